Source: an optimization exercise on an open RTL-to-GDS flow (aim: small area). Production flows keep margins and buffers that such runs may drop.
In this exercise RTL edits were held to simulation tests only and were not proved equivalent to the original.
Runs are listed by start time; runs that overlapped did not see each other's results, and the first one shown may already differ from the original design.
Not every run is shown, and edits may drop behaviour that the tests do not exercise.
No activity file was given, so power comes from the tool's default toggle rates.

**design/flow/run.sh**
```bash
#!/bin/bash
# synth_recipe.tcl (not shown) runs the flow's synth.tcl, then flattens the netlist and writes it again
# the make line also repeats each setting of config.mk as NAME=value (left out here)
make -C /OpenROAD-flow-scripts/flow DESIGN_CONFIG=/design/flow/config.mk WORK_HOME=/design/flow/orfs CLKGATE_MAP_FILE= SYNTH_SCRIPT=/design/flow/synth_recipe.tcl finish
```
**design/flow/config.mk**
```make
export PLATFORM = sky130hd
export DESIGN_NAME = pidmc
export DESIGN_NICKNAME = pidmc
export VERILOG_FILES = /design/flow/design.v
export SDC_FILE = /design/flow/constraint.sdc
export NUM_CORES = 4
export LEC_CHECK = 0
export CAP_MARGIN = 20
export CORE_MARGIN = 2
export CORE_UTILIZATION = 40
export SLEW_MARGIN = 20
```
**design/flow/constraint.sdc**
```tcl
create_clock -name core_clock -period 100.0 [get_ports {clk}]
set_input_delay 20.0000 -clock core_clock [delete_from_list [all_inputs] [get_ports {clk}]]
set_output_delay 20.0000 -clock core_clock [all_outputs]
set_load 0.01 [all_outputs]
```
**design/flow/design.v**
```verilog
module pidmc (
    input  wire        clk,
    input  wire        rst,         
    input  wire        start,
    input  wire        tick_fast,
    input  wire        tick_med,
    input  wire        tick_ctrl,
    input  wire        pulse,
    input  wire        ready,
    input  wire [15:0] adc,
    output wire [7:0]  duty,
    output wire        init_done,
    output wire        lcd_rs,
    output wire        lcd_rw,
    output wire        lcd_e,
    output wire [7:0]  lcd_d
);
    localparam [1:0] TS_IDLE = 2'd0, TS_SETUP = 2'd1, TS_EHI = 2'd2, TS_SETTLE = 2'd3;
    localparam [5:0] S_DIV = 6'd0, S_TARGET = 6'd1, S_CSENTER = 6'd2, S_PULSES = 6'd3,
                     S_CSEXIT = 6'd4, S_MEASURE = 6'd5, S_DUTY = 6'd6, S_RETC = 6'd7;
    localparam [2:0] S_SEL = 3'd0, S_HOME = 3'd1, S_HOMEW = 3'd2, S_LINE2 = 3'd3,
                     S_LINE2W = 3'd4, S_CHAR = 3'd5, S_CHARW = 3'd6, S_RETM = 3'd7;
    localparam [1:0] S_TICK = 2'd0, S_CMD = 2'd1, S_CMDW = 2'd2, S_RETF = 2'd3;
    function [7:0] template_char(input [4:0] i);
        case (i)
            5'd0:  template_char = 8'h54;  
            5'd1:  template_char = 8'h41;  
            5'd2:  template_char = 8'h52;  
            5'd3:  template_char = 8'h47;  
            5'd4:  template_char = 8'h45;  
            5'd5:  template_char = 8'h54;  
            5'd6:  template_char = 8'h20;
            5'd7:  template_char = 8'h52;  
            5'd8:  template_char = 8'h50;  
            5'd9:  template_char = 8'h4D;  
            5'd10: template_char = 8'h2D;  
            5'd11: template_char = 8'h20;
            5'd16: template_char = 8'h41;  
            5'd17: template_char = 8'h43;  
            5'd18: template_char = 8'h54;  
            5'd19: template_char = 8'h55;  
            5'd20: template_char = 8'h41;  
            5'd21: template_char = 8'h4C;  
            5'd22: template_char = 8'h20;
            5'd23: template_char = 8'h52;  
            5'd24: template_char = 8'h50;  
            5'd25: template_char = 8'h4D;  
            5'd26: template_char = 8'h2D;  
            5'd27: template_char = 8'h20;
            default: template_char = 8'h30;
        endcase
    endfunction
    reg [7:0]  duty_r;
    reg        init_done_r;
    reg [1:0]  ts;
    reg        tw_rs;
    reg [7:0]  tw_d;
    reg [3:1]  pend, act;
    reg        ien, ien_save, bg_started;
    reg [5:0]  hpc_ctrl;
    reg [2:0]  hpc_med;
    reg [1:0]  hpc_fast;
    reg [6:0]  sample_cnt;
    reg [4:0]  init_ms;
    reg [5:0]  cursor;
    reg [5:0]  pa;
    reg [3:0]  pc3, pc2, pc1;
    reg        pc0;
    reg        thi;
    reg [3:0]  t3, t2, t1;
    reg        t0;
    reg [3:0]  m3, m2, m1;
    reg        m0;
    reg        c3;
    reg [3:0]  c2, c1, c0;
    reg [11:0] r;
    assign duty      = duty_r;
    assign init_done = init_done_r;
    assign lcd_rs    = tw_rs;
    assign lcd_rw    = 1'b0;
    assign lcd_d     = tw_d;
    assign lcd_e     = (ts == TS_EHI);
    wire disp_fast = ien & pend[3] & ~act[3];
    wire disp_med  = ien & pend[2] & ~act[3] & ~act[2] & ~disp_fast;
    wire disp_ctrl = ien & pend[1] & ~act[3] & ~act[2] & ~act[1] & ~disp_fast & ~disp_med;
    wire disp      = disp_fast | disp_med | disp_ctrl;
    wire run_fast = ~disp & act[3];
    wire run_med  = ~disp & ~act[3] & act[2];
    wire run_ctrl = ~disp & ~act[3] & ~act[2] & act[1];
    wire ts_idle  = (ts == TS_IDLE);
    wire        adc_hi = |adc[15:12];
    wire        adc_lo = ~|adc[15:10];
    wire [11:0] a_cl   = adc_hi ? 12'hFFF : adc_lo ? 12'h400 : adc[11:0];
    wire [11:0] rx   = {r[8:0], r[11:9]};     
    wire [11:0] ry   = {r[10:0], r[11]};      
    wire [12:0] rs_s = {1'b0, rx} + {1'b0, ry};
    wire        r_c  = rs_s[12] | (&rs_s[11:0]);
    wire [11:0] r_n  = rs_s[11:0] + {11'd0, r_c};
    wire [3:0]  r_d  = {1'b0, r[11:9]} + {3'd0, r[11]} + {3'd0, r_c};
    reg         r_up;
    always @(*) begin
        case (hpc_ctrl[1:0])
            2'd1:    r_up = (r_n >= 12'd4075);
            2'd2:    r_up = (r_n >= 12'd3891);
            default: r_up = r_n[11];
        endcase
    end
    wire [3:0]  r_dig = (r_d == 4'd9 && r_up) ? 4'd0 : r_d + {3'd0, r_up};
    wire m_below = ~thi & (t3 == 4'd0) & ((t2 < 4'd2) | ((t2 == 4'd2) & (t1 < 4'd5)));
    wire m_above = thi | (t3 >= 4'd2) | ((t3 == 4'd1) & ((t2 != 4'd0) | (t1 != 4'd0) | t0));
    reg [3:0] dig;
    always @(*) begin
        case ({cursor[4], cursor[1:0]})
            3'd0: dig = {3'd0, c3};
            3'd1: dig = c2;
            3'd2: dig = c1;
            3'd3: dig = c0;
            3'd4: dig = m3;
            3'd5: dig = m2;
            3'd6: dig = m1;
            default: dig = {1'b0, m0, 1'b0, m0};
        endcase
    end
    wire [7:0] fb_char = (cursor[3:2] == 2'b11) ? {4'h3, dig} : template_char(cursor[4:0]);
    wire [4:0] init_ms_inc = init_ms + 5'd1;
    reg        sched_hit;
    always @(*) begin
        case (init_ms_inc)
            5'd16, 5'd21, 5'd22, 5'd23, 5'd24, 5'd25, 5'd27, 5'd28: sched_hit = 1'b1;
            default: sched_hit = 1'b0;
        endcase
    end
    reg [7:0] sched_cmd;
    always @(*) begin
        case (init_ms)
            5'd24:   sched_cmd = 8'h08;
            5'd25:   sched_cmd = 8'h01;
            5'd27:   sched_cmd = 8'h06;
            5'd28:   sched_cmd = 8'h0C;
            default: sched_cmd = 8'h38;
        endcase
    end
    wire init_last = (init_ms == 5'd28);
    wire init_done_set = run_fast && hpc_fast == S_CMDW && ts_idle && init_last;
    wire pulses_op     = run_ctrl && hpc_ctrl == S_PULSES;
    wire count_pulse   = pulse && (init_done_r || init_done_set);
    wire [6:0] sample_inc = sample_cnt + 7'd1;
    wire       pc_wrap = pa[5] & (pc3 == 4'd7) & (pc2 == 4'd6) & (pc1 == 4'd7) & pc0;
    wire       cy1 = pc0;
    wire       cy2 = cy1 & (pc1 == 4'd9);
    wire       cy3 = cy2 & (pc2 == 4'd9);
    wire       cy4 = cy3 & (pc3 == 4'd9);
    wire [3:1] ticks = {tick_fast, tick_med, tick_ctrl};
    integer j;
    always @(posedge clk or posedge rst) begin
        if (rst) begin
            duty_r      <= 8'h80;
            init_done_r <= 1'b0;
            ts          <= TS_IDLE;
            tw_rs       <= 1'b0;
            tw_d        <= 8'd0;
            pend        <= 3'b000;
            act         <= 3'b000;
            ien         <= 1'b0;
            bg_started  <= 1'b0;
            sample_cnt  <= 7'd0;
            init_ms     <= 5'd0;
            cursor      <= 6'd0;
            pa          <= 6'd0;
            pc3         <= 4'd0;
            pc2         <= 4'd0;
            pc1         <= 4'd0;
            pc0         <= 1'b0;
            m3          <= 4'd0;
            m2          <= 4'd0;
            m1          <= 4'd0;
            m0          <= 1'b0;
            c3          <= 1'b0;
            c2          <= 4'd0;
            c1          <= 4'd0;
            c0          <= 4'd0;
        end else begin
            case (ts)
                TS_SETUP:  ts <= TS_EHI;
                TS_EHI:    ts <= TS_SETTLE;
                TS_SETTLE: if (ready) ts <= TS_IDLE;
                default:   ;
            endcase
            if (disp) begin
                if (disp_fast) act[3] <= 1'b1;
                if (disp_med)  act[2] <= 1'b1;
                if (disp_ctrl) act[1] <= 1'b1;
            end else if (run_ctrl) begin
                if (hpc_ctrl[5]) begin
                    case (hpc_ctrl[4:0])
                        5'd12: c3 <= (r >= 12'd4093);
                        5'd13: c2 <= r_dig;
                        5'd14: c1 <= r_dig;
                        5'd15: c0 <= r_dig;
                        5'd28: m3 <= t3;
                        5'd29: m2 <= t2;
                        5'd30: m1 <= t1;
                        5'd31: m0 <= t0;
                        default: ;
                    endcase
                end else begin
                    case (hpc_ctrl[2:0])
                        3'd0: begin
                            if (sample_inc == 7'd100) sample_cnt <= 7'd0;
                            else                      sample_cnt <= sample_inc;
                        end
                        3'd2: ien <= 1'b0;
                        3'd4: ien <= ien_save;
                        3'd6: begin
                            if (m_below)      duty_r <= duty_r - 8'd1;
                            else if (m_above) duty_r <= duty_r + 8'd1;
                        end
                        3'd7: act[1] <= 1'b0;
                        default: ;
                    endcase
                end
            end else if (run_med) begin
                case (hpc_med)
                    S_HOME: begin
                        tw_rs <= 1'b0;
                        tw_d  <= 8'h02;
                        ts    <= TS_SETUP;
                    end
                    S_HOMEW: if (ts_idle) cursor <= 6'd0;
                    S_LINE2: begin
                        tw_rs <= 1'b0;
                        tw_d  <= 8'hC0;
                        ts    <= TS_SETUP;
                    end
                    S_CHAR: begin
                        tw_rs <= 1'b1;
                        tw_d  <= fb_char;
                        ts    <= TS_SETUP;
                    end
                    S_CHARW: if (ts_idle) cursor <= cursor + 6'd1;
                    S_RETM: act[2] <= 1'b0;
                    default: ;
                endcase
            end else if (run_fast) begin
                case (hpc_fast)
                    S_TICK: if (!init_done_r) init_ms <= init_ms_inc;
                    S_CMD: begin
                        tw_rs <= 1'b0;
                        tw_d  <= sched_cmd;
                        ts    <= TS_SETUP;
                    end
                    S_CMDW: if (ts_idle && init_last) init_done_r <= 1'b1;
                    default: act[3] <= 1'b0;
                endcase
            end
            if (start && !bg_started) begin
                ien        <= 1'b1;
                bg_started <= 1'b1;
            end
            if (pulses_op) begin
                pa  <= 6'd0;
                pc3 <= 4'd0;
                pc2 <= 4'd0;
                pc1 <= 4'd0;
                pc0 <= count_pulse;
            end else if (count_pulse) begin
                if (pc_wrap) begin
                    pa  <= 6'd0;
                    pc3 <= 4'd0;
                    pc2 <= 4'd0;
                    pc1 <= 4'd0;
                    pc0 <= 1'b0;
                end else begin
                    pc0 <= ~pc0;
                    if (cy1) pc1 <= (pc1 == 4'd9) ? 4'd0 : pc1 + 4'd1;
                    if (cy2) pc2 <= (pc2 == 4'd9) ? 4'd0 : pc2 + 4'd1;
                    if (cy3) pc3 <= (pc3 == 4'd9) ? 4'd0 : pc3 + 4'd1;
                    if (cy4) pa  <= pa + 6'd1;
                end
            end
            for (j = 1; j <= 3; j = j + 1) begin
                if ((j == 3 && disp_fast) || (j == 2 && disp_med) || (j == 1 && disp_ctrl))
                    pend[j] <= ticks[j];
                else if (ticks[j])
                    pend[j] <= 1'b1;
            end
        end
    end
    always @(posedge clk) begin
        if (disp) begin
            if (disp_fast) hpc_fast <= S_TICK;
            if (disp_med)  hpc_med  <= S_SEL;
            if (disp_ctrl) hpc_ctrl <= S_DIV;
        end else if (run_ctrl) begin
            if (hpc_ctrl[5]) begin
                hpc_ctrl <= (hpc_ctrl[4:0] == 5'd31) ? S_DUTY : hpc_ctrl + 6'd1;
                if (hpc_ctrl[4:2] == 3'b011 && hpc_ctrl[1:0] != 2'd0)
                    r <= r_n;
            end else begin
                case (hpc_ctrl[2:0])
                    3'd0: hpc_ctrl <= (sample_inc == 7'd100) ? S_TARGET : S_RETC;
                    3'd1: begin
                        r        <= a_cl;
                        hpc_ctrl <= S_CSENTER;
                    end
                    3'd2: begin
                        ien_save <= ien;
                        hpc_ctrl <= S_PULSES;
                    end
                    3'd3: begin
                        thi      <= (pa != 6'd0);
                        t3       <= pc3;
                        t2       <= pc2;
                        t1       <= pc1;
                        t0       <= pc0;
                        hpc_ctrl <= S_CSEXIT;
                    end
                    3'd4: hpc_ctrl <= S_MEASURE;
                    3'd5: hpc_ctrl <= 6'd32;
                    3'd6: hpc_ctrl <= S_RETC;
                    default: ;
                endcase
            end
        end else if (run_med) begin
            case (hpc_med)
                S_SEL: begin
                    if (!init_done_r)         hpc_med <= S_RETM;
                    else if (cursor == 6'd32) hpc_med <= S_HOME;
                    else if (cursor == 6'd16) hpc_med <= S_LINE2;
                    else                      hpc_med <= S_CHAR;
                end
                S_HOME:   hpc_med <= S_HOMEW;
                S_HOMEW:  if (ts_idle) hpc_med <= S_RETM;
                S_LINE2:  hpc_med <= S_LINE2W;
                S_LINE2W: if (ts_idle) hpc_med <= S_CHAR;
                S_CHAR:   hpc_med <= S_CHARW;
                S_CHARW:  if (ts_idle) hpc_med <= S_RETM;
                default:  ;
            endcase
        end else if (run_fast) begin
            case (hpc_fast)
                S_TICK:  hpc_fast <= (!init_done_r && sched_hit) ? S_CMD : S_RETF;
                S_CMD:   hpc_fast <= S_CMDW;
                S_CMDW:  if (ts_idle) hpc_fast <= S_RETF;
                default: ;
            endcase
        end
    end
endmodule
```
==> summary.md, run 1 <==
| Metric | Value |
|---|---|
| Placed Instances | 1174 |
| Critical Path Start Type | input pin |
| Global-route wire length before repair | 32930 um |
| CP cell instances | clkdlybuf4s50_1 -> or4_1 -> o31ai_2 -> o22ai_1 |
| Int Power | 0.1088 mW |
| # resized after CTS | 0 |
| Final period util | 21.90% |
| TNS Setup | 0 ns |
| Syn_nets | 977 |
| Rows | 52 |
| GRT met1 Usage | 27.68% |
| CP Max Fanout | 13 |
| I/O Buffers | 42 |
| Setup Buffers After CTS | 0 |
| Netlist cell types | 77 |
| Sequential cell fraction of total power | 41.9% |
| GR peak layer | met2 |
| Post-CTS Hold Buffers | 0 |
| Met3 Use GR | 3.354% |
| GR Util met2 | 28.64% |
| CTS H-Tree Depth | 4 |
| Mapped Avg Cell Area | 9.140 um^2 |
| Fill cell count | 1961 |
| TritonCTS Buffers | 17 |
| Cell Count, Final, Fillers Out | 1206 |
| Comb pwr share | 21.3% |
| Synth top area share | 27.41% |
| Top FF cell, synth | dfrtp_1 |
| Pre-CTS WS | 77.31 ns |
| Endpoints failing setup | 0 |
| Routed WL | 19520 um |
| WP data arrival | 22.03 ns |
| Synth area leaders | dfrtp_1 (27%), edfxtp_1 (14%), ha_1 (7.8%) |
| Placer Congestion | 0.8716 |
| PwrDens | 17.13 mW/mm^2 |
| Root buffer selected by CTS | clkbuf_16 |
| Core ar. | 0.02017 mm^2 |
| # Max-Cap Violations | 0 |
| Dpl hpwl | 14370 um |
| Fin crit period | 21.90 ns |
| Worst-Margin Slew | 1.030 ns |
| Register area share after synthesis | 41.62% |
| Achievable Freq | 45.67 MHz |
| Worst path slowest cell | or4_1 |
| CP endpoint kind | register |
| Leakage | 3.786 nW |
| #FFs+latches synth | 129 |
| RSZ-0062 raised after global routing | no |
| Commonest non-fill, non-tap cell in the layout | nand2_1 |
| CTS tree | done |
| Crit path kind | input pin to register |
| Worst path max stage delay | 0.76 ns |
| Synth-to-layout area growth | 14.28% |
| Vias per cell | 5.562 |
| Initial Utilization | 40.74% |
| GR Overflow Total | 0 |
| Post-Syn Area | 0.008217 mm^2 |
| Reg2reg path depth | 22 |
| Die area | 0.02170 mm^2 |
| Vias post-DR | 6708 |
| Syn. warnings | 1 |
| EDFF count, synth | 38 |
| Max-slew headroom | 30.41% |
| Die height | 147.3 um |
| Reg2reg setup slack | 93.30 ns |
| Layout net count | 1001 |
| Vias in the first global route | 6412 |
| Ports | 44 |
| Share of cells above drive strength 1 | 6.944% |
| Pre-Repair DR Iteration Count | 5 |
| Crit path capture | r[8] |
| Max Slew Vio Count | 0 |
| Final antenna-violating net count | 0 |
| Asr flop ratio synth | 70.54% |
| Sw power | 0.05202 mW |
| Reg-to-Reg End | c0[2] |
| Commonest non-fill, non-tap cells in the layout | nand2_1 (114), dfrtp_1 (90), nor2_1 (70), o21ai_0 (63), ha_1 (51) |
| Synthesized instance count | 899 |
| GRT Total Usage | 18.85% |
| Reg2Reg Launch Point | r[11] |
| Worst IR drop on VDD | 0.01263 mV |
| Tightest Hold Check Type | register to register |
| Status | no timing/DRC/antenna violations |
| Clock share of power | 36.8% |
| Crit path required time | 100.14 ns |
| Clk slew on worst S/H paths | 0.06 ns |
| DRC errors left | 0 |
| # diodes | 0 |
| Final hold vios | 0 |
| Worst Slack Setup Final | 78.10 ns |
| Die Span X | 147.3 um |
| Switching share of power | 32.35% |
| Clock latency on the worst-skew pair | 0.42 ns |
| Clock buffer depth | 2 |
| Largest net degree at the start of global routing | 65 |
| Initial antenna violation count | 0 |
| Yosys top cell by area | dfrtp_1 |
| Crit. Startpoint | adc[13] |
| Initial DRC count | 536 |
| # clock sinks | 129 |
| Clock skew | 0.009131 ns |
| Drt wl/cell | 16.18 um |
[through the flow]
stage | hold WS, ns | cell area (um^2) | util (%) | power [mW]
final | 0.4732 | 9390 | 46.56 | 0.1608
after global routing | 0.4959 | 9390 | 46.56 | 0.1702
after CTS | 0.4792 | 9385 | 46.53 | 0.1625
after detailed placement | 0.4637 | 8827 | 43.77 | 0.1027
after global placement | 0.4555 | 8827 | 43.77 | 0.1024
after floorplan | 0.4376 | 8217 | - | 0.09113
[flip-flops by register name, indices dropped and copies added (netlist names), 4 cells and up]
| register | cells |
|---|---|
| t1 | 4 |
| c1 | 4 |
| hpc_ctrl | 6 |
| duty_r | 8 |
| pa | 6 |
| t2 | 4 |
| tw_d | 8 |
| m1 | 4 |
| cursor | 6 |
| init_ms | 5 |
| r | 12 |
| t3 | 4 |
| c2 | 4 |
| m3 | 4 |
| pc2 | 4 |
| pc3 | 4 |
| m2 | 4 |
| c0 | 4 |
| sample_cnt | 7 |
| pc1 | 4 |
[kinds of logic after synthesis]
kind of cell | synth area share (%)
compound gates | 18.53
xor+xnor | 4.553
fa+ha+maj | 8.497
buf+inv | 4.005
flops | 41.62
mux | 2.939
other cells | 0.04564
simple gates | 19.81
[worst max-delay path, delay by kind of cell]
kind / cells / cell delay, ns
buffers and inverters: 1 / 0.39
AO/OA/AOI/OAI: 2 / 0.89
AND/OR/NAND/NOR: 1 / 0.76
[cell usage after synthesis, types with 4 or more instances]
library cell / number
nand2_1: 114
dfrtp_1: 90
nor2_1: 70
o21ai_0: 63
ha_1: 51
a21oi_1: 48
inv_1: 44
edfxtp_1: 38
nand3_1: 38
clkbuf_1: 34
nor3_1: 26
xnor2_1: 26
mux2_2: 17
nand4_1: 16
xor2_1: 14
nor2b_1: 13
o31ai_1: 13
and3_1: 12
o21ai_1: 11
o22ai_1: 11
a21o_1: 10
a31oi_1: 8
a211oi_1: 6
a221oi_1: 6
and2_1: 6
o21bai_1: 6
or4_1: 6
a222oi_1: 5
mux2i_1: 5
or3_1: 5
a22oi_1: 4
a311oi_1: 4
nand2b_1: 4
nor3b_1: 4
nor4_1: 4
o211ai_1: 4
[routing by layer]
layer  vias to the layer above  share of wire (%)
met5                         -                  0
met4                         0                1.2
met3                        17                3.9
met2                       126                 45
met1                      3229                 50
li1                       3336                  -
[layout make-up]
| cell class | instances | area (um^2) | area share, % |
|---|---|---|---|
| Clock inverter | 15 | 132.6 | 1.412 |
| Tap cell | 270 | 337.8 | 3.598 |
| Multi-Input combinational cell | 687 | 4473 | 47.63 |
| Inverter | 44 | 166.4 | 1.772 |
| Timing Repair Buffer | 44 | 435.4 | 4.637 |
| Sequential cell | 129 | 3420 | 36.42 |
| Clock buffer | 17 | 425.4 | 4.530 |
[worst min path at each step]
stage | from | cells past startpoint | end
3_3_place_gp | bg_started | 1 | bg_started
4_1_cts | tw_d[4] | 2 | tw_d[4]
2_1_floorplan | bg_started | 1 | bg_started
5_1_grt | bg_started | 1 | bg_started
3_5_place_dp | bg_started | 1 | bg_started
6_report | tw_d[4] | 2 | tw_d[4]
[power by group through the flow]
stage / Clock, mW / Combinational (mW) / Sequential, mW
after floorplan: 0 / 0.0260 / 0.0651
after global routing: 0.0628 / 0.0389 / 0.0685
final: 0.0592 / 0.0343 / 0.0674
after global placement: 0 / 0.0343 / 0.0681
after detailed placement: 0 / 0.0344 / 0.0683
after CTS: 0.0606 / 0.0345 / 0.0673
==> inputs of run 2 (changes only) <==
--- a/design/flow/design.v
+++ b/design/flow/design.v
@@ -22,31 +22,31 @@
                      S_LINE2W = 3'd4, S_CHAR = 3'd5, S_CHARW = 3'd6, S_RETM = 3'd7;
     localparam [1:0] S_TICK = 2'd0, S_CMD = 2'd1, S_CMDW = 2'd2, S_RETF = 2'd3;
-    function [7:0] template_char(input [4:0] i);
+    function [6:0] template_char(input [4:0] i);
         case (i)
-            5'd0:  template_char = 8'h54;  
-            5'd1:  template_char = 8'h41;  
-            5'd2:  template_char = 8'h52;  
-            5'd3:  template_char = 8'h47;  
-            5'd4:  template_char = 8'h45;  
-            5'd5:  template_char = 8'h54;  
-            5'd6:  template_char = 8'h20;
-            5'd7:  template_char = 8'h52;  
-            5'd8:  template_char = 8'h50;  
-            5'd9:  template_char = 8'h4D;  
-            5'd10: template_char = 8'h2D;  
-            5'd11: template_char = 8'h20;
-            5'd16: template_char = 8'h41;  
-            5'd17: template_char = 8'h43;  
-            5'd18: template_char = 8'h54;  
-            5'd19: template_char = 8'h55;  
-            5'd20: template_char = 8'h41;  
-            5'd21: template_char = 8'h4C;  
-            5'd22: template_char = 8'h20;
-            5'd23: template_char = 8'h52;  
-            5'd24: template_char = 8'h50;  
-            5'd25: template_char = 8'h4D;  
-            5'd26: template_char = 8'h2D;  
-            5'd27: template_char = 8'h20;
-            default: template_char = 8'h30;
+            5'd0:  template_char = 7'h54;  
+            5'd1:  template_char = 7'h41;  
+            5'd2:  template_char = 7'h52;  
+            5'd3:  template_char = 7'h47;  
+            5'd4:  template_char = 7'h45;  
+            5'd5:  template_char = 7'h54;  
+            5'd6:  template_char = 7'h20;
+            5'd7:  template_char = 7'h52;  
+            5'd8:  template_char = 7'h50;  
+            5'd9:  template_char = 7'h4D;  
+            5'd10: template_char = 7'h2D;  
+            5'd11: template_char = 7'h20;
+            5'd16: template_char = 7'h41;  
+            5'd17: template_char = 7'h43;  
+            5'd18: template_char = 7'h54;  
+            5'd19: template_char = 7'h55;  
+            5'd20: template_char = 7'h41;  
+            5'd21: template_char = 7'h4C;  
+            5'd22: template_char = 7'h20;
+            5'd23: template_char = 7'h52;  
+            5'd24: template_char = 7'h50;  
+            5'd25: template_char = 7'h4D;  
+            5'd26: template_char = 7'h2D;  
+            5'd27: template_char = 7'h20;
+            default: template_char = 7'h30;
         endcase
     endfunction
@@ -54,14 +54,12 @@
     reg        init_done_r;
     reg [1:0]  ts;
-    reg        tw_rs;
-    reg [7:0]  tw_d;
+    reg [6:0]  tw;            
     reg [3:1]  pend, act;
-    reg        ien, ien_save, bg_started;
+    reg        bg_started;
     reg [5:0]  hpc_ctrl;
     reg [2:0]  hpc_med;
     reg [1:0]  hpc_fast;
     reg [6:0]  sample_cnt;
-    reg [4:0]  init_ms;
-    reg [5:0]  cursor;
+    reg [5:0]  cursor;        
     reg [5:0]  pa;
     reg [3:0]  pc3, pc2, pc1;
@@ -75,10 +73,13 @@
     reg [3:0]  c2, c1, c0;
     reg [11:0] r;
+    wire d7 = (tw == 7'h40);
     assign duty      = duty_r;
     assign init_done = init_done_r;
-    assign lcd_rs    = tw_rs;
+    assign lcd_rs    = init_done_r & ~d7 & (tw[6] | tw[5]);
     assign lcd_rw    = 1'b0;
-    assign lcd_d     = tw_d;
+    assign lcd_d     = {d7, tw};
     assign lcd_e     = (ts == TS_EHI);
+    wire crit = act[1] & ((hpc_ctrl == S_PULSES) | (hpc_ctrl == S_CSEXIT));
+    wire ien  = bg_started & ~crit;
     wire disp_fast = ien & pend[3] & ~act[3];
     wire disp_med  = ien & pend[2] & ~act[3] & ~act[2] & ~disp_fast;
@@ -122,24 +123,24 @@
         endcase
     end
-    wire [7:0] fb_char = (cursor[3:2] == 2'b11) ? {4'h3, dig} : template_char(cursor[4:0]);
-    wire [4:0] init_ms_inc = init_ms + 5'd1;
+    wire [6:0] fb_char = (cursor[3:2] == 2'b11) ? {3'h3, dig} : template_char(cursor[4:0]);
+    wire [5:0] cursor_inc = cursor + 6'd1;
     reg        sched_hit;
     always @(*) begin
-        case (init_ms_inc)
+        case (cursor_inc[4:0])
             5'd16, 5'd21, 5'd22, 5'd23, 5'd24, 5'd25, 5'd27, 5'd28: sched_hit = 1'b1;
             default: sched_hit = 1'b0;
         endcase
     end
-    reg [7:0] sched_cmd;
+    reg [6:0] sched_cmd;
     always @(*) begin
-        case (init_ms)
-            5'd24:   sched_cmd = 8'h08;
-            5'd25:   sched_cmd = 8'h01;
-            5'd27:   sched_cmd = 8'h06;
-            5'd28:   sched_cmd = 8'h0C;
-            default: sched_cmd = 8'h38;
+        case (cursor[4:0])
+            5'd24:   sched_cmd = 7'h08;
+            5'd25:   sched_cmd = 7'h01;
+            5'd27:   sched_cmd = 7'h06;
+            5'd28:   sched_cmd = 7'h0C;
+            default: sched_cmd = 7'h38;
         endcase
     end
-    wire init_last = (init_ms == 5'd28);
+    wire init_last = (cursor[4:0] == 5'd28);
     wire init_done_set = run_fast && hpc_fast == S_CMDW && ts_idle && init_last;
     wire pulses_op     = run_ctrl && hpc_ctrl == S_PULSES;
@@ -158,18 +159,10 @@
             init_done_r <= 1'b0;
             ts          <= TS_IDLE;
-            tw_rs       <= 1'b0;
-            tw_d        <= 8'd0;
+            tw          <= 7'd0;
             pend        <= 3'b000;
             act         <= 3'b000;
-            ien         <= 1'b0;
             bg_started  <= 1'b0;
             sample_cnt  <= 7'd0;
-            init_ms     <= 5'd0;
             cursor      <= 6'd0;
-            pa          <= 6'd0;
-            pc3         <= 4'd0;
-            pc2         <= 4'd0;
-            pc1         <= 4'd0;
-            pc0         <= 1'b0;
             m3          <= 4'd0;
             m2          <= 4'd0;
@@ -210,6 +203,4 @@
                             else                      sample_cnt <= sample_inc;
                         end
-                        3'd2: ien <= 1'b0;
-                        3'd4: ien <= ien_save;
                         3'd6: begin
                             if (m_below)      duty_r <= duty_r - 8'd1;
@@ -223,20 +214,17 @@
                 case (hpc_med)
                     S_HOME: begin
-                        tw_rs <= 1'b0;
-                        tw_d  <= 8'h02;
-                        ts    <= TS_SETUP;
+                        tw <= 7'h02;
+                        ts <= TS_SETUP;
                     end
                     S_HOMEW: if (ts_idle) cursor <= 6'd0;
                     S_LINE2: begin
-                        tw_rs <= 1'b0;
-                        tw_d  <= 8'hC0;
-                        ts    <= TS_SETUP;
+                        tw <= 7'h40;
+                        ts <= TS_SETUP;
                     end
                     S_CHAR: begin
-                        tw_rs <= 1'b1;
-                        tw_d  <= fb_char;
-                        ts    <= TS_SETUP;
+                        tw <= fb_char;
+                        ts <= TS_SETUP;
                     end
-                    S_CHARW: if (ts_idle) cursor <= cursor + 6'd1;
+                    S_CHARW: if (ts_idle) cursor <= cursor_inc;
                     S_RETM: act[2] <= 1'b0;
                     default: ;
@@ -244,39 +232,17 @@
             end else if (run_fast) begin
                 case (hpc_fast)
-                    S_TICK: if (!init_done_r) init_ms <= init_ms_inc;
+                    S_TICK: if (!init_done_r) cursor <= cursor_inc;
                     S_CMD: begin
-                        tw_rs <= 1'b0;
-                        tw_d  <= sched_cmd;
-                        ts    <= TS_SETUP;
+                        tw <= sched_cmd;
+                        ts <= TS_SETUP;
+                    end
+                    S_CMDW: if (ts_idle && init_last) begin
+                        init_done_r <= 1'b1;
+                        cursor      <= 6'd0;
                     end
-                    S_CMDW: if (ts_idle && init_last) init_done_r <= 1'b1;
                     default: act[3] <= 1'b0;
                 endcase
             end
-            if (start && !bg_started) begin
-                ien        <= 1'b1;
-                bg_started <= 1'b1;
-            end
-            if (pulses_op) begin
-                pa  <= 6'd0;
-                pc3 <= 4'd0;
-                pc2 <= 4'd0;
-                pc1 <= 4'd0;
-                pc0 <= count_pulse;
-            end else if (count_pulse) begin
-                if (pc_wrap) begin
-                    pa  <= 6'd0;
-                    pc3 <= 4'd0;
-                    pc2 <= 4'd0;
-                    pc1 <= 4'd0;
-                    pc0 <= 1'b0;
-                end else begin
-                    pc0 <= ~pc0;
-                    if (cy1) pc1 <= (pc1 == 4'd9) ? 4'd0 : pc1 + 4'd1;
-                    if (cy2) pc2 <= (pc2 == 4'd9) ? 4'd0 : pc2 + 4'd1;
-                    if (cy3) pc3 <= (pc3 == 4'd9) ? 4'd0 : pc3 + 4'd1;
-                    if (cy4) pa  <= pa + 6'd1;
-                end
-            end
+            if (start) bg_started <= 1'b1;
             for (j = 1; j <= 3; j = j + 1) begin
                 if ((j == 3 && disp_fast) || (j == 2 && disp_med) || (j == 1 && disp_ctrl))
@@ -288,4 +254,25 @@
     end
     always @(posedge clk) begin
+        if (pulses_op || !init_done_r) begin
+            pa  <= 6'd0;
+            pc3 <= 4'd0;
+            pc2 <= 4'd0;
+            pc1 <= 4'd0;
+            pc0 <= count_pulse;
+        end else if (count_pulse) begin
+            if (pc_wrap) begin
+                pa  <= 6'd0;
+                pc3 <= 4'd0;
+                pc2 <= 4'd0;
+                pc1 <= 4'd0;
+                pc0 <= 1'b0;
+            end else begin
+                pc0 <= ~pc0;
+                if (cy1) pc1 <= (pc1 == 4'd9) ? 4'd0 : pc1 + 4'd1;
+                if (cy2) pc2 <= (pc2 == 4'd9) ? 4'd0 : pc2 + 4'd1;
+                if (cy3) pc3 <= (pc3 == 4'd9) ? 4'd0 : pc3 + 4'd1;
+                if (cy4) pa  <= pa + 6'd1;
+            end
+        end
         if (disp) begin
             if (disp_fast) hpc_fast <= S_TICK;
@@ -304,8 +291,5 @@
                         hpc_ctrl <= S_CSENTER;
                     end
-                    3'd2: begin
-                        ien_save <= ien;
-                        hpc_ctrl <= S_PULSES;
-                    end
+                    3'd2: hpc_ctrl <= S_PULSES;
                     3'd3: begin
                         thi      <= (pa != 6'd0);
--- a/design/flow/config.mk
+++ b/design/flow/config.mk
@@ -8,4 +8,5 @@
 export CAP_MARGIN = 20
 export CORE_MARGIN = 2
-export CORE_UTILIZATION = 40
+export CORE_UTILIZATION = 60
+export CTS_BUF_LIST = sky130_fd_sc_hd__clkbuf_4
 export SLEW_MARGIN = 20
==> run 2 against run 1 <==
  * Hold slack better by 0.012 ns
  * Global-route usage rose by 7.5 points
  * Critical endpoint is now lcd_d[7]
  * Still clean on timing, DRC and antenna
  * Largest cell class unchanged
  * Synthesized cell count fell by 3.4%
==> summary.md, run 2 <==
| Metric | Value |
|---|---|
| TNS Setup | 0 ns |
| Endpoints failing setup | 0 |
| Leakage | 3.455 nW |
| Worst-Margin Slew | 0.8416 ns |
| PwrDens | 20.00 mW/mm^2 |
| Hold Path End | bg_started |
| Post-CTS Hold Buffers | 0 |
| Design area | 0.008695 mm^2 |
| EDFF count, synth | 38 |
| Reg2reg path depth | 23 |
| Vias per cell | 6.041 |
| # Max-Cap Violations | 0 |
| DRC errors left | 0 |
| CTS H-Tree Depth | 4 |
| Clock latency on the worst-skew pair | 0.55 ns |
| Multi-input logic area | 0.004492 mm^2 |
| Max FFs per register | 12 |
| CP cell instances | or4b_2 -> nor4_1 -> clkdlybuf4s50_1 |
| Ports | 44 |
| Mapped Avg Cell Area | 9.119 um^2 |
| I/O Buffers | 42 |
| Vias in the first global route | 6142 |
| Int Power | 0.1064 mW |
| Final core occ | 68.07% |
| Drt wl/cell | 16.73 um |
| Register area | 0.003104 mm^2 |
| Final period util | 22.49% |
| Mux contribution to synthesized area | 4.252% |
| Netlist cell types | 88 |
| Worst path max stage delay | 0.67 ns |
| Most flop-heavy register | r |
| RSZ-0062 raised after global routing | no |
| Die Span X | 118.9 um |
| CTS tree | done |
| Synth-to-layout area growth | 9.848% |
| Clock skew | 0.02445 ns |
| Synth area leaders | dfrtp_1 (20%), edfxtp_1 (14%), ha_1 (7.4%) |
| Tightest Hold Check Type | register to register |
| Max Slew Vio Count | 0 |
| Hold slack final | 0.4851 ns |
| Post-Syn Area | 0.007915 mm^2 |
| Reg2Reg Launch Point | r[9] |
| TritonCTS Buffers | 17 |
| Crit path required time | 80.00 ns |
| Switching share of power | 38.84% |
| Worst Hold Launch | bg_started |
| Top flop regs | r (12), duty_r (8) |
| Post-synthesis adder-cell area fraction | 8.188% |
| Commonest non-fill, non-tap cell in the layout | nand2_1 |
| Vias post-DR | 6524 |
| GRT Total Usage | 26.39% |
| Rows | 41 |
| Reg-to-Reg End | c1[2] |
| Layout net count | 969 |
| Die area | 0.01413 mm^2 |
| Comb pwr share | 38.8% |
| Pre-Repair DR Iteration Count | 6 |
| Simple-Gate Fraction of Synth Area | 21.77% |
| Global-route wire length before repair | 30160 um |
| Status | no timing/DRC/antenna violations |
| Placed Instance Area | 0.008414 mm^2 |
| Die height | 118.9 um |
| Syn. warnings | 1 |
| Worst path slowest cell | or4b_2 |
| Clock buffer depth | 2 |
| Commonest non-fill, non-tap cells in the layout | nand2_1 (109), nor2_1 (94), dfrtp_1 (63), a21oi_1 (50), ha_1 (47) |
| Max-slew headroom | 43.65% |
| Clock share of power | 19.8% |
| CP endpoint kind | primary output |
| #FFs+latches synth | 120 |
| # diodes | 0 |
| Critical Path Start Type | register |
| Asr flop ratio synth | 53.33% |
| Final hold vios | 0 |
| Routed WL | 18070 um |
| Initial Utilization | 61.96% |
| Placed Instances | 1048 |
| Yosys top cell by area | dfrtp_1 |
| Dpl hpwl | 13520 um |
| Post-synthesis xor/xnor area fraction | 4.600% |
| Register area share after synthesis | 39.22% |
| Syn_nets | 942 |
| Placer Congestion | 0.9467 |
| Root buffer selected by CTS | clkbuf_4 |
| Initial antenna violation count | 0 |
| Initial DRC count | 556 |
| Share of cells above drive strength 1 | 10.46% |
| Crit path kind | register to primary output |
| Achievable Freq | 44.46 MHz |
| WP data arrival | 2.49 ns |
| Compound-gate portion of the synthesized area | 17.83% |
| Synth top area share | 19.92% |
| Final antenna-violating net count | 0 |
| # clock sinks | 120 |
| Clk slew on worst S/H paths | 0.10 ns |
| Fill cell count | 1002 |
| # resized after CTS | 0 |
| Fin crit period | 22.49 ns |
| Reg2reg setup slack | 93.73 ns |
| Sw power | 0.06753 mW |
| Setup Buffers After CTS | 0 |
| Core ar. | 0.01277 mm^2 |
| Worst IR drop on VDD | 0.01229 mV |
| Synthesized instance count | 868 |
| Largest net degree at the start of global routing | 55 |
| CP Max Fanout | 3 |
| GR Overflow Total | 0 |
| Combinational family with the most area after synthesis | simple AND/OR/NAND/NOR gates |
| WHS Path Cells | 1 |
| Cell Count, Final, Fillers Out | 1080 |
| Synth top cells by count | nand2_1 (109), nor2_1 (94), dfrtp_1 (63), a21oi_1 (50), ha_1 (47) |
| Top FF cell, synth | dfrtp_1 |
| Sequential cell fraction of total power | 41.4% |
| Most common cell in the netlist | nand2_1 |
-- run 2: area by class of cell --
cell class                 count  share of cell area [%]
clock buffer                  23                   1.986
clock inverter                 9                   1.180
inverter                      44                   1.900
multi-input combinational    667                   51.66
sequential                   120                   35.70
tap                          172                   2.475
timing repair buffer          45                   5.094
-- run 2: power by group through the flow --
| stage | clock network [mW] | logic (mW) | registers, mW |
|---|---|---|---|
| after floorplan | 0 | 0.0494 | 0.0675 |
| after global placement | 0 | 0.0650 | 0.0720 |
| after detailed placement | 0 | 0.0670 | 0.0728 |
| after CTS | 0.0349 | 0.0673 | 0.0718 |
| after global routing | 0.0369 | 0.0751 | 0.0737 |
| final | 0.0344 | 0.0675 | 0.0721 |
-- run 2: worst max-delay path by stage --
stage / start / to / cells past startpoint
global route: tw[3] / lcd_d[7] / 3
detailed placement: adc[13] / r[3] / 4
CTS: tw[3] / lcd_d[7] / 3
global placement: adc[13] / r[7] / 4
floorplan: adc[13] / r[3] / 4
finish: tw[3] / lcd_d[7] / 3
-- run 2: metrics by stage --
step / power [mW] / setup WS [ns]
after floorplan: 0.1168 / 78.33
after global placement: 0.1370 / 77.53
after detailed placement: 0.1398 / 77.41
after CTS: 0.1740 / 77.44
after global routing: 0.1857 / 77.37
final: 0.1739 / 77.51
-- run 2: logic make-up after synthesis --
kind of cell	count (synthesis)
compound gates	202
xor+xnor	39
fa+ha+maj	50
buf+inv	81
flops	120
mux	31
other cells	1
simple gates	344
-- run 2: per-layer routing --
layer | share of wire, % | up-vias | track usage [%]
met5 | 0 | - | 0
met4 | 1.3 | 0 | 8.631
met3 | 5.4 | 24 | 4.693
met2 | 48 | 210 | 42.92
met1 | 45 | 3093 | 35.85
li1 | - | 3197 | -
-- run 2: worst max-delay path: cells and delay by family, from the launching register on --
family	cells	cell delay, ns
buffers and inverters	1	0.60
and+or+nand+nor	2	0.96
DFF	1	0.39
==> inputs of run 3 (changes only) <==
==> design/flow/flow/run.sh (new file) <==
#!/bin/bash
# Own layout flow:
#  1. the standard synthesis, unchanged;
#  2. an area re-mapping of its combinational logic by ABC (the flip-flops and
#     tie cells stay the same instances, names and cell types), kept only if
#     a formal equivalence check against the standard netlist passes;
#  3. the standard layout, with the smallest buffer on the ports and a
#     clock tree of small clock buffers without dummy loads.
set -euo pipefail
R=orfs/results/sky130hd/pidmc/base
bash standard.sh synth > log_1_standard_synth.log 2>&1
cp $R/1_2_yosys.v std_synth.v
if yosys -s flow/reopt.ys > log_2_reopt_yosys.log 2>&1 && \
   yosys -s flow/eq.ys > log_3_equiv_yosys.log 2>&1; then
  cp reopt.v $R/1_2_yosys.v
  echo "re-mapped netlist used" > reopt_status.txt
else
  echo "re-mapping failed; standard netlist used" > reopt_status.txt
fi
rm -f $R/1_synth.odb $R/1_synth.sdc
export BUFFER_PORTS_ARGS="-buffer_cell sky130_fd_sc_hd__buf_1"
export CTS_ARGS="-sink_clustering_enable -repair_clock_nets -buf_list sky130_fd_sc_hd__clkbuf_4 -dont_use_dummy_load"
bash standard.sh finish > log_4_standard_layout.log 2>&1
==> design/flow/flow/eq.ys (new file) <==
# Formal check that the re-mapped netlist equals the standard synthesis.
read_liberty -ignore_miss_func /OpenROAD-flow-scripts/flow/platforms/sky130hd/lib/sky130_fd_sc_hd__tt_025C_1v80.lib
read_verilog std_synth.v
rename pidmc gold
read_verilog reopt.v
rename pidmc gate
flatten gold gate
opt_clean
async2sync
equiv_make gold gate eq
hierarchy -top eq
equiv_simple
equiv_induct
equiv_status -assert
==> design/flow/flow/reopt.ys (new file) <==
# Area re-mapping of the standard synthesis netlist: the flip-flops and tie
# cells are kept as they are (same instances, names and cell types); only the
# combinational cells between them are re-optimised by ABC for area.
read_liberty -ignore_miss_func /OpenROAD-flow-scripts/flow/platforms/sky130hd/lib/sky130_fd_sc_hd__tt_025C_1v80.lib
read_verilog std_synth.v
hierarchy -top pidmc
setattr -mod -set blackbox 1 sky130_fd_sc_hd__df* sky130_fd_sc_hd__edf* sky130_fd_sc_hd__sdf* sky130_fd_sc_hd__dl* sky130_fd_sc_hd__conb*
flatten
opt_clean -purge
tee -o reopt_before.txt stat -liberty /OpenROAD-flow-scripts/flow/platforms/sky130hd/lib/sky130_fd_sc_hd__tt_025C_1v80.lib
abc -liberty /OpenROAD-flow-scripts/flow/platforms/sky130hd/lib/sky130_fd_sc_hd__tt_025C_1v80.lib -dont_use sky130_fd_sc_hd__probe_p_8 -dont_use sky130_fd_sc_hd__probec_p_8 -dont_use sky130_fd_sc_hd__lpflow_* -script +strash;dc2;dch,-f;amap;strash;dc2;dch,-f;amap;mfs;strash;dc2;dch,-f;amap
setundef -zero
splitnets
opt_clean -purge
hilomap -singleton -hicell sky130_fd_sc_hd__conb_1 HI -locell sky130_fd_sc_hd__conb_1 LO
opt_clean -purge
check
tee -o reopt_after.txt stat -liberty /OpenROAD-flow-scripts/flow/platforms/sky130hd/lib/sky130_fd_sc_hd__tt_025C_1v80.lib
write_verilog -noattr -noexpr -nohex -nodec reopt.v
==> design/flow/standard.sh (new file) <==
#!/bin/bash
# synth_recipe.tcl (not shown) runs the flow's synth.tcl, then flattens the netlist and writes it again
# the make line also repeats each setting of config.mk as NAME=value (left out here)
make -C /OpenROAD-flow-scripts/flow DESIGN_CONFIG=/design/flow/config.mk WORK_HOME=/design/flow/orfs CLKGATE_MAP_FILE= SYNTH_SCRIPT=/design/flow/synth_recipe.tcl "${@:-finish}"
--- a/design/flow/config.mk
+++ b/design/flow/config.mk
@@ -9,4 +9,3 @@
 export CORE_MARGIN = 2
 export CORE_UTILIZATION = 60
-export CTS_BUF_LIST = sky130_fd_sc_hd__clkbuf_4
 export SLEW_MARGIN = 20
removed: design/flow/run.sh
==> run 3 against run 2 <==
  * Worst setup slack got worse by 0.058 ns
  * Wire length down 10%
  * Clock skew rose by 0.0097 ns
  * Highest routed layer unchanged
  * Register-to-register slack worse by 0.43 ns
  * Sequential share of layout area increased by 9.7 points
  * Largest power group unchanged
  * Combinational power fell by 29%
  * Cell area shrank 21%
  * Die area shrank 19%
  * Flip-flop and latch count stayed put
  * Critical path type is now input pin to register
  * Synthesized cell count down 11%
  * Largest cell class is now sequential cells
  * Sequential power fell by 6.0%
  * Count of clock-buffer cells in the layout fell by 6
==> summary.md, run 3 <==
| Metric | Value |
|---|---|
| Status | no timing/DRC/antenna violations |
| Worst Slack Setup Final | 77.45 ns |
| Mapped Avg Cell Area | 8.207 um^2 |
| Max-slew headroom | 36.68% |
| Achievable Freq | 44.35 MHz |
| Max FFs per register | 12 |
| I/O Buffers | 42 |
| Drt wl/cell | 16.65 um |
| RSZ-0062 raised after global routing | no |
| Dpl hpwl | 12270 um |
| Crit-path leading delay family | simple AND/OR/NAND/NOR gates |
| Routed WL | 16200 um |
| Final hold vios | 0 |
| Sw power | 0.05514 mW |
| Leakage | 2.414 nW |
| Vias post-DR | 6060 |
| GRT Total Usage | 30.27% |
| Clk slew on worst S/H paths | 0.09 ns |
| Reg2reg path depth | 35 |
| CP Depth | 16 |
| Vias in the first global route | 5696 |
| Die height | 106.9 um |
| Commonest non-fill, non-tap cell in the layout | nor2_1 |
| Ports | 44 |
| Vias per cell | 6.228 |
| # Max-Cap Violations | 0 |
| Crit path capture | pa[5] |
| Setup Buffers After CTS | 0 |
| Reg2reg setup slack | 93.30 ns |
| CP endpoint kind | register |
| PwrDens | 20.28 mW/mm^2 |
| Tightest Hold Check Type | register to register |
| Switching share of power | 39.75% |
| Reg-to-Reg End | c2[2] |
| Post-CTS Hold Buffers | 0 |
| Initial Utilization | 61.53% |
| Endpoints failing setup | 0 |
| Placed Instances | 955 |
| Critical path's most frequent cell | nor2_1 |
| Share of cells above drive strength 1 | 2.867% |
| Final antenna-violating net count | 0 |
| TritonCTS Buffers | 17 |
| Core ar. | 0.01032 mm^2 |
| CTS H-Tree Depth | 4 |
| Crit path required time | 100.45 ns |
| CTS tree | done |
| Die Span X | 106.9 um |
| Layout net count | 863 |
| Sequential cell fraction of total power | 48.9% |
| Clock latency on the worst-skew pair | 0.54 ns |
| Int Power | 0.08356 mW |
| Reg2Reg Launch Point | r[10] |
| Placer Congestion | 0.9781 |
| Worst path slowest cell | nor4_1 |
| # resized after CTS | 0 |
| Most flop-heavy register | r |
| Crit path kind | input pin to register |
| GR Overflow Total | 0 |
| Fill cell count | 872 |
| Initial antenna violation count | 0 |
| Final period util | 22.55% |
| Commonest non-fill, non-tap cells in the layout | nor2_1 (148), clkinv_1 (114), o21ai_0 (70), nand2_1 (67), dfrtp_1 (63) |
| Final core occ | 66.26% |
| Global-route wire length before repair | 27000 um |
| Initial DRC count | 563 |
| Cell Count, Final, Fillers Out | 973 |
| TNS Setup | 0 ns |
| Synth-to-layout area growth | 7.682% |
| Pre-Repair DR Iteration Count | 6 |
| Bufs and invs on worst path | 2 |
| WP data arrival | 22.99 ns |
| DRC errors left | 0 |
| Clock skew | 0.03412 ns |
| Root buffer selected by CTS | clkbuf_4 |
| Top flop regs | r (12), duty_r (8) |
| Largest net degree at the start of global routing | 65 |
| Critical Path Start Type | input pin |
| # clock sinks | 120 |
| Worst IR drop on VDD | 0.01078 mV |
| Worst path max stage delay | 0.49 ns |
| CP cell instances | buf_1 -> nand2_1 -> nor2_1 -> nand2_1 -> nor4_1 -> nor2_1 -> nor2_1 -> clkinv_1 -> nor4_1 -> o21ai_0 -> nor4_1 -> o211ai_1 -> nor2_1 -> and2_0 -> nor2_1 -> a211oi_1 |
| Comb pwr share | 34.6% |
| Clock buffer depth | 2 |
| Syn_nets | 798 |
| CP Max Fanout | 6 |
| Worst-Margin Slew | 0.9454 ns |
| Pre-CTS WS | 76.98 ns |
| Fin crit period | 22.55 ns |
| Max Slew Vio Count | 0 |
| Syn. warnings | 1 |
| Crit. Startpoint | pulse |
| Clock share of power | 16.6% |
| Synthesized instance count | 774 |
| Die area | 0.01143 mm^2 |
| Post-Syn Area | 0.006352 mm^2 |
| Rows | 37 |
| # diodes | 0 |
run 3: how the worst min path moves through the flow:
stage,startpoint,end,slack (ns),cells after the start
2_1_floorplan,sample_cnt[6],sample_cnt[6],0.42,1
3_3_place_gp,sample_cnt[6],sample_cnt[6],0.44,1
3_5_place_dp,sample_cnt[6],sample_cnt[6],0.46,1
4_1_cts,sample_cnt[6],sample_cnt[6],0.47,1
5_1_grt,pc2[0],t2[0],0.49,0
6_report,sample_cnt[6],sample_cnt[6],0.46,1
run 3: per-layer routing:
layer	global-route usage, %	vias up	part of all wire, %	routed length (um)
met3	6.930	50	8.6	1394
met2	49.77	288	47	7692
met4	11.13	0	2.0	329
met1	39.39	2817	42	6786
li1	-	2905	-	-
met5	0	-	0	0
run 3: final cells by class:
cell class | count | area [um^2] | area share, %
Timing Repair Buffer | 46 | 187.7 | 2.744
Multi-Input combinational cell | 539 | 2819 | 41.21
Tap cell | 136 | 170.2 | 2.488
Sequential cell | 120 | 3104 | 45.38
Inverter | 115 | 431.7 | 6.311
Clock buffer | 17 | 127.6 | 1.866
run 3: worst reg2reg max path, delay by kind of cell (launching register included):
| family | cells | cell delay, ns |
|---|---|---|
| simple gates | 15 | 2.59 |
| flops | 1 | 0.49 |
| buf+inv | 3 | 0.43 |
| compound gates | 17 | 3.08 |
run 3: stage by stage:
step / hold slack [ns] / instance area (um^2) / power, mW
floorplan: 0.4249 / 6352 / 0.1008
CTS: 0.4682 / 6830 / 0.1376
detailed placement: 0.4560 / 6703 / 0.1151
finish: 0.4648 / 6840 / 0.1387
global route: 0.4949 / 6840 / 0.1474
global placement: 0.4380 / 6703 / 0.1132
run 3: power by group through the flow:
stage / registers (mW) / clock network (mW) / logic (mW)
after floorplan: 0.0673 / 0 / 0.0335
after global placement: 0.0682 / 0 / 0.0450
after detailed placement: 0.0687 / 0 / 0.0465
after CTS: 0.0677 / 0.0233 / 0.0467
after global routing: 0.0690 / 0.0253 / 0.0532
final: 0.0678 / 0.0230 / 0.0479
==> inputs of run 4 (changes only) <==
==> design/flow/flow/run.sh (replaced) <==
#!/bin/bash
# Own layout flow:
#  1. the standard synthesis, unchanged;
#  2. an area re-mapping of its combinational logic by ABC (the flip-flops and
#     tie cells stay the same instances, names and cell types): several ABC
#     scripts are tried and the smallest netlist is kept, and only if a formal
#     equivalence check against the standard netlist passes;
#  3. the standard layout, with the smallest buffer on the ports and a
#     clock tree of small clock buffers without dummy loads.
set -uo pipefail
R=orfs/results/sky130hd/pidmc/base
bash standard.sh synth > log_1_standard_synth.log 2>&1 || exit 1
cp $R/1_2_yosys.v std_synth.v
I="strash;dc2;dch,-f;amap"
M="strash;dch,-f;map,-a"
SCRIPTS=("$I;$I;$I" "$I;$I;mfs;$I" "$I;$I;$I;$M;mfs;$I" "$I;$I;$I;$I;$I;$I"
         "$M;$I;$M;$I" "strash;dc2;dch,-f;amap,-A,8,-F,4;$I;$I"
         "$I;mfs;$I;mfs;$I;mfs;$I" "strash;ifraig;dc2;dch,-f;amap;$I;$I")
for k in "${!SCRIPTS[@]}"; do
  sed -e "s#@SCRIPT@#${SCRIPTS[$k]}#" -e "s#reopt_after.txt#reopt_after_$k.txt#" \
      -e "s#reopt_before.txt#reopt_before_$k.txt#" -e "s#reopt.v#reopt_$k.v#" \
      flow/reopt.ys > reopt_$k.ys
  yosys -s reopt_$k.ys > log_2_reopt_yosys_$k.log 2>&1 &
done
wait
best=""; besta=""
for k in "${!SCRIPTS[@]}"; do
  a=$(grep "Chip area" reopt_after_$k.txt 2>/dev/null | awk '{print $NF}')
  [ -n "$a" ] || continue
  if [ -z "$besta" ] || awk "BEGIN{exit !($a < $besta)}"; then best=$k; besta=$a; fi
done
echo "best script $best area $besta" > reopt_status.txt
if [ -n "$best" ]; then
  cp reopt_$best.v reopt.v
  if yosys -s flow/eq.ys > log_3_equiv_yosys.log 2>&1; then
    cp reopt.v $R/1_2_yosys.v
    echo "re-mapped netlist used" >> reopt_status.txt
  else
    echo "equivalence failed; standard netlist used" >> reopt_status.txt
  fi
fi
rm -f $R/1_synth.odb $R/1_synth.sdc
export BUFFER_PORTS_ARGS="-buffer_cell sky130_fd_sc_hd__buf_1"
export CTS_ARGS="-sink_clustering_enable -repair_clock_nets -buf_list sky130_fd_sc_hd__clkbuf_4 -dont_use_dummy_load"
bash standard.sh finish > log_4_standard_layout.log 2>&1
--- a/design/flow/flow/reopt.ys
+++ b/design/flow/flow/reopt.ys
@@ -9,5 +9,5 @@
 opt_clean -purge
 tee -o reopt_before.txt stat -liberty /OpenROAD-flow-scripts/flow/platforms/sky130hd/lib/sky130_fd_sc_hd__tt_025C_1v80.lib
-abc -liberty /OpenROAD-flow-scripts/flow/platforms/sky130hd/lib/sky130_fd_sc_hd__tt_025C_1v80.lib -dont_use sky130_fd_sc_hd__probe_p_8 -dont_use sky130_fd_sc_hd__probec_p_8 -dont_use sky130_fd_sc_hd__lpflow_* -script +strash;dc2;dch,-f;amap;strash;dc2;dch,-f;amap;mfs;strash;dc2;dch,-f;amap
+abc -liberty /OpenROAD-flow-scripts/flow/platforms/sky130hd/lib/sky130_fd_sc_hd__tt_025C_1v80.lib -dont_use sky130_fd_sc_hd__probe_p_8 -dont_use sky130_fd_sc_hd__probec_p_8 -dont_use sky130_fd_sc_hd__lpflow_* -script +@SCRIPT@
 setundef -zero
 splitnets
==> run 4 against run 3 <==
  * Still clean on timing, DRC and antenna
  * Total power unchanged
  * Register-to-register slack barely moved
  * Die area did not move
  * Combinational power is essentially flat
  * Area after synthesis stayed put
  * Sequential share of layout area is the same
  * Critical path depth unchanged
  * Cell area unchanged
  * Via count stayed put
  * Synthesized cell count is the same
  * First-iteration DRC count unchanged
  * Global-route usage unchanged
  * Largest cell class unchanged
==> summary.md, run 4 <==
| Metric | Value |
|---|---|
| Status | no timing/DRC/antenna violations |
| Achievable Freq | 44.35 MHz |
| Vias per cell | 6.228 |
| # clock sinks | 120 |
| Max FFs per register | 12 |
| Mapped Avg Cell Area | 8.207 um^2 |
| RSZ-0062 raised after global routing | no |
| Worst IR drop on VDD | 0.01078 mV |
| Dpl hpwl | 12270 um |
| Placer Congestion | 0.9781 |
| Design area | 0.006840 mm^2 |
| Rows | 37 |
| Crit path kind | input pin to register |
| Final period util | 22.55% |
| Tightest Hold Check Type | register to register |
| Ports | 44 |
| Cell Count, Final, Fillers Out | 973 |
| Vias post-DR | 6060 |
| Fin crit period | 22.55 ns |
| Initial Utilization | 61.53% |
| Layout net count | 863 |
| Crit path required time | 100.45 ns |
| Commonest non-fill, non-tap cells in the layout | nor2_1 (148), clkinv_1 (114), o21ai_0 (70), nand2_1 (67), dfrtp_1 (63) |
| PwrDens | 20.28 mW/mm^2 |
| Worst-Margin Slew | 0.9454 ns |
| # Max-Cap Violations | 0 |
| Clk slew on worst S/H paths | 0.09 ns |
| Drt wl/cell | 16.65 um |
| # diodes | 0 |
| Initial antenna violation count | 0 |
| Global-route wire length before repair | 27000 um |
| TNS Setup | 0 ns |
| Core ar. | 0.01032 mm^2 |
| Vias in the first global route | 5696 |
| Routed WL | 16200 um |
| Syn. warnings | 1 |
| Hold slack final | 0.4648 ns |
| Syn_nets | 798 |
| CTS H-Tree Depth | 4 |
| Endpoints failing setup | 0 |
| Leakage | 2.414 nW |
| Post-CTS Hold Buffers | 0 |
| Clock buffer depth | 2 |
| Die height | 106.9 um |
| CP endpoint kind | register |
| DRC errors left | 0 |
| Synth-to-layout area growth | 7.682% |
| Top flop regs | r (12), duty_r (8) |
| Max Slew Vio Count | 0 |
| Post-Syn Area | 0.006352 mm^2 |
| Share of cells above drive strength 1 | 2.867% |
| Commonest non-fill, non-tap cell in the layout | nor2_1 |
| Final antenna-violating net count | 0 |
| WP data arrival | 22.99 ns |
| GRT Total Usage | 30.27% |
| GR Overflow Total | 0 |
| Placed Instance Area | 0.006703 mm^2 |
| CTS tree | done |
| Pre-Repair DR Iteration Count | 6 |
| Setup Buffers After CTS | 0 |
| Max-slew headroom | 36.68% |
| Clock skew | 0.03412 ns |
| Placed Instances | 955 |
| Die area | 0.01143 mm^2 |
| TritonCTS Buffers | 17 |
| Clock latency on the worst-skew pair | 0.54 ns |
| I/O Buffers | 42 |
| Most flop-heavy register | r |
| # resized after CTS | 0 |
| CP Max Fanout | 6 |
| Final hold vios | 0 |
| Root buffer selected by CTS | clkbuf_4 |
| Initial DRC count | 563 |
| Die Span X | 106.9 um |
| Largest net degree at the start of global routing | 65 |
| Total power | 0.1387 mW |
| Synthesized instance count | 774 |
| Critical Path Start Type | input pin |
run 4: routing by layer:
metal	track usage (%)	routed length, um
met5	0	0
met2	49.77	7692
met4	11.13	329
met1	39.39	6786
met3	6.930	1394
run 4: where the power goes:
group	internal, mW	switching (mW)	total (mW)	leakage (nW)
registers	0.0603	0.00748	0.0678	1.34
logic	0.0155	0.0324	0.0479	0.993
clock network	0.00773	0.0152	0.0230	0.0782
total	0.0836	0.0551	0.139	2.41
run 4: worst paths after layout:
path	start	endpoint	slack [ns]	cells after the start
worst max-delay path	pulse	pa[5]	77.45	16
worst min-delay path	sample_cnt[6]	sample_cnt[6]	0.46	1
worst max register to register	r[10]	c2[2]	93.30	35
worst min register to register	sample_cnt[6]	sample_cnt[6]	0.46	1
max in group asynchronous	rst	init_done_r	79.76	3
min in group asynchronous	rst	ts[1]	19.66	3
run 4: critical path, stage by stage:
cell	delay (ns)
buf_1	0.09
nand2_1	0.14
nor2_1	0.16
nand2_1	0.11
nor4_1	0.28
nor2_1	0.11
nor2_1	0.20
clkinv_1	0.15
nor4_1	0.25
o21ai_0	0.20
nor4_1	0.49
o211ai_1	0.19
nor2_1	0.18
and2_0	0.21
nor2_1	0.05
a211oi_1	0.19
run 4: cell type report:
class                           count  area, um^2
Clock buffer                       17       127.6
Fill cell                         872        3483
Timing Repair Buffer               46       187.7
Inverter                          115       431.7
Multi-Input combinational cell    539        2819
Sequential cell                   120        3104
Tap cell                          136       170.2
run 4: metrics by stage:
step           util [%]  setup slack (ns)
2_1_floorplan         -             77.51
3_3_place_gp      64.93             77.11
3_5_place_dp      64.93             76.98
4_1_cts           66.16             77.53
5_1_grt           66.26             77.02
6_report          66.26             77.45
==> inputs of run 5 (changes only) <==
--- a/design/flow/design.v
+++ b/design/flow/design.v
@@ -51,4 +51,41 @@
         endcase
     endfunction
+    function [5:0] inc6(input [5:0] v);
+        integer i;
+        reg c;
+        begin
+            c = 1'b1;
+            for (i = 0; i < 6; i = i + 1) begin
+                inc6[i] = v[i] ^ c;
+                c = c & v[i];
+            end
+        end
+    endfunction
+    function [4:0] inc5(input [4:0] v);
+        integer i;
+        reg c;
+        begin
+            c = 1'b1;
+            for (i = 0; i < 5; i = i + 1) begin
+                inc5[i] = v[i] ^ c;
+                c = c & v[i];
+            end
+        end
+    endfunction
+    function [3:0] dinc(input [3:0] d);
+        dinc = {(d[3] & ~d[0]) | (d[2] & d[1] & d[0]), d[2] ^ (d[1] & d[0]),
+                (d[1] ^ d[0]) & ~d[3], ~d[0]};
+    endfunction
+    function [7:0] step8(input [7:0] v, input dn);
+        integer i;
+        reg c;
+        begin
+            c = 1'b1;
+            for (i = 0; i < 8; i = i + 1) begin
+                step8[i] = v[i] ^ c;
+                c = c & (v[i] ^ dn);
+            end
+        end
+    endfunction
     reg [7:0]  duty_r;
     reg        init_done_r;
@@ -95,8 +132,22 @@
     wire [11:0] rx   = {r[8:0], r[11:9]};     
     wire [11:0] ry   = {r[10:0], r[11]};      
-    wire [12:0] rs_s = {1'b0, rx} + {1'b0, ry};
-    wire        r_c  = rs_s[12] | (&rs_s[11:0]);
-    wire [11:0] r_n  = rs_s[11:0] + {11'd0, r_c};
-    wire [3:0]  r_d  = {1'b0, r[11:9]} + {3'd0, r[11]} + {3'd0, r_c};
+    wire [11:0] ryn  = ~ry;
+    wire [12:0] gk;
+    assign gk[0] = 1'b1;
+    genvar gi;
+    generate for (gi = 0; gi < 12; gi = gi + 1) begin : g_cmp
+        assign gk[gi+1] = (rx[gi] & ~ryn[gi]) | (~(rx[gi] ^ ryn[gi]) & gk[gi]);
+    end endgenerate
+    wire        r_c  = gk[12];
+    wire [12:0] rk;
+    wire [11:0] r_n;
+    assign rk[0] = r_c;
+    generate for (gi = 0; gi < 12; gi = gi + 1) begin : g_add
+        assign r_n[gi]  = rx[gi] ^ ry[gi] ^ rk[gi];
+        assign rk[gi+1] = (rx[gi] & ry[gi]) | (rk[gi] & (rx[gi] ^ ry[gi]));
+    end endgenerate
+    wire        rd_c1 = (r[9] & r[11]) | (r_c & (r[9] ^ r[11]));
+    wire        rd_c2 = r[10] & rd_c1;
+    wire [3:0]  r_d   = {r[11] & rd_c2, r[11] ^ rd_c2, r[10] ^ rd_c1, r[9] ^ r[11] ^ r_c};
     reg         r_up;
     always @(*) begin
@@ -107,5 +158,5 @@
         endcase
     end
-    wire [3:0]  r_dig = (r_d == 4'd9 && r_up) ? 4'd0 : r_d + {3'd0, r_up};
+    wire [3:0]  r_dig = r_up ? dinc(r_d) : r_d;
     wire m_below = ~thi & (t3 == 4'd0) & ((t2 < 4'd2) | ((t2 == 4'd2) & (t1 < 4'd5)));
     wire m_above = thi | (t3 >= 4'd2) | ((t3 == 4'd1) & ((t2 != 4'd0) | (t1 != 4'd0) | t0));
@@ -124,5 +175,5 @@
     end
     wire [6:0] fb_char = (cursor[3:2] == 2'b11) ? {3'h3, dig} : template_char(cursor[4:0]);
-    wire [5:0] cursor_inc = cursor + 6'd1;
+    wire [5:0] cursor_inc = inc6(cursor);
     reg        sched_hit;
     always @(*) begin
@@ -143,9 +194,13 @@
     end
     wire init_last = (cursor[4:0] == 5'd28);
+    wire [6:0] word = !init_done_r ? sched_cmd :
+                      cursor[5]    ? 7'h02 :
+                      hpc_med[1]   ? 7'h40 : fb_char;
     wire init_done_set = run_fast && hpc_fast == S_CMDW && ts_idle && init_last;
     wire pulses_op     = run_ctrl && hpc_ctrl == S_PULSES;
     wire count_pulse   = pulse && (init_done_r || init_done_set);
-    wire [6:0] sample_inc = sample_cnt + 7'd1;
-    wire       pc_wrap = pa[5] & (pc3 == 4'd7) & (pc2 == 4'd6) & (pc1 == 4'd7) & pc0;
+    wire [6:0] sample_inc = {sample_cnt[5:0], ~(sample_cnt[6] ^ sample_cnt[5])};
+    wire       sample_end = (sample_cnt == 7'h4B);
+    wire       pc_wrap = (pa == 6'h38) & (pc3 == 4'd7) & (pc2 == 4'd6) & (pc1 == 4'd7) & pc0;
     wire       cy1 = pc0;
     wire       cy2 = cy1 & (pc1 == 4'd9);
@@ -153,4 +208,7 @@
     wire       cy4 = cy3 & (pc3 == 4'd9);
     wire [3:1] ticks = {tick_fast, tick_med, tick_ctrl};
+    wire [7:0] duty_step   = step8(duty_r, m_below);
+    wire [5:0] pa_inc      = {pa[4:0], ~(pa[5] ^ pa[4])};
+    wire [4:0] hpc_fmt_inc = inc5(hpc_ctrl[4:0]);
     integer j;
     always @(posedge clk or posedge rst) begin
@@ -200,10 +258,9 @@
                     case (hpc_ctrl[2:0])
                         3'd0: begin
-                            if (sample_inc == 7'd100) sample_cnt <= 7'd0;
+                            if (sample_end) sample_cnt <= 7'd0;
                             else                      sample_cnt <= sample_inc;
                         end
                         3'd6: begin
-                            if (m_below)      duty_r <= duty_r - 8'd1;
-                            else if (m_above) duty_r <= duty_r + 8'd1;
+                            if (m_below | m_above) duty_r <= duty_step;
                         end
                         3'd7: act[1] <= 1'b0;
@@ -214,14 +271,14 @@
                 case (hpc_med)
                     S_HOME: begin
-                        tw <= 7'h02;
+                        tw <= word;
                         ts <= TS_SETUP;
                     end
                     S_HOMEW: if (ts_idle) cursor <= 6'd0;
                     S_LINE2: begin
-                        tw <= 7'h40;
+                        tw <= word;
                         ts <= TS_SETUP;
                     end
                     S_CHAR: begin
-                        tw <= fb_char;
+                        tw <= word;
                         ts <= TS_SETUP;
                     end
@@ -234,5 +291,5 @@
                     S_TICK: if (!init_done_r) cursor <= cursor_inc;
                     S_CMD: begin
-                        tw <= sched_cmd;
+                        tw <= word;
                         ts <= TS_SETUP;
                     end
@@ -269,8 +326,8 @@
             end else begin
                 pc0 <= ~pc0;
-                if (cy1) pc1 <= (pc1 == 4'd9) ? 4'd0 : pc1 + 4'd1;
-                if (cy2) pc2 <= (pc2 == 4'd9) ? 4'd0 : pc2 + 4'd1;
-                if (cy3) pc3 <= (pc3 == 4'd9) ? 4'd0 : pc3 + 4'd1;
-                if (cy4) pa  <= pa + 6'd1;
+                if (cy1) pc1 <= dinc(pc1);
+                if (cy2) pc2 <= dinc(pc2);
+                if (cy3) pc3 <= dinc(pc3);
+                if (cy4) pa  <= pa_inc;
             end
         end
@@ -281,10 +338,10 @@
         end else if (run_ctrl) begin
             if (hpc_ctrl[5]) begin
-                hpc_ctrl <= (hpc_ctrl[4:0] == 5'd31) ? S_DUTY : hpc_ctrl + 6'd1;
+                hpc_ctrl <= (hpc_ctrl[4:0] == 5'd31) ? S_DUTY : {1'b1, hpc_fmt_inc};
                 if (hpc_ctrl[4:2] == 3'b011 && hpc_ctrl[1:0] != 2'd0)
                     r <= r_n;
             end else begin
                 case (hpc_ctrl[2:0])
-                    3'd0: hpc_ctrl <= (sample_inc == 7'd100) ? S_TARGET : S_RETC;
+                    3'd0: hpc_ctrl <= sample_end ? S_TARGET : S_RETC;
                     3'd1: begin
                         r        <= a_cl;
==> run 5 against run 4 <==
  * Still clean on timing, DRC and antenna
  * Sequential power fell by 2%
  * Critical path depth is 4 lower
  * Synthesized cell count decreased by 2.5%
  * Register-to-register slack improved by 0.95 ns
  * Critical endpoint is now pa[1]
==> summary.md, run 5 <==
| Metric | Value |
|---|---|
| Status | no timing/DRC/antenna violations |
| Initial antenna violation count | 0 |
| Die Span X | 105.5 um |
| WHS Path Cells | 2 |
| Syn_nets | 779 |
| CTS H-Tree Depth | 4 |
| Layout net count | 843 |
| Syn. warnings | 1 |
| Vias per cell | 5.935 |
| # Max-Cap Violations | 0 |
| CTS tree | done |
| Drt wl/cell | 15.51 um |
| Placed Instance Area | 0.006535 mm^2 |
| Root buffer selected by CTS | clkbuf_4 |
| DRC errors left | 0 |
| Clock latency on the worst-skew pair | 0.50 ns |
| Post-CTS Hold Buffers | 0 |
| Setup Buffers After CTS | 0 |
| # resized after CTS | 0 |
| # clock sinks | 120 |
| PwrDens | 19.25 mW/mm^2 |
| Clk slew on worst S/H paths | 0.09 ns |
| Most flop-heavy register | r |
| Tightest Hold Check Type | register to register |
| TritonCTS Buffers | 17 |
| I/O Buffers | 42 |
| Top flop regs | r (12), duty_r (8) |
| Post-Syn Area | 0.006180 mm^2 |
| Vias post-DR | 5656 |
| Hold slack final | 0.4596 ns |
| Dpl hpwl | 11240 um |
| Commonest non-fill, non-tap cells in the layout | nor2_1 (183), clkinv_1 (110), dfrtp_1 (63), o21ai_0 (58), a21oi_1 (48) |
| Worst Hold Launch | pa[2] |
| Hold Path End | pa[2] |
| Commonest non-fill, non-tap cell in the layout | nor2_1 |
| # diodes | 0 |
| Total power | 0.1284 mW |
| Worst-Margin Slew | 1.031 ns |
| Max FFs per register | 12 |
| Largest net degree at the start of global routing | 65 |
| Core ar. | 0.01014 mm^2 |
| Max-slew headroom | 30.72% |
| CP cell instances | buf_1 -> nand3_1 -> nor2_1 -> clkinv_1 -> nor4_1 -> nand2_1 -> nor4_1 -> clkinv_1 -> nor4_1 -> clkinv_1 -> a22oi_1 -> nor2_1 |
| Leakage | 2.423 nW |
| Ports | 44 |
| Routed WL | 14780 um |
| Fin crit period | 22.63 ns |
| Achievable Freq | 44.19 MHz |
| Worst IR drop on VDD | 0.009551 mV |
| Mapped Avg Cell Area | 8.185 um^2 |
| Worst path max stage delay | 0.56 ns |
| Endpoints failing setup | 0 |
| Reg2Reg Launch Point | r[11] |
| Synth-to-layout area growth | 7.917% |
| GR Overflow Total | 0 |
| CP endpoint kind | register |
| CP Max Fanout | 5 |
| Synthesized instance count | 755 |
| Initial DRC count | 571 |
| Reg2reg path depth | 34 |
| Vias in the first global route | 5407 |
| Reg-to-Reg End | c0[3] |
| Pre-Repair DR Iteration Count | 5 |
| Crit path kind | input pin to register |
| Final core occ | 65.78% |
| TNS Setup | 0 ns |
| Die height | 105.5 um |
| GRT Total Usage | 28.23% |
| Placer Congestion | 0.9154 |
| Initial Utilization | 60.95% |
| Max Slew Vio Count | 0 |
| Final antenna-violating net count | 0 |
| Crit path required time | 100.37 ns |
| WP data arrival | 23.00 ns |
| Fill cell count | 915 |
| Clock skew | 0.04716 ns |
| Final hold vios | 0 |
| Critical Path Start Type | input pin |
| Rows | 37 |
| Global-route wire length before repair | 25080 um |
| Worst path slowest cell | nor4_1 |
| Die area | 0.01113 mm^2 |
| Reg2reg setup slack | 94.25 ns |
| Clock buffer depth | 2 |
| Final period util | 22.63% |
| RSZ-0062 raised after global routing | no |
| Share of cells above drive strength 1 | 2.815% |
| Design area | 0.006669 mm^2 |
run 5: stage by stage:
step | instances | setup slack [ns]
6_report | 953 | 77.37
5_1_grt | 953 | 76.87
4_1_cts | 953 | 77.47
3_5_place_dp | 936 | 76.95
3_3_place_gp | 936 | 77.11
2_1_floorplan | 755 | 77.66
run 5: worst max-delay path by stage:
stage,from,to,slack (ns)
final,pulse,pa[1],77.37
after global routing,pulse,pa[1],76.87
after CTS,pulse,pa[1],77.47
after detailed placement,pulse,pa[1],76.95
after global placement,pulse,pa[1],77.11
after floorplan,pulse,pa[1],77.66
run 5: per-layer routing:
metal / part of all wire, % / vias up / routed length, um / GRT usage, %
li1: - / 2782 / - / -
met1: 43 / 2631 / 6421 / 37.09
met2: 48 / 201 / 7122 / 45.85
met3: 5.5 / 42 / 808 / 5.380
met4: 2.9 / 0 / 429 / 12.10
met5: 0 / - / 0 / 0
run 5: area by class of cell:
type                            instances  area (um^2)  area share, %
Inverter                              111        416.7          6.248
Multi-Input combinational cell        524         2670          40.04
Clock buffer                           17        127.6          1.914
Sequential cell                       120         3104          46.55
Timing Repair Buffer                   45        180.2          2.702
Tap cell                              136        170.2          2.552
run 5: worst max-delay path: cells and delay by family:
| family | cells | cell delay, ns |
|---|---|---|
| AND/OR/NAND/NOR | 7 | 1.98 |
| AO/OA/AOI/OAI | 1 | 0.24 |
| buffers and inverters | 4 | 0.77 |
run 5: power breakdown:
group | total (mW) | switching [mW] | internal [mW]
Sequential | 0.0666 | 0.00678 | 0.0598
Clock | 0.0225 | 0.0147 | 0.00778
Combinational | 0.0394 | 0.0263 | 0.0130
Total | 0.128 | 0.0478 | 0.0806
==> inputs of run 6 (changes only) <==
--- a/design/flow/design.v
+++ b/design/flow/design.v
@@ -17,6 +17,6 @@
 );
     localparam [1:0] TS_IDLE = 2'd0, TS_SETUP = 2'd1, TS_EHI = 2'd2, TS_SETTLE = 2'd3;
-    localparam [5:0] S_DIV = 6'd0, S_TARGET = 6'd1, S_CSENTER = 6'd2, S_PULSES = 6'd3,
-                     S_CSEXIT = 6'd4, S_MEASURE = 6'd5, S_DUTY = 6'd6, S_RETC = 6'd7;
+    localparam [6:0] Q_TARGET = 7'd27, Q_PULSES = 7'd29, Q_CSEXIT = 7'd30,
+                     Q_RETC = 7'd65, Q_DIVEND = 7'd99;
     localparam [2:0] S_SEL = 3'd0, S_HOME = 3'd1, S_HOMEW = 3'd2, S_LINE2 = 3'd3,
                      S_LINE2W = 3'd4, S_CHAR = 3'd5, S_CHARW = 3'd6, S_RETM = 3'd7;
@@ -62,15 +62,4 @@
         end
     endfunction
-    function [4:0] inc5(input [4:0] v);
-        integer i;
-        reg c;
-        begin
-            c = 1'b1;
-            for (i = 0; i < 5; i = i + 1) begin
-                inc5[i] = v[i] ^ c;
-                c = c & v[i];
-            end
-        end
-    endfunction
     function [3:0] dinc(input [3:0] d);
         dinc = {(d[3] & ~d[0]) | (d[2] & d[1] & d[0]), d[2] ^ (d[1] & d[0]),
@@ -94,8 +83,8 @@
     reg [3:1]  pend, act;
     reg        bg_started;
-    reg [5:0]  hpc_ctrl;
+    reg [6:0]  cq;
+    reg        c_body, c_ret;
     reg [2:0]  hpc_med;
     reg [1:0]  hpc_fast;
-    reg [6:0]  sample_cnt;
     reg [5:0]  cursor;        
     reg [5:0]  pa;
@@ -117,5 +106,5 @@
     assign lcd_d     = {d7, tw};
     assign lcd_e     = (ts == TS_EHI);
-    wire crit = act[1] & ((hpc_ctrl == S_PULSES) | (hpc_ctrl == S_CSEXIT));
+    wire crit = act[1] & c_body & ((cq == Q_PULSES) | (cq == Q_CSEXIT));
     wire ien  = bg_started & ~crit;
     wire disp_fast = ien & pend[3] & ~act[3];
@@ -152,5 +141,5 @@
     reg         r_up;
     always @(*) begin
-        case (hpc_ctrl[1:0])
+        case (cq[1:0])
             2'd1:    r_up = (r_n >= 12'd4075);
             2'd2:    r_up = (r_n >= 12'd3891);
@@ -198,8 +187,19 @@
                       hpc_med[1]   ? 7'h40 : fb_char;
     wire init_done_set = run_fast && hpc_fast == S_CMDW && ts_idle && init_last;
-    wire pulses_op     = run_ctrl && hpc_ctrl == S_PULSES;
+    wire pulses_op     = run_ctrl && c_body && cq == Q_PULSES;
     wire count_pulse   = pulse && (init_done_r || init_done_set);
-    wire [6:0] sample_inc = {sample_cnt[5:0], ~(sample_cnt[6] ^ sample_cnt[5])};
-    wire       sample_end = (sample_cnt == 7'h4B);
+    function [6:0] inc7(input [6:0] v);
+        integer i;
+        reg c;
+        begin
+            c = 1'b1;
+            for (i = 0; i < 7; i = i + 1) begin
+                inc7[i] = v[i] ^ c;
+                c = c & v[i];
+            end
+        end
+    endfunction
+    wire [6:0] cq_inc = inc7(cq);
+    wire       fmt    = c_body & (cq[6:5] == 2'b01);
     wire       pc_wrap = (pa == 6'h38) & (pc3 == 4'd7) & (pc2 == 4'd6) & (pc1 == 4'd7) & pc0;
     wire       cy1 = pc0;
@@ -210,5 +210,4 @@
     wire [7:0] duty_step   = step8(duty_r, m_below);
     wire [5:0] pa_inc      = {pa[4:0], ~(pa[5] ^ pa[4])};
-    wire [4:0] hpc_fmt_inc = inc5(hpc_ctrl[4:0]);
     integer j;
     always @(posedge clk or posedge rst) begin
@@ -221,5 +220,5 @@
             act         <= 3'b000;
             bg_started  <= 1'b0;
-            sample_cnt  <= 7'd0;
+            cq          <= 7'd0;
             cursor      <= 6'd0;
             m3          <= 4'd0;
@@ -243,28 +242,26 @@
                 if (disp_ctrl) act[1] <= 1'b1;
             end else if (run_ctrl) begin
-                if (hpc_ctrl[5]) begin
-                    case (hpc_ctrl[4:0])
-                        5'd12: c3 <= (r >= 12'd4093);
-                        5'd13: c2 <= r_dig;
-                        5'd14: c1 <= r_dig;
-                        5'd15: c0 <= r_dig;
-                        5'd28: m3 <= t3;
-                        5'd29: m2 <= t2;
-                        5'd30: m1 <= t1;
-                        5'd31: m0 <= t0;
-                        default: ;
-                    endcase
+                if (!c_body) begin
+                    if (!c_ret) cq <= (cq == Q_DIVEND) ? Q_TARGET : cq_inc;
+                    else        act[1] <= 1'b0;
                 end else begin
-                    case (hpc_ctrl[2:0])
-                        3'd0: begin
-                            if (sample_end) sample_cnt <= 7'd0;
-                            else                      sample_cnt <= sample_inc;
-                        end
-                        3'd6: begin
-                            if (m_below | m_above) duty_r <= duty_step;
-                        end
-                        3'd7: act[1] <= 1'b0;
-                        default: ;
-                    endcase
+                    cq <= (cq == Q_RETC) ? 7'd0 : cq_inc;
+                    if (fmt) begin
+                        case (cq[4:0])
+                            5'd12: c3 <= (r >= 12'd4093);
+                            5'd13: c2 <= r_dig;
+                            5'd14: c1 <= r_dig;
+                            5'd15: c0 <= r_dig;
+                            5'd28: m3 <= t3;
+                            5'd29: m2 <= t2;
+                            5'd30: m1 <= t1;
+                            5'd31: m0 <= t0;
+                            default: ;
+                        endcase
+                    end
+                    if (cq == 7'd64) begin
+                        if (m_below | m_above) duty_r <= duty_step;
+                    end
+                    if (cq == Q_RETC) act[1] <= 1'b0;
                 end
             end else if (run_med) begin
@@ -335,31 +332,22 @@
             if (disp_fast) hpc_fast <= S_TICK;
             if (disp_med)  hpc_med  <= S_SEL;
-            if (disp_ctrl) hpc_ctrl <= S_DIV;
+            if (disp_ctrl) begin
+                c_body <= 1'b0;
+                c_ret  <= 1'b0;
+            end
         end else if (run_ctrl) begin
-            if (hpc_ctrl[5]) begin
-                hpc_ctrl <= (hpc_ctrl[4:0] == 5'd31) ? S_DUTY : {1'b1, hpc_fmt_inc};
-                if (hpc_ctrl[4:2] == 3'b011 && hpc_ctrl[1:0] != 2'd0)
-                    r <= r_n;
+            if (!c_body) begin
+                c_ret <= 1'b1;
+                if (!c_ret && cq == Q_DIVEND) c_body <= 1'b1;
             end else begin
-                case (hpc_ctrl[2:0])
-                    3'd0: hpc_ctrl <= sample_end ? S_TARGET : S_RETC;
-                    3'd1: begin
-                        r        <= a_cl;
-                        hpc_ctrl <= S_CSENTER;
-                    end
-                    3'd2: hpc_ctrl <= S_PULSES;
-                    3'd3: begin
-                        thi      <= (pa != 6'd0);
-                        t3       <= pc3;
-                        t2       <= pc2;
-                        t1       <= pc1;
-                        t0       <= pc0;
-                        hpc_ctrl <= S_CSEXIT;
-                    end
-                    3'd4: hpc_ctrl <= S_MEASURE;
-                    3'd5: hpc_ctrl <= 6'd32;
-                    3'd6: hpc_ctrl <= S_RETC;
-                    default: ;
-                endcase
+                if (cq == Q_TARGET) r <= a_cl;
+                if (fmt && cq[4:2] == 3'b011 && cq[1:0] != 2'd0) r <= r_n;
+                if (cq == Q_PULSES) begin
+                    thi <= (pa != 6'd0);
+                    t3  <= pc3;
+                    t2  <= pc2;
+                    t1  <= pc1;
+                    t0  <= pc0;
+                end
             end
         end else if (run_med) begin
==> run 6 against run 5 <==
  * Still clean on timing, DRC and antenna
  * Sequential power down 16%
  * Wire length down 2.0%
  * Maximum frequency up 4.0%
  * Utilization up 0.94 points
  * Flip-flop and latch count down 4
==> summary.md, run 6 <==
| Metric | Value |
|---|---|
| Vias in the first global route | 5205 |
| Crit path required time | 100.47 ns |
| Syn. warnings | 1 |
| Synthesized instance count | 741 |
| Crit path kind | input pin to register |
| Placed Instance Area | 0.006394 mm^2 |
| Initial antenna violation count | 0 |
| Final period util | 21.75% |
| Top flop regs | r (12), duty_r (8) |
| DRC errors left | 0 |
| Fill cell count | 875 |
| Leakage | 2.273 nW |
| RSZ-0062 raised after global routing | no |
| Placer Congestion | 0.9079 |
| Vias per cell | 5.956 |
| Synth-to-layout area growth | 8.065% |
| Critical Path Start Type | input pin |
| Achievable Freq | 45.97 MHz |
| Setup Buffers After CTS | 0 |
| Initial Utilization | 61.74% |
| Share of cells above drive strength 1 | 2.985% |
| # resized after CTS | 0 |
| Global-route wire length before repair | 24490 um |
| Post-CTS Hold Buffers | 0 |
| Fin crit period | 21.75 ns |
| Most flop-heavy register | r |
| Clock buffer depth | 2 |
| CTS tree | done |
| Final hold vios | 0 |
| TritonCTS Buffers | 17 |
| # diodes | 0 |
| Ports | 44 |
| Max Slew Vio Count | 0 |
| Initial DRC count | 384 |
| WP data arrival | 22.22 ns |
| # clock sinks | 116 |
| # Max-Cap Violations | 0 |
| Syn_nets | 765 |
| GRT Total Usage | 28.25% |
| Mapped Avg Cell Area | 8.144 um^2 |
| Tightest Hold Check Type | register to register |
| Max FFs per register | 12 |
| Die Span X | 104.3 um |
| Post-Syn Area | 0.006035 mm^2 |
| Die height | 104.3 um |
| PwrDens | 15.65 mW/mm^2 |
| Dpl hpwl | 11040 um |
| Drt wl/cell | 15.46 um |
| Commonest non-fill, non-tap cell in the layout | nor2_1 |
| Core ar. | 0.009774 mm^2 |
| GR Overflow Total | 0 |
| Design area | 0.006521 mm^2 |
| I/O Buffers | 42 |
| Clk slew on worst S/H paths | 0.09 ns |
| Routed WL | 14480 um |
| Pre-Repair DR Iteration Count | 7 |
| Root buffer selected by CTS | clkbuf_4 |
| CTS H-Tree Depth | 4 |
| Vias post-DR | 5581 |
| Largest net degree at the start of global routing | 65 |
| Commonest non-fill, non-tap cells in the layout | nor2_1 (175), clkinv_1 (101), dfrtp_1 (63), nand2_1 (56), o21ai_0 (56) |
| Worst-Margin Slew | 0.9960 ns |
| Status | no timing/DRC/antenna violations |
| Worst IR drop on VDD | 0.01025 mV |
| Clock skew | 0.04174 ns |
| TNS Setup | 0 ns |
| Rows | 36 |
| Final antenna-violating net count | 0 |
| Max-slew headroom | 33.09% |
| CP endpoint kind | register |
| Clock latency on the worst-skew pair | 0.56 ns |
| Die area | 0.01088 mm^2 |
| Layout net count | 830 |
| CP Max Fanout | 4 |
| Final core occ | 66.72% |
| Endpoints failing setup | 0 |
-- run 6: cell count changes in the layout (fill, tap and decap cells not counted), moves of 4 or more --
cell / change
nor2_1: -8
nor4_1: +4
clkinv_1: -9
o21a_1: -4
nand2_1: +15
edfxtp_1: -4
nor3_1: -20
a211oi_1: +6
a21oi_1: +5
-- run 6: layout make-up --
| type | instances | area [um^2] | area share, % |
|---|---|---|---|
| sequential | 116 | 2984 | 45.76 |
| inverter | 102 | 382.9 | 5.871 |
| multi-input combinational | 523 | 2673 | 40.98 |
| tap | 133 | 166.4 | 2.552 |
| timing repair buffer | 46 | 187.7 | 2.878 |
| clock buffer | 17 | 127.6 | 1.957 |
-- run 6: final timing paths --
| path | startpoint | endpoint | slack [ns] | depth (start not counted) |
|---|---|---|---|---|
| max in group asynchronous | rst | ts[0] | 79.78 | 3 |
| min reg2reg | pc3[0] | t3[0] | 0.43 | 0 |
| min in group asynchronous | rst | bg_started | 19.64 | 3 |
| min | pc3[0] | t3[0] | 0.43 | 0 |
| max reg2reg | r[10] | c2[2] | 94.23 | 31 |
| max | pulse | pc3[1] | 78.25 | 11 |
-- run 6: worst max-delay path, stage by stage --
cell       delay [ns]
buf_1            0.10
nand3_1          0.11
nor2_1           0.18
clkinv_1         0.13
nor4_1           0.27
clkinv_1         0.20
nor4_1           0.40
clkinv_1         0.23
a2111oi_0        0.41
a21oi_1          0.08
nor2_1           0.10
-- run 6: metrics by stage --
step	power, mW	setup WS, ns	hold slack, ns	std cells
final	0.1020	78.25	0.4303	937
after global routing	0.1079	77.97	0.4388	937
after CTS	0.1023	78.29	0.4259	937
after detailed placement	0.08036	77.77	0.4233	920
after global placement	0.07973	77.93	0.4248	920
after floorplan	0.07312	78.26	0.4161	741
-- run 6: power breakdown --
| part | total (mW) | switching [mW] | leakage, nW | internal (mW) |
|---|---|---|---|---|
| Clock | 0.0220 | 0.0143 | 0.0782 | 0.00771 |
| Sequential | 0.0559 | 0.00359 | 1.29 | 0.0523 |
| Combinational | 0.0241 | 0.0164 | 0.900 | 0.00778 |
-- run 6: layer usage --
layer / global-route usage [%] / vias up / wire length (um)
met2: 43.56 / 181 / 6599
met1: 38.86 / 2589 / 6615
li1: - / 2781 / -
met3: 7.206 / 30 / 949
met4: 10.14 / 0 / 319
met5: 0 / - / 0
==> inputs of run 7 (changes only) <==
--- a/design/flow/design.v
+++ b/design/flow/design.v
@@ -23,37 +23,19 @@
     localparam [1:0] S_TICK = 2'd0, S_CMD = 2'd1, S_CMDW = 2'd2, S_RETF = 2'd3;
     function [6:0] template_char(input [4:0] i);
-        case (i)
-            5'd0:  template_char = 7'h54;  
-            5'd1:  template_char = 7'h41;  
-            5'd2:  template_char = 7'h52;  
-            5'd3:  template_char = 7'h47;  
-            5'd4:  template_char = 7'h45;  
-            5'd5:  template_char = 7'h54;  
-            5'd6:  template_char = 7'h20;
-            5'd7:  template_char = 7'h52;  
-            5'd8:  template_char = 7'h50;  
-            5'd9:  template_char = 7'h4D;  
-            5'd10: template_char = 7'h2D;  
-            5'd11: template_char = 7'h20;
-            5'd16: template_char = 7'h41;  
-            5'd17: template_char = 7'h43;  
-            5'd18: template_char = 7'h54;  
-            5'd19: template_char = 7'h55;  
-            5'd20: template_char = 7'h41;  
-            5'd21: template_char = 7'h4C;  
-            5'd22: template_char = 7'h20;
-            5'd23: template_char = 7'h52;  
-            5'd24: template_char = 7'h50;  
-            5'd25: template_char = 7'h4D;  
-            5'd26: template_char = 7'h2D;  
-            5'd27: template_char = 7'h20;
-            default: template_char = 7'h30;
-        endcase
+        template_char = {
+            (i[0] & ~i[3]) | (~i[2] & ~i[3]) | (~i[1] & ~i[3]) | (~i[1] & ~i[2]),
+            (i[1] & i[3]) | (~i[0] & i[1] & i[2]) | (i[2] & i[3]),
+            (i[0] & i[1] & i[2]) | (~i[0] & ~i[2] & ~i[3] & ~i[4]) | (i[2] & i[3]) | (i[0] & i[2] & ~i[4]) | (i[1] & ~i[2] & ~i[3] & i[4]) | (~i[0] & ~i[1] & i[3]),
+            (i[0] & ~i[1] & i[2] & i[4]) | (i[0] & ~i[1] & i[3]) | (~i[0] & i[1] & i[3]),
+            (~i[0] & i[1] & i[3]) | (i[0] & ~i[1] & i[3]) | (~i[0] & i[1] & ~i[2] & i[4]) | (~i[0] & ~i[1] & ~i[3] & ~i[4]) | (i[0] & i[1] & ~i[2] & ~i[3]) | (i[0] & ~i[1] & i[2]),
+            (i[0] & i[1] & i[2]) | (i[0] & ~i[1] & ~i[2] & ~i[3] & i[4]) | (i[1] & ~i[2] & ~i[3] & ~i[4]),
+            (~i[0] & ~i[1] & i[2]) | (~i[0] & ~i[1] & ~i[3] & i[4]) | (i[0] & ~i[1] & ~i[2]) | (~i[0] & i[1] & i[3]) | (i[0] & ~i[2] & ~i[3])
+        };
     endfunction
-    function [5:0] inc6(input [5:0] v);
+    function [5:0] inc6(input [5:0] v, input en);
         integer i;
         reg c;
         begin
-            c = 1'b1;
+            c = en;
             for (i = 0; i < 6; i = i + 1) begin
                 inc6[i] = v[i] ^ c;
@@ -66,9 +48,9 @@
                 (d[1] ^ d[0]) & ~d[3], ~d[0]};
     endfunction
-    function [7:0] step8(input [7:0] v, input dn);
+    function [7:0] step8(input [7:0] v, input dn, input en);
         integer i;
         reg c;
         begin
-            c = 1'b1;
+            c = en;
             for (i = 0; i < 8; i = i + 1) begin
                 step8[i] = v[i] ^ c;
@@ -81,8 +63,11 @@
     reg [1:0]  ts;
     reg [6:0]  tw;            
-    reg [3:1]  pend, act;
+    reg [3:1]  pend;
+    reg [3:2]  act;
     reg        bg_started;
     reg [6:0]  cq;
-    reg        c_body, c_ret;
+    reg [1:0]  ck;
+    wire       act1   = |ck;
+    wire       c_body = &ck;
     reg [2:0]  hpc_med;
     reg [1:0]  hpc_fast;
@@ -106,13 +91,13 @@
     assign lcd_d     = {d7, tw};
     assign lcd_e     = (ts == TS_EHI);
-    wire crit = act[1] & c_body & ((cq == Q_PULSES) | (cq == Q_CSEXIT));
+    wire crit = act1 & c_body & ((cq == Q_PULSES) | (cq == Q_CSEXIT));
     wire ien  = bg_started & ~crit;
     wire disp_fast = ien & pend[3] & ~act[3];
     wire disp_med  = ien & pend[2] & ~act[3] & ~act[2] & ~disp_fast;
-    wire disp_ctrl = ien & pend[1] & ~act[3] & ~act[2] & ~act[1] & ~disp_fast & ~disp_med;
+    wire disp_ctrl = ien & pend[1] & ~act[3] & ~act[2] & ~act1 & ~disp_fast & ~disp_med;
     wire disp      = disp_fast | disp_med | disp_ctrl;
     wire run_fast = ~disp & act[3];
     wire run_med  = ~disp & ~act[3] & act[2];
-    wire run_ctrl = ~disp & ~act[3] & ~act[2] & act[1];
+    wire run_ctrl = ~disp & ~act[3] & ~act[2] & act1;
     wire ts_idle  = (ts == TS_IDLE);
     wire        adc_hi = |adc[15:12];
@@ -163,6 +148,7 @@
         endcase
     end
-    wire [6:0] fb_char = (cursor[3:2] == 2'b11) ? {3'h3, dig} : template_char(cursor[4:0]);
-    wire [5:0] cursor_inc = inc6(cursor);
+    wire [6:0] tmpl    = template_char(cursor[4:0]);
+    wire [6:0] fb_char = {tmpl[6:4], (cursor[3:2] == 2'b11) ? dig : tmpl[3:0]};
+    wire [5:0] cursor_inc = inc6(cursor, 1'b1);
     reg        sched_hit;
     always @(*) begin
@@ -183,4 +169,9 @@
     end
     wire init_last = (cursor[4:0] == 5'd28);
+    wire       cursor_clr = (run_med & (hpc_med == S_HOMEW) & ts_idle) |
+                            (run_fast & (hpc_fast == S_CMDW) & ts_idle & init_last);
+    wire       cursor_up  = (run_med & (hpc_med == S_CHARW) & ts_idle) |
+                            (run_fast & (hpc_fast == S_TICK) & ~init_done_r);
+    wire [5:0] cursor_next = cursor_clr ? 6'd0 : inc6(cursor, cursor_up);
     wire [6:0] word = !init_done_r ? sched_cmd :
                       cursor[5]    ? 7'h02 :
@@ -208,5 +199,6 @@
     wire       cy4 = cy3 & (pc3 == 4'd9);
     wire [3:1] ticks = {tick_fast, tick_med, tick_ctrl};
-    wire [7:0] duty_step   = step8(duty_r, m_below);
+    wire       duty_en     = run_ctrl & c_body & (cq == 7'd64) & (m_below | m_above);
+    wire [7:0] duty_next   = step8(duty_r, m_below, duty_en);
     wire [5:0] pa_inc      = {pa[4:0], ~(pa[5] ^ pa[4])};
     integer j;
@@ -218,5 +210,6 @@
             tw          <= 7'd0;
             pend        <= 3'b000;
-            act         <= 3'b000;
+            act         <= 2'b00;
+            ck          <= 2'd0;
             bg_started  <= 1'b0;
             cq          <= 7'd0;
@@ -231,4 +224,6 @@
             c0          <= 4'd0;
         end else begin
+            duty_r <= duty_next;
+            cursor <= cursor_next;
             case (ts)
                 TS_SETUP:  ts <= TS_EHI;
@@ -240,9 +235,13 @@
                 if (disp_fast) act[3] <= 1'b1;
                 if (disp_med)  act[2] <= 1'b1;
-                if (disp_ctrl) act[1] <= 1'b1;
+                if (disp_ctrl) ck <= 2'd1;
             end else if (run_ctrl) begin
                 if (!c_body) begin
-                    if (!c_ret) cq <= (cq == Q_DIVEND) ? Q_TARGET : cq_inc;
-                    else        act[1] <= 1'b0;
+                    if (!ck[1]) begin
+                        cq <= (cq == Q_DIVEND) ? Q_TARGET : cq_inc;
+                        ck <= (cq == Q_DIVEND) ? 2'd3 : 2'd2;
+                    end else begin
+                        ck <= 2'd0;
+                    end
                 end else begin
                     cq <= (cq == Q_RETC) ? 7'd0 : cq_inc;
@@ -260,8 +259,5 @@
                         endcase
                     end
-                    if (cq == 7'd64) begin
-                        if (m_below | m_above) duty_r <= duty_step;
-                    end
-                    if (cq == Q_RETC) act[1] <= 1'b0;
+                    if (cq == Q_RETC) ck <= 2'd0;
                 end
             end else if (run_med) begin
@@ -271,5 +267,4 @@
                         ts <= TS_SETUP;
                     end
-                    S_HOMEW: if (ts_idle) cursor <= 6'd0;
                     S_LINE2: begin
                         tw <= word;
@@ -280,5 +275,4 @@
                         ts <= TS_SETUP;
                     end
-                    S_CHARW: if (ts_idle) cursor <= cursor_inc;
                     S_RETM: act[2] <= 1'b0;
                     default: ;
@@ -286,5 +280,4 @@
             end else if (run_fast) begin
                 case (hpc_fast)
-                    S_TICK: if (!init_done_r) cursor <= cursor_inc;
                     S_CMD: begin
                         tw <= word;
@@ -293,6 +286,6 @@
                     S_CMDW: if (ts_idle && init_last) begin
                         init_done_r <= 1'b1;
-                        cursor      <= 6'd0;
                     end
+                    S_TICK: ;
                     default: act[3] <= 1'b0;
                 endcase
@@ -332,13 +325,6 @@
             if (disp_fast) hpc_fast <= S_TICK;
             if (disp_med)  hpc_med  <= S_SEL;
-            if (disp_ctrl) begin
-                c_body <= 1'b0;
-                c_ret  <= 1'b0;
-            end
         end else if (run_ctrl) begin
-            if (!c_body) begin
-                c_ret <= 1'b1;
-                if (!c_ret && cq == Q_DIVEND) c_body <= 1'b1;
-            end else begin
+            if (c_body) begin
                 if (cq == Q_TARGET) r <= a_cl;
                 if (fmt && cq[4:2] == 3'b011 && cq[1:0] != 2'd0) r <= r_n;
==> run 7 against run 6 <==
  * Clock power hardly changed
  * Maximum frequency is 0.29% lower
  * Worst setup slack worse by 0.063 ns
  * Non-clock buffer count is 3 lower
  * Synthesized cell count is 1.8% lower
  * Still clean on timing, DRC and antenna
  * Cell count is 1.7% lower
  * Die area is 1.1% lower
  * Critical endpoint is now lcd_rs
  * Area after synthesis is 1.2% lower
  * Flip-flop and latch count is 1 lower
  * Utilization is 0.64 points lower
==> summary.md, run 7 <==
| Metric | Value |
|---|---|
| Status | no timing/DRC/antenna violations |
| Largest net degree at the start of global routing | 66 |
| PwrDens | 17.35 mW/mm^2 |
| CP endpoint kind | primary output |
| Final period util | 21.82% |
| Clk slew on worst S/H paths | 0.10 ns |
| Final hold vios | 0 |
| Die height | 103.7 um |
| Crit. Startpoint | tw[5] |
| Leakage | 2.236 nW |
| # clock sinks | 115 |
| Dpl hpwl | 11160 um |
| Total power | 0.1115 mW |
| Syn_nets | 752 |
| GRT Total Usage | 28.79% |
| Top flop regs | r (12), duty_r (8) |
| Drt wl/cell | 15.84 um |
| RSZ-0062 raised after global routing | no |
| Vias in the first global route | 5166 |
| Root buffer selected by CTS | clkbuf_4 |
| Crit path kind | register to primary output |
| DRC errors left | 0 |
| Global-route wire length before repair | 24760 um |
| Final core occ | 66.08% |
| # diodes | 0 |
| Layout net count | 814 |
| Endpoints failing setup | 0 |
| Synthesized instance count | 728 |
| # resized after CTS | 0 |
| Max Slew Vio Count | 0 |
| Clock buffer depth | 2 |
| CP Max Fanout | 4 |
| Most flop-heavy register | r |
| Final antenna-violating net count | 0 |
| Post-CTS Hold Buffers | 0 |
| Clock skew | 0.04149 ns |
| Clock latency on the worst-skew pair | 0.55 ns |
| TNS Setup | 0 ns |
| Achievable Freq | 45.84 MHz |
| Pre-Repair DR Iteration Count | 6 |
| WP data arrival | 1.82 ns |
| I/O Buffers | 42 |
| Die Span X | 103.7 um |
| Share of cells above drive strength 1 | 2.792% |
| Vias post-DR | 5549 |
| Reg2reg setup slack | 94.76 ns |
| Rows | 36 |
| Critical Path Start Type | register |
| Setup Buffers After CTS | 0 |
| Mapped Avg Cell Area | 8.191 um^2 |
| Die area | 0.01075 mm^2 |
| Crit path required time | 80.00 ns |
| Ports | 44 |
| Initial antenna violation count | 0 |
| Max-slew headroom | 41.39% |
| Syn. warnings | 1 |
| Commonest non-fill, non-tap cell in the layout | nor2_1 |
| Routed WL | 14590 um |
| # Max-Cap Violations | 0 |
| TritonCTS Buffers | 17 |
| Worst Slack Setup Final | 78.18 ns |
| Max FFs per register | 12 |
| CTS H-Tree Depth | 4 |
| Worst IR drop on VDD | 0.01047 mV |
| GR Overflow Total | 0 |
| Commonest non-fill, non-tap cells in the layout | nor2_1 (149), clkinv_1 (112), o21ai_0 (67), dfrtp_1 (64), nand2_1 (57) |
| Worst Hold Launch | pc2[3] |
| Reg2Reg Launch Point | r[11] |
| Initial Utilization | 61.29% |
| Initial DRC count | 573 |
| CTS tree | done |
| Synth-to-layout area growth | 7.805% |
| Core ar. | 0.009729 mm^2 |
| Post-Syn Area | 0.005963 mm^2 |
| Vias per cell | 6.025 |
| Fin crit period | 21.82 ns |
| Placer Congestion | 0.9247 |
| Tightest Hold Check Type | register to register |
| Worst-Margin Slew | 0.8750 ns |
| Pre-CTS WS | 78.22 ns |
run 7: cell count changes in the layout (fill, tap and decap cells not counted), moves of 6 or more:
cell      previous run  this run
clkinv_1           101       112
a211oi_1            15         7
o221a_1              1         8
o21ai_0             56        67
a21oi_1             53        43
nor2_1             175       149
o22ai_1             29        23
nor4_1              13         6
nand3_1             11        21
run 7: where the power goes:
group / internal, mW / leakage (nW) / total (mW) / switching [mW]
sequential: 0.0531 / 1.25 / 0.0602 / 0.00713
clock: 0.00770 / 0.0782 / 0.0222 / 0.0145
combinational: 0.00927 / 0.912 / 0.0292 / 0.0199
total: 0.0700 / 2.24 / 0.112 / 0.0415
run 7: critical path, cell delays in order, from the launching register on:
cell	delay, ns
dfrtp_1	0.41
nor4_1	0.30
nor4bb_1	0.33
nor3_1	0.09
buf_1	0.14
run 7: per-layer routing:
metal  vias up  track usage (%)  share of wire [%]
met5         -                0                  0
met4         0            8.977                1.9
met3        31            7.237                7.7
met2       201            45.32                 46
met1      2602            39.58                 44
li1       2715                -                  -
run 7: metrics by stage:
stage	hold slack, ns	instances	instance area, um^2
floorplan	0.4161	728	5963
global placement	0.4231	904	6295
detailed placement	0.4326	904	6297
CTS	0.4468	921	6425
global route	0.4674	921	6429
finish	0.4442	921	6429
run 7: final cells by class:
type                            instances  area (um^2)
Fill cell                             861         3301
Sequential cell                       115         2949
Multi-Input combinational cell        500         2596
Inverter                              113        424.2
Tap cell                              133        166.4
Timing Repair Buffer                   43        165.2
Clock buffer                           17        127.6
run 7: worst paths after layout:
path / endpoint / cells after the start
hold reg to reg: t2[3] / 0
min in group asynchronous: cursor[3] / 3
setup reg to reg: c1[2] / 34
setup / recovery: lcd_rs / 4
hold / removal: t2[3] / 0
max in group asynchronous: bg_started / 3
==> inputs of run 8 (changes only) <==
--- a/design/flow/design.v
+++ b/design/flow/design.v
@@ -151,21 +151,20 @@
     wire [6:0] fb_char = {tmpl[6:4], (cursor[3:2] == 2'b11) ? dig : tmpl[3:0]};
     wire [5:0] cursor_inc = inc6(cursor, 1'b1);
-    reg        sched_hit;
-    always @(*) begin
-        case (cursor_inc[4:0])
-            5'd16, 5'd21, 5'd22, 5'd23, 5'd24, 5'd25, 5'd27, 5'd28: sched_hit = 1'b1;
-            default: sched_hit = 1'b0;
-        endcase
-    end
-    reg [6:0] sched_cmd;
-    always @(*) begin
-        case (cursor[4:0])
-            5'd24:   sched_cmd = 7'h08;
-            5'd25:   sched_cmd = 7'h01;
-            5'd27:   sched_cmd = 7'h06;
-            5'd28:   sched_cmd = 7'h0C;
-            default: sched_cmd = 7'h38;
-        endcase
-    end
+    function [6:0] sched_cmd_f(input [4:0] i);
+        sched_cmd_f = {
+            1'b0,
+            (~i[3]),
+            (~i[3]),
+            (i[2]) | (~i[0]),
+            (~i[0] & ~i[1] & i[2]) | (i[1] & i[3]),
+            (i[1] & i[3]),
+            (i[0] & ~i[1] & ~i[2])
+        };
+    endfunction
+    function sched_hit_f(input [4:0] i);
+        sched_hit_f = (i[2] & ~i[3] & i[4]) | (i[1] & i[3] & i[4]) | (~i[0] & ~i[2] & i[3] & i[4]) | (i[0] & i[1] & i[2] & i[3]);
+    endfunction
+    wire       sched_hit = sched_hit_f(cursor[4:0]);
+    wire [6:0] sched_cmd = sched_cmd_f(cursor[4:0]);
     wire init_last = (cursor[4:0] == 5'd28);
     wire       cursor_clr = (run_med & (hpc_med == S_HOMEW) & ts_idle) |
==> design/flow/flow/run.sh (replaced) <==
#!/bin/bash
# Own layout flow:
#  1. the standard synthesis, unchanged;
#  2. an area re-mapping of its combinational logic by ABC: the flip-flops
#     and tie cells stay the same instances, names and cell types.  The ABC
#     scripts in flow/abc_scripts.txt are run on the netlist, the smallest
#     result is kept and fed to the next round (a few rounds); the final
#     netlist is used only if a formal equivalence check against the
#     standard netlist passes;
#  3. the standard layout, with the smallest buffer on the ports and a
#     clock tree of small clock buffers without dummy loads.
set -uo pipefail
R=orfs/results/sky130hd/pidmc/base
bash standard.sh synth > log_1_standard_synth.log 2>&1 || exit 1
cp $R/1_2_yosys.v std_synth.v
mkdir -p reopt
cp std_synth.v reopt/cur.v
best_area=""
echo "re-mapping rounds" > reopt_status.txt
for round in 1 2 3 4 5 6 7 8; do
  k=0
  while read -r S; do
    sed -e "s#@SCRIPT@#$S#" -e "s#std_synth.v#reopt/cur.v#" \
        -e "s#reopt_after.txt#reopt/after_${round}_$k.txt#" \
        -e "s#reopt_before.txt#reopt/before_${round}_$k.txt#" \
        -e "s#reopt.v#reopt/net_${round}_$k.v#" flow/reopt.ys > reopt/r_${round}_$k.ys
    timeout 600 yosys -s reopt/r_${round}_$k.ys > reopt/log_yosys_${round}_$k.log 2>&1 &
    k=$((k+1))
    if (( k % 8 == 0 )); then wait; fi
  done < flow/abc_scripts.txt
  wait
  rb=""; ra=""
  for f in reopt/after_${round}_*.txt; do
    a=$(grep "Chip area" $f 2>/dev/null | awk '{print $NF}')
    [ -n "$a" ] || continue
    if [ -z "$ra" ] || awk "BEGIN{exit !($a < $ra)}"; then ra=$a; rb=${f#reopt/after_}; rb=${rb%.txt}; fi
  done
  [ -n "$rb" ] || break
  echo "round $round: best $rb area $ra" >> reopt_status.txt
  cp reopt/net_$rb.v reopt/cur.v
  if [ -z "$best_area" ] || awk "BEGIN{exit !($ra < $best_area)}"; then
    best_area=$ra; cp reopt/net_$rb.v reopt.v
  fi
done
echo "best area $best_area" >> reopt_status.txt
if [ -n "$best_area" ] && yosys -s flow/eq.ys > log_3_equiv_yosys.log 2>&1; then
  cp reopt.v $R/1_2_yosys.v
  echo "re-mapped netlist used" >> reopt_status.txt
else
  echo "re-mapping or equivalence failed; standard netlist used" >> reopt_status.txt
fi
rm -f $R/1_synth.odb $R/1_synth.sdc
export BUFFER_PORTS_ARGS="-buffer_cell sky130_fd_sc_hd__buf_1"
export CTS_ARGS="-sink_clustering_enable -repair_clock_nets -buf_list sky130_fd_sc_hd__clkbuf_4 -dont_use_dummy_load"
bash standard.sh finish > log_4_standard_layout.log 2>&1
==> design/flow/flow/abc_scripts.txt (new file) <==
strash;dc2;dch,-f;amap;strash;dc2;dch,-f;amap;strash;dc2;dch,-f;amap
strash;dc2;dch,-f;amap;strash;dc2;dch,-f;amap;mfs;strash;dc2;dch,-f;amap
strash;dc2;dch,-f;amap;strash;dc2;dch,-f;amap;strash;dc2;dch,-f;amap;strash;dch,-f;map,-a;mfs;strash;dc2;dch,-f;amap
strash;dc2;dch,-f;amap;strash;dc2;dch,-f;amap;strash;dc2;dch,-f;amap;strash;dc2;dch,-f;amap;strash;dc2;dch,-f;amap;strash;dc2;dch,-f;amap
strash;dch,-f;map,-a;strash;dc2;dch,-f;amap;strash;dch,-f;map,-a;strash;dc2;dch,-f;amap
strash;dc2;dch,-f;amap,-A,8,-F,4;strash;dc2;dch,-f;amap;strash;dc2;dch,-f;amap
strash;dc2;dch,-f;amap;mfs;strash;dc2;dch,-f;amap;mfs;strash;dc2;dch,-f;amap;mfs;strash;dc2;dch,-f;amap
strash;ifraig;dc2;dch,-f;amap;strash;dc2;dch,-f;amap;strash;dc2;dch,-f;amap
strash;dc2;dch,-f;amap;strash;dc2;dch,-f;amap;strash;dc2;dch,-f;amap;mfs,-W,4,-M,5000;strash;dc2;dch,-f;amap
strash;dc2;resub,-K,8,-N,2;dc2;dch,-f;amap;strash;dc2;dch,-f;amap;strash;dc2;dch,-f;amap
strash;dc2;rewrite,-l;refactor,-l;balance,-l;rewrite,-l;dch,-f;amap;strash;dc2;dch,-f;amap;strash;dc2;dch,-f;amap
strash;dc2;dch,-f,-C,10000;amap,-A,20;strash;dc2;dch,-f;amap;strash;dc2;dch,-f;amap
strash;balance;rewrite;refactor;balance;rewrite;rewrite,-z;balance;refactor,-z;rewrite,-z;balance;dch,-f;amap;strash;dc2;dch,-f;amap
strash;dch,-f;amap;strash;dch,-f;amap;strash;dch,-f;amap;mfs;strash;dch,-f;amap
strash;dc2;dch,-f;map,-a;mfs;strash;dc2;dch,-f;amap;mfs;strash;dc2;dch,-f;amap
strash;fraig;dc2;dch,-f;amap;strash;dc2;dch,-f;amap;strash;dc2;dch,-f;amap;strash;dc2;dch,-f;amap
==> run 8 against run 7 <==
  * Utilization down 0.22 points
  * Worst setup slack worse by 0.28 ns
  * Via count down 4.3%
  * Cell count down 3.0%
  * Non-clock buffer count up 1
  * Sequential power up 2%
  * Combinational power up 17%
  * Total power up 5.4%
  * Area after synthesis down 2.1%
  * Clock skew down 0.0072 ns
  * Hold slack better by 0.021 ns
  * Clock power about the same
  * Critical endpoint unchanged
  * Largest power group unchanged
==> summary.md, run 8 <==
| Metric | Value |
|---|---|
| Status | no timing/DRC/antenna violations |
| CTS H-Tree Depth | 4 |
| Initial antenna violation count | 0 |
| GR peak layer | met2 |
| Synth-to-layout area growth | 8.207% |
| Clock buffer depth | 2 |
| Fin crit period | 22.10 ns |
| Max Slew Vio Count | 0 |
| Vias post-DR | 5309 |
| Die area | 0.01054 mm^2 |
| Reg2Reg Launch Point | r[11] |
| Reg2reg setup slack | 93.51 ns |
| Layout net count | 786 |
| Crit path required time | 80.00 ns |
| Achievable Freq | 45.25 MHz |
| GRT met1 Usage | 38.38% |
| CP Max Fanout | 4 |
| Worst Hold Launch | pc1[3] |
| Commonest non-fill, non-tap cells in the layout | nor2_1 (174), clkinv_1 (86), dfrtp_1 (64), o21ai_0 (47), nand2_1 (44) |
| Vias in the first global route | 4842 |
| Max FFs per register | 12 |
| Final antenna-violating net count | 0 |
| Tightest Hold Check Type | register to register |
| Synthesized instance count | 699 |
| Share of cells above drive strength 1 | 3.026% |
| TNS Setup | 0 ns |
| Core ar. | 0.009594 mm^2 |
| Leakage | 2.247 nW |
| Hold Path End | t1[3] |
| Pre-Repair DR Iteration Count | 5 |
| Clk slew on worst S/H paths | 0.10 ns |
| Syn_nets | 723 |
| I/O Buffers | 42 |
| Die height | 102.7 um |
| Rows | 36 |
| Worst IR drop on VDD | 0.01071 mV |
| RSZ-0062 raised after global routing | no |
| GR Util met2 | 44.14% |
| Cell Count, Final, Fillers Out | 893 |
| Crit-path leading delay family | simple AND/OR/NAND/NOR gates |
| Clock latency on the worst-skew pair | 0.50 ns |
| Bufs and invs on worst path | 1 |
| Clock skew | 0.03433 ns |
| Global-route wire length before repair | 22850 um |
| Worst path max stage delay | 0.52 ns |
| Reg2reg path depth | 34 |
| # clock sinks | 115 |
| # resized after CTS | 0 |
| Largest net degree at the start of global routing | 66 |
| Die Span X | 102.7 um |
| Post-Syn Area | 0.005839 mm^2 |
| Initial Utilization | 60.86% |
| TritonCTS Buffers | 17 |
| Final period util | 22.10% |
| # Max-Cap Violations | 0 |
| CTS tree | done |
| Worst-Margin Slew | 1.031 ns |
| Mapped Avg Cell Area | 8.354 um^2 |
| Endpoints failing setup | 0 |
| Syn. warnings | 1 |
| Reg-to-Reg End | c0[2] |
| Top flop regs | r (12), duty_r (8) |
| Drt wl/cell | 15.71 um |
| PwrDens | 18.60 mW/mm^2 |
| GRT Total Usage | 28.18% |
| Met3 Use GR | 6.373% |
| # diodes | 0 |
| Post-CTS Hold Buffers | 0 |
| Routed WL | 14030 um |
| Root buffer selected by CTS | clkbuf_4 |
| Placed Instances | 876 |
| Initial DRC count | 405 |
| DRC errors left | 0 |
| WHS Path Cells | 0 |
| CP cell instances | or4_1 -> nor4b_1 -> nor3_1 -> buf_1 |
| GR Overflow Total | 0 |
| Placer Congestion | 0.9406 |
| Worst path slowest cell | or4_1 |
| Final hold vios | 0 |
| Critical Path Start Type | register |
| CP endpoint kind | primary output |
| Dpl hpwl | 10750 um |
| Setup Buffers After CTS | 0 |
| WP data arrival | 2.10 ns |
| Total power | 0.1175 mW |
| Most flop-heavy register | r |
| Crit path kind | register to primary output |
| Vias per cell | 5.945 |
| Ports | 44 |
| Commonest non-fill, non-tap cell in the layout | nor2_1 |
| Max-slew headroom | 30.73% |
-- run 8: layer usage --
| metal | up-vias | share of wire (%) |
|---|---|---|
| li1 | 2617 | - |
| met1 | 2479 | 45 |
| met2 | 183 | 46 |
| met3 | 30 | 5.8 |
| met4 | 0 | 2.8 |
| met5 | - | 0 |
-- run 8: through the flow --
step                setup WS (ns)  hold slack [ns]  cell area [um^2]  util (%)
floorplan                   78.25           0.4161              5839         -
global placement            78.01           0.4272              6185     64.46
detailed placement          77.88           0.4450              6185     64.46
CTS                         77.89           0.4730              6312     65.79
global route                77.81           0.4918              6319     65.86
finish                      77.90           0.4648              6319     65.86
-- run 8: how the worst max path moves through the flow --
stage	from	end	slack, ns	cells past startpoint
after floorplan	pulse	pc3[2]	78.25	15
after global placement	pulse	pc3[2]	78.01	16
after detailed placement	pulse	pc3[2]	77.88	16
after CTS	tw[5]	lcd_rs	77.89	4
after global routing	tw[5]	lcd_rs	77.81	4
final	tw[5]	lcd_rs	77.90	4
-- run 8: area by class of cell --
cell class | count | area, um^2
timing repair buffer | 44 | 172.7
clock buffer | 17 | 127.6
multi-input combinational | 497 | 2576
fill | 851 | 3276
tap | 133 | 166.4
sequential | 115 | 2949
inverter | 87 | 326.6
-- run 8: where the power goes --
part	internal, mW	switching (mW)
logic	0.0107	0.0235
clock network	0.00776	0.0141
registers	0.0537	0.00783
total	0.0721	0.0454
==> inputs of run 9 (changes only) <==
--- a/design/flow/config.mk
+++ b/design/flow/config.mk
@@ -6,6 +6,7 @@
 export NUM_CORES = 4
 export LEC_CHECK = 0
-export CAP_MARGIN = 20
+export CAP_MARGIN = 0
 export CORE_MARGIN = 2
 export CORE_UTILIZATION = 60
-export SLEW_MARGIN = 20
+export GPL_TIMING_DRIVEN = 0
+export SLEW_MARGIN = 0
==> run 9 against run 8 <==
  * Register-to-register slack improved by 0.05 ns
  * Flip-flop and latch count unchanged
  * First-iteration DRC count decreased by 22%
  * Global-route usage decreased by 0.19 points
  * Count of clock-buffer cells in the layout unchanged
  * Sequential share of layout area decreased by 0.055 points
  * Largest power group unchanged
==> summary.md, run 9 <==
| Metric | Value |
|---|---|
| Mapped Avg Cell Area | 8.354 um^2 |
| # diodes | 0 |
| Initial Utilization | 60.86% |
| Total power | 0.1168 mW |
| Placer Congestion | 0.9574 |
| Core ar. | 0.009594 mm^2 |
| Synthesized instance count | 699 |
| Placed Instances | 876 |
| Initial antenna violation count | 0 |
| CP Max Fanout | 4 |
| Worst Slack Setup Final | 77.91 ns |
| Clk slew on worst S/H paths | 0.10 ns |
| Setup Buffers After CTS | 0 |
| Clock latency on the worst-skew pair | 0.54 ns |
| Pre-Repair DR Iteration Count | 5 |
| CP endpoint kind | primary output |
| Ports | 44 |
| # resized after CTS | 0 |
| Met3 Routed Length | 662 um |
| Crit path kind | register to primary output |
| Vias per cell | 5.862 |
| Fin crit period | 22.09 ns |
| Vias in the first global route | 4830 |
| Worst IR drop on VDD | 0.01154 mV |
| Die area | 0.01054 mm^2 |
| Reg2Reg Launch Point | r[11] |
| # Max-Cap Violations | 0 |
| Post-CTS Hold Buffers | 0 |
| Wl on met1 | 6288 um |
| # clock sinks | 115 |
| Dpl hpwl | 10520 um |
| Synth-to-layout area growth | 8.335% |
| Final hold vios | 0 |
| PwrDens | 18.46 mW/mm^2 |
| Worst Hold Launch | pc1[3] |
| Final core occ | 65.94% |
| Drt wl/cell | 15.39 um |
| Die height | 102.7 um |
| I/O Buffers | 42 |
| Routed WL | 13740 um |
| Hold slack final | 0.4465 ns |
| TritonCTS Buffers | 17 |
| Clock buffer depth | 2 |
| Status | no timing/DRC/antenna violations |
| Leakage | 2.252 nW |
| Syn. warnings | 1 |
| CTS tree | done |
| Tightest Hold Check Type | register to register |
| Syn_nets | 723 |
| Critical Path Start Type | register |
| GRT Total Usage | 27.99% |
| Post-Syn Area | 0.005839 mm^2 |
| CTS H-Tree Depth | 4 |
| Achievable Freq | 45.28 MHz |
| TNS Setup | 0 ns |
| Most flop-heavy register | r |
| WP data arrival | 2.09 ns |
| Initial DRC count | 316 |
| Layout net count | 786 |
| Clock skew | 0.03130 ns |
| Cell Count, Final, Fillers Out | 893 |
| Largest net degree at the start of global routing | 44 |
| Vias post-DR | 5235 |
| Pre-CTS WS | 77.73 ns |
| Max Slew Vio Count | 0 |
| Global-route wire length before repair | 22560 um |
| Worst-Margin Slew | 1.128 ns |
| Met2 WL | 6385 um |
| Design area | 0.006326 mm^2 |
| Rows | 36 |
| RSZ-0062 raised after global routing | no |
| Commonest non-fill, non-tap cell in the layout | nor2_1 |
| Commonest non-fill, non-tap cells in the layout | nor2_1 (174), clkinv_1 (86), dfrtp_1 (64), o21ai_0 (47), nand2_1 (44) |
| Die Span X | 102.7 um |
| Fill cell count | 887 |
| Share of cells above drive strength 1 | 2.895% |
| Root buffer selected by CTS | clkbuf_4 |
| Endpoints failing setup | 0 |
| Crit path required time | 80.00 ns |
| GR Overflow Total | 0 |
| Top flop regs | r (12), duty_r (8) |
| Max FFs per register | 12 |
| Final period util | 22.09% |
| DR top layer | met4 |
| DRC errors left | 0 |
| Max-slew headroom | 24.20% |
| Placed Instance Area | 0.006198 mm^2 |
| Final antenna-violating net count | 0 |
| Crit. Startpoint | tw[5] |
run 9: path summary, 6_finish.rpt:
kind / cells after the start / to / slack [ns]
worst max-delay path: 4 / lcd_rs / 77.91
worst min-delay path: 0 / t1[3] / 0.45
worst max register to register: 34 / c0[2] / 93.56
worst min register to register: 0 / t1[3] / 0.45
max in group asynchronous: 3 / c3 / 79.99
min in group asynchronous: 2 / duty_r[2] / 19.42
run 9: metal layers:
layer / GRT usage, % / vias to the layer above
li1: - / 2620
met1: 37.03 / 2449
met2: 44.24 / 135
met3: 6.373 / 31
met4: 12.62 / 0
met5: 0 / -
run 9: area by class of cell:
cell class                 instances  area, um^2  area share, %
clock buffer                      17       127.6          2.017
tap                              133       166.4          2.631
inverter                          87       327.8          5.182
multi-input combinational        497        2570          40.62
sequential                       115        2949          46.62
timing repair buffer              44       185.2          2.927
run 9: critical path, stage by stage (launching register included):
cell and delay [ns]:
dfrtp_1 0.41, or4_1 0.50, nor4b_1 0.42, nor3_1 0.10, buf_1 0.14
run 9: power by group:
group          total (mW)  switching (mW)  internal (mW)
combinational      0.0333          0.0225         0.0107
clock              0.0221          0.0144        0.00772
sequential         0.0614         0.00774         0.0537
total               0.117          0.0447         0.0721
==> inputs of run 10 (changes only) <==
--- a/design/flow/design.v
+++ b/design/flow/design.v
@@ -133,6 +133,11 @@
     end
     wire [3:0]  r_dig = r_up ? dinc(r_d) : r_d;
-    wire m_below = ~thi & (t3 == 4'd0) & ((t2 < 4'd2) | ((t2 == 4'd2) & (t1 < 4'd5)));
-    wire m_above = thi | (t3 >= 4'd2) | ((t3 == 4'd1) & ((t2 != 4'd0) | (t1 != 4'd0) | t0));
+    wire t3_0    = ~(t3[3] | t3[2] | t3[1] | t3[0]);
+    wire t2_lt2  = ~(t2[3] | t2[2] | t2[1]);
+    wire t2_2    = ~(t2[3] | t2[2] | t2[0]) & t2[1];
+    wire t1_lt5  = ~(t1[3] | (t1[2] & (t1[1] | t1[0])));
+    wire m_below = ~thi & t3_0 & (t2_lt2 | (t2_2 & t1_lt5));
+    wire m_above = thi | t3[3] | t3[2] | t3[1] |
+                   (t3[0] & (t2[3] | t2[2] | t2[1] | t2[0] | t1[3] | t1[2] | t1[1] | t1[0] | t0));
     reg [3:0] dig;
     always @(*) begin
@@ -168,5 +173,6 @@
     wire [6:0] sched_cmd = sched_cmd_f(cursor[4:0]);
     wire init_last = (cursor[4:0] == 5'd28);
-    wire       cursor_clr = (run_med & (hpc_med == S_HOMEW) & ts_idle) |
+    wire       cursor_clr = ~bg_started |
+                            (run_med & (hpc_med == S_HOMEW) & ts_idle) |
                             (run_fast & (hpc_fast == S_CMDW) & ts_idle & init_last);
     wire       cursor_up  = (run_med & (hpc_med == S_CHARW) & ts_idle) |
@@ -191,6 +197,9 @@
     endfunction
     wire [6:0] cq_inc = inc7(cq);
+    wire [6:0] cq_next = ~bg_started ? 7'd0 :
+                         (run_ctrl & (ck == 2'd1)) ? ((cq == Q_DIVEND) ? Q_TARGET : cq_inc) :
+                         (run_ctrl & (ck == 2'd3)) ? ((cq == Q_RETC) ? 7'd0 : cq_inc) : cq;
     wire       fmt    = c_body & (cq[6:5] == 2'b01);
-    wire       pc_wrap = (pa == 6'h38) & (pc3 == 4'd7) & (pc2 == 4'd6) & (pc1 == 4'd7) & pc0;
+    wire       pc_wrap = (pa == 6'h38) & (&pc3[2:0]) & (&pc2[2:1]) & (&pc1[2:0]) & pc0;
     wire       cy1 = pc0;
     wire       cy2 = cy1 & (pc1 == 4'd9);
@@ -212,6 +221,4 @@
             ck          <= 2'd0;
             bg_started  <= 1'b0;
-            cq          <= 7'd0;
-            cursor      <= 6'd0;
             m3          <= 4'd0;
             m2          <= 4'd0;
@@ -224,5 +231,4 @@
         end else begin
             duty_r <= duty_next;
-            cursor <= cursor_next;
             case (ts)
                 TS_SETUP:  ts <= TS_EHI;
@@ -238,5 +244,4 @@
                 if (!c_body) begin
                     if (!ck[1]) begin
-                        cq <= (cq == Q_DIVEND) ? Q_TARGET : cq_inc;
                         ck <= (cq == Q_DIVEND) ? 2'd3 : 2'd2;
                     end else begin
@@ -244,5 +249,4 @@
                     end
                 end else begin
-                    cq <= (cq == Q_RETC) ? 7'd0 : cq_inc;
                     if (fmt) begin
                         case (cq[4:0])
@@ -300,4 +304,6 @@
     end
     always @(posedge clk) begin
+        cursor <= cursor_next;
+        cq     <= cq_next;
         if (pulses_op || !init_done_r) begin
             pa  <= 6'd0;
--- a/design/flow/flow/run.sh
+++ b/design/flow/flow/run.sh
@@ -18,5 +18,5 @@
 best_area=""
 echo "re-mapping rounds" > reopt_status.txt
-for round in 1 2 3 4 5 6 7 8; do
+for round in 1 2 3 4 5 6 7 8 9 10 11 12; do
   k=0
   while read -r S; do
--- a/design/flow/config.mk
+++ b/design/flow/config.mk
@@ -6,7 +6,6 @@
 export NUM_CORES = 4
 export LEC_CHECK = 0
-export CAP_MARGIN = 0
+export CAP_MARGIN = 20
 export CORE_MARGIN = 2
 export CORE_UTILIZATION = 60
-export GPL_TIMING_DRIVEN = 0
-export SLEW_MARGIN = 0
+export SLEW_MARGIN = 20
==> run 10 against run 9 <==
  * Still clean on timing, DRC and antenna
  * Non-clock buffer count unchanged
  * Synthesized cell count decreased by 1.0%
  * Hold slack improved by 0.028 ns
  * Die area decreased by 1.7%
  * Global-route usage increased by 0.32 points
  * Largest power group unchanged
==> summary.md, run 10 <==
| Metric | Value |
|---|---|
| Clk slew on worst S/H paths | 0.10 ns |
| Initial Utilization | 62.04% |
| Syn. warnings | 1 |
| Die area | 0.01035 mm^2 |
| PwrDens | 18.38 mW/mm^2 |
| Placer Congestion | 0.8853 |
| GRT Total Usage | 28.31% |
| Total power | 0.1140 mW |
| Vias post-DR | 5148 |
| Fill cell count | 814 |
| Clock skew | 0.03555 ns |
| Crit path required time | 100.42 ns |
| # Max-Cap Violations | 0 |
| CP Max Fanout | 7 |
| Clock buffer depth | 2 |
| TNS Setup | 0 ns |
| Commonest non-fill, non-tap cell in the layout | nor2_1 |
| Mapped Avg Cell Area | 8.285 um^2 |
| Pre-Repair DR Iteration Count | 5 |
| Leakage | 2.207 nW |
| Synthesized instance count | 692 |
| # diodes | 0 |
| Root buffer selected by CTS | clkbuf_4 |
| Top flop regs | r (12), duty_r (8) |
| CP endpoint kind | register |
| Fin crit period | 22.83 ns |
| Worst IR drop on VDD | 0.01076 mV |
| CTS tree | done |
| Die height | 101.8 um |
| Cell Count, Final, Fillers Out | 882 |
| Endpoints failing setup | 0 |
| RSZ-0062 raised after global routing | no |
| Syn_nets | 716 |
| Synth-to-layout area growth | 8.206% |
| Clock latency on the worst-skew pair | 0.52 ns |
| Dpl hpwl | 10200 um |
| # clock sinks | 115 |
| Initial antenna violation count | 0 |
| Setup Buffers After CTS | 0 |
| WP data arrival | 23.25 ns |
| CTS H-Tree Depth | 4 |
| Drt wl/cell | 15.35 um |
| Multi-input logic area | 0.002542 mm^2 |
| Final hold vios | 0 |
| Core ar. | 0.009240 mm^2 |
| # resized after CTS | 0 |
| Vias in the first global route | 4807 |
| Largest net degree at the start of global routing | 44 |
| Post-Syn Area | 0.005733 mm^2 |
| Rows | 35 |
| Layout net count | 779 |
| Die Span X | 101.8 um |
| Hold slack final | 0.4742 ns |
| Vias per cell | 5.837 |
| Crit path kind | input pin to register |
| Ports | 44 |
| Share of cells above drive strength 1 | 3.054% |
| Critical Path Start Type | input pin |
| Status | no timing/DRC/antenna violations |
| Tightest Hold Check Type | register to register |
| Max Slew Vio Count | 0 |
| Global-route wire length before repair | 22660 um |
| GR Overflow Total | 0 |
| Register area | 0.002884 mm^2 |
| Worst-Margin Slew | 1.031 ns |
| Max-slew headroom | 30.61% |
| Final period util | 22.83% |
| Placed Instances | 865 |
| I/O Buffers | 42 |
| DRC errors left | 0 |
| Max FFs per register | 12 |
| Achievable Freq | 43.81 MHz |
| Most flop-heavy register | r |
| Post-CTS Hold Buffers | 0 |
| Routed WL | 13540 um |
| Initial DRC count | 225 |
| TritonCTS Buffers | 17 |
| Final antenna-violating net count | 0 |
| Commonest non-fill, non-tap cells in the layout | nor2_1 (140), clkinv_1 (83), o21ai_0 (66), nand2_1 (62), dfrtp_1 (51) |
run 10: final cells by class:
cell class / instances / area share (%)
clock buffers: 17 / 2.057
flip-flops and latches: 115 / 46.49
well taps: 129 / 2.602
repair buffers: 44 / 2.783
inverters: 84 / 5.083
multi-input cells: 493 / 40.98
run 10: where the power goes:
| part | internal (mW) | total (mW) | switching (mW) |
|---|---|---|---|
| sequential | 0.0536 | 0.0593 | 0.00572 |
| combinational | 0.0104 | 0.0324 | 0.0219 |
| clock | 0.00775 | 0.0223 | 0.0146 |
| total | 0.0718 | 0.114 | 0.0422 |
run 10: worst paths after layout:
path                            cells after the start        end    from  slack, ns
worst min-delay path                                0      t2[0]  pc2[0]       0.47
worst max register to register                     34      c2[3]    r[0]      94.14
worst min register to register                      0      t2[0]  pc2[0]       0.47
max in group asynchronous                           3      c2[1]     rst      79.79
min in group asynchronous                           2  duty_r[2]     rst      19.35
worst max-delay path                               15      pa[0]   pulse      77.17
run 10: critical path: stages:
cell,delay (ns)
buf_1,0.09
and3_1,0.20
nand2_1,0.10
nor2b_1,0.22
nor2_1,0.08
and3_1,0.19
and2_0,0.23
and2_0,0.20
nor2_1,0.12
nand3_1,0.11
clkinv_1,0.08
nand2_1,0.11
nor4_1,0.80
clkinv_1,0.36
o221a_1,0.34
run 10: metrics by stage:
stage	worst slack [ns]	util (%)	area [um^2]
2_1_floorplan	77.32	-	5733
3_3_place_gp	76.96	65.73	6073
3_5_place_dp	76.77	65.73	6073
4_1_cts	77.30	67.11	6201
5_1_grt	76.89	67.14	6203
6_report	77.17	67.14	6203
run 10: per-layer routing:
layer  global-route usage [%]  vias up  part of all wire, %
met5                        0        -                    0
met3                    7.108       19                  4.6
met2                    45.45      132                   47
met4                    8.212        0                  1.5
met1                    38.24     2404                   47
li1                         -     2593                    -
==> inputs of run 11 (changes only) <==
--- a/design/flow/config.mk
+++ b/design/flow/config.mk
@@ -8,4 +8,4 @@
 export CAP_MARGIN = 20
 export CORE_MARGIN = 2
-export CORE_UTILIZATION = 60
+export CORE_UTILIZATION = 45
 export SLEW_MARGIN = 20
==> run 11 against run 10 <==
  * Largest power group unchanged
  * Clock skew up 0.0015 ns
  * Area after synthesis unchanged
  * Via count rose by 0.41%
  * Die area rose by 32%
  * Cell area up 1.2%
  * Cell count up 4.9%
  * Sequential power hardly changed
==> summary.md, run 11 <==
| Metric | Value |
|---|---|
| Mapped Avg Cell Area | 8.285 um^2 |
| I/O Buffers | 42 |
| Reg2reg setup slack | 94.13 ns |
| Vias in the first global route | 4764 |
| Synth-to-layout area growth | 9.494% |
| Layout net count | 779 |
| Reg2reg path depth | 34 |
| # clock sinks | 115 |
| Critical Path Start Type | input pin |
| Drt wl/cell | 15.20 um |
| Placer Congestion | 0.9799 |
| Synthesized instance count | 692 |
| Initial DRC count | 367 |
| Int Power | 0.07183 mW |
| Final antenna-violating net count | 0 |
| Reg-to-Reg End | c0[3] |
| Max-slew headroom | 36.67% |
| WHS Path Cells | 0 |
| Multi-input logic area | 0.002542 mm^2 |
| Rows | 41 |
| CTS tree | done |
| Largest net degree at the start of global routing | 31 |
| Worst path slowest cell | nor4_1 |
| Post-Syn Area | 0.005733 mm^2 |
| Final period util | 22.73% |
| Global-route wire length before repair | 22970 um |
| Reg2Reg Launch Point | r[11] |
| Fill cell count | 1257 |
| Tightest Hold Check Type | register to register |
| Vias post-DR | 5169 |
| Clk slew on worst S/H paths | 0.11 ns |
| Worst path max stage delay | 0.73 ns |
| Sw power | 0.04280 mW |
| Setup Buffers After CTS | 0 |
| Max FFs per register | 12 |
| Crit-path leading delay family | simple AND/OR/NAND/NOR gates |
| Crit path kind | input pin to register |
| # diodes | 0 |
| Pre-Repair DR Iteration Count | 5 |
| Worst Hold Launch | pc1[2] |
| Switching share of power | 37.34% |
| Crit path required time | 100.44 ns |
| Routed WL | 14060 um |
| WP data arrival | 23.17 ns |
| Ports | 44 |
| PwrDens | 18.26 mW/mm^2 |
| Share of cells above drive strength 1 | 3.054% |
| Top flop regs | r (12), duty_r (8) |
| Die area | 0.01366 mm^2 |
| Fin crit period | 22.73 ns |
| Register area | 0.002884 mm^2 |
| Root buffer selected by CTS | clkbuf_4 |
| Clock share of power | 19.6% |
| Initial antenna violation count | 0 |
| Core ar. | 0.01252 mm^2 |
| Leakage | 2.214 nW |
| # resized after CTS | 0 |
| Hold slack final | 0.4457 ns |
| Comb pwr share | 28.7% |
| Dpl hpwl | 10870 um |
| Sequential cell fraction of total power | 51.7% |
| Die Span X | 116.9 um |
| CTS H-Tree Depth | 4 |
| Clock skew | 0.03708 ns |
| Vias per cell | 5.588 |
| Endpoints failing setup | 0 |
| Syn. warnings | 1 |
| Hold Path End | t1[2] |
| RSZ-0062 raised after global routing | no |
| TritonCTS Buffers | 17 |
| Most flop-heavy register | r |
| CP cell instances | buf_1 -> and3_1 -> nand2_1 -> nor2b_1 -> nor2_1 -> and3_1 -> and2_0 -> and2_0 -> nor2_1 -> nand3_1 -> clkinv_1 -> nand2_1 -> nor4_1 -> clkinv_1 -> o221a_1 |
| Initial Utilization | 45.80% |
| Achievable Freq | 43.99 MHz |
| CP endpoint kind | register |
| Commonest non-fill, non-tap cell in the layout | nor2_1 |
| Clock buffer depth | 2 |
| Commonest non-fill, non-tap cells in the layout | nor2_1 (140), clkinv_1 (83), o21ai_0 (66), nand2_1 (62), dfrtp_1 (51) |
| Die height | 116.9 um |
| TNS Setup | 0 ns |
| Final hold vios | 0 |
| CP Max Fanout | 7 |
| Worst-Margin Slew | 0.9413 ns |
| GRT Total Usage | 21.92% |
| Status | no timing/DRC/antenna violations |
| Syn_nets | 716 |
| GR Overflow Total | 0 |
| # Max-Cap Violations | 0 |
| Worst IR drop on VDD | 0.01009 mV |
| DRC errors left | 0 |
| Bufs and invs on worst path | 3 |
| Post-CTS Hold Buffers | 0 |
| Max Slew Vio Count | 0 |
| Clock latency on the worst-skew pair | 0.53 ns |
## run 11: routing by layer
metal | vias to the layer above | GRT usage, % | part of all wire [%]
met1 | 2454 | 28.31 | 46
li1 | 2596 | - | -
met4 | 0 | 8.078 | 2.0
met3 | 19 | 4.737 | 3.3
met5 | - | 0 | 0
met2 | 100 | 36.42 | 48
## run 11: how the worst max path moves through the flow
stage / slack, ns / endpoint / startpoint / depth (start not counted)
after global placement: 76.90 / pa[0] / pulse / 15
final: 77.27 / pa[0] / pulse / 15
after global routing: 76.84 / pa[1] / pulse / 16
after CTS: 77.35 / pa[0] / pulse / 15
after detailed placement: 76.77 / pa[0] / pulse / 15
after floorplan: 77.32 / pa[0] / pulse / 14
## run 11: area by class of cell
cell class              count  share of cell area (%)
inverters                  84                   5.023
flip-flops and latches    115                   45.94
well taps                 172                   3.428
clock buffers              17                   2.033
repair buffers             44                   3.070
multi-input cells         493                   40.50
## run 11: stage by stage
step / power, mW / instances / util (%) / setup slack [ns] / cell area [um^2]
final: 0.1146 / 925 / 50.15 / 77.27 / 6277
after global routing: 0.1223 / 925 / 50.15 / 76.84 / 6277
after CTS: 0.1152 / 925 / 50.13 / 77.35 / 6275
after detailed placement: 0.09254 / 908 / 49.11 / 76.77 / 6147
after global placement: 0.09212 / 907 / 48.89 / 76.90 / 6120
after floorplan: 0.08176 / 692 / - / 77.32 / 5733
## run 11: worst reg2reg max path: cells and delay by family (launching register included)
kind,cells,cell delay [ns]
AO/OA/AOI/OAI,16,3.01
buffers and inverters,1,0.18
flip-flops,1,0.44
AND/OR/NAND/NOR,17,2.14
## run 11: power by group through the flow
stage / clock, mW / combinational [mW] / sequential (mW)
finish: 0.0225 / 0.0329 / 0.0593
global route: 0.0252 / 0.0369 / 0.0601
CTS: 0.0234 / 0.0326 / 0.0592
detailed placement: 0 / 0.0323 / 0.0602
global placement: 0 / 0.0321 / 0.0600
floorplan: 0 / 0.0228 / 0.0589
==> inputs of run 12 (changes only) <==
==> design/flow/flow/run.sh (replaced) <==
#!/bin/bash
# Own layout flow:
#  1. the standard synthesis, unchanged;
#  2. an area re-mapping of its combinational logic by ABC: the flip-flops
#     and tie cells stay the same instances, names and cell types.  Two
#     chains of rounds are run from the standard netlist; in each round
#     every ABC script of the chain's list is applied to the current
#     netlist and the smallest result becomes the next round's input.  The
#     smallest netlist seen is used, and only if a formal equivalence check
#     against the standard netlist passes;
#  3. the standard layout, with the smallest buffer on the ports and a
#     clock tree of small clock buffers without dummy loads.
set -uo pipefail
R=orfs/results/sky130hd/pidmc/base
bash standard.sh synth > log_1_standard_synth.log 2>&1 || exit 1
cp $R/1_2_yosys.v std_synth.v
mkdir -p reopt
best_area=""
echo "re-mapping rounds" > reopt_status.txt

run_chain() {  # chain name, script list, number of rounds
  local chain=$1 list=$2 rounds=$3 round k S f a ra rb
  cp std_synth.v reopt/cur.v
  for round in $(seq 1 $rounds); do
    k=0
    while read -r S; do
      S=$(printf '%s' "$S" | sed 's/[&#\\]/\\&/g')
      sed -e "s#@SCRIPT@#$S#" -e "s#std_synth.v#reopt/cur.v#" \
          -e "s#reopt_after.txt#reopt/after_${chain}${round}_$k.txt#" \
          -e "s#reopt_before.txt#reopt/before_${chain}${round}_$k.txt#" \
          -e "s#reopt.v#reopt/net_${chain}${round}_$k.v#" flow/reopt.ys > reopt/r_${chain}${round}_$k.ys
      timeout 600 yosys -s reopt/r_${chain}${round}_$k.ys > reopt/log_yosys_${chain}${round}_$k.log 2>&1 &
      k=$((k+1))
      if (( k % 8 == 0 )); then wait; fi
    done < $list
    wait
    rb=""; ra=""
    for f in reopt/after_${chain}${round}_*.txt; do
      a=$(grep "Chip area" $f 2>/dev/null | awk '{print $NF}')
      [ -n "$a" ] || continue
      if [ -z "$ra" ] || awk "BEGIN{exit !($a < $ra)}"; then ra=$a; rb=${f#reopt/after_}; rb=${rb%.txt}; fi
    done
    [ -n "$rb" ] || break
    echo "chain $chain round $round: best $rb area $ra" >> reopt_status.txt
    cp reopt/net_$rb.v reopt/cur.v
    if [ -z "$best_area" ] || awk "BEGIN{exit !($ra < $best_area)}"; then
      best_area=$ra; cp reopt/net_$rb.v reopt.v
    fi
  done
}
run_chain a flow/abc_scripts_a.txt 12
run_chain b flow/abc_scripts_b.txt 12

echo "best area $best_area" >> reopt_status.txt
if [ -n "$best_area" ] && yosys -s flow/eq.ys > log_3_equiv_yosys.log 2>&1; then
  cp reopt.v $R/1_2_yosys.v
  echo "re-mapped netlist used" >> reopt_status.txt
else
  echo "re-mapping or equivalence failed; standard netlist used" >> reopt_status.txt
fi
rm -f $R/1_synth.odb $R/1_synth.sdc
export BUFFER_PORTS_ARGS="-buffer_cell sky130_fd_sc_hd__buf_1"
export CTS_ARGS="-sink_clustering_enable -repair_clock_nets -buf_list sky130_fd_sc_hd__clkbuf_4 -dont_use_dummy_load"
bash standard.sh finish > log_4_standard_layout.log 2>&1
==> design/flow/flow/abc_scripts_a.txt (new file) <==
strash;dc2;dch,-f;amap;strash;dc2;dch,-f;amap;strash;dc2;dch,-f;amap
strash;dc2;dch,-f;amap;strash;dc2;dch,-f;amap;mfs;strash;dc2;dch,-f;amap
strash;dc2;dch,-f;amap;strash;dc2;dch,-f;amap;strash;dc2;dch,-f;amap;strash;dch,-f;map,-a;mfs;strash;dc2;dch,-f;amap
strash;dc2;dch,-f;amap;strash;dc2;dch,-f;amap;strash;dc2;dch,-f;amap;strash;dc2;dch,-f;amap;strash;dc2;dch,-f;amap;strash;dc2;dch,-f;amap
strash;dch,-f;map,-a;strash;dc2;dch,-f;amap;strash;dch,-f;map,-a;strash;dc2;dch,-f;amap
strash;dc2;dch,-f;amap,-A,8,-F,4;strash;dc2;dch,-f;amap;strash;dc2;dch,-f;amap
strash;dc2;dch,-f;amap;mfs;strash;dc2;dch,-f;amap;mfs;strash;dc2;dch,-f;amap;mfs;strash;dc2;dch,-f;amap
strash;ifraig;dc2;dch,-f;amap;strash;dc2;dch,-f;amap;strash;dc2;dch,-f;amap
strash;dc2;dch,-f;amap;strash;dc2;dch,-f;amap;strash;dc2;dch,-f;amap;mfs,-W,4,-M,5000;strash;dc2;dch,-f;amap
strash;dc2;resub,-K,8,-N,2;dc2;dch,-f;amap;strash;dc2;dch,-f;amap;strash;dc2;dch,-f;amap
strash;dc2;rewrite,-l;refactor,-l;balance,-l;rewrite,-l;dch,-f;amap;strash;dc2;dch,-f;amap;strash;dc2;dch,-f;amap
strash;dc2;dch,-f,-C,10000;amap,-A,20;strash;dc2;dch,-f;amap;strash;dc2;dch,-f;amap
strash;balance;rewrite;refactor;balance;rewrite;rewrite,-z;balance;refactor,-z;rewrite,-z;balance;dch,-f;amap;strash;dc2;dch,-f;amap
strash;dch,-f;amap;strash;dch,-f;amap;strash;dch,-f;amap;mfs;strash;dch,-f;amap
strash;dc2;dch,-f;map,-a;mfs;strash;dc2;dch,-f;amap;mfs;strash;dc2;dch,-f;amap
strash;fraig;dc2;dch,-f;amap;strash;dc2;dch,-f;amap;strash;dc2;dch,-f;amap;strash;dc2;dch,-f;amap
==> design/flow/flow/abc_scripts_b.txt (new file) <==
strash;dc2;dch,-f;amap;strash;dc2;dch,-f;amap;strash;dc2;dch,-f;amap
strash;dc2;dch,-f;amap;strash;dc2;dch,-f;amap;mfs;strash;dc2;dch,-f;amap
strash;dc2;dch,-f;amap;strash;dc2;dch,-f;amap;strash;dc2;dch,-f;amap;strash;dch,-f;map,-a;mfs;strash;dc2;dch,-f;amap
strash;dc2;dch,-f;amap;strash;dc2;dch,-f;amap;strash;dc2;dch,-f;amap;strash;dc2;dch,-f;amap;strash;dc2;dch,-f;amap;strash;dc2;dch,-f;amap
strash;dch,-f;map,-a;strash;dc2;dch,-f;amap;strash;dch,-f;map,-a;strash;dc2;dch,-f;amap
strash;dc2;dch,-f;amap,-A,8,-F,4;strash;dc2;dch,-f;amap;strash;dc2;dch,-f;amap
strash;dc2;dch,-f;amap;mfs;strash;dc2;dch,-f;amap;mfs;strash;dc2;dch,-f;amap;mfs;strash;dc2;dch,-f;amap
strash;ifraig;dc2;dch,-f;amap;strash;dc2;dch,-f;amap;strash;dc2;dch,-f;amap
strash;dc2;dch,-f;amap;strash;dc2;dch,-f;amap;strash;dc2;dch,-f;amap;mfs,-W,4,-M,5000;strash;dc2;dch,-f;amap
strash;dc2;resub,-K,8,-N,2;dc2;dch,-f;amap;strash;dc2;dch,-f;amap;strash;dc2;dch,-f;amap
strash;dc2;rewrite,-l;refactor,-l;balance,-l;rewrite,-l;dch,-f;amap;strash;dc2;dch,-f;amap;strash;dc2;dch,-f;amap
strash;dc2;dch,-f,-C,10000;amap,-A,20;strash;dc2;dch,-f;amap;strash;dc2;dch,-f;amap
strash;balance;rewrite;refactor;balance;rewrite;rewrite,-z;balance;refactor,-z;rewrite,-z;balance;dch,-f;amap;strash;dc2;dch,-f;amap
strash;dch,-f;amap;strash;dch,-f;amap;strash;dch,-f;amap;mfs;strash;dch,-f;amap
strash;dc2;dch,-f;map,-a;mfs;strash;dc2;dch,-f;amap;mfs;strash;dc2;dch,-f;amap
strash;fraig;dc2;dch,-f;amap;strash;dc2;dch,-f;amap;strash;dc2;dch,-f;amap;strash;dc2;dch,-f;amap
strash;dc2;dch,-f;amap;strash;&get,-n;&st;&if,-a,-K,4;&mfs,-a;&st;&put;dch,-f;amap
&get,-n;&st;&dc2;&put;strash;dc2;dch,-f;amap;strash;dc2;dch,-f;amap
strash;drwsat;dc2;dch,-f;amap;strash;dc2;dch,-f;amap
strash;dc2;dch,-f;amap;mfs2;strash;dc2;dch,-f;amap
&get,-n;&st;&synch2;&if,-a,-K,6;&mfs;&st;&put;strash;dc2;dch,-f;amap;strash;dc2;dch,-f;amap
strash;dc2;dch,-f;map,-a;strash;dc2;dch,-f;map,-a;strash;dc2;dch,-f;amap
strash;dch,-f;amap,-m;strash;dc2;dch,-f;amap,-m;strash;dc2;dch,-f;amap
strash;dc2;dch,-f;amap;strash;resub,-K,10;dc2;dch,-f;amap
--- a/design/flow/config.mk
+++ b/design/flow/config.mk
@@ -8,4 +8,4 @@
 export CAP_MARGIN = 20
 export CORE_MARGIN = 2
-export CORE_UTILIZATION = 45
+export CORE_UTILIZATION = 60
 export SLEW_MARGIN = 20
removed: design/flow/flow/abc_scripts.txt
==> run 12 against run 11 <==
  * Hold slack better by 0.029 ns
  * Die area fell by 24%
  * Non-clock buffer count did not move
  * Sequential share of layout area up 0.64 points
  * Total power rose by 6.6%
  * Still clean
  * Wire length fell by 6.0%
  * Area after synthesis is 0.20% lower
  * Utilization is 17 points higher
  * Flip-flop and latch count unchanged
  * Cell area decreased by 1.4%
  * Maximum frequency increased by 0.46%
==> summary.md, run 12 <==
| Metric | Value |
|---|---|
| Status | no timing/DRC/antenna violations |
| Placer Congestion | 0.9662 |
| GR Overflow Total | 0 |
| Final core occ | 67.00% |
| Critical Path Start Type | input pin |
| Root buffer selected by CTS | clkbuf_4 |
| Mapped Avg Cell Area | 8.316 um^2 |
| Final period util | 22.63% |
| Dpl hpwl | 10080 um |
| Placed Instances | 861 |
| Placed Instance Area | 0.006062 mm^2 |
| Commonest non-fill, non-tap cells in the layout | nor2_1 (128), clkinv_1 (83), o21ai_0 (71), nand2_1 (68), dfrtp_1 (51) |
| Switching share of power | 38.83% |
| Synthesized instance count | 688 |
| CP Max Fanout | 6 |
| Worst Slack Setup Final | 77.37 ns |
| Global-route wire length before repair | 21800 um |
| Core ar. | 0.009240 mm^2 |
| Fill cell count | 808 |
| Clock buffer depth | 2 |
| Worst IR drop on VDD | 0.01144 mV |
| # resized after CTS | 0 |
| Hold slack final | 0.4750 ns |
| Most flop-heavy register | r |
| Met3 Routed Length | 737 um |
| Commonest non-fill, non-tap cell in the layout | nor2_1 |
| DR top layer | met4 |
| Initial DRC count | 299 |
| Met2 WL | 5874 um |
| Tightest Hold Check Type | register to register |
| Die height | 101.7 um |
| Final antenna-violating net count | 0 |
| Largest net degree at the start of global routing | 53 |
| Vias post-DR | 5148 |
| CTS H-Tree Depth | 4 |
| Initial antenna violation count | 0 |
| CP endpoint kind | register |
| Vias per cell | 5.863 |
| CTS tree | done |
| Clock share of power | 17.9% |
| Achievable Freq | 44.19 MHz |
| Sw power | 0.04744 mW |
| Max-slew headroom | 31.83% |
| # clock sinks | 115 |
| Post-CTS Hold Buffers | 0 |
| Post-Syn Area | 0.005722 mm^2 |
| TNS Setup | 0 ns |
| Int Power | 0.07474 mW |
| Routed WL | 13210 um |
| WP data arrival | 23.04 ns |
| Total power | 0.1222 mW |
| Design area | 0.006191 mm^2 |
| DRC errors left | 0 |
| Crit path kind | input pin to register |
| RSZ-0062 raised after global routing | no |
| # Max-Cap Violations | 0 |
| Max Slew Vio Count | 0 |
| Fin crit period | 22.63 ns |
| PwrDens | 19.73 mW/mm^2 |
| Initial Utilization | 61.92% |
| TritonCTS Buffers | 17 |
| # diodes | 0 |
| Max FFs per register | 12 |
| Setup Buffers After CTS | 0 |
| Worst-Margin Slew | 1.019 ns |
| Clk slew on worst S/H paths | 0.12 ns |
| Wl on met1 | 6329 um |
| Top flop regs | r (12), duty_r (8) |
| Layout net count | 775 |
| Syn. warnings | 1 |
| I/O Buffers | 42 |
| Die area | 0.01033 mm^2 |
| Syn_nets | 712 |
| Clock latency on the worst-skew pair | 0.53 ns |
| Leakage | 2.236 nW |
| Clock skew | 0.04801 ns |
| Pre-Repair DR Iteration Count | 5 |
| Cell Count, Final, Fillers Out | 878 |
| GRT Total Usage | 27.30% |
| Synth-to-layout area growth | 8.200% |
| Vias in the first global route | 4747 |
| Drt wl/cell | 15.05 um |
| Ports | 44 |
| Comb pwr share | 32.1% |
| Crit path required time | 100.41 ns |
| Endpoints failing setup | 0 |
| Final hold vios | 0 |
| Pre-CTS WS | 76.88 ns |
| Die Span X | 101.7 um |
| Rows | 35 |
| Share of cells above drive strength 1 | 2.937% |
| Sequential cell fraction of total power | 50.0% |
==> run 12: changes by cell type in the layout (fill, tap and decap cells not counted), moves of 6 or more <==
cell	before	now
a31oi_1	13	5
o21a_1	2	8
nand2_1	62	68
nor4_1	13	7
o22ai_1	19	29
nor2_1	140	128
==> run 12: critical path, cell delays in order <==
cell and delay, ns:
buf_1 0.10, nand2_1 0.07, nor2_1 0.17, nand2_1 0.14
nor4b_1 0.55, nand2_1 0.17, nor4_1 0.38, nand2_1 0.16
nor4b_1 0.64, clkinv_1 0.33, nor3_1 0.26, a211oi_1 0.06
==> run 12: power by group through the flow <==
stage | clock, mW | combinational (mW) | sequential, mW
detailed placement | 0 | 0.0383 | 0.0618
CTS | 0.0223 | 0.0385 | 0.0608
floorplan | 0 | 0.0276 | 0.0606
global route | 0.0244 | 0.0438 | 0.0619
finish | 0.0219 | 0.0392 | 0.0611
global placement | 0 | 0.0378 | 0.0616
==> run 12: final cells by class <==
| cell class | count | area, um^2 | area share [%] |
|---|---|---|---|
| Clock buffer | 17 | 127.6 | 2.061 |
| Inverter | 84 | 316.6 | 5.113 |
| Multi-Input combinational cell | 489 | 2529 | 40.84 |
| Sequential cell | 115 | 2884 | 46.58 |
| Tap cell | 129 | 161.4 | 2.607 |
| Timing Repair Buffer | 44 | 172.7 | 2.789 |
==> run 12: routing by layer <==
| metal | up-vias | global-route usage, % |
|---|---|---|
| met3 | 28 | 7.798 |
| met1 | 2365 | 38.14 |
| met2 | 163 | 40.54 |
| li1 | 2592 | - |
| met4 | 0 | 10.40 |
| met5 | - | 0 |
==> run 12: worst paths after layout <==
kind,start,to,slack [ns],depth (start not counted)
min in group asynchronous,rst,m3[1],19.59,2
hold reg to reg,pc2[3],t2[3],0.48,0
setup / recovery,pulse,pa[0],77.37,12
max in group asynchronous,rst,c2[2],79.84,2
setup reg to reg,r[11],c1[2],94.27,39
hold / removal,pc2[3],t2[3],0.48,0
==> inputs of run 13 (changes only) <==
--- a/design/flow/design.v
+++ b/design/flow/design.v
@@ -72,5 +72,5 @@
     reg [2:0]  hpc_med;
     reg [1:0]  hpc_fast;
-    reg [5:0]  cursor;        
+    reg [4:0]  cursor;
     reg [5:0]  pa;
     reg [3:0]  pc3, pc2, pc1;
@@ -155,5 +155,4 @@
     wire [6:0] tmpl    = template_char(cursor[4:0]);
     wire [6:0] fb_char = {tmpl[6:4], (cursor[3:2] == 2'b11) ? dig : tmpl[3:0]};
-    wire [5:0] cursor_inc = inc6(cursor, 1'b1);
     function [6:0] sched_cmd_f(input [4:0] i);
         sched_cmd_f = {
@@ -178,7 +177,8 @@
     wire       cursor_up  = (run_med & (hpc_med == S_CHARW) & ts_idle) |
                             (run_fast & (hpc_fast == S_TICK) & ~init_done_r);
-    wire [5:0] cursor_next = cursor_clr ? 6'd0 : inc6(cursor, cursor_up);
+    wire [4:0] cursor_next = cursor_clr ? 5'd0 : inc6({1'b0, cursor}, cursor_up);
+    wire       at32 = (cursor == 5'd0) & lcd_rs;
     wire [6:0] word = !init_done_r ? sched_cmd :
-                      cursor[5]    ? 7'h02 :
+                      at32         ? 7'h02 :
                       hpc_med[1]   ? 7'h40 : fb_char;
     wire init_done_set = run_fast && hpc_fast == S_CMDW && ts_idle && init_last;
@@ -346,6 +346,6 @@
                 S_SEL: begin
                     if (!init_done_r)         hpc_med <= S_RETM;
-                    else if (cursor == 6'd32) hpc_med <= S_HOME;
-                    else if (cursor == 6'd16) hpc_med <= S_LINE2;
+                    else if (at32)            hpc_med <= S_HOME;
+                    else if (cursor == 5'd16) hpc_med <= S_LINE2;
                     else                      hpc_med <= S_CHAR;
                 end
==> run 13 against run 12 <==
  * Still clean
  * Sequential power barely moved
  * Hold slack got worse by 0.022 ns
  * Via count barely moved
  * Utilization rose by 0.39 points
  * Cell area rose by 0.59%
==> summary.md, run 13 <==
| Metric | Value |
|---|---|
| Global-route wire length before repair | 22160 um |
| Clock skew | 0.04672 ns |
| Critical path's most frequent cell | nand2_1 |
| Met2 WL | 5953 um |
| Layout net count | 785 |
| Hold Path End | t3[3] |
| Reg2reg setup slack | 93.72 ns |
| Int Power | 0.07475 mW |
| Placer Congestion | 0.9474 |
| Root buffer selected by CTS | clkbuf_4 |
| Syn_nets | 720 |
| # Max-Cap Violations | 0 |
| Sw power | 0.04622 mW |
| TNS Setup | 0 ns |
| # resized after CTS | 0 |
| Final hold vios | 0 |
| Synth-to-layout area growth | 8.479% |
| DRC errors left | 0 |
| PwrDens | 19.43 mW/mm^2 |
| Setup Buffers After CTS | 0 |
| Clock latency on the worst-skew pair | 0.50 ns |
| Final core occ | 67.39% |
| Crit path kind | input pin to register |
| Synthesized instance count | 696 |
| Crit path required time | 100.40 ns |
| # clock sinks | 114 |
| Mapped Avg Cell Area | 8.248 um^2 |
| Max Slew Vio Count | 0 |
| Post-CTS Hold Buffers | 0 |
| Max-slew headroom | 32.87% |
| RSZ-0062 raised after global routing | no |
| Commonest non-fill, non-tap cell in the layout | nor2_1 |
| Reg2reg path depth | 33 |
| Largest net degree at the start of global routing | 44 |
| DR top layer | met4 |
| Reg-to-Reg End | c1[1] |
| Worst-Margin Slew | 0.9993 ns |
| Clock share of power | 18.0% |
| Commonest non-fill, non-tap cells in the layout | nor2_1 (160), clkinv_1 (92), o21ai_0 (58), dfrtp_1 (51), nand2_1 (47) |
| Achievable Freq | 45.05 MHz |
| Pre-Repair DR Iteration Count | 5 |
| Final antenna-violating net count | 0 |
| Max FFs per register | 12 |
| WP data arrival | 22.59 ns |
| CTS H-Tree Depth | 4 |
| GRT Total Usage | 26.98% |
| Routed WL | 13010 um |
| # diodes | 0 |
| Die height | 101.8 um |
| Comb pwr share | 31.7% |
| Wl on met1 | 5995 um |
| Tightest Hold Check Type | register to register |
| Worst path slowest cell | or4_1 |
| CP Max Fanout | 6 |
| CP cell instances | buf_1 -> and3_1 -> nand2_1 -> nor4b_1 -> nand2_1 -> or4_1 -> nor2_1 -> clkinv_1 -> nor4_1 -> or2_0 -> o22ai_1 |
| Reg2Reg Launch Point | r[11] |
| Fin crit period | 22.20 ns |
| Die Span X | 101.8 um |
| Fill cell count | 773 |
| Sequential cell fraction of total power | 50.3% |
| CTS tree | done |
| Final period util | 22.20% |
| Share of cells above drive strength 1 | 3.294% |
| Worst Hold Launch | pc3[3] |
| WHS Path Cells | 0 |
| Most flop-heavy register | r |
| Dpl hpwl | 9952 um |
| Worst IR drop on VDD | 0.01238 mV |
| TritonCTS Buffers | 17 |
| Crit-path leading delay family | simple AND/OR/NAND/NOR gates |
| Endpoints failing setup | 0 |
| Die area | 0.01037 mm^2 |
| Initial antenna violation count | 0 |
| Clk slew on worst S/H paths | 0.11 ns |
| Initial Utilization | 62.13% |
| Critical Path Start Type | input pin |
| Met3 Routed Length | 815 um |
| Drt wl/cell | 14.65 um |
| CP endpoint kind | register |
| Leakage | 2.193 nW |
| Bufs and invs on worst path | 2 |
| Ports | 44 |
| Initial DRC count | 310 |
| Top flop regs | r (12), duty_r (8) |
| Total power | 0.1210 mW |
| Vias in the first global route | 4769 |
| Placed Instance Area | 0.006095 mm^2 |
| Vias per cell | 5.796 |
| I/O Buffers | 42 |
| Syn. warnings | 1 |
| Clock buffer depth | 2 |
| Post-Syn Area | 0.005741 mm^2 |
| Vias post-DR | 5147 |
| Core ar. | 0.009240 mm^2 |
| Design area | 0.006227 mm^2 |
| Worst path max stage delay | 0.47 ns |
| GR Overflow Total | 0 |
| Hold slack final | 0.4530 ns |
| Rows | 35 |
| Status | no timing/DRC/antenna violations |
| Switching share of power | 38.21% |
==> run 13: cell count changes in the layout (fill, tap and decap cells not counted), moves of 3 or more <==
cell | previous run | this run
nor2_1 | 128 | 160
nand2_1 | 68 | 47
a22oi_1 | 1 | 4
o21ai_0 | 71 | 58
nor4_1 | 7 | 11
o22ai_1 | 29 | 26
or3_1 | 10 | 7
a211oi_1 | 9 | 14
a221oi_1 | 6 | 2
o21a_1 | 8 | 2
a222oi_1 | 0 | 3
clkinv_1 | 83 | 92
or4_1 | 7 | 2
==> run 13: per-layer routing <==
| metal | vias to the layer above | global-route usage (%) |
|---|---|---|
| met2 | 157 | 40.74 |
| met1 | 2362 | 39.03 |
| li1 | 2609 | - |
| met4 | 0 | 7.795 |
| met3 | 19 | 6.703 |
| met5 | - | 0 |
==> run 13: metrics by stage <==
stage | setup slack (ns) | cells
4_1_cts | 77.80 | 888
3_5_place_dp | 77.24 | 871
3_3_place_gp | 77.36 | 871
6_report | 77.80 | 888
2_1_floorplan | 77.77 | 696
5_1_grt | 77.42 | 888
==> run 13: worst max-delay path by stage <==
stage / slack [ns] / depth (start not counted) / end / startpoint
global route: 77.42 / 11 / pa[2] / pulse
floorplan: 77.77 / 10 / pa[0] / pulse
finish: 77.80 / 11 / pa[3] / pulse
detailed placement: 77.24 / 11 / pa[3] / pulse
CTS: 77.80 / 11 / pa[3] / pulse
global placement: 77.36 / 11 / pa[4] / pulse
==> run 13: power by group through the flow <==
stage               Sequential (mW)  Clock [mW]  Combinational [mW]
floorplan                    0.0604           0              0.0279
global placement             0.0613           0              0.0370
detailed placement           0.0616           0              0.0379
CTS                          0.0607      0.0225              0.0380
global route                 0.0618      0.0244              0.0435
finish                       0.0609      0.0217              0.0383
==> run 13: layout make-up <==
type | instances | area, um^2 | area share (%)
well taps | 129 | 161.4 | 2.592
repair buffers | 46 | 187.7 | 3.014
flip-flops and latches | 114 | 2864 | 45.99
inverters | 93 | 349.1 | 5.606
clock buffers | 17 | 127.6 | 2.049
multi-input cells | 489 | 2537 | 40.75
==> inputs of run 14 (changes only) <==
--- a/design/flow/design.v
+++ b/design/flow/design.v
@@ -72,5 +72,5 @@
     reg [2:0]  hpc_med;
     reg [1:0]  hpc_fast;
-    reg [4:0]  cursor;
+    reg [5:0]  cursor;        
     reg [5:0]  pa;
     reg [3:0]  pc3, pc2, pc1;
@@ -155,4 +155,5 @@
     wire [6:0] tmpl    = template_char(cursor[4:0]);
     wire [6:0] fb_char = {tmpl[6:4], (cursor[3:2] == 2'b11) ? dig : tmpl[3:0]};
+    wire [5:0] cursor_inc = inc6(cursor, 1'b1);
     function [6:0] sched_cmd_f(input [4:0] i);
         sched_cmd_f = {
@@ -177,8 +178,7 @@
     wire       cursor_up  = (run_med & (hpc_med == S_CHARW) & ts_idle) |
                             (run_fast & (hpc_fast == S_TICK) & ~init_done_r);
-    wire [4:0] cursor_next = cursor_clr ? 5'd0 : inc6({1'b0, cursor}, cursor_up);
-    wire       at32 = (cursor == 5'd0) & lcd_rs;
+    wire [5:0] cursor_next = cursor_clr ? 6'd0 : inc6(cursor, cursor_up);
     wire [6:0] word = !init_done_r ? sched_cmd :
-                      at32         ? 7'h02 :
+                      cursor[5]    ? 7'h02 :
                       hpc_med[1]   ? 7'h40 : fb_char;
     wire init_done_set = run_fast && hpc_fast == S_CMDW && ts_idle && init_last;
@@ -221,12 +221,4 @@
             ck          <= 2'd0;
             bg_started  <= 1'b0;
-            m3          <= 4'd0;
-            m2          <= 4'd0;
-            m1          <= 4'd0;
-            m0          <= 1'b0;
-            c3          <= 1'b0;
-            c2          <= 4'd0;
-            c1          <= 4'd0;
-            c0          <= 4'd0;
         end else begin
             duty_r <= duty_next;
@@ -249,17 +241,4 @@
                     end
                 end else begin
-                    if (fmt) begin
-                        case (cq[4:0])
-                            5'd12: c3 <= (r >= 12'd4093);
-                            5'd13: c2 <= r_dig;
-                            5'd14: c1 <= r_dig;
-                            5'd15: c0 <= r_dig;
-                            5'd28: m3 <= t3;
-                            5'd29: m2 <= t2;
-                            5'd30: m1 <= t1;
-                            5'd31: m0 <= t0;
-                            default: ;
-                        endcase
-                    end
                     if (cq == Q_RETC) ck <= 2'd0;
                 end
@@ -306,4 +285,26 @@
         cursor <= cursor_next;
         cq     <= cq_next;
+        if (!bg_started) begin
+            m3 <= 4'd0;
+            m2 <= 4'd0;
+            m1 <= 4'd0;
+            m0 <= 1'b0;
+            c3 <= 1'b0;
+            c2 <= 4'd0;
+            c1 <= 4'd0;
+            c0 <= 4'd0;
+        end else if (run_ctrl && fmt) begin
+            case (cq[4:0])
+                5'd12: c3 <= (r >= 12'd4093);
+                5'd13: c2 <= r_dig;
+                5'd14: c1 <= r_dig;
+                5'd15: c0 <= r_dig;
+                5'd28: m3 <= t3;
+                5'd29: m2 <= t2;
+                5'd30: m1 <= t1;
+                5'd31: m0 <= t0;
+                default: ;
+            endcase
+        end
         if (pulses_op || !init_done_r) begin
             pa  <= 6'd0;
@@ -346,6 +347,6 @@
                 S_SEL: begin
                     if (!init_done_r)         hpc_med <= S_RETM;
-                    else if (at32)            hpc_med <= S_HOME;
-                    else if (cursor == 5'd16) hpc_med <= S_LINE2;
+                    else if (cursor == 6'd32) hpc_med <= S_HOME;
+                    else if (cursor == 6'd16) hpc_med <= S_LINE2;
                     else                      hpc_med <= S_CHAR;
                 end
==> run 14 against run 13 <==
  * Still clean
  * Via count is 3.3% higher
  * Total power is 5.7% lower
  * Cell area is 1.5% lower
  * Clock power is 4% higher
  * Flip-flop and latch count is 1 higher
  * Clock skew is 0.010 ns lower
  * Critical path type unchanged
  * Critical endpoint is now pa[0]
==> summary.md, run 14 <==
| Metric | Value |
|---|---|
| Syn_nets | 729 |
| Die height | 101.3 um |
| Pre-Repair DR Iteration Count | 5 |
| Clock buffer depth | 2 |
| CP Max Fanout | 7 |
| Pre-CTS WS | 77.25 ns |
| Status | no timing/DRC/antenna violations |
| CTS tree | done |
| Clock skew | 0.03674 ns |
| Commonest non-fill, non-tap cells in the layout | nor2_1 (164), clkinv_1 (75), o21ai_0 (58), dfxtp_1 (57), nand2_1 (46) |
| Clock latency on the worst-skew pair | 0.52 ns |
| # clock sinks | 115 |
| Final antenna-violating net count | 0 |
| Worst-Margin Slew | 1.160 ns |
| Final period util | 22.23% |
| WP data arrival | 22.67 ns |
| Worst path slowest cell | nor4_1 |
| Die area | 0.01026 mm^2 |
| Largest net degree at the start of global routing | 32 |
| Max-slew headroom | 22.07% |
| # Max-Cap Violations | 0 |
| Wl on met1 | 6316 um |
| Met2 WL | 6545 um |
| Crit path required time | 100.43 ns |
| Fin crit period | 22.23 ns |
| Worst IR drop on VDD | 0.01396 mV |
| DRC errors left | 0 |
| I/O Buffers | 42 |
| TNS Setup | 0 ns |
| Endpoints failing setup | 0 |
| Achievable Freq | 44.98 MHz |
| Clk slew on worst S/H paths | 0.10 ns |
| TritonCTS Buffers | 17 |
| Rows | 35 |
| CTS H-Tree Depth | 4 |
| Initial antenna violation count | 0 |
| Worst Slack Setup Final | 77.77 ns |
| Mapped Avg Cell Area | 8.054 um^2 |
| Placed Instance Area | 0.006002 mm^2 |
| PwrDens | 18.59 mW/mm^2 |
| Initial Utilization | 61.74% |
| Routed WL | 13830 um |
| Post-Syn Area | 0.005678 mm^2 |
| Worst path max stage delay | 0.44 ns |
| GRT Total Usage | 28.73% |
| Max FFs per register | 12 |
| Bufs and invs on worst path | 2 |
| Synthesized instance count | 705 |
| Synth-to-layout area growth | 8.043% |
| Crit path kind | input pin to register |
| Top flop regs | r (12), duty_r (8) |
| Final hold vios | 0 |
| # diodes | 0 |
| Placed Instances | 861 |
| CP cell instances | buf_1 -> and3_1 -> nand2_1 -> nor4_1 -> and2_0 -> and2_0 -> nor2_1 -> and3_1 -> nand2_1 -> nor2b_1 -> nor2_1 -> nand3_1 -> clkinv_1 -> nor2_1 -> a311oi_1 |
| Initial DRC count | 367 |
| Root buffer selected by CTS | clkbuf_4 |
| Core ar. | 0.009196 mm^2 |
| Global-route wire length before repair | 23160 um |
| Crit-path leading delay family | simple AND/OR/NAND/NOR gates |
| Leakage | 2.155 nW |
| DR top layer | met4 |
| Tightest Hold Check Type | register to register |
| Ports | 44 |
| Vias in the first global route | 4832 |
| Fill cell count | 784 |
| Vias per cell | 6.056 |
| Placer Congestion | 0.9729 |
| CP endpoint kind | register |
| Max Slew Vio Count | 0 |
| Cell Count, Final, Fillers Out | 878 |
| Drt wl/cell | 15.75 um |
| RSZ-0062 raised after global routing | no |
| Share of cells above drive strength 1 | 3.129% |
| Vias post-DR | 5317 |
| Commonest non-fill, non-tap cell in the layout | nor2_1 |
| Layout net count | 793 |
| # resized after CTS | 0 |
| Dpl hpwl | 10360 um |
| Syn. warnings | 1 |
| Critical Path Start Type | input pin |
| Design area | 0.006135 mm^2 |
| GR Overflow Total | 0 |
| Most flop-heavy register | r |
| Post-CTS Hold Buffers | 0 |
| Critical path's most frequent cell | nor2_1 |
| Setup Buffers After CTS | 0 |
| Met3 Routed Length | 803 um |
| Die Span X | 101.3 um |
## run 14: report_power, final
part           switching [mW]  internal, mW
registers             0.00752        0.0535
logic                  0.0200        0.0105
clock network          0.0147       0.00775
total                  0.0423        0.0717
## run 14: final timing paths
kind	start	slack, ns	cells after the start	end
hold reg to reg	m2[3]	0.44	2	m2[3]
hold / removal	m2[3]	0.44	2	m2[3]
setup reg to reg	r[11]	94.06	30	c0[2]
min in group asynchronous	rst	19.51	2	duty_r[6]
setup / recovery	pulse	77.77	15	pa[0]
max in group asynchronous	rst	80.08	2	tw[5]
## run 14: metrics by stage
step | utilization (%) | hold WS, ns | power, mW
floorplan | - | 0.4150 | 0.08166
global placement | 65.27 | 0.4310 | 0.09069
detailed placement | 65.27 | 0.4382 | 0.09152
CTS | 66.65 | 0.4494 | 0.1136
global route | 66.71 | 0.4662 | 0.1209
finish | 66.71 | 0.4442 | 0.1140
## run 14: tightest hold or removal path, cell delays in order (launching register included)
cell and delay, ns:
dfxtp_1 0.31, clkinv_1 0.05, a21oi_1 0.05
## run 14: layout make-up
| cell class | count | area (um^2) | share of cell area (%) |
|---|---|---|---|
| flip-flops and latches | 115 | 2754 | 44.89 |
| inverters | 76 | 285.3 | 4.650 |
| multi-input cells | 514 | 2649 | 43.18 |
| well taps | 111 | 138.9 | 2.264 |
| repair buffers | 45 | 180.2 | 2.937 |
| clock buffers | 17 | 127.6 | 2.080 |
## run 14: routing by layer
layer  up-vias  GRT usage, %
met5         -             0
met4         0         9.044
met3        17         6.073
met2       158         46.20
met1      2460         39.22
li1       2682             -
==> inputs of run 15 (changes only) <==
--- a/design/flow/design.v
+++ b/design/flow/design.v
@@ -16,5 +16,5 @@
     output wire [7:0]  lcd_d
 );
-    localparam [1:0] TS_IDLE = 2'd0, TS_SETUP = 2'd1, TS_EHI = 2'd2, TS_SETTLE = 2'd3;
+    localparam [1:0] TS_IDLE = 2'd0, TS_SETUP = 2'd1, TS_EHI = 2'd3, TS_SETTLE = 2'd2;
     localparam [6:0] Q_TARGET = 7'd27, Q_PULSES = 7'd29, Q_CSEXIT = 7'd30,
                      Q_RETC = 7'd65, Q_DIVEND = 7'd99;
==> run 15 against run 14 <==
  * Still clean on timing, DRC and antenna
  * Cell count is 3.9% higher
  * Die area is 0.63% higher
  * Count of clock-buffer cells in the layout stayed put
  * Maximum frequency is 1.7% higher
  * Combinational power is 19% higher
  * Total power is 4.8% higher
  * Sequential power hardly changed
  * Area after synthesis is 0.66% higher
  * First-iteration DRC count is 21% lower
  * Clock skew is 0.015 ns higher
  * Flip-flop and latch count stayed put
  * Critical endpoint is now lcd_rs
  * Highest routed layer unchanged
==> summary.md, run 15 <==
| Metric | Value |
|---|---|
| Reg2reg setup slack | 93.99 ns |
| Endpoints failing setup | 0 |
| Die height | 101.6 um |
| TritonCTS Buffers | 17 |
| Fill cell count | 790 |
| Tightest Hold Check Type | register to register |
| GRT Total Usage | 27.73% |
| Status | no timing/DRC/antenna violations |
| Syn. warnings | 1 |
| Worst Hold Launch | pc2[3] |
| # resized after CTS | 0 |
| Crit. Startpoint | tw[2] |
| Syn_nets | 747 |
| Drt wl/cell | 15.03 um |
| Final hold vios | 0 |
| Share of cells above drive strength 1 | 2.810% |
| Commonest non-fill, non-tap cell in the layout | nor2_1 |
| Rows | 35 |
| Crit-path leading delay family | simple AND/OR/NAND/NOR gates |
| Die Span X | 101.6 um |
| Initial Utilization | 61.86% |
| GR Overflow Total | 0 |
| Vias in the first global route | 4875 |
| Bufs and invs on worst path | 1 |
| TNS Setup | 0 ns |
| WP data arrival | 1.87 ns |
| CTS H-Tree Depth | 4 |
| Setup Buffers After CTS | 0 |
| Crit path required time | 80.00 ns |
| Root buffer selected by CTS | clkbuf_4 |
| Placer Congestion | 0.9059 |
| Worst path max stage delay | 0.53 ns |
| Leakage | 2.204 nW |
| # diodes | 0 |
| Worst IR drop on VDD | 0.01398 mV |
| Die area | 0.01032 mm^2 |
| Initial DRC count | 291 |
| CP Max Fanout | 3 |
| Reg2reg path depth | 32 |
| Routed WL | 13710 um |
| Reg2Reg Launch Point | r[11] |
| # clock sinks | 115 |
| Largest net degree at the start of global routing | 32 |
| Reg-to-Reg End | c0[1] |
| Max-slew headroom | 37.82% |
| Register area | 0.002754 mm^2 |
| WHS Path Cells | 0 |
| Global-route wire length before repair | 22560 um |
| Synth-to-layout area growth | 8.341% |
| Post-CTS Hold Buffers | 0 |
| Achievable Freq | 45.72 MHz |
| Clock skew | 0.05179 ns |
| Hold Path End | t2[3] |
| Max Slew Vio Count | 0 |
| Clk slew on worst S/H paths | 0.08 ns |
| PwrDens | 19.29 mW/mm^2 |
| Critical Path Start Type | register |
| Hold slack final | 0.4813 ns |
| Initial antenna violation count | 0 |
| CTS tree | done |
| Vias per cell | 5.979 |
| Commonest non-fill, non-tap cells in the layout | nor2_1 (198), clkinv_1 (86), dfxtp_1 (57), nand2_1 (44), o21ai_0 (44) |
| CP endpoint kind | primary output |
| DRC errors left | 0 |
| Synthesized instance count | 723 |
| Max FFs per register | 12 |
| CP cell instances | or4_1 -> nor4_1 -> nor3_1 -> buf_1 |
| Fin crit period | 21.87 ns |
| Most flop-heavy register | r |
| Crit path kind | register to primary output |
| Multi-input logic area | 0.002661 mm^2 |
| Pre-Repair DR Iteration Count | 7 |
| Final period util | 21.87% |
| Mapped Avg Cell Area | 7.905 um^2 |
| Ports | 44 |
| Worst-Margin Slew | 0.9270 ns |
| # Max-Cap Violations | 0 |
| Clock buffer depth | 2 |
| Core ar. | 0.009240 mm^2 |
| Clock latency on the worst-skew pair | 0.49 ns |
| Final antenna-violating net count | 0 |
| Layout net count | 809 |
| I/O Buffers | 42 |
| Post-Syn Area | 0.005715 mm^2 |
| Dpl hpwl | 10390 um |
| Top flop regs | r (12), duty_r (8) |
| Vias post-DR | 5453 |
| Worst path slowest cell | or4_1 |
| RSZ-0062 raised after global routing | no |
## run 15: cell type report
| cell class | count | share of cell area (%) |
|---|---|---|
| Inverter | 86 | 5.213 |
| Clock buffer | 17 | 2.061 |
| Timing Repair Buffer | 43 | 2.667 |
| Multi-Input combinational cell | 522 | 42.98 |
| Sequential cell | 115 | 44.47 |
| Tap cell | 129 | 2.607 |
## run 15: power by group
part	total [mW]	internal, mW	leakage, nW	switching, mW
Sequential	0.0609	0.0539	1.10	0.00702
Combinational	0.0364	0.0118	1.02	0.0246
Clock	0.0221	0.00777	0.0782	0.0143
Total	0.119	0.0735	2.20	0.0460
## run 15: metrics by stage
step                power, mW  utilization, %  cell area, um^2  setup slack, ns  cells
global placement      0.09626           65.44             6047            77.46    895
global route           0.1271           67.01             6192            77.87    912
finish                 0.1195           67.01             6192            78.13    912
floorplan             0.08609               -             5715            77.86    723
detailed placement    0.09716           65.44             6047            77.32    895
CTS                    0.1188           66.82             6175            77.86    912
## run 15: worst max-delay path by stage
stage,slack (ns),end,cells past startpoint
after floorplan,77.86,pa[2],12
after global placement,77.46,pa[3],14
after detailed placement,77.32,pa[3],14
after CTS,77.86,pa[3],14
after global routing,77.87,pa[3],14
final,78.13,lcd_rs,4
## run 15: routing by layer
layer | GRT usage [%] | vias to the layer above | part of all wire [%]
li1 | - | 2706 | -
met1 | 37.67 | 2533 | 45
met2 | 44.89 | 187 | 48
met3 | 5.728 | 27 | 5.7
met4 | 8.420 | 0 | 1.8
met5 | 0 | - | 0
==> inputs of run 16 (changes only) <==
--- a/design/flow/design.v
+++ b/design/flow/design.v
@@ -16,10 +16,10 @@
     output wire [7:0]  lcd_d
 );
-    localparam [1:0] TS_IDLE = 2'd0, TS_SETUP = 2'd1, TS_EHI = 2'd3, TS_SETTLE = 2'd2;
+    localparam [1:0] TS_IDLE = 2'd0, TS_SETUP = 2'd1, TS_EHI = 2'd2, TS_SETTLE = 2'd3;
     localparam [6:0] Q_TARGET = 7'd27, Q_PULSES = 7'd29, Q_CSEXIT = 7'd30,
                      Q_RETC = 7'd65, Q_DIVEND = 7'd99;
     localparam [2:0] S_SEL = 3'd0, S_HOME = 3'd1, S_HOMEW = 3'd2, S_LINE2 = 3'd3,
                      S_LINE2W = 3'd4, S_CHAR = 3'd5, S_CHARW = 3'd6, S_RETM = 3'd7;
-    localparam [1:0] S_TICK = 2'd0, S_CMD = 2'd1, S_CMDW = 2'd2, S_RETF = 2'd3;
+    localparam [1:0] S_TICK = 2'd0, S_CMD = 2'd1, S_CMDW = 2'd3, S_RETF = 2'd2;
     function [6:0] template_char(input [4:0] i);
         template_char = {
==> run 16 against run 15 <==
  * Largest power group unchanged
  * Sequential power barely moved
  * Critical path depth is 13 higher
  * Still clean on timing, DRC and antenna
  * Hold slack lost 0.021 ns
==> summary.md, run 16 <==
| Metric | Value |
|---|---|
| Initial DRC count | 351 |
| Worst IR drop on VDD | 0.01583 mV |
| Fill cell count | 812 |
| Leakage | 2.115 nW |
| Register area | 0.002754 mm^2 |
| Post-CTS Hold Buffers | 0 |
| Tightest Hold Check Type | register to register |
| Vias per cell | 6.032 |
| GR peak layer | met2 |
| GR Overflow Total | 0 |
| Fin crit period | 22.13 ns |
| Worst-Margin Slew | 0.8257 ns |
| CTS tree | done |
| Max-slew headroom | 44.61% |
| Die Span X | 101.6 um |
| Core ar. | 0.009240 mm^2 |
| Syn. warnings | 1 |
| Met3 Use GR | 6.970% |
| Root buffer selected by CTS | clkbuf_4 |
| Clk slew on worst S/H paths | 0.12 ns |
| Commonest non-fill, non-tap cell in the layout | nor2_1 |
| WP data arrival | 22.59 ns |
| Clock latency on the worst-skew pair | 0.54 ns |
| Max FFs per register | 12 |
| Worst path max stage delay | 0.39 ns |
| Final period util | 22.13% |
| Crit path kind | input pin to register |
| Syn_nets | 749 |
| Crit path required time | 100.45 ns |
| Pre-Repair DR Iteration Count | 5 |
| Most flop-heavy register | r |
| DRC errors left | 0 |
| Multi-input logic area | 0.002648 mm^2 |
| Critical path's most frequent cell | nor2_1 |
| Routed WL | 13990 um |
| RSZ-0062 raised after global routing | no |
| Ports | 44 |
| Commonest non-fill, non-tap cells in the layout | nor2_1 (178), clkinv_1 (86), nand2_1 (62), o21ai_0 (60), dfxtp_1 (57) |
| Initial Utilization | 61.90% |
| Die area | 0.01033 mm^2 |
| Bufs and invs on worst path | 4 |
| Placed Instances | 898 |
| CTS H-Tree Depth | 4 |
| Vias post-DR | 5525 |
| # resized after CTS | 0 |
| Top flop regs | r (12), duty_r (8) |
| PwrDens | 18.73 mW/mm^2 |
| Clock buffer depth | 2 |
| # diodes | 0 |
| Final antenna-violating net count | 0 |
| Cell Count, Final, Fillers Out | 916 |
| Status | no timing/DRC/antenna violations |
| Largest net degree at the start of global routing | 31 |
| Share of cells above drive strength 1 | 2.795% |
| # clock sinks | 115 |
| Clock skew | 0.05207 ns |
| Post-Syn Area | 0.005719 mm^2 |
| Endpoints failing setup | 0 |
| Mapped Avg Cell Area | 7.889 um^2 |
| Worst path slowest cell | nor4_1 |
| Rows | 35 |
| TNS Setup | 0 ns |
| Final hold vios | 0 |
| Max Slew Vio Count | 0 |
| # Max-Cap Violations | 0 |
| GR Util met2 | 45.90% |
| Dpl hpwl | 10510 um |
| Achievable Freq | 45.18 MHz |
| Synth-to-layout area growth | 8.423% |
| Setup Buffers After CTS | 0 |
| CP cell instances | buf_1 -> and3_1 -> nand2_1 -> nor2b_1 -> nor2_1 -> nand3_1 -> clkinv_1 -> nand2_1 -> nor4_1 -> clkinv_1 -> nor2_1 -> a21oi_1 -> nand3_1 -> clkinv_1 -> nor2_1 -> a22oi_1 -> nor2_1 |
| Global-route wire length before repair | 23380 um |
| CP Max Fanout | 7 |
| Layout net count | 813 |
| Critical Path Start Type | input pin |
| Die height | 101.6 um |
| CP endpoint kind | register |
| Crit-path leading delay family | simple AND/OR/NAND/NOR gates |
| Placer Congestion | 0.9286 |
| I/O Buffers | 42 |
| Initial antenna violation count | 0 |
| GRT Total Usage | 28.85% |
| Vias in the first global route | 4994 |
| Drt wl/cell | 15.27 um |
| TritonCTS Buffers | 17 |
| Synthesized instance count | 725 |
| GRT met1 Usage | 38.21% |
run 16: layout make-up:
cell class              instances  area share [%]
flip-flops and latches        115           44.41
multi-input cells             524           42.70
inverters                      86           5.206
repair buffers                 45           3.027
well taps                     129           2.603
clock buffers                  17           2.058
run 16: power breakdown:
group          internal, mW  switching [mW]
Combinational        0.0111          0.0217
Clock               0.00775          0.0147
Sequential           0.0534         0.00738
Total                0.0723          0.0438
run 16: final timing paths:
| kind | startpoint | end | slack, ns | cells after the start |
|---|---|---|---|---|
| max in group asynchronous | rst | act[2] | 80.13 | 3 |
| hold reg to reg | pc3[2] | t3[2] | 0.46 | 0 |
| setup reg to reg | r[9] | c2[2] | 93.83 | 33 |
| min in group asynchronous | rst | duty_r[5] | 19.43 | 2 |
| hold / removal | pc3[2] | t3[2] | 0.46 | 0 |
| setup / recovery | pulse | pa[5] | 77.87 | 17 |
run 16: layer usage:
layer	routed length, um	up-vias
met4	396	0
met5	0	-
met2	6429	217
met3	881	43
li1	-	2705
met1	6284	2560
run 16: through the flow:
stage / worst slack (ns) / hold WS (ns) / power, mW / area (um^2) / util [%]
floorplan: 77.87 / 0.4217 / 0.08369 / 5719 / -
global placement: 77.55 / 0.4438 / 0.09310 / 6051 / 65.48
detailed placement: 77.40 / 0.4424 / 0.09357 / 6058 / 65.57
CTS: 77.93 / 0.4573 / 0.1157 / 6186 / 66.95
global route: 77.41 / 0.4663 / 0.1233 / 6201 / 67.11
finish: 77.87 / 0.4599 / 0.1161 / 6201 / 67.11
==> inputs of run 17 (changes only) <==
--- a/design/flow/design.v
+++ b/design/flow/design.v
@@ -21,5 +21,5 @@
     localparam [2:0] S_SEL = 3'd0, S_HOME = 3'd1, S_HOMEW = 3'd2, S_LINE2 = 3'd3,
                      S_LINE2W = 3'd4, S_CHAR = 3'd5, S_CHARW = 3'd6, S_RETM = 3'd7;
-    localparam [1:0] S_TICK = 2'd0, S_CMD = 2'd1, S_CMDW = 2'd3, S_RETF = 2'd2;
+    localparam [1:0] S_TICK = 2'd0, S_CMD = 2'd1, S_CMDW = 2'd2, S_RETF = 2'd3;
     function [6:0] template_char(input [4:0] i);
         template_char = {
--- a/design/flow/config.mk
+++ b/design/flow/config.mk
@@ -8,4 +8,4 @@
 export CAP_MARGIN = 20
 export CORE_MARGIN = 2
-export CORE_UTILIZATION = 60
+export CORE_UTILIZATION = 55
 export SLEW_MARGIN = 20
==> run 17 against run 16 <==
  * Still clean
  * Global-route usage is 1.8 points lower
  * Utilization is 6.6 points lower
  * Critical path depth is 2 lower
  * Sequential share of layout area is 0.25 points higher
  * Highest routed layer unchanged
==> summary.md, run 17 <==
| Metric | Value |
|---|---|
| Global-route wire length before repair | 23770 um |
| PwrDens | 18.54 mW/mm^2 |
| TNS Setup | 0 ns |
| Synth-to-layout area growth | 8.594% |
| Ports | 44 |
| Final core occ | 60.54% |
| Clock skew | 0.04487 ns |
| Max Slew Vio Count | 0 |
| Achievable Freq | 45.10 MHz |
| Placed Instances | 886 |
| Setup Buffers After CTS | 0 |
| GR Overflow Total | 0 |
| Root buffer selected by CTS | clkbuf_4 |
| Initial antenna violation count | 0 |
| # diodes | 0 |
| Leakage | 2.155 nW |
| Vias in the first global route | 5021 |
| Post-Syn Area | 0.005678 mm^2 |
| Post-CTS Hold Buffers | 0 |
| Most flop-heavy register | r |
| Worst path max stage delay | 0.43 ns |
| Rows | 37 |
| Drt wl/cell | 15.77 um |
| Design area | 0.006166 mm^2 |
| Endpoints failing setup | 0 |
| Final period util | 22.17% |
| Fin crit period | 22.17 ns |
| Pre-CTS WS | 77.29 ns |
| Pre-Repair DR Iteration Count | 7 |
| Critical Path Start Type | input pin |
| WP data arrival | 22.64 ns |
| Max-slew headroom | 30.44% |
| RSZ-0062 raised after global routing | no |
| Clock latency on the worst-skew pair | 0.56 ns |
| CP Max Fanout | 7 |
| Vias per cell | 5.936 |
| Crit path required time | 100.46 ns |
| Die area | 0.01115 mm^2 |
| Crit. Startpoint | pulse |
| Placed Instance Area | 0.006033 mm^2 |
| # clock sinks | 115 |
| Commonest non-fill, non-tap cells in the layout | nor2_1 (164), clkinv_1 (75), o21ai_0 (58), dfxtp_1 (57), nand2_1 (46) |
| TritonCTS Buffers | 17 |
| CP cell instances | buf_1 -> and3_1 -> nand2_1 -> nor4_1 -> and2_0 -> and2_0 -> nor2_1 -> and3_1 -> nand2_1 -> nor2b_1 -> nor2_1 -> nand3_1 -> clkinv_1 -> nor2_1 -> a311oi_1 |
| Met3 Use GR | 6.926% |
| Placer Congestion | 0.9400 |
| Vias post-DR | 5360 |
| Reg2reg path depth | 32 |
| CTS tree | done |
| Final antenna-violating net count | 0 |
| Worst path slowest cell | nor4_1 |
| GR peak layer | met2 |
| Top flop regs | r (12), duty_r (8) |
| I/O Buffers | 42 |
| DRC errors left | 0 |
| Reg2reg setup slack | 93.93 ns |
| Largest net degree at the start of global routing | 33 |
| GRT Total Usage | 27.07% |
| Total power | 0.1143 mW |
| Reg2Reg Launch Point | r[11] |
| Syn. warnings | 1 |
| Critical path's most frequent cell | nor2_1 |
| Clock buffer depth | 2 |
| Worst Slack Setup Final | 77.83 ns |
| Layout net count | 793 |
| Commonest non-fill, non-tap cell in the layout | nor2_1 |
| CP endpoint kind | register |
| # resized after CTS | 0 |
| Final hold vios | 0 |
| Routed WL | 14240 um |
| Hold slack final | 0.4527 ns |
| Crit path capture | pa[0] |
| CTS H-Tree Depth | 4 |
| # Max-Cap Violations | 0 |
| Clk slew on worst S/H paths | 0.10 ns |
| Max FFs per register | 12 |
| Tightest Hold Check Type | register to register |
| Reg-to-Reg End | c0[2] |
| Worst-Margin Slew | 1.036 ns |
| Initial DRC count | 378 |
| Die Span X | 105.6 um |
| Die height | 105.6 um |
| Worst IR drop on VDD | 0.01325 mV |
| Syn_nets | 729 |
| Cell Count, Final, Fillers Out | 903 |
| Status | no timing/DRC/antenna violations |
| Share of cells above drive strength 1 | 3.129% |
| Initial Utilization | 55.75% |
| Mapped Avg Cell Area | 8.054 um^2 |
| GRT met1 Usage | 35.92% |
| GR Util met2 | 44.10% |
| Core ar. | 0.01018 mm^2 |
| Dpl hpwl | 10720 um |
| Synthesized instance count | 705 |
| Crit path kind | input pin to register |
[run 17: cell count changes in the layout (fill, tap and decap cells not counted), sizes merged, moves of 4 or more]
cell and delta:
nor3 +6, nor2b -8, a21oi +8, o22a +4, nor2 -14, clkinv -11
nand2 -16, nand3 +8, o22ai +6
[run 17: where the power goes]
group	leakage, nW	internal (mW)	switching (mW)
logic	0.971	0.0105	0.0202
clock network	0.0782	0.00772	0.0149
registers	1.11	0.0535	0.00753
total	2.15	0.0717	0.0426
[run 17: worst max-delay path, delay by kind of cell]
family / cells / cell delay (ns)
compound gates: 1 / 0.18
buf+inv: 2 / 0.27
simple gates: 12 / 2.18
[run 17: worst min path at each step]
stage | start | to | slack, ns | cells past startpoint
4_1_cts | c0[3] | c0[3] | 0.46 | 2
3_5_place_dp | c0[3] | c0[3] | 0.44 | 2
2_1_floorplan | m2[3] | m2[3] | 0.41 | 2
6_report | c0[3] | c0[3] | 0.45 | 2
5_1_grt | c0[3] | c0[3] | 0.48 | 2
3_3_place_gp | m2[3] | m2[3] | 0.44 | 2
[run 17: metal layers]
layer / vias up / wire (um)
li1: 2686 / -
met1: 2480 / 6528
met2: 172 / 6677
met3: 22 / 838
met4: 0 / 197
met5: - / 0
[run 17: area by class of cell]
type | instances | area [um^2]
repair buffers | 45 | 180.2
flip-flops and latches | 115 | 2754
clock buffers | 17 | 127.6
multi-input cells | 514 | 2649
fillers | 966 | 4019
inverters | 76 | 285.3
well taps | 136 | 170.2
==> inputs of run 18 (changes only) <==
--- a/design/flow/config.mk
+++ b/design/flow/config.mk
@@ -8,4 +8,4 @@
 export CAP_MARGIN = 20
 export CORE_MARGIN = 2
-export CORE_UTILIZATION = 55
+export CORE_UTILIZATION = 66
 export SLEW_MARGIN = 20
==> run 18 against run 17 <==
  * Cell count shrank 3.4%
  * Cell area down 0.63%
  * Still clean on timing, DRC and antenna
  * Critical path depth unchanged
  * Largest power group unchanged
  * Count of clock-buffer cells in the layout unchanged
  * Global-route usage grew 3.4 points
  * Sequential power barely moved
  * Register-to-register slack worse by 0.04 ns
  * Hold slack improved by 0.0054 ns
  * Sequential share of layout area rose by 0.28 points
  * Non-clock buffer count stayed put
  * Worst setup slack worse by 0.024 ns
==> summary.md, run 18 <==
| Metric | Value |
|---|---|
| Status | no timing/DRC/antenna violations |
| Root buffer selected by CTS | clkbuf_4 |
| Share of cells above drive strength 1 | 3.129% |
| RSZ-0062 raised after global routing | no |
| Sequential cell fraction of total power | 53.5% |
| Achievable Freq | 45.05 MHz |
| Largest net degree at the start of global routing | 33 |
| Commonest non-fill, non-tap cell in the layout | nor2_1 |
| Sw power | 0.04176 mW |
| Post-Syn Area | 0.005678 mm^2 |
| Synthesized instance count | 705 |
| Placed Instances | 855 |
| Tightest Hold Check Type | register to register |
| Die area | 0.009361 mm^2 |
| Worst IR drop on VDD | 0.01163 mV |
| Vias post-DR | 5511 |
| # diodes | 0 |
| Worst-Margin Slew | 1.107 ns |
| Syn_nets | 729 |
| CTS tree | done |
| GRT Total Usage | 30.48% |
| Crit path capture | pa[0] |
| Hold slack final | 0.4580 ns |
| # clock sinks | 115 |
| Leakage | 2.155 nW |
| Endpoints failing setup | 0 |
| Reg-to-Reg End | c2[2] |
| TNS Setup | 0 ns |
| Post-CTS Hold Buffers | 0 |
| Syn. warnings | 1 |
| Max-slew headroom | 25.94% |
| CTS H-Tree Depth | 4 |
| Top flop regs | r (12), duty_r (8) |
| TritonCTS Buffers | 17 |
| Core ar. | 0.008258 mm^2 |
| Die Span X | 96.75 um |
| Int Power | 0.07174 mW |
| Die height | 96.75 um |
| # Max-Cap Violations | 0 |
| Final antenna-violating net count | 0 |
| Placer Congestion | 0.9255 |
| Fin crit period | 22.20 ns |
| Vias per cell | 6.320 |
| GR Overflow Total | 0 |
| Dpl hpwl | 10520 um |
| Most flop-heavy register | r |
| Initial antenna violation count | 0 |
| # resized after CTS | 0 |
| DRC errors left | 0 |
| Crit path required time | 100.44 ns |
| Max FFs per register | 12 |
| Clock share of power | 19.6% |
| Switching share of power | 36.79% |
| Final period util | 22.20% |
| PwrDens | 18.52 mW/mm^2 |
| Vias in the first global route | 4978 |
| Critical Path Start Type | input pin |
| Pre-Repair DR Iteration Count | 5 |
| Rows | 33 |
| Global-route wire length before repair | 23310 um |
| Comb pwr share | 26.9% |
| WP data arrival | 22.64 ns |
| Final hold vios | 0 |
| Setup Buffers After CTS | 0 |
| Initial Utilization | 68.76% |
| Clock latency on the worst-skew pair | 0.53 ns |
| Mapped Avg Cell Area | 8.054 um^2 |
| Drt wl/cell | 15.90 um |
| Clock buffer depth | 2 |
| Reg2reg setup slack | 93.89 ns |
| Ports | 44 |
| Fill cell count | 659 |
| Routed WL | 13870 um |
| CP endpoint kind | register |
| Initial DRC count | 347 |
| Reg2Reg Launch Point | r[11] |
| I/O Buffers | 42 |
| Total power | 0.1135 mW |
| Clk slew on worst S/H paths | 0.11 ns |
| Crit path kind | input pin to register |
| Commonest non-fill, non-tap cells in the layout | nor2_1 (164), clkinv_1 (75), o21ai_0 (58), dfxtp_1 (57), nand2_1 (46) |
| Clock skew | 0.05499 ns |
| Layout net count | 793 |
| Synth-to-layout area growth | 7.911% |
| Crit. Startpoint | pulse |
| Reg2reg path depth | 33 |
| Max Slew Vio Count | 0 |
| CP Max Fanout | 7 |
| Cell Count, Final, Fillers Out | 872 |
==> run 18: cell counts in the layout (fill, tap and decap cells not counted) <==
Identical to the previous run, type by type.
==> run 18: metal layers <==
layer | global-route usage [%] | share of wire [%] | up-vias
met2 | 48.08 | 47 | 244
met1 | 41.97 | 44 | 2534
met5 | 0 | 0 | -
li1 | - | - | 2701
met4 | 11.27 | 2.2 | 0
met3 | 6.214 | 7.7 | 32
==> run 18: power groups by stage <==
stage / clock network, mW / registers, mW / logic [mW]
floorplan: 0 / 0.0603 / 0.0214
global placement: 0 / 0.0615 / 0.0289
detailed placement: 0 / 0.0615 / 0.0296
CTS: 0.0224 / 0.0605 / 0.0297
global route: 0.0243 / 0.0616 / 0.0344
finish: 0.0222 / 0.0607 / 0.0306
==> run 18: worst max-delay path, stage by stage <==
cell and delay (ns):
buf_1 0.10, and3_1 0.23, nand2_1 0.09, nor4_1 0.47
and2_0 0.28, and2_0 0.23, nor2_1 0.07, and3_1 0.20
nand2_1 0.12, nor2b_1 0.09, nor2_1 0.12, nand3_1 0.19
clkinv_1 0.18, nor2_1 0.06, a311oi_1 0.19
==> run 18: worst min path at each step <==
stage	start	to	cells after the start
final	m2[3]	m2[3]	2
after detailed placement	pc2[0]	t2[0]	0
after global placement	m2[3]	m2[3]	2
after CTS	m2[3]	m2[3]	2
after floorplan	m2[3]	m2[3]	2
after global routing	m2[3]	m2[3]	2
==> run 18: cell type report <==
type | count | area (um^2) | share of cell area [%]
clock buffer | 17 | 127.6 | 2.083
multi-input combinational | 514 | 2649 | 43.23
inverter | 76 | 285.3 | 4.656
tap | 105 | 131.4 | 2.144
sequential | 115 | 2754 | 44.95
timing repair buffer | 45 | 180.2 | 2.941
==> run 18: metrics by stage <==
step           util, %  setup slack (ns)  instance area [um^2]
3_3_place_gp     72.59             77.51                  5995
2_1_floorplan        -             77.79                  5678
5_1_grt          74.20             77.50                  6127
3_5_place_dp     72.59             77.29                  5995
6_report         74.20             77.80                  6127
4_1_cts          74.14             77.82                  6122
==> inputs of run 19 (changes only) <==
--- a/design/flow/flow/run.sh
+++ b/design/flow/flow/run.sh
@@ -4,5 +4,6 @@
 #  2. an area re-mapping of its combinational logic by ABC: the flip-flops
 #     and tie cells stay the same instances, names and cell types.  Two
-#     chains of rounds are run from the standard netlist; in each round
+#     chains of rounds are run from the standard netlist and a third from
+#     the best netlist of those two; in each round
 #     every ABC script of the chain's list is applied to the current
 #     netlist and the smallest result becomes the next round's input.  The
@@ -19,7 +20,7 @@
 echo "re-mapping rounds" > reopt_status.txt
 
-run_chain() {  # chain name, script list, number of rounds
-  local chain=$1 list=$2 rounds=$3 round k S f a ra rb
-  cp std_synth.v reopt/cur.v
+run_chain() {  # chain name, script list, number of rounds, start netlist
+  local chain=$1 list=$2 rounds=$3 start=$4 round k S f a ra rb
+  cp $start reopt/cur.v
   for round in $(seq 1 $rounds); do
     k=0
@@ -49,6 +50,8 @@
   done
 }
-run_chain a flow/abc_scripts_a.txt 12
-run_chain b flow/abc_scripts_b.txt 12
+run_chain a flow/abc_scripts_a.txt 12 std_synth.v
+run_chain b flow/abc_scripts_b.txt 12 std_synth.v
+cp reopt.v reopt_ab.v
+run_chain c flow/abc_scripts_b.txt 12 reopt_ab.v
 
 echo "best area $best_area" >> reopt_status.txt
--- a/design/flow/config.mk
+++ b/design/flow/config.mk
@@ -8,4 +8,4 @@
 export CAP_MARGIN = 20
 export CORE_MARGIN = 2
-export CORE_UTILIZATION = 66
+export CORE_UTILIZATION = 60
 export SLEW_MARGIN = 20
==> run 19 against run 18 <==
  * Total power rose by 0.46%
  * Highest routed layer unchanged
  * Sequential power barely moved
  * Global-route usage fell by 1.8 points
  * Still clean on timing, DRC and antenna
  * Cell count rose by 0.69%
  * First-iteration DRC count rose by 5.8%
  * Count of clock-buffer cells in the layout did not move
  * Combinational power barely moved
  * Maximum frequency fell by 0.16%
==> summary.md, run 19 <==
| Metric | Value |
|---|---|
| Hold slack final | 0.4442 ns |
| GRT Total Usage | 28.73% |
| Tightest Hold Check Type | register to register |
| # resized after CTS | 0 |
| Drt wl/cell | 15.75 um |
| Critical Path Start Type | input pin |
| Worst IR drop on VDD | 0.01396 mV |
| Setup Buffers After CTS | 0 |
| Initial DRC count | 367 |
| Worst path max stage delay | 0.44 ns |
| Post-Syn Area | 0.005678 mm^2 |
| CP cell instances | buf_1 -> and3_1 -> nand2_1 -> nor4_1 -> and2_0 -> and2_0 -> nor2_1 -> and3_1 -> nand2_1 -> nor2b_1 -> nor2_1 -> nand3_1 -> clkinv_1 -> nor2_1 -> a311oi_1 |
| Share of cells above drive strength 1 | 3.129% |
| Die height | 101.3 um |
| Critical path's most frequent cell | nor2_1 |
| TNS Setup | 0 ns |
| I/O Buffers | 42 |
| Placed Instances | 861 |
| Commonest non-fill, non-tap cell in the layout | nor2_1 |
| Max-slew headroom | 22.07% |
| Vias per cell | 6.056 |
| Synth-to-layout area growth | 8.043% |
| Cell Count, Final, Fillers Out | 878 |
| Most flop-heavy register | r |
| Rows | 35 |
| GR Overflow Total | 0 |
| # Max-Cap Violations | 0 |
| Max FFs per register | 12 |
| Worst path slowest cell | nor4_1 |
| # clock sinks | 115 |
| Multi-input logic area | 0.002649 mm^2 |
| Placed Instance Area | 0.006002 mm^2 |
| Total power | 0.1140 mW |
| Clock buffer depth | 2 |
| Top flop regs | r (12), duty_r (8) |
| Die area | 0.01026 mm^2 |
| DRC errors left | 0 |
| Clock skew | 0.03674 ns |
| Vias post-DR | 5317 |
| Final hold vios | 0 |
| Clock latency on the worst-skew pair | 0.52 ns |
| Core ar. | 0.009196 mm^2 |
| Largest net degree at the start of global routing | 32 |
| Layout net count | 793 |
| Final core occ | 66.71% |
| CTS tree | done |
| Final period util | 22.23% |
| Pre-CTS WS | 77.25 ns |
| Initial Utilization | 61.74% |
| Ports | 44 |
| Syn_nets | 729 |
| Dpl hpwl | 10360 um |
| Fin crit period | 22.23 ns |
| Worst-Margin Slew | 1.160 ns |
| Endpoints failing setup | 0 |
| # diodes | 0 |
| Initial antenna violation count | 0 |
| Max Slew Vio Count | 0 |
| Design area | 0.006135 mm^2 |
| Final antenna-violating net count | 0 |
| PwrDens | 18.59 mW/mm^2 |
| Leakage | 2.155 nW |
| Global-route wire length before repair | 23160 um |
| Placer Congestion | 0.9729 |
| Vias in the first global route | 4832 |
| Mapped Avg Cell Area | 8.054 um^2 |
| TritonCTS Buffers | 17 |
| Synthesized instance count | 705 |
| Fill cell count | 784 |
| RSZ-0062 raised after global routing | no |
| CTS H-Tree Depth | 4 |
| Clk slew on worst S/H paths | 0.10 ns |
| Routed WL | 13830 um |
| Root buffer selected by CTS | clkbuf_4 |
| Syn. warnings | 1 |
| CP endpoint kind | register |
| Register area | 0.002754 mm^2 |
| WP data arrival | 22.67 ns |
| Die Span X | 101.3 um |
| Pre-Repair DR Iteration Count | 5 |
| CP Max Fanout | 7 |
| Achievable Freq | 44.98 MHz |
| Commonest non-fill, non-tap cells in the layout | nor2_1 (164), clkinv_1 (75), o21ai_0 (58), dfxtp_1 (57), nand2_1 (46) |
| Crit path kind | input pin to register |
| Crit path required time | 100.43 ns |
| Status | no timing/DRC/antenna violations |
| Post-CTS Hold Buffers | 0 |
| Worst Slack Setup Final | 77.77 ns |
-- run 19: final timing paths --
kind                       depth (start not counted)   from        end  slack [ns]
max in group asynchronous                          2    rst      tw[5]       80.08
min in group asynchronous                          2    rst  duty_r[6]       19.51
min reg2reg                                        2  m2[3]      m2[3]        0.44
min                                                2  m2[3]      m2[3]        0.44
max                                               15  pulse      pa[0]       77.77
max reg2reg                                       30  r[11]      c0[2]       94.06
-- run 19: where the power goes --
part	internal [mW]	switching, mW
sequential	0.0535	0.00752
clock	0.00775	0.0147
combinational	0.0105	0.0200
-- run 19: final cells by class --
type | count | share of cell area [%]
Tap cell | 111 | 2.264
Multi-Input combinational cell | 514 | 43.18
Sequential cell | 115 | 44.89
Inverter | 76 | 4.650
Timing Repair Buffer | 45 | 2.937
Clock buffer | 17 | 2.080
-- run 19: worst max-delay path: cells and delay by family --
kind,cells,cell delay (ns)
compound gates,1,0.19
buf+inv,2,0.28
simple gates,12,2.20
-- run 19: routing by layer --
| metal | vias up | global-route usage, % | wire (um) |
|---|---|---|---|
| met2 | 158 | 46.20 | 6545 |
| met4 | 0 | 9.044 | 163 |
| met5 | - | 0 | 0 |
| met1 | 2460 | 39.22 | 6316 |
| met3 | 17 | 6.073 | 803 |
| li1 | 2682 | - | - |

-- separate check: timing with driven ports --
Ports are ideal in the flow. The routed layouts listed here were re-timed in OpenROAD. Step 1 (the two cells are an assumption about what drives the block):
set clk [get_ports {clk}]
set_driving_cell -lib_cell sky130_fd_sc_hd__clkbuf_16 $clk
set_driving_cell -lib_cell sky130_fd_sc_hd__buf_2 [delete_from_list [all_inputs] $clk]
Step 2 adds t to the input delays and takes it off the output delays; t is the mean of the earliest and latest rising clock arrival at the registers after step 1. Input paths then give back, and output paths get back, about the clock's delay inside the block. Three values: ideal, step 1, step 2; two values: the first two.
run	t (ns)	slack for setup (ns)	hold slack, ns
run 1	0.462	78.103 / 78.124 / 77.663	0.473 / 0.473 / 0.473
run 2	0.572	77.510 / 77.475 / 77.634	0.485 / 0.485 / 0.485
run 3	0.562	77.452 / 77.465 / 76.903	0.465 / 0.465 / 0.465
run 4	0.562	77.452 / 77.465 / 76.903	0.465 / 0.465 / 0.465
run 5	0.512	77.372 / 77.382 / 76.871	0.460 / 0.460 / 0.460
run 6	0.571	78.246 / 78.254 / 77.686	0.430 / 0.430 / 0.430
run 7	0.560	78.183 / 78.149 / 78.136	0.444 / 0.444 / 0.444
run 8	0.518	77.898 / 77.863 / 77.794	0.465 / 0.465 / 0.465
run 9	0.560	77.914 / 77.881 / 77.717	0.446 / 0.446 / 0.446
run 10	0.535	77.175 / 77.186 / 76.651	0.474 / 0.474 / 0.474
run 11	0.545	77.265 / 77.267 / 76.721	0.446 / 0.446 / 0.446
run 12	0.539	77.369 / 77.381 / 76.842	0.475 / 0.475 / 0.475
run 13	0.514	77.804 / 77.816 / 77.302	0.453 / 0.453 / 0.453
run 14	0.536	77.766 / 77.778 / 77.243	0.444 / 0.444 / 0.444
run 15	0.500	78.127 / 78.095 / 77.655	0.481 / 0.481 / 0.481
run 16	0.546	77.866 / 77.880 / 77.334	0.460 / 0.460 / 0.460
run 17	0.568	77.826 / 77.838 / 77.271	0.453 / 0.453 / 0.453
run 18	0.538	77.802 / 77.814 / 77.276	0.458 / 0.458 / 0.458
run 19	0.536	77.766 / 77.778 / 77.243	0.444 / 0.444 / 0.444
After both steps every run listed still meets setup and hold. For run 6, which loses most, drivers alone change the setup slack by +0.008 ns; drivers and shift together by -0.560 ns.
